This design comes from an exercise in tuning for a short achievable clock period and few clock cycles on the open sky130 flow, not from production work.
At most, simulation tests tie the RTL to the original design; equivalence was not proved.
Order is by start time. A run may have started before the one above it ended, and the first run may already hold edits.
Not every run is shown, and edits may drop behaviour that the tests do not exercise.
No functional check of the RTL was part of runs 2 to 4, 6, 8 to 15, 17 and 24.
Power and IR drop assume default switching activity.

==> flow/run.sh <==
#!/bin/bash
# synth_recipe.tcl (not shown) runs the flow's synth.tcl, then flattens the netlist and writes it again
# the make line also repeats each setting of config.mk as NAME=value (left out here)
make -C /OpenROAD-flow-scripts/flow DESIGN_CONFIG=/design/flow/config.mk WORK_HOME=/design/flow/orfs CLKGATE_MAP_FILE= SYNTH_SCRIPT=/design/flow/synth_recipe.tcl finish
==> flow/config.mk <==
export PLATFORM = sky130hd
export DESIGN_NAME = rmap
export DESIGN_NICKNAME = rmap
export VERILOG_FILES = /design/flow/design.v
export SDC_FILE = /design/flow/constraint.sdc
export NUM_CORES = 4
export LEC_CHECK = 0
export CAP_MARGIN = 20
export CORE_MARGIN = 2
export CORE_UTILIZATION = 40
export PLACE_DENSITY = 0.6
export SLEW_MARGIN = 20
==> flow/constraint.sdc <==
create_clock -name core_clock -period 6.0 [get_ports {clk}]
set_input_delay 1.2000 -clock core_clock [delete_from_list [all_inputs] [get_ports {clk}]]
set_output_delay 1.2000 -clock core_clock [all_outputs]
set_load 0.01 [all_outputs]
==> flow/design.v <==
module rmap (
    input             clk,
    input             rst,
    input             cmd_valid,
    output            cmd_ready,
    input      [31:0] cmd_word,
    input      [31:0] cmd_data,
    output            rsp_valid,
    input             rsp_ready,
    output reg [3:0]  rsp_status,
    output reg [31:0] rsp_rdata,
    output reg [1:0]  rsp_ebank,
    output reg [6:0]  rsp_eaddr,
    output reg [7:0]  rsp_esel,
    output reg [31:0] rsp_estatus,
    output            bus_req_valid,
    input             bus_req_ready,
    output            bus_req_write,
    output     [6:0]  bus_req_addr,
    output     [7:0]  bus_req_sel,
    output     [15:0] bus_req_wdata,
    input             bus_rsp_valid,
    input      [15:0] bus_rsp_rdata,
    input      [31:0] bus_rsp_status
);
    localparam [6:0] ADDR1    = 7'h60;
    localparam [6:0] ADDR2    = 7'h62;
    localparam [7:0] SEL_BASE = 8'h10;
    localparam [3:0] OP_READ_WORD   = 4'h1;
    localparam [3:0] OP_WRITE_WORD  = 4'h2;
    localparam [3:0] OP_GET_MASK    = 4'h3;
    localparam [3:0] OP_SET_MASK    = 4'h4;
    localparam [3:0] OP_GET_PORT    = 4'h5;
    localparam [3:0] OP_SET_PORT    = 4'h6;
    localparam [3:0] OP_MUX_GET_MASK = 4'h9;
    localparam [3:0] OP_MUX_SET_MASK = 4'hA;
    localparam [3:0] OP_MUX_GET_PORT = 4'hB;
    localparam [3:0] OP_MUX_SET_PORT = 4'hC;
    localparam [3:0] ST_OK          = 4'd0;
    localparam [3:0] ST_TRANSPORT   = 4'd1;
    localparam [3:0] ST_INVALID_SEL = 4'd2;
    localparam [3:0] ST_UNSUPPORTED = 4'd3;
    localparam [3:0] ST_INVALID_CMD = 4'd5;
    localparam [2:0] S_IDLE  = 3'd0;
    localparam [2:0] S_CHECK = 3'd1;
    localparam [2:0] S_REQ   = 3'd2;
    localparam [2:0] S_WAIT  = 3'd3;
    localparam [2:0] S_PROC  = 3'd4;
    localparam [2:0] S_RSP   = 3'd5;
    function [15:0] nswap(input [15:0] w);
        nswap = {w[11:8], w[15:12], w[3:0], w[7:4]};
    endfunction
    reg [2:0]  state;
    reg [31:0] cmd_r;
    reg [31:0] data_r;
    reg        bank_cur;    
    reg        bank_last;
    reg [1:0]  k_cur;       
    reg [1:0]  k_last;
    reg        wr_phase;    
    reg [31:0] acc;         
    reg [15:0] wbuf;        
    reg [15:0] rd_r;        
    reg [31:0] st_r;        
    wire [3:0] op   = cmd_r[3:0];
    wire [3:0] feat = cmd_r[7:4];
    wire [1:0] bank = cmd_r[9:8];
    wire [7:0] idx  = cmd_r[23:16];
    wire       v    = cmd_r[24];
    wire [1:0] f    = feat[1:0];
    wire pol_low  = (f != 2'd0);                  
    wire writable = (f == 2'd0) || (f == 2'd3);   
    wire is_raw      = (op == OP_READ_WORD) || (op == OP_WRITE_WORD);
    wire is_bank_op  = (op >= 4'h1) && (op <= 4'h6);
    wire is_mux_mask = (op == OP_MUX_GET_MASK) || (op == OP_MUX_SET_MASK);
    wire is_mask     = (op == OP_GET_MASK) || (op == OP_SET_MASK) || is_mux_mask;
    wire is_port     = (op == OP_GET_PORT) || (op == OP_SET_PORT) ||
                       (op == OP_MUX_GET_PORT) || (op == OP_MUX_SET_PORT);
    wire is_set      = (op == OP_SET_MASK) || (op == OP_SET_PORT) ||
                       (op == OP_MUX_SET_MASK) || (op == OP_MUX_SET_PORT);
    wire uses_feat   = is_mask || is_port;
    wire reserved_bad = (op == 4'h0) || (op == 4'h7) || (op == 4'h8) || (op >= 4'hD) ||
                        (cmd_r[15:10] != 6'd0) || (cmd_r[31:25] != 7'd0);
    wire bank_bad     = is_bank_op && (bank != 2'd1) && (bank != 2'd2);
    wire feat_bad     = uses_feat && (feat > 4'd3);
    wire port_bad     = (((op == OP_GET_PORT) || (op == OP_SET_PORT)) && (idx >= 8'd16)) ||
                        (((op == OP_MUX_GET_PORT) || (op == OP_MUX_SET_PORT)) && (idx >= 8'd32));
    wire wr_bad       = is_set && !writable;
    wire [7:0]  cur_sel   = is_raw ? idx : (SEL_BASE + {6'd0, k_cur});
    wire [6:0]  cur_addr  = bank_cur ? ADDR2 : ADDR1;
    wire [15:0] rd_logic  = nswap(rd_r);
    wire [4:0]  acc_base  = {(is_mux_mask && bank_cur), k_cur, 2'b00};
    wire [1:0]  slot      = idx[1:0];
    reg [31:0] acc_next;
    reg [15:0] wbuf_next;
    integer s;
    always @(*) begin
        acc_next  = acc;
        wbuf_next = rd_logic;
        for (s = 0; s < 4; s = s + 1) begin
            acc_next[acc_base + s] = rd_logic[4*s + f];
            if (is_mask)
                wbuf_next[4*s + f] = acc[acc_base + s];
            else if (slot == s[1:0])
                wbuf_next[4*s + f] = v ^ pol_low;
        end
    end
    wire last_xact = (k_cur == k_last) && (bank_cur == bank_last);
    assign cmd_ready     = (state == S_IDLE);
    assign rsp_valid     = (state == S_RSP);
    assign bus_req_valid = (state == S_REQ);
    assign bus_req_write = wr_phase;
    assign bus_req_addr  = cur_addr;
    assign bus_req_sel   = cur_sel;
    assign bus_req_wdata = nswap(is_raw ? data_r[15:0] : wbuf);
    always @(posedge clk) begin
        if (rst) begin
            state    <= S_IDLE;
            wr_phase <= 1'b0;
        end else begin
            case (state)
                S_IDLE: begin
                    if (cmd_valid) begin
                        cmd_r  <= cmd_word;
                        data_r <= cmd_data;
                        state  <= S_CHECK;
                    end
                end
                S_CHECK: begin
                    rsp_rdata <= 32'd0;
                    if (reserved_bad) begin
                        rsp_status <= ST_INVALID_CMD;
                        state      <= S_RSP;
                    end else if (bank_bad || feat_bad || port_bad) begin
                        rsp_status <= ST_INVALID_SEL;
                        state      <= S_RSP;
                    end else if (wr_bad) begin
                        rsp_status <= ST_UNSUPPORTED;
                        state      <= S_RSP;
                    end else begin
                        if (is_bank_op) begin
                            bank_cur  <= (bank == 2'd2);
                            bank_last <= (bank == 2'd2);
                        end else if (is_mux_mask) begin
                            bank_cur  <= 1'b0;
                            bank_last <= 1'b1;
                        end else begin
                            bank_cur  <= idx[4];
                            bank_last <= idx[4];
                        end
                        if (is_port) begin
                            k_cur  <= idx[3:2];
                            k_last <= idx[3:2];
                        end else if (is_mask) begin
                            k_cur  <= 2'd0;
                            k_last <= 2'd3;
                        end else begin
                            k_cur  <= 2'd0;
                            k_last <= 2'd0;
                        end
                        wr_phase <= (op == OP_WRITE_WORD);
                        if (is_set)
                            acc <= (is_mux_mask ? data_r : {16'd0, data_r[15:0]}) ^
                                   {32{pol_low}};
                        else
                            acc <= 32'd0;
                        state <= S_REQ;
                    end
                end
                S_REQ: begin
                    if (bus_req_ready)
                        state <= S_WAIT;
                end
                S_WAIT: begin
                    if (bus_rsp_valid) begin
                        rd_r  <= bus_rsp_rdata;
                        st_r  <= bus_rsp_status;
                        state <= S_PROC;
                    end
                end
                S_PROC: begin
                    if (st_r[31]) begin
                        rsp_status  <= ST_TRANSPORT;
                        rsp_ebank   <= bank_cur ? 2'd2 : 2'd1;
                        rsp_eaddr   <= cur_addr;
                        rsp_esel    <= cur_sel;
                        rsp_estatus <= st_r;
                        state       <= S_RSP;
                    end else if (!wr_phase && is_set) begin
                        wbuf     <= wbuf_next;
                        wr_phase <= 1'b1;
                        state    <= S_REQ;
                    end else begin
                        if (!wr_phase)
                            acc <= acc_next;
                        if (last_xact) begin
                            rsp_status <= ST_OK;
                            case (op)
                                OP_READ_WORD:
                                    rsp_rdata <= {16'd0, rd_logic};
                                OP_GET_MASK:
                                    rsp_rdata <= {16'd0, acc_next[15:0] ^ {16{pol_low}}};
                                OP_MUX_GET_MASK:
                                    rsp_rdata <= acc_next ^ {32{pol_low}};
                                OP_GET_PORT, OP_MUX_GET_PORT:
                                    rsp_rdata <= {31'd0, rd_logic[{slot, f}] ^ pol_low};
                                default:
                                    rsp_rdata <= 32'd0;
                            endcase
                            state <= S_RSP;
                        end else begin
                            wr_phase <= 1'b0;
                            if (k_cur != k_last) begin
                                k_cur <= k_cur + 2'd1;
                            end else begin
                                bank_cur <= 1'b1;
                                k_cur    <= 2'd0;
                            end
                            state <= S_REQ;
                        end
                    end
                end
                S_RSP: begin
                    if (rsp_ready)
                        state <= S_IDLE;
                end
                default: state <= S_IDLE;
            endcase
        end
    end
endmodule
==> results.py, run 1 <==
metrics = {
    "floorplanning": {
        "core_um2": 29480,
        "die_area_um2": 31140,
        "die_h_um": 176.5,
        "initial_core_util_pct": 40.36,
        "die_w_um": 176.5,
        "fp-row-count": 63,
        "ioPinCount": 238,
    },
    "yosys": {
        "synth_area_leader_cell": "edfxtp_1",
        "synth_edf_count": 242,
        "ys_seq_area_share_pct": 61.75,
        "ys_seq_elements": 246,
        "synthesis.area_um2": 11900,
        "ys.flop_type": "edfxtp_1",
        "yosys_warnings": 1,
        "synth.top_cell.area_share_pct": 61.07,
        "yosysUniqueCellTypes": 65,
        "async_reset_ff_share_pct": 0,
        "ys_top_cells_by_area": "edfxtp_1 (61%), xnor2_1 (4.8%), nand2_1 (4.6%), mux4_2 (2.6%), a32oi_1 (2.2%)",
        "synthCells": 976,
        "postSynthAreaPerCell_um2": 12.19,
    },
    "setup_path": {
        "start_kind": "register",
        "timing.rr.start": "cmd_r[0]",
        "regToRegEndpoint": "rsp_rdata[12]",
        "worstPathArrival_ps": 3440,
        "critPathRequiredTime_ps": 4800,
        "end_kind": "output pin",
        "r2r_setup_slack_ps": 2370,
        "reg2reg_depth": 10,
        "path_class": "register to output pin",
        "critPathMaxFanout": 22,
        "startpoint": "cmd_r[0]",
    },
    "power_and_ir_drop": {
        "power.switching_w": 0.001094,
        "ir_drop_mv": 0.2214,
        "p_sw_share_pct": 25.35,
        "p_seq_share_pct": 47.3,
        "fin_total_pwr_w": 0.004316,
        "intPower_w": 0.003222,
        "powerDensity_nw_per_um2": 280.8,
        "p_leak_nw": 5.180,
        "combPwrFrac_pct": 14.4,
        "p_clk_share_pct": 38.3,
    },
    "routing": {
        "viasPerCell": 5.481,
        "drc_errors": 0,
        "drt_iter0_drc": 891,
        "vias": 8732,
        "wire_per_inst_um": 21.15,
        "first_pass_iters": 6,
        "ant_nets": 0,
        "routed_wirelength_um": 33690,
    },
    "global_route": {
        "first_global_vias": 8596,
        "antenna_found_initial": 0,
        "grt_pass1_wl_um": 50640,
        "grt_max_degree": 58,
        "grt_usage_pct": 21.39,
        "overflow": 0,
    },
    "cts": {
        "cts_buffers": 28,
        "clkTransAtPathRegs_ps": 70,
        "clock-root-buffer": "clkbuf_16",
        "cts_tree": "done",
        "h-tree-depth": 1,
        "ctsHoldBuffers": 0,
        "cts_setup_buffers": 0,
        "clk-insertion-delay-late_ps": 550,
        "cts_sinks": 246,
        "cts_buffer_depth": 3,
        "cts.repair.resized": 0,
    },
    "run_status": {
        "status": "complete, no violations",
    },
    "hold_path": {
        "min_to": "rsp_estatus[6]",
        "hold_path_depth": 0,
        "hp-class": "register to register",
        "min_from": "st_r[6]",
    },
    "placement": {
        "portBuffers": 223,
        "dpl_cell_area_um2": 14480,
        "pre_cts_ws_ps": 2013,
        "dpl.hpwl_um": 23880,
        "gp_congestion": 0.8926,
    },
    "sta": {
        "slew_violations": 0,
        "fmax_mhz": 215.4,
        "report.final.setup_viol": 0,
        "fin_crit_sh_pct": 77.38,
        "fin_skew_ps": 15.53,
        "layout_setup_ws_ps": 1357,
        "tightest_slew_ps": 1008,
        "slew_headroom_pct": 32.71,
        "hold_viol": 0,
        "tns_ps": 0,
        "rsz0062_at_grt": "no",
        "period_needed_ps": 4643,
    },
    "final_layout": {
        "stdcell_area_um2": 15370,
        "fin_util_pct": 52.14,
        "areaGrowthSynthToFinish_pct": 29.19,
        "nets": 1316,
        "drive_above_1_share_pct": 7.648,
        "antenna_cells": 0,
    },
    "flow_run": {
        "cap_violations": 0,
    },
}
cell type report:
cell class / count / area [µm²]
well taps: 390 / 488.0
flip-flops and latches: 246 / 7347
repair buffers: 237 / 2337
clock inverters: 18 / 148.9
clock buffers: 33 / 740.7
multi-input cells: 645 / 4220
fillers: 2583 / 14110
inverters: 24 / 90.09
state kept, by name, indices dropped and copies added, names as in the netlist:
name	cells
k_last	2
rsp_rdata	32
bank_cur	1
rsp_status	3
data_r	32
st_r	32
acc	32
rsp_esel	8
k_cur	2
bank_last	1
cmd_r	32
rd_r	16
rsp_ebank	2
wbuf	16
wr_phase	1
rsp_estatus	31
state	3
power groups by stage:
| stage | combinational, W | sequential, W | clock [W] |
|---|---|---|---|
| global route | 0.000675 | 0.00205 | 0.00176 |
| detailed placement | 0.000618 | 0.00208 | 0 |
| floorplan | 0.000378 | 0.00206 | 0 |
| global placement | 0.000618 | 0.00208 | 0 |
| CTS | 0.000621 | 0.00204 | 0.00169 |
| finish | 0.000622 | 0.00204 | 0.00165 |
how the worst max path moves through the flow:
stage	to	slack, ps	cells past startpoint
floorplan	rd_r[0]	770	2
CTS	bus_req_wdata[10]	1420	5
finish	bus_req_wdata[1]	1360	5
global placement	bus_req_wdata[12]	2140	5
detailed placement	bus_req_wdata[1]	2010	5
global route	bus_req_wdata[1]	1150	5
worst max-delay path: stages, from the launching register on:
cell and delay [ps]:
edfxtp_1 790, xor2_1 550, nand2_1 720, nand2_1 280, nand2_1 80, clkdlybuf4s50_1 470
cells in the mapped netlist (18+ instances only):
| library cell | n |
|---|---|
| a21oi_1 | 24 |
| a32oi_1 | 30 |
| clkbuf_1 | 40 |
| edfxtp_1 | 242 |
| inv_1 | 20 |
| nand2_1 | 147 |
| nand3_1 | 20 |
| nor2_1 | 58 |
| nor3_1 | 18 |
| o21ai_0 | 44 |
| o22ai_1 | 36 |
| xnor2_1 | 65 |
routing by layer:
| layer | global-route usage [%] | vias to the layer above | share of wire (%) |
|---|---|---|---|
| li1 | - | 4060 | - |
| met1 | 28.42 | 4165 | 41 |
| met2 | 34.13 | 447 | 46 |
| met3 | 6.611 | 60 | 10 |
| met4 | 5.579 | 0 | 2.4 |
| met5 | 0.3205 | - | 0 |
metrics by stage:
step	hold slack, ps	std cells
detailed placement	404.5	1542
finish	405.6	1593
global placement	400.8	1542
CTS	409.2	1593
global route	422.0	1593
floorplan	400.3	988
cell families after synthesis:
family,after synthesis,synth area share [%]
AOI/OAI and AO/OA,207,11.97
xor gates and xnor gates,71,5.226
adders and majority gates,16,1.682
buffers and inverters,97,3.638
DFF,246,61.75
muxes,23,3.438
other,2,0.06312
and+or+nand+nor,314,12.24
placed cells by master (no fill, tap or decap), types with 5 or more instances in the layout:
master / netlist / final
edfxtp_1: 242 / 242
clkdlybuf4s50_1: 0 / 223
nand2_1: 147 / 147
xnor2_1: 65 / 65
nor2_1: 58 / 58
o21ai_0: 44 / 44
o22ai_1: 36 / 36
a32oi_1: 30 / 30
clkbuf_16: 0 / 29
a21oi_1: 24 / 23
inv_1: 20 / 20
nand3_1: 20 / 20
nor3_1: 18 / 16
ha_1: 16 / 15
mux4_2: 14 / 14
conb_1: 2 / 14
buf_4: 16 / 14
nand2b_1: 12 / 12
o211ai_1: 11 / 11
a22oi_1: 9 / 9
a31oi_1: 9 / 9
and3_1: 8 / 8
clkinv_1: 2 / 7
nor2b_1: 7 / 7
xor2_1: 6 / 6
and2_1: 6 / 6
mux2i_1: 6 / 6
o21a_1: 6 / 6
clkinv_2: 0 / 6
or3_1: 5 / 5
nor4_1: 5 / 5
Testbench counts, summed over its fixed seeds: cycles 57,301.
==> run 2: changes to the inputs <==
==> flow/design.v (replaced) <==
module rmap (
    input             clk,
    input             rst,
    input             cmd_valid,
    output            cmd_ready,
    input      [31:0] cmd_word,
    input      [31:0] cmd_data,
    output            rsp_valid,
    input             rsp_ready,
    output     [3:0]  rsp_status,
    output     [31:0] rsp_rdata,
    output     [1:0]  rsp_ebank,
    output     [6:0]  rsp_eaddr,
    output     [7:0]  rsp_esel,
    output reg [31:0] rsp_estatus,
    output            bus_req_valid,
    input             bus_req_ready,
    output            bus_req_write,
    output     [6:0]  bus_req_addr,
    output     [7:0]  bus_req_sel,
    output     [15:0] bus_req_wdata,
    input             bus_rsp_valid,
    input      [15:0] bus_rsp_rdata,
    input      [31:0] bus_rsp_status
);
    localparam [3:0] ST_OK          = 4'd0;
    localparam [3:0] ST_TRANSPORT   = 4'd1;
    localparam [3:0] ST_INVALID_SEL = 4'd2;
    localparam [3:0] ST_UNSUPPORTED = 4'd3;
    localparam [3:0] ST_INVALID_CMD = 4'd5;
    function [15:0] nswap(input [15:0] w);
        nswap = {w[11:8], w[15:12], w[3:0], w[7:4]};
    endfunction
    reg st_idle, st_req, st_out, st_rsp;     
    reg        c_rw;         
    reg        c_raw;        
    reg        c_mask;       
    reg        c_mux;        
    reg        c_set;        
    reg        c_gm;         
    reg        c_gp;         
    reg        c_blast;      
    reg [7:0]  c_idx;        
    reg [3:0]  c_f1h;        
    reg        c_pol;        
    reg [15:0] c_psel;       
    reg [15:0] c_rf;         
    reg [31:0] hm;           
    reg [31:0] acc;          
    reg        q_b, q_wr;
    reg [1:0]  q_k;
    reg [7:0]  q_sel;
    reg        cur_b, cur_last;
    reg [7:0]  cur_sel;
    reg [15:0] wreg;         
    reg [3:0]  status_r;
    reg [31:0] rdata_r;
    reg [1:0]  ebank_r;
    reg [6:0]  eaddr_r;
    reg [7:0]  esel_r;
    wire [3:0] op   = cmd_word[3:0];
    wire [3:0] feat = cmd_word[7:4];
    wire [1:0] bank = cmd_word[9:8];
    wire [7:0] idx  = cmd_word[23:16];
    wire [1:0] f    = feat[1:0];
    wire d_rw     = (op == 4'h1);
    wire d_ww     = (op == 4'h2);
    wire d_raw    = d_rw || d_ww;
    wire d_bankop = (op >= 4'h1) && (op <= 4'h6);
    wire d_muxm   = (op == 4'h9) || (op == 4'hA);
    wire d_mask   = (op == 4'h3) || (op == 4'h4) || d_muxm;
    wire d_lport  = (op == 4'h5) || (op == 4'h6);
    wire d_mport  = (op == 4'hB) || (op == 4'hC);
    wire d_port   = d_lport || d_mport;
    wire d_set    = (op == 4'h4) || (op == 4'h6) || (op == 4'hA) || (op == 4'hC);
    wire d_pol    = (f != 2'd0);
    wire bad_res  = (op == 4'h0) || (op == 4'h7) || (op == 4'h8) || (op >= 4'hD) ||
                    (cmd_word[15:10] != 6'd0) || (cmd_word[31:25] != 7'd0);
    wire bad_bank = d_bankop && (bank != 2'd1) && (bank != 2'd2);
    wire bad_feat = (d_mask || d_port) && (feat[3:2] != 2'd0);
    wire bad_port = (d_lport && (idx[7:4] != 4'd0)) || (d_mport && (idx[7:5] != 3'd0));
    wire bad_wr   = d_set && (f != 2'd0) && (f != 2'd3);
    wire d_legal  = !(bad_res || bad_bank || bad_feat || bad_port || bad_wr);
    wire [3:0] d_code = bad_res ? ST_INVALID_CMD :
                        (bad_bank || bad_feat || bad_port) ? ST_INVALID_SEL : ST_UNSUPPORTED;
    wire       d_b     = d_bankop ? bank[1] : (d_muxm ? 1'b0 : idx[4]);
    wire [1:0] d_k     = d_port ? idx[3:2] : 2'd0;
    wire [7:0] d_sel   = d_raw ? idx : {6'b000100, d_k};
    wire       d_blast = d_bankop ? bank[1] : (d_muxm ? 1'b1 : idx[4]);
    wire cmd_acc  = st_idle && cmd_valid;
    wire rsp_ok   = bus_rsp_valid && !bus_rsp_status[31];
    wire live_req = st_out && rsp_ok && !cur_last;
    wire live_rsp = st_out && rsp_ok && cur_last;
    assign bus_req_valid = st_req || live_req || (cmd_acc && d_legal);
    wire   take = bus_req_valid && bus_req_ready;
    wire       t_b    = st_idle ? d_b : q_b;
    wire [1:0] t_k    = st_idle ? d_k : q_k;
    wire       t_wr   = st_idle ? d_ww : q_wr;
    wire [7:0] t_sel  = st_idle ? d_sel : q_sel;
    wire       p_raw   = st_idle ? d_raw : c_raw;
    wire       p_set   = st_idle ? d_set : c_set;
    wire       p_mask  = st_idle ? d_mask : c_mask;
    wire       p_blast = st_idle ? d_blast : c_blast;
    wire [7:0] p_idx   = st_idle ? idx : c_idx;
    function is_last(input b, input [1:0] k, input wr, input set, input mask, input blast);
        is_last = (!set || wr) && (!mask || (k == 2'd3 && b == blast));
    endfunction
    reg       n_b, n_wr;
    reg [1:0] n_k;
    always @(*) begin
        n_b = t_b; n_k = t_k; n_wr = 1'b0;
        if (p_set && !t_wr) begin
            n_wr = 1'b1;
        end else if (t_k == 2'd3) begin
            n_b = 1'b1; n_k = 2'd0;
        end else begin
            n_k = t_k + 2'd1;
        end
    end
    wire [7:0] n_sel = p_raw ? p_idx : {6'b000100, n_k};
    wire [15:0] L = nswap(bus_rsp_rdata);
    wire [3:0] new4;
    genvar g;
    generate
        for (g = 0; g < 4; g = g + 1) begin : g_new4
            assign new4[g] = (c_f1h[0] &  L[4*g])   | (c_f1h[1] & ~L[4*g+1]) |
                             (c_f1h[2] & ~L[4*g+2]) | (c_f1h[3] & ~L[4*g+3]);
        end
    endgenerate
    wire pbit = (|(c_psel & L)) ^ c_pol;
    reg [15:0] wlog;
    integer j;
    always @(*) begin
        for (j = 0; j < 16; j = j + 1)
            wlog[j] = c_rf[j] ? hm[j / 4] : L[j];
    end
    wire [15:0] live_wdata = st_idle ? nswap(cmd_data[15:0]) : nswap(wlog);
    wire [31:0] live_rdata = c_rw ? {16'd0, L} :
                             c_gm ? (c_mux ? {new4, acc[31:4]} : {16'd0, new4, acc[31:20]}) :
                             c_gp ? {31'd0, pbit} : 32'd0;
    assign cmd_ready     = st_idle;
    assign bus_req_write = st_idle ? d_ww : q_wr;
    assign bus_req_addr  = {5'b11000, t_b, 1'b0};
    assign bus_req_sel   = t_sel;
    assign bus_req_wdata = st_req ? wreg : live_wdata;
    assign rsp_valid  = st_rsp || live_rsp;
    assign rsp_status = st_rsp ? status_r : ST_OK;
    assign rsp_rdata  = st_rsp ? rdata_r : live_rdata;
    assign rsp_ebank  = ebank_r;
    assign rsp_eaddr  = eaddr_r;
    assign rsp_esel   = esel_r;
    always @(posedge clk) begin
        if (rst) begin
            st_idle <= 1'b1;
            st_req  <= 1'b0;
            st_out  <= 1'b0;
            st_rsp  <= 1'b0;
        end else begin
            if (cmd_acc) begin
                st_idle <= 1'b0;
                if (!d_legal) begin
                    st_rsp <= 1'b1;
                end else if (take) begin
                    st_out <= 1'b1;
                end else begin
                    st_req <= 1'b1;
                end
            end
            if (st_req && take) begin
                st_req <= 1'b0;
                st_out <= 1'b1;
            end
            if (st_out && bus_rsp_valid) begin
                if (!rsp_ok) begin
                    st_out <= 1'b0;
                    st_rsp <= 1'b1;
                end else if (cur_last) begin
                    st_out <= 1'b0;
                    if (rsp_ready) st_idle <= 1'b1;
                    else           st_rsp  <= 1'b1;
                end else if (!take) begin
                    st_out <= 1'b0;
                    st_req <= 1'b1;
                end
            end
            if (st_rsp && rsp_ready) begin
                st_rsp  <= 1'b0;
                st_idle <= 1'b1;
            end
        end
    end
    always @(posedge clk) begin
        if (cmd_acc) begin
            c_rw    <= d_rw;
            c_raw   <= d_raw;
            c_mask  <= d_mask;
            c_mux   <= d_muxm;
            c_set   <= d_set;
            c_gm    <= (op == 4'h3) || (op == 4'h9);
            c_gp    <= (op == 4'h5) || (op == 4'hB);
            c_blast <= d_blast;
            c_idx   <= idx;
            c_f1h   <= 4'b0001 << f;
            c_pol   <= d_pol;
            c_psel  <= 16'd1 << {idx[1:0], f};
            c_rf    <= d_mask ? (16'h1111 << f) : (16'd1 << {idx[1:0], f});
            if (d_mask)
                hm <= (d_muxm ? cmd_data : {16'd0, cmd_data[15:0]}) ^ {32{d_pol}};
            else
                hm <= {32{cmd_word[24] ^ d_pol}};
        end else if (take && q_wr && c_mask) begin
            hm <= {4'd0, hm[31:4]};
        end
        if (st_out && bus_rsp_valid)
            acc <= {new4, acc[31:4]};
    end
    always @(posedge clk) begin
        if (take) begin
            cur_b    <= t_b;
            cur_sel  <= t_sel;
            cur_last <= is_last(t_b, t_k, t_wr, p_set, p_mask, p_blast);
            q_b      <= n_b;
            q_k      <= n_k;
            q_wr     <= n_wr;
            q_sel    <= n_sel;
        end else if (cmd_acc) begin
            q_b      <= d_b;
            q_k      <= d_k;
            q_wr     <= d_ww;
            q_sel    <= d_sel;
        end
        if (!st_req)
            wreg <= live_wdata;
    end
    always @(posedge clk) begin
        if (cmd_acc) begin
            status_r <= d_code;
        end else if (st_out && bus_rsp_valid) begin
            status_r    <= rsp_ok ? ST_OK : ST_TRANSPORT;
            rdata_r     <= live_rdata;
            ebank_r     <= cur_b ? 2'd2 : 2'd1;
            eaddr_r     <= {5'b11000, cur_b, 1'b0};
            esel_r      <= cur_sel;
            rsp_estatus <= bus_rsp_status;
        end
    end
endmodule
==> results.py, run 2 <==
metrics = {
    "setup_path": {
        "path_class": "primary input to output pin",
        "start_kind": "primary input",
        "startpoint": "cmd_word[2]",
        "end_kind": "output pin",
        "critPathRequiredTime_ps": 4800,
        "worstPathArrival_ps": 4010,
        "slowest_delay_ps": 810,
        "path_cells": "clkdlybuf4s50_1 > nor3_2 > nor4_1 > a311oi_1 > and4_4 > nor2_1 > inv_1 > clkdlybuf4s50_1",
        "timing.rr.start": "st_idle",
        "critPathMaxFanout": 22,
        "critPathSlowestCell": "clkdlybuf4s50_1",
        "critical_path.most_common_cell": "clkdlybuf4s50_1",
        "critPathBufInv": 3,
        "path_delay_family": "buffers and inverters",
    },
    "yosys": {
        "yosysMostFrequentCell": "edfxtp_1",
        "async_reset_ff_share_pct": 0,
        "ys_seq_area_share_pct": 62.97,
        "synthTopCellsByCount": "edfxtp_1 (212), nand2_1 (89), nor2_1 (68)",
        "synthesis.area_um2": 10750,
        "synth_area_leader_cell": "edfxtp_1",
        "synth.top_cell.area_share_pct": 59.25,
        "yosys_warnings": 1,
        "synthCells": 872,
        "yosysUniqueCellTypes": 67,
        "ys_top_cells_by_area": "edfxtp_1 (59%), dfxtp_1 (3.7%), mux2i_1 (3.5%), nand2_1 (3.1%), xnor2_1 (2.9%)",
        "postSynthAreaPerCell_um2": 12.32,
        "ys.flop_type": "edfxtp_1",
        "synth_edf_count": 212,
        "ys_seq_elements": 232,
    },
    "placement": {
        "gp_congestion": 0.8004,
        "dpl.hpwl_um": 18740,
        "portBuffers": 224,
        "dpl_cell_area_um2": 13170,
    },
    "cts": {
        "clock-root-buffer": "clkbuf_16",
        "cts.repair.resized": 0,
        "cts_sinks": 232,
        "cts_buffer_depth": 3,
        "h-tree-depth": 1,
        "clkTransAtPathRegs_ps": 60,
        "ctsHoldBuffers": 0,
        "cts_buffers": 26,
        "cts_tree": "done",
        "clk-insertion-delay-late_ps": 530,
        "cts_setup_buffers": 0,
    },
    "floorplanning": {
        "die_area_um2": 28190,
        "initial_core_util_pct": 41.00,
        "die_w_um": 167.9,
        "die_h_um": 167.9,
        "ioPinCount": 238,
        "fp-row-count": 59,
        "core_um2": 26210,
    },
    "flow_run": {
        "cap_violations": 0,
    },
    "routing": {
        "first_pass_iters": 5,
        "vias": 7287,
        "ant_nets": 0,
        "wire_per_inst_um": 18.71,
        "drt_iter0_drc": 555,
        "viasPerCell": 5.096,
        "drc_errors": 0,
        "routed_wirelength_um": 26750,
    },
    "sta": {
        "slew_violations": 0,
        "fin_skew_ps": 23.75,
        "tns_ps": 0,
        "report.final.setup_viol": 0,
        "fin_crit_sh_pct": 86.76,
        "tightest_slew_ps": 1067,
        "slew_headroom_pct": 28.77,
        "rsz0062_at_grt": "no",
        "fmax_mhz": 192.1,
        "period_needed_ps": 5205,
        "hold_viol": 0,
    },
    "global_route": {
        "grt_pass1_wl_um": 40640,
        "antenna_found_initial": 0,
        "grt_max_degree": 75,
        "overflow": 0,
        "grt_usage_pct": 18.37,
        "first_global_vias": 7022,
    },
    "final_layout": {
        "antenna_cells": 0,
        "top_regs": "hm (32), rdata_r (32), rsp_estatus (32)",
        "final_cell_mix": "clkdlybuf4s50_1 (224), edfxtp_1 (212), nand2_1 (88), nor2_1 (67)",
        "drive_above_1_share_pct": 11.87,
        "nets": 1194,
        "areaGrowthSynthToFinish_pct": 30.65,
        "fin_util_pct": 53.57,
        "stdcell_area_um2": 14040,
        "final_common_cell": "clkdlybuf4s50_1",
        "fillCellCount": 2255,
    },
    "run_status": {
        "status": "complete, no violations",
    },
    "hold_path": {
        "min_from": "cur_sel[1]",
        "hp-class": "register to register",
    },
    "power_and_ir_drop": {
        "p_leak_nw": 5.064,
        "powerDensity_nw_per_um2": 286.1,
        "ir_drop_mv": 0.1820,
    },
}
[run 2: changes by cell type after synthesis, moves of 14 or more]
cell / before / now
nand2_1: 147 / 89
o21ai_1: 0 / 36
o22ai_1: 36 / 1
mux2i_1: 6 / 38
a32oi_1: 30 / 0
edfxtp_1: 242 / 212
a21oi_2: 0 / 29
xnor2_1: 65 / 36
mux2_2: 3 / 23
dfxtp_1: 4 / 20
ha_1: 16 / 1
mux4_2: 14 / 0
[run 2: routing by layer]
metal  up-vias  share of wire, %  global-route usage [%]
met2       210                48                   31.14
met4         0               2.3                   4.915
met1      3487                45                   25.02
met5         -                 0                       0
met3        38               4.7                   2.374
li1       3552                 -                       -
[run 2: where the power goes]
part,switching [W],internal (W)
sequential,0.0000366,0.00184
combinational,0.000269,0.000257
clock,0.000643,0.000971
total,0.000949,0.00307
[run 2: path summary, 6_finish.rpt]
kind | cells after the start | slack (ps) | to
hold reg to reg | 0 | 420 | esel_r[1]
setup reg to reg | 7 | 3320 | q_sel[1]
hold / removal | 0 | 420 | esel_r[1]
setup / recovery | 8 | 790 | bus_req_valid
[run 2: cell type report]
class / instances / area, µm² / share of cell area, %
sequential: 232 / 6769 / 48.22
multi-input combinational: 550 / 3548 / 25.28
timing repair buffer: 234 / 2317 / 16.51
clock buffer: 32 / 714.4 / 5.089
tap: 335 / 419.2 / 2.986
clock inverter: 16 / 153.9 / 1.096
inverter: 31 / 116.4 / 0.8289
[run 2: cell families after synthesis]
group | share of synthesized area [%]
simple gates | 10.77
flops | 62.97
compound gates | 11.50
buf+inv | 4.576
mux | 6.789
xor+xnor | 3.097
fa+ha+maj | 0.2212
other cells | 0.06989
[run 2: worst reg2reg max path: cells and delay by family (launching register included)]
family | cells | cell delay (ps)
buf+inv | 2 | 690
mux | 3 | 620
compound gates | 1 | 280
simple gates | 1 | 190
flops | 1 | 650
[run 2: stage by stage]
stage / worst slack, ps / std cells / hold slack [ps] / total power, W
after floorplan: 147.4 / 883 / 400.3 / 0.002203
after global placement: 903.2 / 1382 / 405.9 / 0.002434
after detailed placement: 832.5 / 1382 / 405.6 / 0.002441
final: 794.7 / 1430 / 420.9 / 0.004016
after CTS: 828.3 / 1430 / 419.5 / 0.004056
after global routing: 649.4 / 1430 / 438.6 / 0.004164
==> run 3: changes to the inputs <==
--- a/flow/config.mk
+++ b/flow/config.mk
@@ -11,2 +11,3 @@
 export PLACE_DENSITY = 0.6
+export SETUP_SLACK_MARGIN = 3
 export SLEW_MARGIN = 20
==> results.py, run 3 <==
metrics = {
    "final_layout": {
        "areaGrowthSynthToFinish_pct": 50.97,
        "final_common_cell": "edfxtp_1",
        "drive_above_1_share_pct": 37.68,
        "stdcell_area_um2": 16220,
        "final_cell_mix": "edfxtp_1 (212), clkdlybuf4s50_1 (99), buf_4 (80), nand2_1 (76), nor2_1 (63)",
        "nets": 1314,
        "fillCellCount": 2053,
        "top_regs": "hm (32), rdata_r (32), rsp_estatus (32)",
    },
    "setup_path": {
        "critPathMaxFanout": 2,
        "r2r_setup_slack_ps": 3110,
        "worstPathArrival_ps": 2580,
        "critPathRequiredTime_ps": 4800,
        "critPathSlowestCell": "and4_4",
        "path_cells": "clkdlybuf4s15_1 > nor4_1 > nand4_1 > nor3_4 > and4_4 > nor2_4 > inv_2 > buf_6",
        "end_kind": "output pin",
        "slowest_delay_ps": 270,
        "start_kind": "primary input",
        "path_class": "primary input to output pin",
    },
    "power_and_ir_drop": {
        "ir_drop_mv": 0.2086,
        "powerDensity_nw_per_um2": 253.5,
        "p_leak_nw": 6.249,
    },
    "floorplanning": {
        "fp-row-count": 59,
        "die_h_um": 167.9,
        "die_area_um2": 28190,
        "die_w_um": 167.9,
        "core_um2": 26210,
        "ioPinCount": 238,
        "initial_core_util_pct": 41.00,
    },
    "sta": {
        "slew_violations": 0,
        "tns_ps": 0,
        "slew_headroom_pct": 34.17,
        "report.final.setup_viol": 0,
        "hold_viol": 0,
        "tightest_slew_ps": 987.4,
        "fin_skew_ps": 13.90,
        "period_needed_ps": 3777,
        "rsz0062_at_grt": "yes",
        "fin_crit_sh_pct": 62.96,
        "fmax_mhz": 264.7,
        "fin_hold_ws_ps": 419.2,
    },
    "routing": {
        "ant_nets": 0,
        "wire_per_inst_um": 19.52,
        "vias": 8020,
        "routed_wirelength_um": 30230,
        "met3_length_um": 1603,
        "first_pass_iters": 5,
        "wl_met1_um": 12810,
        "drc_errors": 0,
        "drt_iter0_drc": 555,
        "viasPerCell": 5.178,
        "top_layer_used": "met4",
        "routed-wl-met2_um": 15180,
    },
    "global_route": {
        "first_global_vias": 7696,
        "grt_usage_pct": 20.33,
        "grt_pass1_wl_um": 44730,
        "antenna_found_initial": 1,
        "grt_max_degree": 75,
        "overflow": 0,
    },
    "placement": {
        "dpl_cell_area_um2": 13450,
        "dpl.hpwl_um": 18660,
        "portBuffers": 224,
        "gp_congestion": 0.8128,
    },
    "cts": {
        "cts_sinks": 232,
        "cts_tree": "done",
        "clk-insertion-delay-late_ps": 530,
        "clkTransAtPathRegs_ps": 60,
        "cts_buffer_depth": 3,
        "clock-root-buffer": "clkbuf_16",
        "h-tree-depth": 1,
        "cts_buffers": 26,
    },
    "yosys": {
        "synth_edf_count": 212,
        "ys.flop_type": "edfxtp_1",
        "ys_top_cells_by_area": "edfxtp_1 (59%), dfxtp_1 (3.7%), mux2i_1 (3.5%), nand2_1 (3.1%), xnor2_1 (2.9%)",
        "synthCells": 872,
        "ys_seq_area_share_pct": 62.97,
        "yosysUniqueCellTypes": 67,
        "yosysMostFrequentCell": "edfxtp_1",
        "yosys_warnings": 1,
        "postSynthAreaPerCell_um2": 12.32,
        "synth.top_cell.area_share_pct": 59.25,
        "synth_area_leader_cell": "edfxtp_1",
        "async_reset_ff_share_pct": 0,
        "ys_seq_elements": 232,
        "synthesis.area_um2": 10750,
        "synthTopCellsByCount": "edfxtp_1 (212), nand2_1 (89), nor2_1 (68)",
    },
    "flow_run": {
        "cap_violations": 0,
    },
    "run_status": {
        "status": "complete, no violations",
    },
    "hold_path": {
        "hp-class": "register to register",
    },
}
run 3: changes by cell type in the layout (fill, tap and decap cells not counted), moves of 13 or more:
cell / before / now
buf_8: 0 / 13
buf_2: 0 / 30
o21ai_0: 38 / 5
mux2_4: 0 / 22
buf_4: 10 / 80
buf_12: 0 / 19
mux2_2: 23 / 9
mux2i_1: 38 / 25
dlygate4sd2_1: 0 / 25
o21ai_2: 1 / 19
clkdlybuf4s50_1: 224 / 99
buf_6: 0 / 55
run 3: repair_timing:
action | 4_1_cts | 5_1_grt
pin swaps | 52 | 46
cloned | 5 | 2
setup buffers | 65 | 46
hold buffers | 0 | 0
gates resized for setup | 558 | 167
endpoints found under the setup margin | 254 | 183
run 3: logic make-up (layout without fill, tap and decap cells):
logic type	Yosys count	in the layout	synth area share [%]
AO/OA/AOI/OAI	184	185	11.50
XOR/XNOR	38	38	3.097
adder cells (fa/ha/maj)	2	2	0.2212
buffers and inverters	101	429	4.576
flip-flops	232	232	62.97
multiplexers	69	69	6.789
other	2	14	0.06989
AND/OR/NAND/NOR	244	245	10.77
run 3: area by class of cell:
type / instances / area, µm² / share of cell area [%]
multi-input cells: 552 / 4514 / 27.83
well taps: 335 / 419.2 / 2.584
clock buffers: 39 / 730.7 / 4.504
clock inverters: 7 / 63.81 / 0.3934
flip-flops and latches: 232 / 6775 / 41.77
diodes: 1 / 2.502 / 0.01543
inverters: 31 / 132.6 / 0.8176
repair buffers: 352 / 3583 / 22.09
run 3: critical path, delay by kind of cell:
family | cells | cell delay [ps]
and+or+nand+nor | 5 | 1060
buffers and inverters | 3 | 310
run 3: metal layers:
metal / vias up / global-route usage (%)
met5: - / 0
met3: 42 / 3.173
met4: 0 / 4.575
met1: 3934 / 27.26
met2: 230 / 34.94
li1: 3814 / -
run 3: metrics by stage:
stage | worst slack, ps | util, % | power, W | cells
6_report | 2223 | 61.90 | 0.004112 | 1549
5_1_grt | 2145 | 61.89 | 0.004267 | 1548
3_5_place_dp | 809.4 | 51.32 | 0.002464 | 1383
4_1_cts | 2190 | 58.05 | 0.004051 | 1499
3_3_place_gp | 835.3 | 51.32 | 0.002460 | 1383
2_1_floorplan | 2213 | - | 0.002230 | 883
run 3: path summary, 6_finish.rpt:
kind / from / to / cells after the start
hold / removal: cur_sel[1] / esel_r[1] / 0
setup / recovery: cmd_word[13] / bus_req_valid / 8
hold reg to reg: cur_sel[1] / esel_r[1] / 0
setup reg to reg: st_req / wreg[9] / 16
run 3: power breakdown:
group	internal, W	switching [W]	leakage [nW]
logic	0.000377	0.000358	3.70
registers	0.00184	0.0000286	2.17
clock network	0.000881	0.000627	0.383
==> run 4: changes to the inputs <==
--- a/flow/config.mk
+++ b/flow/config.mk
@@ -7,2 +7,3 @@
 export LEC_CHECK = 0
+export ABC_CLOCK_PERIOD_IN_PS = 1000
 export CAP_MARGIN = 20
@@ -11,3 +12,3 @@
 export PLACE_DENSITY = 0.6
-export SETUP_SLACK_MARGIN = 3
+export SETUP_SLACK_MARGIN = 5
 export SLEW_MARGIN = 20
==> results.py, run 4 <==
metrics = {
    "run_status": {
        "status": "complete, no violations",
    },
    "floorplanning": {
        "initial_core_util_pct": 41.00,
        "ioPinCount": 238,
        "die_area_um2": 28190,
        "die_w_um": 167.9,
        "die_h_um": 167.9,
        "fp-row-count": 59,
        "core_um2": 26210,
    },
    "final_layout": {
        "final_cell_mix": "edfxtp_1 (212), buf_6 (139), buf_2 (102), buf_4 (72), nand2_1 (69)",
        "top_regs": "hm (32), rdata_r (32), rsp_estatus (32)",
        "fillCellCount": 1677,
        "multi_input_area_um2": 5303,
        "seq_area_um2": 6774,
        "areaGrowthSynthToFinish_pct": 79.28,
        "nets": 1462,
        "drive_above_1_share_pct": 58.14,
        "antenna_cells": 0,
        "final_common_cell": "edfxtp_1",
    },
    "sta": {
        "fin_skew_ps": 30.10,
        "report.final.setup_viol": 0,
        "slew_violations": 0,
        "fin_hold_ws_ps": 400.1,
        "slew_headroom_pct": 60.78,
        "fin_crit_sh_pct": 63.55,
        "tns_ps": 0,
        "hold_viol": 0,
        "period_needed_ps": 3813,
        "rsz0062_at_grt": "yes",
        "layout_setup_ws_ps": 2187,
        "tightest_slew_ps": 588.3,
        "fmax_mhz": 262.3,
    },
    "global_route": {
        "overflow": 0,
        "grt_max_degree": 39,
        "grt_pass1_wl_um": 54070,
        "antenna_found_initial": 1,
        "first_global_vias": 8807,
        "grt_usage_pct": 25.27,
    },
    "placement": {
        "portBuffers": 224,
        "pre_cts_ws_ps": 867.6,
        "gp_congestion": 0.7677,
        "dpl.hpwl_um": 19170,
    },
    "yosys": {
        "synthCells": 872,
        "yosysMostFrequentCell": "edfxtp_1",
        "async_reset_ff_share_pct": 0,
        "synth_edf_count": 212,
        "ys.flop_type": "edfxtp_1",
        "ys_seq_area_share_pct": 62.97,
        "synthTopCellsByCount": "edfxtp_1 (212), nand2_1 (89), nor2_1 (68)",
        "synthesis.area_um2": 10750,
        "yosys_warnings": 1,
        "postSynthAreaPerCell_um2": 12.32,
        "yosysUniqueCellTypes": 67,
        "synth_area_leader_cell": "edfxtp_1",
        "synth.top_cell.area_share_pct": 59.25,
        "ys_seq_elements": 232,
        "ys_top_cells_by_area": "edfxtp_1 (59%), dfxtp_1 (3.7%), mux2i_1 (3.5%), nand2_1 (3.1%), xnor2_1 (2.9%)",
    },
    "setup_path": {
        "path_cells": "buf_12 > a22o_1 > a221oi_2 > nand4_1 > mux2i_1 > a21oi_1 > mux2_4 > buf_6",
        "critPathMaxFanout": 4,
        "critPathSlowestCell": "mux2_4",
        "start_kind": "primary input",
        "worstPathArrival_ps": 2610,
        "critPathBufInv": 2,
        "end_kind": "output pin",
        "slowest_delay_ps": 310,
        "path_delay_family": "compound AO/OA/AOI/OAI gates",
        "r2r_setup_slack_ps": 3690,
        "critPathRequiredTime_ps": 4800,
        "path_class": "primary input to output pin",
    },
    "cts": {
        "cts_sinks": 232,
        "cts_tree": "done",
        "h-tree-depth": 1,
        "ctsHoldBuffers": 0,
        "cts_buffers": 27,
        "clock-root-buffer": "clkbuf_16",
        "cts_buffer_depth": 3,
        "clkTransAtPathRegs_ps": 60,
        "clk-insertion-delay-late_ps": 550,
    },
    "routing": {
        "wire_per_inst_um": 22.41,
        "drt_iter0_drc": 554,
        "viasPerCell": 5.338,
        "vias": 9070,
        "first_pass_iters": 5,
        "drc_errors": 0,
        "routed_wirelength_um": 38070,
        "ant_nets": 0,
    },
    "power_and_ir_drop": {
        "powerDensity_nw_per_um2": 232.1,
        "fin_total_pwr_w": 0.004472,
        "ir_drop_mv": 0.1913,
        "p_leak_nw": 7.617,
    },
    "hold_path": {
        "hp-class": "register to register",
    },
    "flow_run": {
        "cap_violations": 0,
    },
}
[run 4: through the flow]
| stage | cells | cell area [µm²] | utilization, % |
|---|---|---|---|
| floorplan | 883 | 12030 | - |
| global placement | 1386 | 14110 | 53.85 |
| detailed placement | 1386 | 14110 | 53.85 |
| CTS | 1641 | 18270 | 69.72 |
| global route | 1699 | 19260 | 73.51 |
| finish | 1699 | 19260 | 73.51 |
[run 4: where the power goes]
part	leakage, nW	switching [W]	internal [W]	total, W
sequential	2.17	0.0000316	0.00184	0.00187
clock	0.412	0.000671	0.000958	0.00163
combinational	5.04	0.000449	0.000523	0.000972
total	7.62	0.00115	0.00332	0.00447
[run 4: timing repair]
item / 4_1_cts / 5_1_grt
resized for setup: 1145 / 126
cloned: 46 / 2
setup buffers: 159 / 56
pin swaps: 102 / 103
endpoints found under the setup margin: 517 / 485
[run 4: final timing paths]
path	startpoint	to	cells after the start
setup / recovery	bus_rsp_rdata[4]	rsp_rdata[0]	8
setup reg to reg	st_idle	hm[2]	13
hold / removal	cur_sel[3]	esel_r[3]	0
hold reg to reg	cur_sel[3]	esel_r[3]	0
[run 4: cell type report]
cell class,count,share of cell area [%]
Clock buffer,36,3.683
Clock inverter,14,0.7664
Sequential cell,232,35.16
Tap cell,335,2.176
Inverter,31,0.7859
Timing Repair inverter,2,0.1429
Multi-Input combinational cell,561,27.52
Timing Repair Buffer,488,29.76
[run 4: cells by family after synthesis]
group           synth area share, %
simple gates                  10.77
flops                         62.97
compound gates                11.50
buf+inv                       4.576
mux                           6.789
xor+xnor                      3.097
fa+ha+maj                    0.2212
other cells                 0.06989
[run 4: per-layer routing]
metal / wire length, µm / global-route usage, %
met2: 19720 / 44.54
met4: 1457 / 9.414
met1: 15240 / 31.99
met5: 8 / 0
met3: 1643 / 3.079
==> run 5: changes to the inputs <==
==> flow/design.v (replaced) <==
module rmap (
    input             clk,
    input             rst,
    input             cmd_valid,
    output            cmd_ready,
    input      [31:0] cmd_word,
    input      [31:0] cmd_data,
    output            rsp_valid,
    input             rsp_ready,
    output reg [3:0]  rsp_status,
    output     [31:0] rsp_rdata,
    output reg [1:0]  rsp_ebank,
    output reg [6:0]  rsp_eaddr,
    output reg [7:0]  rsp_esel,
    output reg [31:0] rsp_estatus,
    output            bus_req_valid,
    input             bus_req_ready,
    output            bus_req_write,
    output     [6:0]  bus_req_addr,
    output     [7:0]  bus_req_sel,
    output     [15:0] bus_req_wdata,
    input             bus_rsp_valid,
    input      [15:0] bus_rsp_rdata,
    input      [31:0] bus_rsp_status
);
    localparam [3:0] ST_OK          = 4'd0;
    localparam [3:0] ST_TRANSPORT   = 4'd1;
    localparam [3:0] ST_INVALID_SEL = 4'd2;
    localparam [3:0] ST_UNSUPPORTED = 4'd3;
    localparam [3:0] ST_INVALID_CMD = 4'd5;
    function [15:0] nswap(input [15:0] w);
        nswap = {w[11:8], w[15:12], w[3:0], w[7:4]};
    endfunction
    reg st_idle, st_req, st_out, st_rsp;     
    reg out_nl;              
    reg out_l;               
    reg        c_raw;        
    reg        c_mask;       
    reg        c_mux;        
    reg        c_set;        
    reg        c_gm;         
    reg        c_gp;         
    reg        c_blast;      
    reg [7:0]  c_idx;        
    reg [3:0]  c_f1h;        
    reg [15:0] c_psel;       
    reg        c_pol;        
    reg [15:0] c_rfw;        
    reg [31:0] hm;           
    reg        q_b, q_wr;
    reg [1:0]  q_k;
    reg [7:0]  q_sel;
    reg        cur_b, cur_last;
    reg [1:0]  cur_k;
    reg [7:0]  cur_sel;
    reg [15:0] w_pass;       
    reg [15:0] w_fix;        
    reg        e_rw;         
    reg [3:0]  e_gl;         
    reg [3:0]  e_gh;         
    reg [31:0] racc;         
    wire [3:0] op   = cmd_word[3:0];
    wire [3:0] feat = cmd_word[7:4];
    wire [1:0] bank = cmd_word[9:8];
    wire [7:0] idx  = cmd_word[23:16];
    wire [1:0] f    = feat[1:0];
    wire d_rw     = (op == 4'h1);
    wire d_ww     = (op == 4'h2);
    wire d_raw    = d_rw || d_ww;
    wire d_bankop = (op >= 4'h1) && (op <= 4'h6);
    wire d_muxm   = (op == 4'h9) || (op == 4'hA);
    wire d_mask   = (op == 4'h3) || (op == 4'h4) || d_muxm;
    wire d_lport  = (op == 4'h5) || (op == 4'h6);
    wire d_mport  = (op == 4'hB) || (op == 4'hC);
    wire d_port   = d_lport || d_mport;
    wire d_set    = (op == 4'h4) || (op == 4'h6) || (op == 4'hA) || (op == 4'hC);
    wire d_pol    = (f != 2'd0);
    wire bad_res  = (op == 4'h0) || (op == 4'h7) || (op == 4'h8) || (op >= 4'hD) ||
                    (cmd_word[15:10] != 6'd0) || (cmd_word[31:25] != 7'd0);
    wire bad_bank = d_bankop && (bank != 2'd1) && (bank != 2'd2);
    wire bad_feat = (d_mask || d_port) && (feat[3:2] != 2'd0);
    wire bad_port = (d_lport && (idx[7:4] != 4'd0)) || (d_mport && (idx[7:5] != 3'd0));
    wire bad_wr   = d_set && (f != 2'd0) && (f != 2'd3);
    wire d_legal  = !(bad_res || bad_bank || bad_feat || bad_port || bad_wr);
    wire [3:0] d_code = bad_res ? ST_INVALID_CMD :
                        (bad_bank || bad_feat || bad_port) ? ST_INVALID_SEL : ST_UNSUPPORTED;
    wire       d_b     = d_bankop ? bank[1] : (d_muxm ? 1'b0 : idx[4]);
    wire [1:0] d_k     = d_port ? idx[3:2] : 2'd0;
    wire [7:0] d_sel   = d_raw ? idx : {6'b000100, d_k};
    wire       d_blast = d_bankop ? bank[1] : (d_muxm ? 1'b1 : idx[4]);
    wire [15:0] d_rf   = d_mask ? (16'h1111 << f) : (16'd1 << {idx[1:0], f});
    wire cmd_acc   = st_idle && cmd_valid;
    wire acc_ok    = cmd_acc && d_legal;
    wire acc_bad   = cmd_acc && !d_legal;
    wire rsp_ok    = bus_rsp_valid && !bus_rsp_status[31];
    wire live_req  = out_nl && rsp_ok;
    wire live_rsp  = out_l && rsp_ok;
    wire err       = st_out && bus_rsp_valid && bus_rsp_status[31];
    wire gp_done   = st_out && cur_last && c_gp && rsp_ok;
    wire mid_read  = st_out && rsp_ok && !cur_last;
    assign bus_req_valid = st_req || live_req;
    assign rsp_valid     = st_rsp || live_rsp;
    wire   take      = bus_req_valid && bus_req_ready;
    wire   rsp_taken = rsp_valid && rsp_ready;
    wire ns_idle = (st_idle && !cmd_valid) || rsp_taken;
    wire ns_req  = acc_ok || (bus_req_valid && !bus_req_ready);
    wire ns_out  = take || (st_out && !bus_rsp_valid);
    wire ns_rsp  = acc_bad || err || gp_done || (rsp_valid && !rsp_ready);
    function is_last(input b, input [1:0] k, input wr, input set, input mask, input blast);
        is_last = (!set || wr) && (!mask || (k == 2'd3 && b == blast));
    endfunction
    wire q_last  = is_last(q_b, q_k, q_wr, c_set, c_mask, c_blast);
    wire nl_next = take ? q_last : cur_last;
    reg       n_b, n_wr;
    reg [1:0] n_k;
    always @(*) begin
        n_b = q_b; n_k = q_k; n_wr = 1'b0;
        if (c_set && !q_wr) begin
            n_wr = 1'b1;
        end else if (q_k == 2'd3) begin
            n_b = 1'b1; n_k = 2'd0;
        end else begin
            n_k = q_k + 2'd1;
        end
    end
    wire [7:0] n_sel = c_raw ? c_idx : {6'b000100, n_k};
    wire [15:0] L = nswap(bus_rsp_rdata);
    wire [3:0] new4;
    genvar g;
    generate
        for (g = 0; g < 4; g = g + 1) begin : g_new4
            assign new4[g] = (c_f1h[0] &  L[4*g])   | (c_f1h[1] & ~L[4*g+1]) |
                             (c_f1h[2] & ~L[4*g+2]) | (c_f1h[3] & ~L[4*g+3]);
        end
    endgenerate
    wire pbit = (|(c_psel & L)) ^ c_pol;
    assign bus_req_wdata = (w_pass & bus_rsp_rdata) | w_fix;
    wire [3:0] gl_live;
    generate
        for (g = 0; g < 4; g = g + 1) begin : g_gl
            assign gl_live[g] = (e_gl[0] &  L[4*g])   | (e_gl[1] & ~L[4*g+1]) |
                                (e_gl[2] & ~L[4*g+2]) | (e_gl[3] & ~L[4*g+3]);
        end
    endgenerate
    wire [3:0] gh_live;
    generate
        for (g = 0; g < 4; g = g + 1) begin : g_gh
            assign gh_live[g] = (e_gh[0] &  L[4*g])   | (e_gh[1] & ~L[4*g+1]) |
                                (e_gh[2] & ~L[4*g+2]) | (e_gh[3] & ~L[4*g+3]);
        end
    endgenerate
    assign rsp_rdata = racc | {gh_live, 12'd0, gl_live, 12'd0} | {16'd0, {16{e_rw}} & L};
    wire [31:0] hm_next = cmd_acc ? ((d_mask ? (d_muxm ? cmd_data : {16'd0, cmd_data[15:0]})
                                             : {32{cmd_word[24]}}) ^ {32{d_pol}}) :
                          (take && q_wr && c_mask) ? {4'd0, hm[31:4]} : hm;
    always @(posedge clk) begin
        if (rst) begin
            st_idle <= 1'b1;
            st_req  <= 1'b0;
            st_out  <= 1'b0;
            st_rsp  <= 1'b0;
            out_nl  <= 1'b0;
            out_l   <= 1'b0;
        end else begin
            st_idle <= ns_idle;
            st_req  <= ns_req;
            st_out  <= ns_out;
            st_rsp  <= ns_rsp;
            out_nl  <= ns_out && !nl_next;
            out_l   <= ns_out && nl_next && !c_gp;
        end
    end
    always @(posedge clk) begin
        if (cmd_acc) begin
            c_raw   <= d_raw;
            c_mask  <= d_mask;
            c_mux   <= d_muxm;
            c_set   <= d_set;
            c_gm    <= (op == 4'h3) || (op == 4'h9);
            c_gp    <= (op == 4'h5) || (op == 4'hB);
            c_blast <= d_blast;
            c_idx   <= idx;
            c_f1h   <= 4'b0001 << f;
            c_psel  <= 16'd1 << {idx[1:0], f};
            c_pol   <= d_pol;
            c_rfw   <= nswap(d_rf);
        end
        hm <= hm_next;
    end
    always @(posedge clk) begin
        if (take) begin
            cur_b    <= q_b;
            cur_k    <= q_k;
            cur_sel  <= q_sel;
            cur_last <= q_last;
            q_b      <= n_b;
            q_k      <= n_k;
            q_wr     <= n_wr;
            q_sel    <= n_sel;
        end else if (cmd_acc) begin
            q_b      <= d_b;
            q_k      <= d_k;
            q_wr     <= d_ww;
            q_sel    <= d_sel;
        end
        w_pass <= ns_out ? ~c_rfw : 16'd0;
        if (ns_req)
            w_fix <= st_req  ? w_fix :
                     st_idle ? nswap(cmd_data[15:0]) : bus_req_wdata;
        else
            w_fix <= c_rfw & nswap({{4{hm_next[3]}}, {4{hm_next[2]}}, {4{hm_next[1]}}, {4{hm_next[0]}}});
    end
    always @(posedge clk) begin
        if (ns_rsp) begin
            e_rw <= 1'b0;
            e_gl <= 4'd0;
            e_gh <= 4'd0;
        end else if (cmd_acc) begin
            e_rw <= d_rw;
            e_gl <= ((op == 4'h3) ? 4'b0001 : 4'b0000) << f;
            e_gh <= ((op == 4'h9) ? 4'b0001 : 4'b0000) << f;
        end
        if (cmd_acc)
            racc <= 32'd0;
        else if (mid_read && c_gm)
            racc[{c_mux & cur_b, cur_k, 2'b00} +: 4] <= new4;
        else if (st_out && ns_rsp)
            racc <= rsp_rdata | {31'd0, c_gp & pbit};
        if (acc_bad)
            rsp_status <= d_code;
        else if (err)
            rsp_status <= ST_TRANSPORT;
        else if (!(st_rsp && !rsp_ready))
            rsp_status <= ST_OK;
        if (err) begin
            rsp_ebank   <= cur_b ? 2'd2 : 2'd1;
            rsp_eaddr   <= {5'b11000, cur_b, 1'b0};
            rsp_esel    <= cur_sel;
            rsp_estatus <= bus_rsp_status;
        end
    end
    assign cmd_ready     = st_idle;
    assign bus_req_write = q_wr;
    assign bus_req_addr  = {5'b11000, q_b, 1'b0};
    assign bus_req_sel   = q_sel;
endmodule
==> flow/flow/run.sh (new file) <==
#!/bin/bash
# Standard layout (standard.sh), with the port buffers made of
# sky130_fd_sc_hd__buf_8 cells, and timing repair free to change cell footprints.
export BUFFER_PORTS_ARGS="-buffer_cell sky130_fd_sc_hd__buf_8"
bash standard.sh MATCH_CELL_FOOTPRINT=0 finish > standard_run.log 2>&1
==> flow/standard.sh (new file) <==
#!/bin/bash
# synth_recipe.tcl (not shown) runs the flow's synth.tcl, then flattens the netlist and writes it again
# the make line also repeats each setting of config.mk as NAME=value (left out here)
make -C /OpenROAD-flow-scripts/flow DESIGN_CONFIG=/design/flow/config.mk WORK_HOME=/design/flow/orfs CLKGATE_MAP_FILE= SYNTH_SCRIPT=/design/flow/synth_recipe.tcl "${@:-finish}"
--- a/flow/config.mk
+++ b/flow/config.mk
@@ -7,3 +7,2 @@
 export LEC_CHECK = 0
-export ABC_CLOCK_PERIOD_IN_PS = 1000
 export CAP_MARGIN = 20
@@ -12,3 +11,3 @@
 export PLACE_DENSITY = 0.6
-export SETUP_SLACK_MARGIN = 5
+export SETUP_SLACK_MARGIN = 3
 export SLEW_MARGIN = 20
removed: flow/run.sh
==> results.py, run 5 <==
metrics = {
    "setup_path": {
        "critical_path.most_common_cell": "buf_8",
        "worstPathArrival_ps": 2020,
        "critPathSlowestCell": "a222oi_1",
        "path_delay_family": "buffers and inverters",
        "critPathMaxFanout": 4,
        "critPathBufInv": 3,
        "path_class": "primary input to output pin",
        "critPathRequiredTime_ps": 4800,
        "end_kind": "output pin",
        "start_kind": "primary input",
        "slowest_delay_ps": 310,
        "path_cells": "buf_8 > inv_2 > a222oi_1 > nand2_1 > buf_8",
    },
    "global_route": {
        "grt_max_degree": 64,
        "grt_pass1_wl_um": 48570,
        "grt_usage_pct": 21.94,
        "overflow": 0,
        "first_global_vias": 8396,
        "antenna_found_initial": 0,
    },
    "final_layout": {
        "stdcell_area_um2": 15430,
        "final_common_cell": "buf_8",
        "nets": 1329,
        "fillCellCount": 2235,
        "multi_input_area_um2": 4150,
        "final_cell_mix": "buf_8 (216), edfxtp_1 (164), nor2_1 (102), nand2_1 (99), dfxtp_1 (67)",
        "top_regs": "hm (32), racc (32), rsp_estatus (32)",
        "antenna_cells": 0,
        "drive_above_1_share_pct": 28.07,
        "seq_area_um2": 6287,
        "areaGrowthSynthToFinish_pct": 42.83,
    },
    "floorplanning": {
        "initial_core_util_pct": 40.43,
        "die_h_um": 168.4,
        "fp-row-count": 60,
        "core_um2": 26730,
        "die_area_um2": 28340,
        "die_w_um": 168.4,
        "ioPinCount": 238,
    },
    "sta": {
        "fmax_mhz": 310.3,
        "period_needed_ps": 3222,
        "slew_headroom_pct": 39.00,
        "rsz0062_at_grt": "yes",
        "fin_skew_ps": 20.81,
        "hold_viol": 0,
        "tns_ps": 0,
        "fin_crit_sh_pct": 53.70,
        "tightest_slew_ps": 914.1,
        "report.final.setup_viol": 0,
        "fin_hold_ws_ps": 419.4,
        "slew_violations": 0,
    },
    "routing": {
        "first_pass_iters": 5,
        "wire_per_inst_um": 20.16,
        "ant_nets": 0,
        "routed_wirelength_um": 31510,
        "drc_errors": 0,
        "drt_iter0_drc": 779,
        "vias": 8602,
        "viasPerCell": 5.504,
    },
    "yosys": {
        "synthCells": 989,
        "ys_seq_elements": 232,
        "synth_edf_count": 164,
        "ys_top_cells_by_area": "edfxtp_1 (46%), dfxtp_1 (13%), nor2_1 (3.7%), mux2i_1 (3.6%), nand2_1 (3.6%)",
        "synthesis.area_um2": 10800,
        "synth.top_cell.area_share_pct": 45.58,
        "synth_area_leader_cell": "edfxtp_1",
        "synthTopCellsByCount": "edfxtp_1 (164), nor2_1 (107), nand2_1 (103)",
        "yosys_warnings": 1,
        "async_reset_ff_share_pct": 0,
        "yosysMostFrequentCell": "edfxtp_1",
        "ys_seq_area_share_pct": 58.18,
        "yosysUniqueCellTypes": 69,
        "postSynthAreaPerCell_um2": 10.92,
        "ys.flop_type": "edfxtp_1",
    },
    "hold_path": {
        "hp-class": "register to register",
    },
    "placement": {
        "dpl.hpwl_um": 22470,
        "dpl_cell_area_um2": 14320,
        "gp_congestion": 0.8358,
        "portBuffers": 224,
    },
    "cts": {
        "cts_buffers": 25,
        "cts_tree": "done",
        "h-tree-depth": 1,
        "clk-insertion-delay-late_ps": 530,
        "clock-root-buffer": "clkbuf_16",
        "cts_buffer_depth": 3,
        "clkTransAtPathRegs_ps": 60,
        "cts_sinks": 232,
        "ctsHoldBuffers": 0,
    },
    "power_and_ir_drop": {
        "p_leak_nw": 6.191,
        "powerDensity_nw_per_um2": 246.5,
        "ir_drop_mv": 0.1774,
    },
    "flow_run": {
        "cap_violations": 0,
    },
    "run_status": {
        "status": "complete, no violations",
    },
}
## run 5: timing repair
item | in CTS | in global routing
setup endpoints to repair | 77 | 91
pin swaps | 15 | 9
gates resized for setup | 34 | 21
setup buffers | 14 | 7
## run 5: path summary, 6_finish.rpt
kind	start	end	slack, ps	cells after the start
worst max-delay path	bus_rsp_rdata[10]	rsp_rdata[31]	2780	5
worst min-delay path	cur_sel[1]	rsp_esel[1]	420	0
worst min register to register	cur_sel[1]	rsp_esel[1]	420	0
worst max register to register	cur_k[0]	racc[31]	3180	9
## run 5: cell type report
class,count,share of cell area (%)
Clock buffer,35,4.427
Clock inverter,11,0.5514
Inverter,37,1.030
Multi-Input combinational cell,652,26.90
Sequential cell,232,40.74
Tap cell,341,2.765
Timing Repair Buffer,255,23.59
## run 5: layer usage
| metal | track usage, % | vias to the layer above | part of all wire, % |
|---|---|---|---|
| li1 | - | 4047 | - |
| met1 | 29.41 | 4187 | 43 |
| met2 | 36.75 | 312 | 49 |
| met3 | 3.785 | 56 | 6.2 |
| met4 | 6.184 | 0 | 2.4 |
| met5 | 0 | - | 0 |
## run 5: through the flow
stage                     utilization, %  std cells  total power [W]  setup slack [ps]
after floorplan                        -       1000         0.002080              3006
after global placement             53.59       1496         0.002349              2182
after detailed placement           53.60       1496         0.002354              2121
after CTS                          57.19       1556         0.003824              2804
after global routing               57.74       1563         0.003946              2766
final                              57.74       1563         0.003803              2778
## run 5: kinds of logic after synthesis
group	Yosys count	share of synthesized area, %
other	2	0.06951
and+or+nand+nor	305	12.72
AOI/OAI and AO/OA	250	16.14
buffers and inverters	116	5.304
DFF	232	58.18
muxes	40	3.717
xor gates and xnor gates	35	2.837
adders and majority gates	9	1.031
## run 5: where the power goes
part | switching, W | leakage, nW | internal (W)
Sequential | 0.0000274 | 2.16 | 0.00179
Clock | 0.000623 | 0.371 | 0.000838
Combinational | 0.000259 | 3.66 | 0.000268
Total | 0.000909 | 6.19 | 0.00289
Testbench counts for the RTL of run 5, summed over its fixed seeds: cycles 30,326.
==> run 6: changes to the inputs <==
--- a/flow/design.v
+++ b/flow/design.v
@@ -42,2 +42,4 @@
     reg        c_gp;         
+    reg        c_rw;         
+    reg        c_get;        
     reg        c_blast;      
@@ -57,5 +59,9 @@
     reg [15:0] w_fix;        
+    reg [15:0] rd_q;         
     reg        e_rw;         
-    reg [3:0]  e_gl;         
-    reg [3:0]  e_gh;         
+    reg        e_gl;         
+    reg        e_gh;         
+    reg        e_gp;         
+    reg        a_pend;       
+    reg [2:0]  a_pos;        
     reg [31:0] racc;         
@@ -98,4 +104,3 @@
     wire err       = st_out && bus_rsp_valid && bus_rsp_status[31];
-    wire gp_done   = st_out && cur_last && c_gp && rsp_ok;
-    wire mid_read  = st_out && rsp_ok && !cur_last;
+    wire get_done  = st_out && cur_last && c_get && rsp_ok;
     assign bus_req_valid = st_req || live_req;
@@ -107,3 +112,3 @@
     wire ns_out  = take || (st_out && !bus_rsp_valid);
-    wire ns_rsp  = acc_bad || err || gp_done || (rsp_valid && !rsp_ready);
+    wire ns_rsp  = acc_bad || err || get_done || (rsp_valid && !rsp_ready);
     function is_last(input b, input [1:0] k, input wr, input set, input mask, input blast);
@@ -126,3 +131,3 @@
     wire [7:0] n_sel = c_raw ? c_idx : {6'b000100, n_k};
-    wire [15:0] L = nswap(bus_rsp_rdata);
+    wire [15:0] Lq = nswap(rd_q);
     wire [3:0] new4;
@@ -131,23 +136,10 @@
         for (g = 0; g < 4; g = g + 1) begin : g_new4
-            assign new4[g] = (c_f1h[0] &  L[4*g])   | (c_f1h[1] & ~L[4*g+1]) |
-                             (c_f1h[2] & ~L[4*g+2]) | (c_f1h[3] & ~L[4*g+3]);
+            assign new4[g] = (c_f1h[0] &  Lq[4*g])   | (c_f1h[1] & ~Lq[4*g+1]) |
+                             (c_f1h[2] & ~Lq[4*g+2]) | (c_f1h[3] & ~Lq[4*g+3]);
         end
     endgenerate
-    wire pbit = (|(c_psel & L)) ^ c_pol;
+    wire pbit = (|(c_psel & Lq)) ^ c_pol;
     assign bus_req_wdata = (w_pass & bus_rsp_rdata) | w_fix;
-    wire [3:0] gl_live;
-    generate
-        for (g = 0; g < 4; g = g + 1) begin : g_gl
-            assign gl_live[g] = (e_gl[0] &  L[4*g])   | (e_gl[1] & ~L[4*g+1]) |
-                                (e_gl[2] & ~L[4*g+2]) | (e_gl[3] & ~L[4*g+3]);
-        end
-    endgenerate
-    wire [3:0] gh_live;
-    generate
-        for (g = 0; g < 4; g = g + 1) begin : g_gh
-            assign gh_live[g] = (e_gh[0] &  L[4*g])   | (e_gh[1] & ~L[4*g+1]) |
-                                (e_gh[2] & ~L[4*g+2]) | (e_gh[3] & ~L[4*g+3]);
-        end
-    endgenerate
-    assign rsp_rdata = racc | {gh_live, 12'd0, gl_live, 12'd0} | {16'd0, {16{e_rw}} & L};
+    assign rsp_rdata = racc | {{4{e_gh}} & new4, 12'd0, {4{e_gl}} & new4, 12'd0} |
+                       {16'd0, {16{e_rw}} & Lq} | {31'd0, e_gp & pbit};
     wire [31:0] hm_next = cmd_acc ? ((d_mask ? (d_muxm ? cmd_data : {16'd0, cmd_data[15:0]})
@@ -169,3 +161,3 @@
             out_nl  <= ns_out && !nl_next;
-            out_l   <= ns_out && nl_next && !c_gp;
+            out_l   <= ns_out && nl_next && !c_get;
         end
@@ -180,2 +172,4 @@
             c_gp    <= (op == 4'h5) || (op == 4'hB);
+            c_rw    <= d_rw;
+            c_get   <= d_rw || (op == 4'h3) || (op == 4'h9) || (op == 4'h5) || (op == 4'hB);
             c_blast <= d_blast;
@@ -208,3 +202,4 @@
             w_fix <= st_req  ? w_fix :
-                     st_idle ? nswap(cmd_data[15:0]) : bus_req_wdata;
+                     st_idle ? nswap(cmd_data[15:0]) :
+                     (w_fix & ~w_pass) | (bus_rsp_rdata & w_pass);
         else
@@ -213,17 +208,21 @@
     always @(posedge clk) begin
-        if (ns_rsp) begin
+        if (st_out)
+            rd_q <= bus_rsp_rdata;
+        if (get_done) begin
+            e_rw <= c_rw;
+            e_gl <= c_gm && !c_mux;
+            e_gh <= c_gm && c_mux;
+            e_gp <= c_gp;
+        end else if (!(st_rsp && !rsp_ready)) begin
             e_rw <= 1'b0;
-            e_gl <= 4'd0;
-            e_gh <= 4'd0;
-        end else if (cmd_acc) begin
-            e_rw <= d_rw;
-            e_gl <= ((op == 4'h3) ? 4'b0001 : 4'b0000) << f;
-            e_gh <= ((op == 4'h9) ? 4'b0001 : 4'b0000) << f;
-        end
+            e_gl <= 1'b0;
+            e_gh <= 1'b0;
+            e_gp <= 1'b0;
+        end
+        a_pend <= st_out && rsp_ok && !cur_last && c_gm;
+        a_pos  <= {c_mux & cur_b, cur_k};
         if (cmd_acc)
             racc <= 32'd0;
-        else if (mid_read && c_gm)
-            racc[{c_mux & cur_b, cur_k, 2'b00} +: 4] <= new4;
-        else if (st_out && ns_rsp)
-            racc <= rsp_rdata | {31'd0, c_gp & pbit};
+        else if (a_pend)
+            racc[{a_pos, 2'b00} +: 4] <= new4;
         if (acc_bad)
==> flow/flow/run.sh (replaced) <==
#!/bin/bash
# Standard layout (standard.sh), with the port buffers made of
# sky130_fd_sc_hd__buf_8 cells instead of the default delay-buffer cells.
export BUFFER_PORTS_ARGS="-buffer_cell sky130_fd_sc_hd__buf_8"
bash standard.sh > standard_run.log 2>&1
==> results.py, run 6 <==
metrics = {
    "run_status": {
        "status": "complete, no violations",
    },
    "placement": {
        "gp_congestion": 0.8200,
        "dp_cells": 1530,
        "dpl_cell_area_um2": 14710,
        "portBuffers": 224,
        "dpl.hpwl_um": 22000,
    },
    "cts": {
        "clkTransAtPathRegs_ps": 60,
        "cts_tree": "done",
        "clock-root-buffer": "clkbuf_16",
        "cts_sinks": 249,
        "clk-insertion-delay-late_ps": 520,
        "cts_buffer_depth": 3,
        "cts_buffers": 27,
        "h-tree-depth": 1,
    },
    "global_route": {
        "grt_pass1_wl_um": 47530,
        "grt_max_degree": 64,
        "grt_usage_pct": 21.37,
        "antenna_found_initial": 0,
        "first_global_vias": 8110,
        "overflow": 0,
    },
    "final_layout": {
        "stdcell_area_um2": 16030,
        "fin_cells": 1611,
        "final_cell_mix": "buf_8 (225), edfxtp_1 (186), nor2_1 (128), dfxtp_1 (61), a21oi_1 (58)",
        "fillCellCount": 2302,
        "top_regs": "hm (32), racc (32), rsp_estatus (32)",
        "drive_above_1_share_pct": 29.22,
        "nets": 1335,
        "final_common_cell": "buf_8",
        "areaGrowthSynthToFinish_pct": 44.00,
    },
    "yosys": {
        "postSynthAreaPerCell_um2": 11.27,
        "synthesis.area_um2": 11130,
        "ys_top_cells_by_area": "edfxtp_1 (50%), dfxtp_1 (11%), nor2_1 (4.3%), a21oi_1 (2.7%), xnor2_1 (2.5%)",
        "synth_edf_count": 186,
        "yosysMostFrequentCell": "edfxtp_1",
        "synth.top_cell.area_share_pct": 50.17,
        "yosysUniqueCellTypes": 59,
        "ys_seq_elements": 249,
        "ys.flop_type": "edfxtp_1",
        "synth_area_leader_cell": "edfxtp_1",
        "synthCells": 988,
        "ys_seq_area_share_pct": 61.50,
        "synthTopCellsByCount": "edfxtp_1 (186), nor2_1 (129), dfxtp_1 (63)",
        "yosys_warnings": 1,
        "async_reset_ff_share_pct": 0,
    },
    "routing": {
        "vias": 8382,
        "viasPerCell": 5.203,
        "routed_wirelength_um": 31300,
        "ant_nets": 0,
        "drt_iter0_drc": 701,
        "drc_errors": 0,
        "wire_per_inst_um": 19.43,
        "first_pass_iters": 7,
    },
    "sta": {
        "slew_violations": 0,
        "tns_ps": 0,
        "fmax_mhz": 287.6,
        "slew_headroom_pct": 30.23,
        "period_needed_ps": 3477,
        "tightest_slew_ps": 1044,
        "report.final.setup_viol": 0,
        "fin_crit_sh_pct": 57.95,
        "rsz0062_at_grt": "yes",
        "fin_skew_ps": 7.104,
        "hold_viol": 0,
    },
    "floorplanning": {
        "initial_core_util_pct": 40.29,
        "ioPinCount": 238,
        "die_w_um": 170.8,
        "fp-row-count": 61,
        "die_area_um2": 29180,
        "core_um2": 27630,
        "die_h_um": 170.8,
    },
    "power_and_ir_drop": {
        "powerDensity_nw_per_um2": 254.5,
        "p_leak_nw": 6.199,
        "ir_drop_mv": 0.1870,
    },
    "setup_path": {
        "end_kind": "output pin",
        "critPathRequiredTime_ps": 4800,
        "start_kind": "register",
        "path_class": "register to output pin",
        "critPathMaxFanout": 2,
        "worstPathArrival_ps": 2280,
    },
    "hold_path": {
        "hp-class": "register to register",
    },
    "flow_run": {
        "cap_violations": 0,
    },
}
-- run 6: layout make-up --
type                    count  area, µm²  area share, %
flip-flops and latches    249       6849          42.73
multi-input cells         631       3986          24.87
repair buffers            266       3726          23.24
clock buffers              31      710.7          4.433
well taps                 378      473.0          2.950
clock inverters            18      142.6         0.8898
inverters                  37      140.1         0.8742
diodes                      1      2.502        0.01561
-- run 6: cell families after synthesis --
logic type               synth area share (%)
AO/OA/AOI/OAI                           12.82
multiplexers                            2.551
buffers and inverters                   5.170
other                                 0.06746
flip-flops                              61.50
adder cells (fa/ha/maj)                0.5620
XOR/XNOR                                2.675
AND/OR/NAND/NOR                         14.65
-- run 6: layer usage --
metal  vias up  track usage, %  routed length [µm]
li1       4037               -                   -
met1      4042           28.40               13500
met2       252           35.93               15360
met3        51           3.678                1705
met4         0           6.411                 739
met5         -               0                   0
-- run 6: final timing paths --
check	start	endpoint	cells past startpoint	slack, ps
setup / recovery	rd_q[0]	rsp_rdata[0]	6	2520
hold / removal	cur_k[1]	a_pos[1]	0	370
setup reg to reg	a_pos[0]	racc[17]	8	3240
hold reg to reg	cur_k[1]	a_pos[1]	0	370
-- run 6: what timing repair did --
action                                  4_1_cts  5_1_grt
endpoints found under the setup margin       32       35
gates resized for setup                      31       15
pin swaps                                    15       13
setup buffers                                25        6
hold buffers                                  0        0
-- run 6: report_power, final --
group	internal [W]	switching, W	leakage [nW]
sequential	0.00193	0.0000303	2.32
clock	0.000932	0.000677	0.421
combinational	0.000273	0.000240	3.45
-- run 6: through the flow --
| step | total power (W) | utilization (%) | setup slack (ps) | hold slack [ps] |
|---|---|---|---|---|
| 3_3_place_gp | 0.002477 | 53.13 | 2047 | 352.7 |
| 2_1_floorplan | 0.002217 | - | 2767 | 323.3 |
| 6_report | 0.004079 | 58.02 | 2523 | 365.2 |
| 4_1_cts | 0.004107 | 57.60 | 2521 | 362.7 |
| 3_5_place_dp | 0.002484 | 53.22 | 2384 | 350.9 |
| 5_1_grt | 0.004226 | 58.01 | 2440 | 380.4 |
-- run 6: worst max-delay path: stages (launching register included) --
cell and delay (ps):
edfxtp_1 410, a22o_1 260, a221oi_2 240, nand4_1 190, xor2_1 180, a221o_1 340, buf_8 140
==> run 7: changes to the inputs <==
==> flow/design.v: back to that of run 5 <==
==> results.py, run 7 <==
metrics = {
    "run_status": {
        "status": "complete, no violations",
    },
    "final_layout": {
        "nets": 1335,
        "areaGrowthSynthToFinish_pct": 43.86,
        "final_cell_mix": "buf_8 (217), edfxtp_1 (164), nor2_1 (101), nand2_1 (100), dfxtp_1 (67)",
        "top_regs": "hm (32), racc (32), rsp_estatus (32)",
        "stdcell_area_um2": 15540,
        "drive_above_1_share_pct": 28.15,
        "final_common_cell": "buf_8",
        "antenna_cells": 0,
        "fin_cells": 1570,
    },
    "placement": {
        "gp_congestion": 0.8242,
        "dpl.hpwl_um": 22400,
        "dpl_cell_area_um2": 14310,
        "dp_cells": 1496,
        "portBuffers": 224,
    },
    "sta": {
        "tightest_slew_ps": 946.8,
        "slew_violations": 0,
        "fin_skew_ps": 16.33,
        "tns_ps": 0,
        "fmax_mhz": 310.5,
        "fin_hold_ws_ps": 425.0,
        "report.final.setup_viol": 0,
        "hold_viol": 0,
        "fin_crit_sh_pct": 53.67,
        "slew_headroom_pct": 36.81,
        "rsz0062_at_grt": "yes",
        "period_needed_ps": 3220,
    },
    "floorplanning": {
        "die_area_um2": 28340,
        "die_w_um": 168.4,
        "ioPinCount": 238,
        "die_h_um": 168.4,
        "initial_core_util_pct": 40.43,
        "fp-row-count": 60,
        "core_um2": 26730,
    },
    "setup_path": {
        "regToRegEndpoint": "racc[31]",
        "worstPathArrival_ps": 2020,
        "path_class": "primary input to output pin",
        "end_kind": "output pin",
        "critPathRequiredTime_ps": 4800,
        "reg2reg_depth": 9,
        "timing.rr.start": "cur_k[0]",
        "start_kind": "primary input",
        "critPathMaxFanout": 4,
        "r2r_setup_slack_ps": 3190,
    },
    "power_and_ir_drop": {
        "fin_total_pwr_w": 0.003940,
        "power.switching_w": 0.0009277,
        "p_leak_nw": 6.269,
        "p_sw_share_pct": 23.55,
        "combPwrFrac_pct": 13.4,
        "p_clk_share_pct": 40.5,
        "ir_drop_mv": 0.1576,
        "intPower_w": 0.003012,
        "powerDensity_nw_per_um2": 253.5,
        "p_seq_share_pct": 46.1,
    },
    "routing": {
        "drt_iter0_drc": 818,
        "drc_errors": 0,
        "vias": 8597,
        "viasPerCell": 5.476,
        "ant_nets": 0,
        "routed_wirelength_um": 31860,
        "first_pass_iters": 5,
        "wire_per_inst_um": 20.29,
    },
    "global_route": {
        "antenna_found_initial": 0,
        "grt_max_degree": 62,
        "grt_pass1_wl_um": 48490,
        "first_global_vias": 8389,
        "overflow": 0,
        "grt_usage_pct": 21.98,
    },
    "yosys": {
        "ys_seq_elements": 232,
        "ys.flop_type": "edfxtp_1",
        "async_reset_ff_share_pct": 0,
        "synthesis.area_um2": 10800,
        "ys_seq_area_share_pct": 58.18,
        "synth_area_leader_cell": "edfxtp_1",
        "yosysMostFrequentCell": "edfxtp_1",
        "postSynthAreaPerCell_um2": 10.92,
        "synthTopCellsByCount": "edfxtp_1 (164), nor2_1 (107), nand2_1 (103)",
        "synth_edf_count": 164,
        "synth.top_cell.area_share_pct": 45.58,
        "yosysUniqueCellTypes": 69,
        "ys_top_cells_by_area": "edfxtp_1 (46%), dfxtp_1 (13%), nor2_1 (3.7%), mux2i_1 (3.6%), nand2_1 (3.6%)",
        "synthCells": 989,
        "yosys_warnings": 1,
    },
    "cts": {
        "cts_buffer_depth": 3,
        "cts_buffers": 27,
        "clkTransAtPathRegs_ps": 60,
        "cts_sinks": 232,
        "ctsHoldBuffers": 0,
        "clk-insertion-delay-late_ps": 530,
        "clock-root-buffer": "clkbuf_16",
        "h-tree-depth": 1,
        "cts_tree": "done",
    },
    "hold_path": {
        "hp-class": "register to register",
        "hold_path_depth": 0,
        "min_from": "cur_sel[5]",
        "min_to": "rsp_esel[5]",
    },
    "flow_run": {
        "cap_violations": 0,
    },
}
## run 7: layout make-up
class / instances / area (µm²)
clock buffers: 42 / 762.0
clock inverters: 7 / 88.84
well taps: 341 / 426.7
fillers: 2223 / 11180
repair buffers: 259 / 3681
flip-flops and latches: 232 / 6287
inverters: 37 / 153.9
multi-input cells: 652 / 4143
## run 7: worst max-delay path, cell delays in order
cell and delay (ps):
buf_12 110, a21oi_2 100, o211ai_1 100, a221o_1 350, buf_8 150
## run 7: power by group through the flow
| stage | logic, W | clock network, W | registers [W] |
|---|---|---|---|
| after global routing | 0.000567 | 0.00168 | 0.00182 |
| after floorplan | 0.000239 | 0 | 0.00184 |
| after CTS | 0.000519 | 0.00162 | 0.00182 |
| after detailed placement | 0.000503 | 0 | 0.00185 |
| after global placement | 0.000500 | 0 | 0.00185 |
| final | 0.000529 | 0.00159 | 0.00182 |
## run 7: logic make-up (layout without fill, tap and decap cells)
kind of cell | after synthesis | count (layout) | synth area share (%)
buffers and inverters | 116 | 345 | 5.304
AOI/OAI and AO/OA | 250 | 250 | 16.14
and+or+nand+nor | 305 | 305 | 12.72
adders and majority gates | 9 | 9 | 1.031
DFF | 232 | 232 | 58.18
xor gates and xnor gates | 35 | 35 | 2.837
other | 2 | 13 | 0.06951
muxes | 40 | 40 | 3.717
## run 7: per-layer routing
layer / wire, µm / vias to the layer above / global-route usage (%)
li1: - / 4054 / -
met1: 13700 / 4210 / 29.09
met2: 15880 / 284 / 38.25
met3: 1742 / 49 / 3.244
met4: 537 / 0 / 4.948
met5: 0 / - / 0
## run 7: worst max-delay path by stage
stage	from	end	depth (start not counted)
CTS	bus_rsp_rdata[8]	rsp_rdata[15]	5
detailed placement	cmd_word[4]	w_fix[3]	8
floorplan	cmd_word[3]	hm[16]	10
global placement	cmd_word[1]	hm[29]	8
finish	bus_rsp_rdata[8]	rsp_rdata[15]	5
global route	bus_rsp_rdata[8]	rsp_rdata[15]	5
## run 7: repair_timing
action	4_1_cts	5_1_grt
resized for setup	36	19
pin swaps	15	4
setup buffers	14	11
endpoints found under the setup margin	72	77
## run 7: through the flow
stage          utilization (%)  setup slack, ps
2_1_floorplan                -             3003
3_3_place_gp             53.54             2316
3_5_place_dp             53.55             2272
4_1_cts                  57.49             2795
5_1_grt                  58.16             2743
6_report                 58.16             2780
Testbench counts for the RTL of run 7, summed over its fixed seeds: cycles 30,326.
==> run 8: changes to the inputs <==
--- a/flow/design.v
+++ b/flow/design.v
@@ -42,2 +42,4 @@
     reg        c_gp;         
+    reg        c_rw;         
+    reg        c_get;        
     reg        c_blast;      
@@ -45,3 +47,2 @@
     reg [3:0]  c_f1h;        
-    reg [15:0] c_psel;       
     reg        c_pol;        
@@ -57,5 +58,3 @@
     reg [15:0] w_fix;        
-    reg        e_rw;         
-    reg [3:0]  e_gl;         
-    reg [3:0]  e_gh;         
+    reg [1:0]  c_slot;       
     reg [31:0] racc;         
@@ -98,4 +97,3 @@
     wire err       = st_out && bus_rsp_valid && bus_rsp_status[31];
-    wire gp_done   = st_out && cur_last && c_gp && rsp_ok;
-    wire mid_read  = st_out && rsp_ok && !cur_last;
+    wire get_done  = st_out && cur_last && c_get && rsp_ok;
     assign bus_req_valid = st_req || live_req;
@@ -107,3 +105,3 @@
     wire ns_out  = take || (st_out && !bus_rsp_valid);
-    wire ns_rsp  = acc_bad || err || gp_done || (rsp_valid && !rsp_ready);
+    wire ns_rsp  = acc_bad || err || get_done || (rsp_valid && !rsp_ready);
     function is_last(input b, input [1:0] k, input wr, input set, input mask, input blast);
@@ -135,19 +133,4 @@
     endgenerate
-    wire pbit = (|(c_psel & L)) ^ c_pol;
     assign bus_req_wdata = (w_pass & bus_rsp_rdata) | w_fix;
-    wire [3:0] gl_live;
-    generate
-        for (g = 0; g < 4; g = g + 1) begin : g_gl
-            assign gl_live[g] = (e_gl[0] &  L[4*g])   | (e_gl[1] & ~L[4*g+1]) |
-                                (e_gl[2] & ~L[4*g+2]) | (e_gl[3] & ~L[4*g+3]);
-        end
-    endgenerate
-    wire [3:0] gh_live;
-    generate
-        for (g = 0; g < 4; g = g + 1) begin : g_gh
-            assign gh_live[g] = (e_gh[0] &  L[4*g])   | (e_gh[1] & ~L[4*g+1]) |
-                                (e_gh[2] & ~L[4*g+2]) | (e_gh[3] & ~L[4*g+3]);
-        end
-    endgenerate
-    assign rsp_rdata = racc | {gh_live, 12'd0, gl_live, 12'd0} | {16'd0, {16{e_rw}} & L};
+    assign rsp_rdata = racc;
     wire [31:0] hm_next = cmd_acc ? ((d_mask ? (d_muxm ? cmd_data : {16'd0, cmd_data[15:0]})
@@ -169,3 +152,3 @@
             out_nl  <= ns_out && !nl_next;
-            out_l   <= ns_out && nl_next && !c_gp;
+            out_l   <= ns_out && nl_next && !c_get;
         end
@@ -180,2 +163,5 @@
             c_gp    <= (op == 4'h5) || (op == 4'hB);
+            c_rw    <= d_rw;
+            c_slot  <= idx[1:0];
+            c_get   <= d_rw || (op == 4'h3) || (op == 4'h9) || (op == 4'h5) || (op == 4'hB);
             c_blast <= d_blast;
@@ -183,4 +169,2 @@
             c_f1h   <= 4'b0001 << f;
-            c_psel  <= 16'd1 << {idx[1:0], f};
-            c_pol   <= d_pol;
             c_rfw   <= nswap(d_rf);
@@ -208,3 +192,4 @@
             w_fix <= st_req  ? w_fix :
-                     st_idle ? nswap(cmd_data[15:0]) : bus_req_wdata;
+                     st_idle ? nswap(cmd_data[15:0]) :
+                     (w_fix & ~w_pass) | (bus_rsp_rdata & w_pass);
         else
@@ -213,17 +198,12 @@
     always @(posedge clk) begin
-        if (ns_rsp) begin
-            e_rw <= 1'b0;
-            e_gl <= 4'd0;
-            e_gh <= 4'd0;
-        end else if (cmd_acc) begin
-            e_rw <= d_rw;
-            e_gl <= ((op == 4'h3) ? 4'b0001 : 4'b0000) << f;
-            e_gh <= ((op == 4'h9) ? 4'b0001 : 4'b0000) << f;
-        end
         if (cmd_acc)
             racc <= 32'd0;
-        else if (mid_read && c_gm)
-            racc[{c_mux & cur_b, cur_k, 2'b00} +: 4] <= new4;
-        else if (st_out && ns_rsp)
-            racc <= rsp_rdata | {31'd0, c_gp & pbit};
+        else if (st_out && rsp_ok) begin
+            if (c_rw)
+                racc <= {16'd0, L};
+            else if (c_gp)
+                racc <= {31'd0, new4[c_slot]};
+            else if (c_gm)
+                racc[{c_mux & cur_b, cur_k, 2'b00} +: 4] <= new4;
+        end
         if (acc_bad)
==> results.py, run 8 <==
metrics = {
    "routing": {
        "wire_per_inst_um": 18.68,
        "ant_nets": 0,
        "drc_errors": 0,
        "met3_length_um": 1825,
        "routed-wl-met2_um": 12470,
        "routed_wirelength_um": 27370,
        "drt_iter0_drc": 507,
        "first_pass_iters": 6,
        "vias": 7586,
        "viasPerCell": 5.178,
        "wl_met1_um": 12650,
        "top_layer_used": "met4",
    },
    "cts": {
        "clkTransAtPathRegs_ps": 60,
        "clk-insertion-delay-late_ps": 520,
        "cts_buffers": 24,
        "ctsHoldBuffers": 0,
        "cts_buffer_depth": 3,
        "h-tree-depth": 1,
        "cts_sinks": 208,
        "clock-root-buffer": "clkbuf_16",
        "cts_tree": "done",
    },
    "yosys": {
        "yosysUniqueCellTypes": 69,
        "ys_top_cells_by_area": "edfxtp_1 (46%), dfxtp_1 (12%), nor2_1 (4.9%), nand2_1 (3.2%), a21oi_1 (3.0%)",
        "synth_comb_area_leader": "simple AND/OR/NAND/NOR gates",
        "ys_seq_elements": 208,
        "synth_edf_count": 149,
        "synth_area_leader_cell": "edfxtp_1",
        "yosysMostFrequentCell": "edfxtp_1",
        "postSynthAreaPerCell_um2": 10.71,
        "synthCells": 910,
        "synthAdderAreaFrac_pct": 1.142,
        "synth-simple-area-share_pct": 16.53,
        "ys.flop_type": "edfxtp_1",
        "synthesis.area_um2": 9747,
        "ys_seq_area_share_pct": 58.02,
        "async_reset_ff_share_pct": 0,
        "synthXorXnorAreaFrac_pct": 2.875,
        "synth.top_cell.area_share_pct": 45.91,
        "synthTopCellsByCount": "edfxtp_1 (149), nor2_1 (126), nand2_1 (84)",
        "synthMuxAreaShare_pct": 3.363,
        "yosys_warnings": 1,
        "synth_compound_area_share_pct": 12.81,
    },
    "sta": {
        "tns_ps": 0,
        "fin_crit_sh_pct": 49.70,
        "slew_violations": 0,
        "hold_viol": 0,
        "fmax_mhz": 335.4,
        "fin_skew_ps": 13.03,
        "fin_hold_ws_ps": 417.6,
        "period_needed_ps": 2982,
        "report.final.setup_viol": 0,
        "tightest_slew_ps": 1057,
        "rsz0062_at_grt": "no",
        "slew_headroom_pct": 29.52,
    },
    "floorplanning": {
        "die_area_um2": 25630,
        "ioPinCount": 238,
        "core_um2": 24110,
        "initial_core_util_pct": 40.43,
        "die_w_um": 160.1,
        "die_h_um": 160.1,
        "fp-row-count": 57,
    },
    "global_route": {
        "antenna_found_initial": 0,
        "grt_usage_pct": 21.12,
        "first_global_vias": 7342,
        "grt_pass1_wl_um": 42700,
        "overflow": 0,
        "grt_max_degree": 63,
    },
    "final_layout": {
        "final_common_cell": "buf_8",
        "nets": 1249,
        "areaGrowthSynthToFinish_pct": 44.76,
        "antenna_cells": 0,
        "fin_cells": 1465,
        "top_regs": "hm (32), racc (32), rsp_estatus (32)",
        "final_cell_mix": "buf_8 (224), edfxtp_1 (149), nor2_1 (125), nand2_1 (83), dfxtp_1 (58)",
        "drive_above_1_share_pct": 27.78,
    },
    "setup_path": {
        "slowest_delay_ps": 170,
        "critPathSlowestCell": "a21oi_2",
        "critPathRequiredTime_ps": 4800,
        "start_kind": "primary input",
        "path_class": "primary input to output pin",
        "timing.rr.start": "st_req",
        "path_cells": "buf_8 > inv_4 > nor2_4 > a21oi_2 > inv_2 > buf_8",
        "critPathMaxFanout": 4,
        "worstPathArrival_ps": 1780,
        "r2r_setup_slack_ps": 3290,
        "critical_path.most_common_cell": "buf_8",
        "reg2reg_depth": 7,
        "end_kind": "output pin",
    },
    "hold_path": {
        "hp-class": "register to register",
        "min_from": "cur_sel[5]",
        "min_to": "rsp_esel[5]",
        "hold_path_depth": 0,
    },
    "flow_run": {
        "cap_violations": 0,
    },
    "power_and_ir_drop": {
        "p_leak_nw": 5.471,
        "powerDensity_nw_per_um2": 248.3,
        "ir_drop_mv": 0.1345,
    },
    "placement": {
        "gp_congestion": 0.7833,
        "dp_cells": 1416,
        "portBuffers": 224,
        "dpl.hpwl_um": 19930,
    },
    "run_status": {
        "status": "complete, no violations",
    },
}
==> run 8: timing repair <==
action / in CTS / in global routing
pin swaps: 2 / 2
resized for setup: 2 / 6
setup endpoints to repair: 3 / 6
setup buffers: 2 / 3
==> run 8: worst max-delay path: cells and delay by family <==
| kind | cells | cell delay (ps) |
|---|---|---|
| buffers and inverters | 4 | 370 |
| AOI/OAI and AO/OA | 1 | 170 |
| and+or+nand+nor | 1 | 40 |
==> run 8: power breakdown <==
part / leakage, nW / switching (W) / internal, W
Sequential: 1.93 / 0.0000256 / 0.00161
Clock: 0.373 / 0.000581 / 0.000817
Combinational: 3.16 / 0.000226 / 0.000247
Total: 5.47 / 0.000832 / 0.00267
==> run 8: worst max-delay path by stage <==
stage	from	to	slack [ps]	cells after the start
2_1_floorplan	bus_rsp_status[31]	rsp_status[0]	3060	3
4_1_cts	bus_rsp_valid	bus_req_valid	3000	6
3_5_place_dp	bus_rsp_valid	out_l	2380	10
3_3_place_gp	bus_rsp_valid	out_l	2470	10
5_1_grt	bus_rsp_valid	bus_req_valid	2980	6
6_report	bus_rsp_valid	bus_req_valid	3020	6
==> run 8: per-stage QoR <==
step           utilization, %  instance area [µm²]  power (W)  worst slack [ps]
3_5_place_dp            55.12                13290   0.002135              2376
2_1_floorplan               -                 9793   0.001883              3055
4_1_cts                 58.34                14060   0.003530              2996
6_report                58.53                14110   0.003503              3018
3_3_place_gp            55.09                13280   0.002129              2468
5_1_grt                 58.53                14110   0.003633              2982
==> run 8: cell type report <==
class	count	area [µm²]
Clock buffer	30	654.4
Timing Repair Buffer	243	3506
Tap cell	324	405.4
Sequential cell	208	5657
Inverter	28	107.6
Clock inverter	14	100.1
Fill cell	2064	9996
Multi-Input combinational cell	618	3680
==> run 8: logic make-up after synthesis <==
kind of cell,after synthesis
and+or+nand+nor,342
DFF,208
AOI/OAI and AO/OA,191
buffers and inverters,95
xor gates and xnor gates,32
muxes,31
adders and majority gates,9
other,2
==> run 8: routing by layer <==
metal,track usage [%],vias to the layer above
li1,-,3682
met1,30.64,3627
met2,32.76,248
met3,4.338,29
met4,4.668,0
met5,0,-
==> run 9: changes to the inputs <==
--- a/flow/design.v
+++ b/flow/design.v
@@ -47,3 +47,2 @@
     reg [3:0]  c_f1h;        
-    reg        c_pol;        
     reg [15:0] c_rfw;        
--- a/flow/config.mk
+++ b/flow/config.mk
@@ -7,2 +7,3 @@
 export LEC_CHECK = 0
+export ABC_CLOCK_PERIOD_IN_PS = 300
 export CAP_MARGIN = 20
==> results.py, run 9 <==
metrics = {
    "setup_path": {
        "start_kind": "primary input",
        "path_class": "primary input to output pin",
        "r2r_setup_slack_ps": 3290,
        "critPathRequiredTime_ps": 4800,
        "startpoint": "bus_rsp_valid",
        "critPathMaxFanout": 4,
        "reg2reg_depth": 7,
        "cp-endpoint": "bus_req_valid",
        "timing.rr.start": "st_req",
        "end_kind": "output pin",
        "worstPathArrival_ps": 1780,
    },
    "sta": {
        "fin_skew_ps": 13.03,
        "fmax_mhz": 335.4,
        "slew_violations": 0,
        "tns_ps": 0,
        "period_needed_ps": 2982,
        "report.final.setup_viol": 0,
        "fin_hold_ws_ps": 417.6,
        "slew_headroom_pct": 29.52,
        "tightest_slew_ps": 1057,
        "fin_crit_sh_pct": 49.70,
        "hold_viol": 0,
        "layout_setup_ws_ps": 3018,
        "rsz0062_at_grt": "no",
    },
    "final_layout": {
        "fillCellCount": 2064,
        "areaGrowthSynthToFinish_pct": 44.76,
        "stdcell_area_um2": 14110,
        "multi_input_area_um2": 3680,
        "drive_above_1_share_pct": 27.78,
        "nets": 1249,
        "antenna_cells": 0,
        "final_common_cell": "buf_8",
        "seq_area_um2": 5657,
        "top_regs": "hm (32), racc (32), rsp_estatus (32)",
        "final_cell_mix": "buf_8 (224), edfxtp_1 (149), nor2_1 (125), nand2_1 (83), dfxtp_1 (58)",
    },
    "run_status": {
        "status": "complete, no violations",
    },
    "yosys": {
        "ys_seq_area_share_pct": 58.02,
        "synth.top_cell.area_share_pct": 45.91,
        "synth_edf_count": 149,
        "yosysMostFrequentCell": "edfxtp_1",
        "yosysUniqueCellTypes": 69,
        "async_reset_ff_share_pct": 0,
        "ys_seq_elements": 208,
        "yosys_warnings": 1,
        "synthesis.area_um2": 9747,
        "synthTopCellsByCount": "edfxtp_1 (149), nor2_1 (126), nand2_1 (84)",
        "postSynthAreaPerCell_um2": 10.71,
        "ys_top_cells_by_area": "edfxtp_1 (46%), dfxtp_1 (12%), nor2_1 (4.9%), nand2_1 (3.2%), a21oi_1 (3.0%)",
        "synthCells": 910,
        "synth_area_leader_cell": "edfxtp_1",
        "ys.flop_type": "edfxtp_1",
    },
    "power_and_ir_drop": {
        "p_leak_nw": 5.471,
        "p_sw_share_pct": 23.75,
        "intPower_w": 0.002671,
        "power.switching_w": 0.0008319,
        "combPwrFrac_pct": 13.5,
        "fin_total_pwr_w": 0.003503,
        "p_clk_share_pct": 39.9,
        "powerDensity_nw_per_um2": 248.3,
        "p_seq_share_pct": 46.6,
        "ir_drop_mv": 0.1345,
    },
    "global_route": {
        "grt_pass1_wl_um": 42700,
        "first_global_vias": 7342,
        "grt_max_degree": 63,
        "antenna_found_initial": 0,
        "grt_usage_pct": 21.12,
        "overflow": 0,
    },
    "cts": {
        "cts_sinks": 208,
        "clkTransAtPathRegs_ps": 60,
        "cts_tree": "done",
        "clk-insertion-delay-late_ps": 520,
        "cts_buffers": 24,
        "cts_buffer_depth": 3,
        "ctsHoldBuffers": 0,
        "h-tree-depth": 1,
        "clock-root-buffer": "clkbuf_16",
    },
    "floorplanning": {
        "die_h_um": 160.1,
        "die_w_um": 160.1,
        "core_um2": 24110,
        "die_area_um2": 25630,
        "initial_core_util_pct": 40.43,
        "ioPinCount": 238,
        "fp-row-count": 57,
    },
    "placement": {
        "pre_cts_ws_ps": 2376,
        "dpl.hpwl_um": 19930,
        "gp_congestion": 0.7833,
        "dpl_cell_area_um2": 13290,
        "portBuffers": 224,
    },
    "routing": {
        "routed_wirelength_um": 27370,
        "first_pass_iters": 6,
        "drc_errors": 0,
        "ant_nets": 0,
        "viasPerCell": 5.178,
        "wire_per_inst_um": 18.68,
        "vias": 7586,
        "drt_iter0_drc": 507,
    },
    "hold_path": {
        "hold_path_depth": 0,
        "min_from": "cur_sel[5]",
        "hp-class": "register to register",
    },
    "flow_run": {
        "cap_violations": 0,
    },
}
-- run 9: cell counts in the layout (fill, tap and decap cells not counted) --
No cell type changed its count.
-- run 9: cell families after synthesis --
| group | Yosys count | share of synthesized area [%] |
|---|---|---|
| other cells | 2 | 0.07705 |
| fa+ha+maj | 9 | 1.143 |
| compound gates | 191 | 12.81 |
| simple gates | 342 | 16.53 |
| mux | 31 | 3.363 |
| flops | 208 | 58.02 |
| xor+xnor | 32 | 2.875 |
| buf+inv | 95 | 5.173 |
-- run 9: worst min path at each step --
stage	endpoint	slack, ps
2_1_floorplan	rsp_esel[0]	400
3_3_place_gp	rsp_esel[5]	400
3_5_place_dp	rsp_esel[5]	400
4_1_cts	rsp_esel[1]	420
5_1_grt	rsp_esel[5]	430
6_report	rsp_esel[5]	420
-- run 9: layout make-up --
type                    count  share of cell area [%]
well taps                 324                   2.873
repair buffers            243                   24.85
inverters                  28                  0.7626
clock inverters            14                  0.7094
multi-input cells         618                   26.08
flip-flops and latches    208                   40.09
clock buffers              30                   4.638
-- run 9: power groups by stage --
stage / Clock (W) / Combinational [W] / Sequential (W)
finish: 0.00140 / 0.000473 / 0.00163
global route: 0.00148 / 0.000510 / 0.00164
CTS: 0.00142 / 0.000474 / 0.00163
detailed placement: 0 / 0.000471 / 0.00166
global placement: 0 / 0.000468 / 0.00166
floorplan: 0 / 0.000229 / 0.00165
-- run 9: layer usage --
layer / part of all wire (%) / track usage (%) / up-vias
li1: - / - / 3682
met1: 46 / 30.64 / 3627
met2: 46 / 32.76 / 248
met3: 6.7 / 4.338 / 29
met4: 1.5 / 4.668 / 0
met5: 0 / 0 / -
-- run 9: repair_timing --
item                                    CTS  global route
gates resized for setup                   2             6
pin swaps                                 2             2
hold endpoints to repair                  0             0
setup buffers                             2             3
endpoints found under the setup margin    3             6
-- run 9: stage by stage --
stage          utilization (%)  instances
6_report                 58.53       1465
5_1_grt                  58.53       1465
4_1_cts                  58.34       1462
3_5_place_dp             55.12       1416
3_3_place_gp             55.09       1416
2_1_floorplan                -        921
-- run 9: worst max-delay path, cell delays in order --
cell and delay, ps:
buf_8 100, inv_4 70, nor2_4 40, a21oi_2 170
inv_2 70, buf_8 130
==> run 10: changes to the inputs <==
--- a/flow/design.v
+++ b/flow/design.v
@@ -93,14 +93,16 @@
     wire rsp_ok    = bus_rsp_valid && !bus_rsp_status[31];
-    wire live_req  = out_nl && rsp_ok;
-    wire live_rsp  = out_l && rsp_ok;
+    wire live_req  = st_out && !cur_last && rsp_ok;
+    wire live_rsp  = st_out && cur_last && !c_get && rsp_ok;
     wire err       = st_out && bus_rsp_valid && bus_rsp_status[31];
     wire get_done  = st_out && cur_last && c_get && rsp_ok;
-    assign bus_req_valid = st_req || live_req;
-    assign rsp_valid     = st_rsp || live_rsp;
-    wire   take      = bus_req_valid && bus_req_ready;
-    wire   rsp_taken = rsp_valid && rsp_ready;
+    assign bus_req_valid = st_req || (out_nl && bus_rsp_valid && !bus_rsp_status[31]);
+    assign rsp_valid     = st_rsp || (out_l && bus_rsp_valid && !bus_rsp_status[31]);
+    wire   req_v     = st_req || live_req;
+    wire   rsp_v     = st_rsp || live_rsp;
+    wire   take      = req_v && bus_req_ready;
+    wire   rsp_taken = rsp_v && rsp_ready;
     wire ns_idle = (st_idle && !cmd_valid) || rsp_taken;
-    wire ns_req  = acc_ok || (bus_req_valid && !bus_req_ready);
+    wire ns_req  = acc_ok || (req_v && !bus_req_ready);
     wire ns_out  = take || (st_out && !bus_rsp_valid);
-    wire ns_rsp  = acc_bad || err || get_done || (rsp_valid && !rsp_ready);
+    wire ns_rsp  = acc_bad || err || get_done || (rsp_v && !rsp_ready);
     function is_last(input b, input [1:0] k, input wr, input set, input mask, input blast);
--- a/flow/config.mk
+++ b/flow/config.mk
@@ -7,3 +7,2 @@
 export LEC_CHECK = 0
-export ABC_CLOCK_PERIOD_IN_PS = 300
 export CAP_MARGIN = 20
==> results.py, run 10 <==
metrics = {
    "final_layout": {
        "final_common_cell": "buf_8",
        "areaGrowthSynthToFinish_pct": 44.23,
        "drive_above_1_share_pct": 26.33,
        "top_regs": "hm (32), racc (32), rsp_estatus (32)",
        "final_cell_mix": "buf_8 (224), edfxtp_1 (149), nor2_1 (128), nand2_1 (82), a21oi_1 (64)",
        "antenna_cells": 0,
        "nets": 1255,
        "stdcell_area_um2": 14040,
    },
    "power_and_ir_drop": {
        "combPwrFrac_pct": 13.6,
        "intPower_w": 0.002680,
        "p_clk_share_pct": 39.6,
        "fin_total_pwr_w": 0.003525,
        "p_leak_nw": 5.413,
        "power.switching_w": 0.0008441,
        "ir_drop_mv": 0.1658,
        "p_seq_share_pct": 46.7,
        "powerDensity_nw_per_um2": 251.0,
        "p_sw_share_pct": 23.95,
    },
    "yosys": {
        "yosysMostFrequentCell": "edfxtp_1",
        "synthTopCellsByCount": "edfxtp_1 (149), nor2_1 (129), nand2_1 (83)",
        "ys_seq_area_share_pct": 58.10,
        "synth_area_leader_cell": "edfxtp_1",
        "synthesis.area_um2": 9734,
        "async_reset_ff_share_pct": 0,
        "postSynthAreaPerCell_um2": 10.48,
        "synth.top_cell.area_share_pct": 45.96,
        "ys_seq_elements": 208,
        "ys_top_cells_by_area": "edfxtp_1 (46%), dfxtp_1 (12%), nor2_1 (5.0%), a21oi_1 (3.3%), nand2_1 (3.2%)",
        "synthCells": 929,
        "yosysUniqueCellTypes": 66,
        "synth_edf_count": 149,
        "yosys_warnings": 1,
        "ys.flop_type": "edfxtp_1",
    },
    "global_route": {
        "grt_pass1_wl_um": 43250,
        "first_global_vias": 7363,
        "antenna_found_initial": 0,
        "overflow": 0,
        "grt_max_degree": 66,
        "grt_usage_pct": 21.48,
    },
    "routing": {
        "vias": 7772,
        "first_pass_iters": 5,
        "routed_wirelength_um": 28110,
        "viasPerCell": 5.283,
        "drt_iter0_drc": 671,
        "ant_nets": 0,
        "wire_per_inst_um": 19.11,
        "drc_errors": 0,
    },
    "run_status": {
        "status": "complete, no violations",
    },
    "sta": {
        "fin_hold_ws_ps": 418.7,
        "report.final.setup_viol": 0,
        "slew_headroom_pct": 28.95,
        "fin_skew_ps": 7.610,
        "period_needed_ps": 2944,
        "fmax_mhz": 339.7,
        "tns_ps": 0,
        "rsz0062_at_grt": "no",
        "slew_violations": 0,
        "tightest_slew_ps": 1065,
        "fin_crit_sh_pct": 49.06,
        "hold_viol": 0,
    },
    "floorplanning": {
        "ioPinCount": 238,
        "die_w_um": 160,
        "die_h_um": 160,
        "core_um2": 24110,
        "die_area_um2": 25600,
        "initial_core_util_pct": 40.38,
        "fp-row-count": 57,
    },
    "flow_run": {
        "cap_violations": 0,
    },
    "hold_path": {
        "hold_path_depth": 0,
        "hp-class": "register to register",
        "min_to": "rsp_esel[4]",
        "min_from": "cur_sel[4]",
    },
    "setup_path": {
        "r2r_setup_slack_ps": 3260,
        "path_class": "primary input to output pin",
        "path_delay_family": "buffers and inverters",
        "critPathRequiredTime_ps": 4800,
        "critPathBufInv": 3,
        "reg2reg_depth": 11,
        "timing.rr.start": "cur_k[0]",
        "regToRegEndpoint": "racc[15]",
        "critical_path.most_common_cell": "buf_8",
        "end_kind": "output pin",
        "slowest_delay_ps": 190,
        "critPathSlowestCell": "a21o_1",
        "path_cells": "buf_8 > inv_2 > nor2_2 > a21o_1 > buf_8",
        "start_kind": "primary input",
        "critPathMaxFanout": 4,
        "worstPathArrival_ps": 1740,
    },
    "cts": {
        "clk-insertion-delay-late_ps": 510,
        "clock-root-buffer": "clkbuf_16",
        "cts_sinks": 208,
        "clkTransAtPathRegs_ps": 60,
        "ctsHoldBuffers": 0,
        "cts_buffers": 24,
        "cts_buffer_depth": 3,
        "h-tree-depth": 1,
        "cts_tree": "done",
    },
    "placement": {
        "gp_congestion": 0.8025,
        "portBuffers": 224,
        "dpl_cell_area_um2": 13220,
        "dpl.hpwl_um": 20260,
    },
}
run 10: layer usage:
metal / wire length (µm) / share of wire, % / GRT usage (%)
met1: 12460 / 44 / 31.00
met2: 13140 / 47 / 33.81
met3: 2018 / 7.2 / 3.688
met4: 493 / 1.8 / 5.324
met5: 0 / 0 / 0
run 10: how the worst max path moves through the flow:
stage | start | endpoint | cells after the start
CTS | bus_rsp_valid | rsp_valid | 5
detailed placement | bus_rsp_status[31] | out_l | 8
global placement | bus_rsp_status[31] | out_l | 8
global route | cmd_word[0] | register | 8
finish | bus_rsp_valid | rsp_valid | 5
floorplan | cmd_word[3] | register | 9
run 10: worst reg2reg max path: stages (launching register included):
cell,delay [ps]
edfxtp_1,510
inv_1,130
ha_1,160
ha_1,200
inv_1,70
ha_1,300
nor2_1,170
nand2_1,110
nor3_1,550
a22o_1,250
a222oi_1,90
nor2_1,130
run 10: power by group through the flow:
stage	registers (W)	logic (W)	clock network, W
final	0.00165	0.000481	0.00140
after global routing	0.00165	0.000519	0.00148
after CTS	0.00165	0.000481	0.00142
after detailed placement	0.00168	0.000479	0
after global placement	0.00167	0.000475	0
after floorplan	0.00166	0.000230	0
run 10: metrics by stage:
step | worst slack (ps) | util, % | cells
after global routing | 3018 | 58.24 | 1471
after CTS | 2988 | 58.11 | 1470
after detailed placement | 1943 | 54.85 | 1425
after floorplan | 3008 | - | 940
after global placement | 1996 | 54.85 | 1425
final | 3056 | 58.24 | 1471
run 10: area by class of cell:
type,instances,area (µm²)
timing repair inverter,1,7.507
clock buffer,33,705.7
clock inverter,11,52.55
multi-input combinational,628,3636
sequential,208,5658
tap,324,405.4
timing repair buffer,233,3443
inverter,33,131.4
fill,2069,10070
run 10: timing repair:
action | 4_1_cts | 5_1_grt
gates cloned | 0 | 1
resized for setup | 1 | 7
pin swaps | 0 | 1
setup buffers | 1 | 0
setup endpoints to repair | 19 | 44
run 10: kinds of logic (layout without fill, tap and decap cells):
kind of cell | count (synthesis) | in the layout | share of synthesized area [%]
other cells | 2 | 13 | 0.07715
mux | 31 | 31 | 3.368
xor+xnor | 32 | 32 | 2.879
simple gates | 349 | 349 | 16.75
fa+ha+maj | 9 | 9 | 1.144
buf+inv | 104 | 311 | 5.373
flops | 208 | 208 | 58.10
compound gates | 194 | 194 | 12.31
==> run 11: changes to the inputs <==
--- a/flow/config.mk
+++ b/flow/config.mk
@@ -9,4 +9,4 @@
 export CORE_MARGIN = 2
-export CORE_UTILIZATION = 40
-export PLACE_DENSITY = 0.6
+export CORE_UTILIZATION = 70
+export PLACE_DENSITY = 0.8
 export SETUP_SLACK_MARGIN = 3
==> results.py, run 11 <==
metrics = {
    "run_status": {
        "status": "stopped before the end",
        "stop_stage": "global placement",
        "error": "[ERROR GPL-0301] Utilization 100.943 % exceeds 100%.",
    },
    "floorplanning": {
        "die_w_um": 121.9,
        "initial_core_util_pct": 70.95,
        "die_h_um": 121.9,
        "fp-row-count": 43,
        "ioPinCount": 238,
    },
    "yosys": {
        "synth.top_cell.area_share_pct": 45.96,
        "ys_seq_area_share_pct": 58.10,
        "synth_area_leader_cell": "edfxtp_1",
        "synthesis.area_um2": 9734,
        "synthTopCellsByCount": "edfxtp_1 (149), nor2_1 (129), nand2_1 (83)",
        "postSynthAreaPerCell_um2": 10.48,
        "synthCells": 929,
        "async_reset_ff_share_pct": 0,
        "yosys_warnings": 1,
        "yosysMostFrequentCell": "edfxtp_1",
        "ys_seq_elements": 208,
        "ys_top_cells_by_area": "edfxtp_1 (46%), dfxtp_1 (12%), nor2_1 (5.0%), a21oi_1 (3.3%), nand2_1 (3.2%)",
        "ys.flop_type": "edfxtp_1",
        "yosysUniqueCellTypes": 66,
        "synth_edf_count": 149,
    },
    "placement": {
        "portBuffers": 224,
    },
}
==> run 11: cell counts after synthesis <==
No cell type changed its count.
==> run 11: kinds of logic after synthesis <==
kind of cell	after synthesis	share of synthesized area [%]
muxes	31	3.368
xor gates and xnor gates	32	2.879
buffers and inverters	104	5.373
AOI/OAI and AO/OA	194	12.31
adders and majority gates	9	1.144
other	2	0.07715
DFF	208	58.10
and+or+nand+nor	349	16.75
==> run 12: changes to the inputs <==
--- a/flow/config.mk
+++ b/flow/config.mk
@@ -9,4 +9,4 @@
 export CORE_MARGIN = 2
-export CORE_UTILIZATION = 70
-export PLACE_DENSITY = 0.8
+export CORE_UTILIZATION = 55
+export PLACE_DENSITY = 0.7
 export SETUP_SLACK_MARGIN = 3
==> results.py, run 12 <==
metrics = {
    "final_layout": {
        "nets": 1254,
        "fin_util_pct": 80.05,
        "antenna_cells": 0,
        "drive_above_1_share_pct": 25.52,
        "fillCellCount": 1068,
        "final_common_cell": "buf_8",
        "final_cell_mix": "buf_8 (225), edfxtp_1 (149), nor2_1 (128), nand2_1 (82), a21oi_1 (64)",
        "top_regs": "hm (32), racc (32), rsp_estatus (32)",
        "areaGrowthSynthToFinish_pct": 42.24,
    },
    "sta": {
        "tns_ps": 0,
        "report.final.setup_viol": 0,
        "rsz0062_at_grt": "no",
        "period_needed_ps": 2957,
        "slew_violations": 0,
        "hold_viol": 0,
        "slew_headroom_pct": 32.09,
        "fin_skew_ps": 7.371,
        "tightest_slew_ps": 1019,
        "fmax_mhz": 338.1,
        "fin_crit_sh_pct": 49.29,
    },
    "routing": {
        "drc_errors": 0,
        "routed_wirelength_um": 26470,
        "ant_nets": 0,
        "drt_iter0_drc": 825,
        "first_pass_iters": 5,
        "wire_per_inst_um": 19.33,
        "vias": 7982,
        "viasPerCell": 5.831,
    },
    "setup_path": {
        "path_class": "primary input to output pin",
        "critPathSlowestCell": "a21o_1",
        "critPathMaxFanout": 4,
        "critPathBufInv": 3,
        "slowest_delay_ps": 190,
        "path_cells": "buf_8 > inv_2 > nor2_2 > a21o_1 > buf_8",
        "r2r_setup_slack_ps": 3230,
        "end_kind": "output pin",
        "reg2reg_depth": 9,
        "worstPathArrival_ps": 1760,
        "timing.rr.start": "st_idle",
        "start_kind": "primary input",
        "path_delay_family": "buffers and inverters",
        "critical_path.most_common_cell": "buf_8",
        "critPathRequiredTime_ps": 4800,
    },
    "power_and_ir_drop": {
        "p_leak_nw": 5.373,
        "powerDensity_nw_per_um2": 246.4,
        "ir_drop_mv": 0.2342,
    },
    "placement": {
        "dpl.hpwl_um": 18800,
        "gp_congestion": 0.8900,
        "portBuffers": 224,
    },
    "global_route": {
        "antenna_found_initial": 0,
        "grt_pass1_wl_um": 40640,
        "grt_max_degree": 68,
        "first_global_vias": 7384,
        "grt_usage_pct": 28.16,
        "overflow": 0,
    },
    "floorplanning": {
        "die_w_um": 137.0,
        "core_um2": 17300,
        "die_h_um": 137.0,
        "initial_core_util_pct": 56.28,
        "fp-row-count": 48,
        "die_area_um2": 18780,
        "ioPinCount": 238,
    },
    "cts": {
        "h-tree-depth": 1,
        "cts_tree": "done",
        "clk-insertion-delay-late_ps": 500,
        "cts_sinks": 208,
        "clock-root-buffer": "clkbuf_16",
        "ctsHoldBuffers": 0,
        "cts_buffers": 22,
        "clkTransAtPathRegs_ps": 60,
        "cts_buffer_depth": 3,
    },
    "hold_path": {
        "hold_path_depth": 0,
        "hp-class": "register to register",
        "min_from": "cur_sel[0]",
        "min_to": "rsp_esel[0]",
    },
    "run_status": {
        "status": "complete, no violations",
    },
    "yosys": {
        "yosysUniqueCellTypes": 66,
        "ys_seq_elements": 208,
        "synth_area_leader_cell": "edfxtp_1",
        "ys_top_cells_by_area": "edfxtp_1 (46%), dfxtp_1 (12%), nor2_1 (5.0%), a21oi_1 (3.3%), nand2_1 (3.2%)",
        "synthesis.area_um2": 9734,
        "synthCells": 929,
        "synth.top_cell.area_share_pct": 45.96,
        "postSynthAreaPerCell_um2": 10.48,
        "yosysMostFrequentCell": "edfxtp_1",
        "ys_seq_area_share_pct": 58.10,
        "async_reset_ff_share_pct": 0,
        "synth_edf_count": 149,
        "ys.flop_type": "edfxtp_1",
        "synthTopCellsByCount": "edfxtp_1 (149), nor2_1 (129), nand2_1 (83)",
        "yosys_warnings": 1,
    },
    "flow_run": {
        "cap_violations": 0,
    },
}
-- run 12: cell counts after synthesis --
No cell type changed its count.
-- run 12: layout make-up --
cell class	count	area (µm²)	share of cell area (%)
Sequential cell	208	5655	40.85
Timing Repair Buffer	233	3451	24.92
Timing Repair inverter	1	5.005	0.03615
Inverter	33	127.6	0.9217
Clock inverter	5	51.30	0.3705
Tap cell	225	281.5	2.033
Clock buffer	35	630.6	4.554
Multi-Input combinational cell	629	3643	26.31
-- run 12: metal layers --
metal / track usage, % / vias up / wire length, µm / share of wire, %
met5: 0 / - / 0 / 0
met4: 6.644 / 0 / 598 / 2.3
met3: 5.778 / 48 / 2834 / 11
met2: 46.99 / 456 / 12890 / 49
met1: 37.94 / 3772 / 10150 / 38
li1: - / 3706 / - / -
-- run 12: per-stage QoR --
| stage | cell area, µm² | total power, W | setup WS (ps) | hold WS (ps) | cells |
|---|---|---|---|---|---|
| final | 13850 | 0.003411 | 3043 | 413.9 | 1369 |
| after global placement | 13090 | 0.002130 | 2075 | 402.4 | 1325 |
| after floorplan | 9781 | 0.001892 | 3008 | 400.3 | 940 |
| after global routing | 13850 | 0.003524 | 3000 | 427.4 | 1369 |
| after CTS | 13800 | 0.003424 | 3038 | 410.2 | 1367 |
| after detailed placement | 13090 | 0.002143 | 1927 | 407.4 | 1325 |
-- run 12: kinds of logic (layout without fill, tap and decap cells) --
group / after synthesis / count (layout) / synth area share [%]
AO/OA/AOI/OAI: 194 / 194 / 12.31
XOR/XNOR: 32 / 32 / 2.879
multiplexers: 31 / 31 / 3.368
adder cells (fa/ha/maj): 9 / 9 / 1.144
flip-flops: 208 / 208 / 58.10
AND/OR/NAND/NOR: 349 / 350 / 16.75
other: 2 / 13 / 0.07715
buffers and inverters: 104 / 307 / 5.373
-- run 12: worst max path at each step --
stage	start	to	slack, ps	depth (start not counted)
final	bus_rsp_valid	rsp_valid	3040	5
after CTS	st_idle	register	3040	9
after detailed placement	bus_rsp_status[31]	out_l	1930	8
after global routing	st_req	bus_req_valid	3000	3
after floorplan	cmd_word[3]	register	3010	9
after global placement	bus_rsp_status[31]	out_l	2070	8
-- run 12: power breakdown --
part,internal (W),total (W),switching (W)
sequential,0.00161,0.00164,0.0000295
combinational,0.000249,0.000480,0.000230
clock,0.000763,0.00129,0.000526
total,0.00263,0.00341,0.000786
-- run 12: worst reg2reg max path, stage by stage, from the launching register on --
cell and delay (ps):
dfxtp_1 310, buf_4 440, nand2_2 110, inv_2 310
buf_8 430, nor2_1 100, mux2_2 280, nor3_2 360
nand2_1 140, mux2i_1 140
-- run 12: timing repair --
action,in CTS,in global routing
gates cloned,2,0
pin swaps,1,0
hold endpoints to repair,0,0
endpoints found under the setup margin,42,17
resized for setup,6,3
setup buffers,0,2
==> run 13: changes to the inputs <==
--- a/flow/design.v
+++ b/flow/design.v
@@ -97,4 +97,6 @@
     wire get_done  = st_out && cur_last && c_get && rsp_ok;
-    assign bus_req_valid = st_req || (out_nl && bus_rsp_valid && !bus_rsp_status[31]);
-    assign rsp_valid     = st_rsp || (out_l && bus_rsp_valid && !bus_rsp_status[31]);
+    rmap_vgate u_req_v (.hold(st_req), .arm(out_nl), .v(bus_rsp_valid),
+                        .fail(bus_rsp_status[31]), .y(bus_req_valid));
+    rmap_vgate u_rsp_v (.hold(st_rsp), .arm(out_l), .v(bus_rsp_valid),
+                        .fail(bus_rsp_status[31]), .y(rsp_valid));
     wire   req_v     = st_req || live_req;
@@ -227 +229,10 @@
 endmodule
+module rmap_vgate (
+    input  hold,
+    input  arm,
+    input  v,
+    input  fail,
+    output y
+);
+    assign y = hold || (arm && v && !fail);
+endmodule
--- a/flow/config.mk
+++ b/flow/config.mk
@@ -13 +13,3 @@
 export SLEW_MARGIN = 20
+export SYNTH_HIERARCHICAL = 1
+export SYNTH_MINIMUM_KEEP_SIZE = 0
==> results.py, run 13 <==
metrics = {
    "run_status": {
        "status": "complete, no violations",
    },
    "setup_path": {
        "critical_path.most_common_cell": "buf_8",
        "worstPathArrival_ps": 1700,
        "path_delay_family": "buffers and inverters",
        "regToRegEndpoint": "racc[5]",
        "critPathSlowestCell": "buf_8",
        "timing.rr.start": "cur_k[0]",
        "end_kind": "output pin",
        "path_cells": "buf_8 > nand2_1 > nand2b_1 > buf_8",
        "reg2reg_depth": 11,
        "critPathMaxFanout": 3,
        "path_class": "primary input to output pin",
        "critPathRequiredTime_ps": 4800,
        "slowest_delay_ps": 160,
        "start_kind": "primary input",
        "r2r_setup_slack_ps": 3220,
        "critPathBufInv": 2,
    },
    "yosys": {
        "synth.top_cell.area_share_pct": 45.96,
        "synth_area_leader_cell": "edfxtp_1",
        "yosysMostFrequentCell": "edfxtp_1",
        "ys_top_cells_by_area": "edfxtp_1 (46%), dfxtp_1 (12%), nor2_1 (5.0%), a21oi_1 (3.4%), nand2_1 (3.1%)",
        "async_reset_ff_share_pct": 0,
        "yosys_warnings": 7,
        "ys_seq_area_share_pct": 58.09,
        "synth_edf_count": 149,
        "postSynthAreaPerCell_um2": 10.51,
        "yosysUniqueCellTypes": 65,
        "synthTopCellsByCount": "edfxtp_1 (149), nor2_1 (130), nand2_1 (80)",
        "synthCells": 926,
        "synthesis.area_um2": 9736,
        "ys_seq_elements": 208,
        "ys.flop_type": "edfxtp_1",
    },
    "global_route": {
        "top_usage_layer": "met2",
        "grt_usage_pct": 29.01,
        "antenna_found_initial": 0,
        "use_met1_pct": 39.40,
        "first_global_vias": 7704,
        "grt_pass1_wl_um": 42080,
        "overflow": 0,
        "met3_usage_pct": 4.815,
        "met2_usage_pct": 48.34,
        "grt_max_degree": 65,
    },
    "final_layout": {
        "fin_util_pct": 80.11,
        "antenna_cells": 0,
        "drive_above_1_share_pct": 25.57,
        "top_regs": "hm (32), racc (32), rsp_estatus (32)",
        "areaGrowthSynthToFinish_pct": 42.32,
        "nets": 1252,
        "final_common_cell": "buf_8",
        "fin_cells": 1367,
        "final_cell_mix": "buf_8 (224), edfxtp_1 (149), nor2_1 (130), nand2_1 (79), a21oi_1 (65)",
    },
    "floorplanning": {
        "core_um2": 17300,
        "die_area_um2": 18780,
        "initial_core_util_pct": 56.29,
        "fp-row-count": 48,
        "ioPinCount": 238,
        "die_w_um": 137.0,
        "die_h_um": 137.0,
    },
    "sta": {
        "layout_setup_ws_ps": 3096,
        "slew_violations": 0,
        "hold_viol": 0,
        "tightest_slew_ps": 1072,
        "fmax_mhz": 344.4,
        "tns_ps": 0,
        "fin_crit_sh_pct": 48.39,
        "report.final.setup_viol": 0,
        "fin_skew_ps": 14.96,
        "period_needed_ps": 2904,
        "slew_headroom_pct": 27.96,
        "rsz0062_at_grt": "no",
    },
    "cts": {
        "cts_sinks": 208,
        "cts_buffers": 22,
        "cts_buffer_depth": 3,
        "h-tree-depth": 1,
        "cts_tree": "done",
        "clock-root-buffer": "clkbuf_16",
        "clk-insertion-delay-late_ps": 500,
        "clkTransAtPathRegs_ps": 60,
    },
    "power_and_ir_drop": {
        "ir_drop_mv": 0.2245,
        "intPower_w": 0.002652,
        "power.switching_w": 0.0008111,
        "p_leak_nw": 5.369,
        "combPwrFrac_pct": 13.9,
        "p_sw_share_pct": 23.42,
        "powerDensity_nw_per_um2": 249.9,
        "fin_total_pwr_w": 0.003463,
        "p_clk_share_pct": 38.6,
        "p_seq_share_pct": 47.4,
    },
    "placement": {
        "pre_cts_ws_ps": 2314,
        "dp_cells": 1324,
        "portBuffers": 224,
        "dpl.hpwl_um": 19060,
        "gp_congestion": 0.8861,
    },
    "routing": {
        "drc_errors": 0,
        "ant_nets": 0,
        "viasPerCell": 5.917,
        "drt_iter0_drc": 909,
        "routed_wirelength_um": 27740,
        "wire_per_inst_um": 20.29,
        "vias": 8088,
        "first_pass_iters": 6,
    },
    "hold_path": {
        "hold_path_depth": 0,
        "min_from": "cur_sel[0]",
        "min_to": "rsp_esel[0]",
        "hp-class": "register to register",
    },
    "flow_run": {
        "cap_violations": 0,
    },
}
## run 13: cell types whose count changed after synthesis, moves of 2 or more
cell       change
a221oi_1       +3
nand3_1        -2
a222oi_1       -2
nand2_1        -3
nor3_1         +4
o21bai_1       +2
o21ai_0        -5
o2bb2ai_1      +4
## run 13: power by group through the flow
stage	combinational [W]	sequential, W	clock [W]
global placement	0.000464	0.00167	0
CTS	0.000480	0.00164	0.00135
detailed placement	0.000473	0.00167	0
finish	0.000483	0.00164	0.00134
floorplan	0.000230	0.00166	0
global route	0.000515	0.00165	0.00139
## run 13: modules after synthesis, one instance, submodules excluded
module,copies in the design,cells,cell area (µm²)
rmap_vgate,2,2,11.26
rmap,1,922,9713
## run 13: layer usage
layer / part of all wire (%) / vias to the layer above
li1: - / 3700
met1: 39 / 3862
met2: 49 / 480
met3: 10 / 46
met4: 2.0 / 0
met5: 0 / -
## run 13: kinds of logic after synthesis
group	after synthesis	share of synthesized area, %
xor+xnor	32	2.879
buf+inv	102	5.295
simple gates	348	16.69
other cells	2	0.07714
fa+ha+maj	9	1.144
compound gates	194	12.45
mux	31	3.367
flops	208	58.09
## run 13: area by class of cell
class                   instances  area [µm²]
flip-flops and latches        208        5655
multi-input cells             628        3636
fillers                      1055        3441
repair buffers                233        3435
clock buffers                  33       685.7
well taps                     225       281.5
inverters                      32       125.1
clock inverters                 7       32.53
repair inverters                1       5.005
## run 13: worst max-delay path by stage
| stage | from | endpoint | cells after the start |
|---|---|---|---|
| 4_1_cts | cmd_valid | register | 7 |
| 3_5_place_dp | bus_rsp_status[31] | out_l | 9 |
| 3_3_place_gp | bus_rsp_status[31] | out_l | 9 |
| 5_1_grt | cur_k[0] | racc[0] | 10 |
| 2_1_floorplan | cmd_word[3] | register | 9 |
| 6_report | bus_rsp_rdata[1] | bus_req_wdata[1] | 4 |
## run 13: timing repair
item / CTS / global route
gates resized for setup: 4 / 1
setup endpoints to repair: 53 / 10
hold buffers: 0 / 0
pin swaps: 1 / 0
setup buffers: 0 / 0
gates cloned: 2 / 0
## run 13: per-stage QoR
stage / hold WS, ps / instance area [µm²]
finish: 418.5 / 13860
global route: 442.2 / 13860
CTS: 421.9 / 13840
detailed placement: 407.5 / 13100
global placement: 400.7 / 13100
floorplan: 400.3 / 9782
==> run 14: changes to the inputs <==
--- a/flow/config.mk
+++ b/flow/config.mk
@@ -9,4 +9,4 @@
 export CORE_MARGIN = 2
-export CORE_UTILIZATION = 55
-export PLACE_DENSITY = 0.7
+export CORE_UTILIZATION = 40
+export PLACE_DENSITY = 0.6
 export SETUP_SLACK_MARGIN = 3
==> results.py, run 14 <==
metrics = {
    "power_and_ir_drop": {
        "power.switching_w": 0.0008068,
        "p_sw_share_pct": 23.55,
        "p_clk_share_pct": 38.1,
        "p_leak_nw": 5.356,
        "ir_drop_mv": 0.1399,
        "p_seq_share_pct": 48.2,
        "powerDensity_nw_per_um2": 245.5,
        "intPower_w": 0.002619,
        "combPwrFrac_pct": 13.7,
    },
    "final_layout": {
        "antenna_cells": 0,
        "top_regs": "hm (32), racc (32), rsp_estatus (32)",
        "fillCellCount": 2091,
        "fin_util_pct": 57.91,
        "fin_cells": 1465,
        "drive_above_1_share_pct": 25.59,
        "seq_area_um2": 5659,
        "multi_input_area_um2": 3643,
        "final_common_cell": "buf_8",
        "nets": 1251,
        "areaGrowthSynthToFinish_pct": 43.38,
        "final_cell_mix": "buf_8 (224), edfxtp_1 (149), nor2_1 (130), nand2_1 (79), a21oi_1 (65)",
    },
    "setup_path": {
        "start_kind": "primary input",
        "critPathSlowestCell": "buf_8",
        "critPathMaxFanout": 3,
        "path_delay_family": "buffers and inverters",
        "worstPathArrival_ps": 1700,
        "critPathRequiredTime_ps": 4800,
        "path_class": "primary input to output pin",
        "critical_path.most_common_cell": "buf_8",
        "path_cells": "buf_8 > nand2_1 > nand2b_1 > buf_8",
        "slowest_delay_ps": 170,
        "end_kind": "output pin",
        "critPathBufInv": 2,
    },
    "hold_path": {
        "hp-class": "register to register",
    },
    "cts": {
        "clk-insertion-delay-late_ps": 500,
        "cts_sinks": 208,
        "clock-root-buffer": "clkbuf_16",
        "cts_setup_buffers": 0,
        "ctsHoldBuffers": 0,
        "clkTransAtPathRegs_ps": 60,
        "cts_tree": "done",
        "cts_buffers": 23,
        "h-tree-depth": 1,
        "cts_buffer_depth": 3,
    },
    "yosys": {
        "ys.flop_type": "edfxtp_1",
        "ys_seq_elements": 208,
        "synth_area_leader_cell": "edfxtp_1",
        "async_reset_ff_share_pct": 0,
        "ys_seq_area_share_pct": 58.09,
        "synthesis.area_um2": 9736,
        "yosysUniqueCellTypes": 65,
        "yosys_warnings": 7,
        "synthTopCellsByCount": "edfxtp_1 (149), nor2_1 (130), nand2_1 (80)",
        "synth.top_cell.area_share_pct": 45.96,
        "postSynthAreaPerCell_um2": 10.51,
        "synth_edf_count": 149,
        "ys_top_cells_by_area": "edfxtp_1 (46%), dfxtp_1 (12%), nor2_1 (5.0%), a21oi_1 (3.4%), nand2_1 (3.1%)",
        "yosysMostFrequentCell": "edfxtp_1",
        "synthCells": 926,
    },
    "routing": {
        "viasPerCell": 5.253,
        "drt_iter0_drc": 525,
        "first_pass_iters": 5,
        "wire_per_inst_um": 18.88,
        "ant_nets": 0,
        "routed_wirelength_um": 27670,
        "drc_errors": 0,
        "vias": 7695,
    },
    "sta": {
        "fin_skew_ps": 10.66,
        "fin_crit_sh_pct": 48.26,
        "report.final.setup_viol": 0,
        "tightest_slew_ps": 1047,
        "hold_viol": 0,
        "fmax_mhz": 345.3,
        "period_needed_ps": 2896,
        "rsz0062_at_grt": "no",
        "slew_headroom_pct": 30.17,
        "slew_violations": 0,
        "tns_ps": 0,
    },
    "global_route": {
        "overflow": 0,
        "grt_pass1_wl_um": 42780,
        "met3_usage_pct": 3.792,
        "use_met1_pct": 30.39,
        "top_usage_layer": "met2",
        "antenna_found_initial": 0,
        "grt_max_degree": 65,
        "grt_usage_pct": 21.15,
        "first_global_vias": 7389,
        "met2_usage_pct": 33.69,
    },
    "placement": {
        "gp_congestion": 0.8519,
        "dpl.hpwl_um": 20300,
        "portBuffers": 224,
        "dp_cells": 1423,
    },
    "floorplanning": {
        "core_um2": 24110,
        "fp-row-count": 57,
        "die_h_um": 160.0,
        "initial_core_util_pct": 40.39,
        "ioPinCount": 238,
        "die_w_um": 160.0,
        "die_area_um2": 25600,
    },
    "run_status": {
        "status": "complete, no violations",
    },
    "flow_run": {
        "cap_violations": 0,
    },
}
[run 14: through the flow]
step                worst slack [ps]  hold WS, ps  power [W]  cell area [µm²]
finish                          3104        417.3   0.003426            13960
global route                    3037        423.4   0.003554            13960
CTS                             3079        419.6   0.003462            13940
detailed placement              2313        404.5   0.002153            13230
global placement                2364        403.0   0.002146            13220
floorplan                       3008        400.3   0.001893             9782
[run 14: power by group through the flow]
stage / logic (W) / registers [W] / clock network [W]
6_report: 0.000471 / 0.00165 / 0.00131
5_1_grt: 0.000506 / 0.00166 / 0.00139
4_1_cts: 0.000474 / 0.00165 / 0.00134
3_5_place_dp: 0.000472 / 0.00168 / 0
3_3_place_gp: 0.000467 / 0.00168 / 0
2_1_floorplan: 0.000230 / 0.00166 / 0
[run 14: final cells by class]
class / instances / share of cell area (%)
Sequential cell: 208 / 40.54
Tap cell: 324 / 2.904
Clock inverter: 5 / 0.1972
Timing Repair Buffer: 232 / 24.55
Multi-Input combinational cell: 627 / 26.10
Clock buffer: 36 / 4.760
Timing Repair inverter: 1 / 0.03586
Inverter: 32 / 0.9053
[run 14: per-layer routing]
layer | wire [µm] | part of all wire [%]
met1 | 12450 | 45
met2 | 12800 | 46
met3 | 1974 | 7.1
met4 | 440 | 1.6
met5 | 0 | 0
[run 14: what timing repair did]
action / CTS / global route
endpoints found under the hold margin: 0 / 0
resized for setup: 4 / 3
pin swaps: 0 / 0
endpoints found under the setup margin: 55 / 25
cloned: 1 / 0
[run 14: modules after synthesis, one instance, submodules excluded]
module,area (µm²),flops+latches,times used,cells inside
rmap,9713,208,1,922
rmap_vgate,11.26,0,2,2
[run 14: path summary, 6_finish.rpt]
kind                            depth (start not counted)                to  slack (ps)        startpoint
worst min register to register                          0       rsp_esel[0]         420        cur_sel[0]
worst min-delay path                                    0       rsp_esel[0]         420        cur_sel[0]
worst max-delay path                                    4  bus_req_wdata[1]        3100  bus_rsp_rdata[1]
worst max register to register                         10           racc[0]        3350          cur_k[0]
[run 14: cells by family (layout without fill, tap and decap cells)]
logic type | count (synthesis) | in the layout | share of synthesized area (%)
xor gates and xnor gates | 32 | 32 | 2.879
and+or+nand+nor | 348 | 348 | 16.69
adders and majority gates | 9 | 9 | 1.144
buffers and inverters | 102 | 306 | 5.295
other | 2 | 13 | 0.07714
DFF | 208 | 208 | 58.09
AOI/OAI and AO/OA | 194 | 194 | 12.45
muxes | 31 | 31 | 3.367
==> run 15: changes to the inputs <==
--- a/flow/design.v
+++ b/flow/design.v
@@ -43,3 +43,2 @@
     reg        c_rw;         
-    reg        c_get;        
     reg        c_blast;      
@@ -59,2 +58,4 @@
     reg [31:0] racc;         
+    reg        e_rw;         
+    reg        c_dfr;        
     wire [3:0] op   = cmd_word[3:0];
@@ -94,5 +95,5 @@
     wire live_req  = st_out && !cur_last && rsp_ok;
-    wire live_rsp  = st_out && cur_last && !c_get && rsp_ok;
+    wire live_rsp  = st_out && cur_last && !c_dfr && rsp_ok;
     wire err       = st_out && bus_rsp_valid && bus_rsp_status[31];
-    wire get_done  = st_out && cur_last && c_get && rsp_ok;
+    wire get_done  = st_out && cur_last && c_dfr && rsp_ok;
     rmap_vgate u_req_v (.hold(st_req), .arm(out_nl), .v(bus_rsp_valid),
@@ -136,4 +137,16 @@
     endgenerate
-    assign bus_req_wdata = (w_pass & bus_rsp_rdata) | w_fix;
-    assign rsp_rdata = racc;
+    genvar gw;
+    generate
+        for (gw = 0; gw < 16; gw = gw + 1) begin : g_wd
+            rmap_rdbit u (.r(w_fix[gw]), .erw(w_pass[gw]), .lj(bus_rsp_rdata[gw]),
+                          .y(bus_req_wdata[gw]));
+        end
+    endgenerate
+    genvar gj;
+    generate
+        for (gj = 0; gj < 16; gj = gj + 1) begin : g_rsp
+            rmap_rdbit u (.r(racc[gj]), .erw(e_rw), .lj(L[gj]), .y(rsp_rdata[gj]));
+        end
+    endgenerate
+    assign rsp_rdata[31:16] = racc[31:16];
     wire [31:0] hm_next = cmd_acc ? ((d_mask ? (d_muxm ? cmd_data : {16'd0, cmd_data[15:0]})
@@ -155,3 +168,3 @@
             out_nl  <= ns_out && !nl_next;
-            out_l   <= ns_out && nl_next && !c_get;
+            out_l   <= ns_out && nl_next && !c_dfr;
         end
@@ -168,3 +181,3 @@
             c_slot  <= idx[1:0];
-            c_get   <= d_rw || (op == 4'h3) || (op == 4'h9) || (op == 4'h5) || (op == 4'hB);
+            c_dfr   <= (op == 4'h3) || (op == 4'h9) || (op == 4'h5) || (op == 4'hB);
             c_blast <= d_blast;
@@ -201,2 +214,7 @@
     always @(posedge clk) begin
+        if (ns_rsp) begin
+            e_rw <= 1'b0;
+        end else if (cmd_acc) begin
+            e_rw <= d_rw;
+        end
         if (cmd_acc)
@@ -238 +256,9 @@
 endmodule
+module rmap_rdbit (
+    input  r,
+    input  erw,
+    input  lj,
+    output y
+);
+    assign y = r || (erw && lj);
+endmodule
--- a/flow/config.mk
+++ b/flow/config.mk
@@ -11,3 +11,3 @@
 export PLACE_DENSITY = 0.6
-export SETUP_SLACK_MARGIN = 3
+export SETUP_SLACK_MARGIN = 4
 export SLEW_MARGIN = 20
==> results.py, run 15 <==
metrics = {
    "run_status": {
        "status": "complete, no violations",
    },
    "cts": {
        "h-tree-depth": 1,
        "cts_buffer_depth": 3,
        "clk-insertion-delay-late_ps": 510,
        "cts_buffers": 23,
        "ctsHoldBuffers": 0,
        "clock-root-buffer": "clkbuf_16",
        "cts_sinks": 209,
        "cts_tree": "done",
        "clkTransAtPathRegs_ps": 50,
    },
    "sta": {
        "hold_viol": 0,
        "period_needed_ps": 2847,
        "fmax_mhz": 351.2,
        "slew_violations": 0,
        "fin_hold_ws_ps": 417.4,
        "fin_crit_sh_pct": 47.46,
        "fin_skew_ps": 7.238,
        "tightest_slew_ps": 628.3,
        "report.final.setup_viol": 0,
        "tns_ps": 0,
        "slew_headroom_pct": 58.07,
        "rsz0062_at_grt": "yes",
    },
    "floorplanning": {
        "die_w_um": 162.9,
        "fp-row-count": 58,
        "die_area_um2": 26540,
        "core_um2": 24960,
        "ioPinCount": 238,
        "initial_core_util_pct": 40.46,
        "die_h_um": 162.9,
    },
    "placement": {
        "dpl.hpwl_um": 21430,
        "portBuffers": 224,
        "dp_cells": 1445,
        "gp_congestion": 0.8195,
    },
    "routing": {
        "routed_wirelength_um": 36740,
        "wire_per_inst_um": 21.90,
        "vias": 9294,
        "viasPerCell": 5.539,
        "drt_iter0_drc": 627,
        "ant_nets": 0,
        "drc_errors": 0,
        "first_pass_iters": 6,
    },
    "global_route": {
        "antenna_found_initial": 0,
        "first_global_vias": 9023,
        "grt_usage_pct": 27.30,
        "grt_max_degree": 41,
        "overflow": 0,
        "grt_pass1_wl_um": 54880,
    },
    "final_layout": {
        "top_regs": "hm (32), racc (32), rsp_estatus (32)",
        "nets": 1459,
        "antenna_cells": 0,
        "fin_cells": 1678,
        "drive_above_1_share_pct": 50.00,
        "fin_util_pct": 70.99,
        "areaGrowthSynthToFinish_pct": 75.45,
        "final_cell_mix": "buf_8 (215), edfxtp_1 (149), buf_4 (101), nor2_1 (97), nand2_1 (64)",
        "final_common_cell": "buf_8",
    },
    "power_and_ir_drop": {
        "fin_total_pwr_w": 0.003800,
        "p_sw_share_pct": 24.56,
        "intPower_w": 0.002867,
        "ir_drop_mv": 0.1531,
        "p_clk_share_pct": 37.9,
        "powerDensity_nw_per_um2": 214.4,
        "p_leak_nw": 7.136,
        "p_seq_share_pct": 43.2,
        "combPwrFrac_pct": 18.9,
        "power.switching_w": 0.0009330,
    },
    "setup_path": {
        "critPathSlowestCell": "a21o_1",
        "start_kind": "primary input",
        "path_class": "primary input to output pin",
        "path_delay_family": "buffers and inverters",
        "worstPathArrival_ps": 1650,
        "critPathRequiredTime_ps": 4800,
        "critPathMaxFanout": 3,
        "slowest_delay_ps": 200,
        "critical_path.most_common_cell": "buf_8",
        "critPathBufInv": 2,
        "path_cells": "buf_8 > a21o_1 > buf_8",
        "end_kind": "output pin",
    },
    "yosys": {
        "synthTopCellsByCount": "edfxtp_1 (149), nor2_1 (111), nand2_1 (81)",
        "yosys_warnings": 7,
        "ys_seq_area_share_pct": 56.19,
        "synthCells": 963,
        "synthesis.area_um2": 10100,
        "ys_top_cells_by_area": "edfxtp_1 (44%), dfxtp_1 (12%), nor2_1 (4.1%), o21ai_0 (3.7%), nand2_1 (3.0%)",
        "async_reset_ff_share_pct": 0,
        "yosysMostFrequentCell": "edfxtp_1",
        "ys_seq_elements": 209,
        "synth.top_cell.area_share_pct": 44.30,
        "ys.flop_type": "edfxtp_1",
        "synth_edf_count": 149,
        "synth_area_leader_cell": "edfxtp_1",
        "postSynthAreaPerCell_um2": 10.49,
        "yosysUniqueCellTypes": 79,
    },
    "flow_run": {
        "cap_violations": 0,
    },
    "hold_path": {
        "hp-class": "register to register",
    },
}
==> run 15: stage by stage <==
step                setup slack (ps)  instance area [µm²]
floorplan                       2924                10830
global placement                2022                13940
detailed placement              2206                13940
CTS                             3155                17070
global route                    3155                17720
finish                          3153                17720
==> run 15: power by group through the flow <==
| stage | registers [W] | clock network (W) | logic, W |
|---|---|---|---|
| 3_5_place_dp | 0.00167 | 0 | 0.000510 |
| 4_1_cts | 0.00164 | 0.00146 | 0.000670 |
| 6_report | 0.00164 | 0.00144 | 0.000717 |
| 5_1_grt | 0.00165 | 0.00152 | 0.000755 |
| 2_1_floorplan | 0.00166 | 0 | 0.000268 |
| 3_3_place_gp | 0.00167 | 0 | 0.000508 |
==> run 15: final timing paths <==
| path | start | endpoint | slack (ps) | cells after the start |
|---|---|---|---|---|
| max reg2reg | c_rw | racc[30] | 3660 | 7 |
| min | cur_sel[1] | rsp_esel[1] | 420 | 0 |
| min reg2reg | cur_sel[1] | rsp_esel[1] | 420 | 0 |
| max | bus_rsp_rdata[1] | bus_req_wdata[1] | 3150 | 3 |
==> run 15: cells by family (layout without fill, tap and decap cells) <==
group | Yosys count | count (layout) | synth area share, %
flops | 209 | 209 | 56.19
fa+ha+maj | 9 | 9 | 1.102
other cells | 2 | 13 | 0.07435
simple gates | 320 | 330 | 15.46
buf+inv | 119 | 477 | 6.107
mux | 10 | 10 | 1.164
xor+xnor | 33 | 33 | 2.936
compound gates | 261 | 267 | 16.97
==> run 15: final cells by class <==
cell class / instances / area, µm²
Fill cell: 1788 / 7242
Sequential cell: 209 / 5704
Timing Repair Buffer: 400 / 5373
Multi-Input combinational cell: 662 / 5271
Clock buffer: 28 / 594.3
Tap cell: 330 / 412.9
Inverter: 33 / 171.4
Clock inverter: 12 / 156.4
Timing Repair inverter: 4 / 38.79
==> run 15: per-module statistics from Yosys, one instance, submodules excluded <==
module      flip-flops and latches  copies in the design  cell area [µm²]  cells inside
rmap                           209                     1             9838           927
rmap_rdbit                       0                    32            7.507             1
rmap_vgate                       0                     2            11.26             2
==> run 15: what timing repair did <==
action / 4_1_cts / 5_1_grt
gates cloned: 29 / 0
setup buffers: 124 / 40
gates resized for setup: 246 / 72
pin swaps: 116 / 68
setup endpoints to repair: 391 / 320
==> run 15: metal layers <==
| metal | wire (µm) | GRT usage (%) | part of all wire, % | up-vias |
|---|---|---|---|---|
| li1 | - | - | - | 4275 |
| met1 | 14840 | 36.29 | 40 | 4503 |
| met2 | 18090 | 45.13 | 49 | 441 |
| met3 | 2766 | 4.813 | 7.5 | 75 |
| met4 | 1047 | 9.292 | 2.8 | 0 |
| met5 | 0 | 0 | 0 | - |
==> run 15: worst reg2reg max path: stages (launching register included) <==
cell,delay [ps]
edfxtp_1,650
nor2_2,620
and3_4,340
buf_6,120
nand2_4,60
nor3_4,270
a22oi_2,120
nor2_1,100
==> run 16: changes to the inputs <==
--- a/flow/design.v
+++ b/flow/design.v
@@ -137,9 +137,3 @@
     endgenerate
-    genvar gw;
-    generate
-        for (gw = 0; gw < 16; gw = gw + 1) begin : g_wd
-            rmap_rdbit u (.r(w_fix[gw]), .erw(w_pass[gw]), .lj(bus_rsp_rdata[gw]),
-                          .y(bus_req_wdata[gw]));
-        end
-    endgenerate
+    assign bus_req_wdata = (w_pass & bus_rsp_rdata) | w_fix;
     genvar gj;
==> results.py, run 16 <==
metrics = {
    "yosys": {
        "synthTopCellsByCount": "edfxtp_1 (149), nor2_1 (128), nand2_1 (82)",
        "postSynthAreaPerCell_um2": 10.49,
        "ys_seq_elements": 209,
        "synthesis.area_um2": 10080,
        "ys_seq_area_share_pct": 56.31,
        "synth_edf_count": 149,
        "synth.top_cell.area_share_pct": 44.39,
        "yosysMostFrequentCell": "edfxtp_1",
        "yosys_warnings": 7,
        "ys.flop_type": "edfxtp_1",
        "synthCells": 961,
        "synth_area_leader_cell": "edfxtp_1",
        "yosysUniqueCellTypes": 65,
        "ys_top_cells_by_area": "edfxtp_1 (44%), dfxtp_1 (12%), nor2_1 (4.8%), nand2_1 (3.1%), a21oi_1 (3.0%)",
        "async_reset_ff_share_pct": 0,
    },
    "setup_path": {
        "slowest_delay_ps": 220,
        "path_delay_family": "buffers and inverters",
        "critPathMaxFanout": 3,
        "end_kind": "output pin",
        "r2r_setup_slack_ps": 3700,
        "path_cells": "buf_12 > a21o_4 > buf_8",
        "critPathSlowestCell": "a21o_4",
        "critPathRequiredTime_ps": 4800,
        "timing.rr.start": "st_out",
        "reg2reg_depth": 9,
        "worstPathArrival_ps": 1650,
        "critPathBufInv": 2,
        "start_kind": "primary input",
        "path_class": "primary input to output pin",
    },
    "cts": {
        "cts_tree": "done",
        "clk-insertion-delay-late_ps": 520,
        "clock-root-buffer": "clkbuf_16",
        "cts_sinks": 209,
        "cts_buffer_depth": 3,
        "cts_buffers": 24,
        "clkTransAtPathRegs_ps": 60,
        "h-tree-depth": 1,
        "ctsHoldBuffers": 0,
    },
    "sta": {
        "fin_skew_ps": 22.00,
        "slew_headroom_pct": 59.87,
        "slew_violations": 0,
        "hold_viol": 0,
        "fin_crit_sh_pct": 47.57,
        "report.final.setup_viol": 0,
        "tns_ps": 0,
        "tightest_slew_ps": 593.7,
        "fmax_mhz": 350.4,
        "rsz0062_at_grt": "yes",
        "period_needed_ps": 2854,
        "fin_hold_ws_ps": 421.7,
    },
    "final_layout": {
        "drive_above_1_share_pct": 52.13,
        "final_cell_mix": "buf_8 (211), edfxtp_1 (149), nor2_1 (99), buf_4 (85), buf_6 (58)",
        "final_common_cell": "buf_8",
        "nets": 1449,
        "top_regs": "hm (32), racc (32), rsp_estatus (32)",
        "antenna_cells": 0,
        "areaGrowthSynthToFinish_pct": 78.68,
    },
    "floorplanning": {
        "die_h_um": 162.7,
        "die_w_um": 162.7,
        "core_um2": 24960,
        "ioPinCount": 238,
        "fp-row-count": 58,
        "die_area_um2": 26480,
        "initial_core_util_pct": 40.37,
    },
    "power_and_ir_drop": {
        "fin_total_pwr_w": 0.003758,
        "p_clk_share_pct": 36.8,
        "power.switching_w": 0.0009466,
        "p_seq_share_pct": 44.1,
        "combPwrFrac_pct": 19.0,
        "intPower_w": 0.002811,
        "powerDensity_nw_per_um2": 208.7,
        "ir_drop_mv": 0.2214,
        "p_sw_share_pct": 25.19,
        "p_leak_nw": 7.113,
    },
    "global_route": {
        "grt_max_degree": 67,
        "overflow": 0,
        "grt_usage_pct": 25.59,
        "antenna_found_initial": 0,
        "grt_pass1_wl_um": 51970,
        "first_global_vias": 8727,
    },
    "placement": {
        "portBuffers": 224,
        "gp_congestion": 0.8026,
        "dpl.hpwl_um": 21110,
    },
    "routing": {
        "viasPerCell": 5.357,
        "drt_iter0_drc": 822,
        "ant_nets": 0,
        "vias": 8951,
        "wire_per_inst_um": 21.08,
        "first_pass_iters": 5,
        "drc_errors": 0,
        "routed_wirelength_um": 35230,
    },
    "run_status": {
        "status": "complete, no violations",
    },
    "hold_path": {
        "hold_path_depth": 0,
        "min_to": "rsp_esel[3]",
        "min_from": "cur_sel[3]",
        "hp-class": "register to register",
    },
    "flow_run": {
        "cap_violations": 0,
    },
}
-- run 16: worst max-delay path by stage --
| stage | start | end | slack [ps] | cells after the start |
|---|---|---|---|---|
| 2_1_floorplan | cmd_word[1] | hm[16] | 3230 | 9 |
| 3_3_place_gp | cmd_word[4] | register | 2450 | 8 |
| 3_5_place_dp | cmd_word[4] | register | 2450 | 8 |
| 4_1_cts | bus_rsp_rdata[4] | rsp_rdata[0] | 3140 | 3 |
| 5_1_grt | bus_rsp_rdata[8] | rsp_rdata[12] | 3140 | 3 |
| 6_report | bus_rsp_rdata[4] | rsp_rdata[0] | 3150 | 3 |
-- run 16: worst register-to-register path, delay by kind of cell, from the launching register on --
family / cells / cell delay, ps
AO/OA/AOI/OAI: 1 / 240
buffers and inverters: 3 / 370
flip-flops: 1 / 610
multiplexers: 2 / 440
AND/OR/NAND/NOR: 3 / 480
-- run 16: power groups by stage --
stage | logic (W) | registers (W) | clock network, W
floorplan | 0.000294 | 0.00167 | 0
global placement | 0.000549 | 0.00168 | 0
detailed placement | 0.000552 | 0.00168 | 0
CTS | 0.000667 | 0.00166 | 0.00140
global route | 0.000757 | 0.00166 | 0.00146
finish | 0.000715 | 0.00166 | 0.00138
-- run 16: final cells by class --
cell class / count / area (µm²)
repair buffers: 394 / 5343
repair inverters: 3 / 36.28
flip-flops and latches: 209 / 5704
inverters: 30 / 140.1
well taps: 330 / 412.9
clock inverters: 14 / 88.84
clock buffers: 30 / 644.4
fillers: 1738 / 6955
multi-input cells: 661 / 5639
-- run 16: cell families (layout without fill, tap and decap cells) --
kind of cell	after synthesis	after routing	synth area share (%)
XOR/XNOR	33	33	2.868
buffers and inverters	114	471	6.133
AND/OR/NAND/NOR	351	357	16.69
AO/OA/AOI/OAI	211	217	13.47
flip-flops	209	209	56.31
other	2	13	0.07452
multiplexers	32	32	3.352
adder cells (fa/ha/maj)	9	9	1.105
-- run 16: what timing repair did --
item,CTS,global route
cloned,17,7
gates resized for setup,230,108
setup buffers,122,34
pin swaps,63,53
endpoints found under the hold margin,0,0
setup endpoints to repair,323,352
-- run 16: per-layer routing --
metal  up-vias  wire length, µm  global-route usage (%)
met5         -                0                       0
met4         0              818                   6.798
met3        51             2573                   4.787
met2       346            17060                   41.64
met1      4376            14780                   35.23
li1       4178                -                       -
-- run 16: through the flow --
stage | utilization [%] | instances | cell area (µm²) | setup slack (ps)
3_3_place_gp | 57.52 | 1447 | 14360 | 2449
3_5_place_dp | 57.54 | 1447 | 14370 | 2445
6_report | 72.14 | 1671 | 18010 | 3146
2_1_floorplan | - | 972 | 11260 | 3226
5_1_grt | 72.14 | 1671 | 18010 | 3144
4_1_cts | 68.85 | 1630 | 17190 | 3143
-- run 16: per-module statistics from Yosys, one instance, submodules excluded --
| module | cells | flops+latches | copies in the design | cell area, µm² |
|---|---|---|---|---|
| rmap_vgate | 2 | 0 | 2 | 11.26 |
| rmap | 941 | 209 | 1 | 9936 |
| rmap_rdbit | 1 | 0 | 16 | 7.507 |
Testbench counts for the RTL of run 16, summed over its fixed seeds: cycles 30,911.
==> run 17: changes to the inputs <==
--- a/flow/design.v
+++ b/flow/design.v
@@ -34,2 +34,3 @@
     reg st_idle, st_req, st_out, st_rsp;     
+    reg st_req_n, st_rsp_n;                  
     reg out_nl;              
@@ -56,4 +57,6 @@
     reg [15:0] w_fix;        
+    reg [15:0] w_fix_n;      
     reg [1:0]  c_slot;       
     reg [31:0] racc;         
+    reg [15:0] racc_n;       
     reg        e_rw;         
@@ -98,6 +101,8 @@
     wire get_done  = st_out && cur_last && c_dfr && rsp_ok;
-    rmap_vgate u_req_v (.hold(st_req), .arm(out_nl), .v(bus_rsp_valid),
-                        .fail(bus_rsp_status[31]), .y(bus_req_valid));
-    rmap_vgate u_rsp_v (.hold(st_rsp), .arm(out_l), .v(bus_rsp_valid),
-                        .fail(bus_rsp_status[31]), .y(rsp_valid));
+    wire fail_n, req_n1, rsp_n1;
+    rmap_inv   u_fail_n (.a(bus_rsp_status[31]), .y(fail_n));
+    rmap_nand3 u_req_a  (.a(out_nl), .b(bus_rsp_valid), .c(fail_n), .y(req_n1));
+    rmap_nand2 u_req_b  (.a(st_req_n), .b(req_n1), .y(bus_req_valid));
+    rmap_nand3 u_rsp_a  (.a(out_l), .b(bus_rsp_valid), .c(fail_n), .y(rsp_n1));
+    rmap_nand2 u_rsp_b  (.a(st_rsp_n), .b(rsp_n1), .y(rsp_valid));
     wire   req_v     = st_req || live_req;
@@ -137,3 +142,10 @@
     endgenerate
-    assign bus_req_wdata = (w_pass & bus_rsp_rdata) | w_fix;
+    genvar gw;
+    generate
+        for (gw = 0; gw < 16; gw = gw + 1) begin : g_wd
+            wire n1;
+            rmap_nand2 ua (.a(w_pass[gw]), .b(bus_rsp_rdata[gw]), .y(n1));
+            rmap_nand2 ub (.a(w_fix_n[gw]), .b(n1), .y(bus_req_wdata[gw]));
+        end
+    endgenerate
     genvar gj;
@@ -141,3 +153,5 @@
         for (gj = 0; gj < 16; gj = gj + 1) begin : g_rsp
-            rmap_rdbit u (.r(racc[gj]), .erw(e_rw), .lj(L[gj]), .y(rsp_rdata[gj]));
+            wire n1;
+            rmap_nand2 ua (.a(e_rw), .b(L[gj]), .y(n1));
+            rmap_nand2 ub (.a(racc_n[gj]), .b(n1), .y(rsp_rdata[gj]));
         end
@@ -148,2 +162,21 @@
                           (take && q_wr && c_mask) ? {4'd0, hm[31:4]} : hm;
+    reg [31:0] racc_next;
+    always @(*) begin
+        racc_next = racc;
+        if (cmd_acc)
+            racc_next = 32'd0;
+        else if (st_out && rsp_ok) begin
+            if (c_rw)
+                racc_next = {16'd0, L};
+            else if (c_gp)
+                racc_next = {31'd0, new4[c_slot]};
+            else if (c_gm)
+                racc_next[{c_mux & cur_b, cur_k, 2'b00} +: 4] = new4;
+        end
+    end
+    wire [15:0] w_fix_next =
+        ns_req ? (st_req  ? w_fix :
+                  st_idle ? nswap(cmd_data[15:0]) :
+                  (w_fix & ~w_pass) | (bus_rsp_rdata & w_pass)) :
+                 c_rfw & nswap({{4{hm_next[3]}}, {4{hm_next[2]}}, {4{hm_next[1]}}, {4{hm_next[0]}}});
     always @(posedge clk) begin
@@ -152,2 +185,4 @@
             st_req  <= 1'b0;
+            st_req_n <= 1'b1;
+            st_rsp_n <= 1'b1;
             st_out  <= 1'b0;
@@ -159,2 +194,4 @@
             st_req  <= ns_req;
+            st_req_n <= !ns_req;
+            st_rsp_n <= !ns_rsp;
             st_out  <= ns_out;
@@ -200,8 +237,4 @@
         w_pass <= ns_out ? ~c_rfw : 16'd0;
-        if (ns_req)
-            w_fix <= st_req  ? w_fix :
-                     st_idle ? nswap(cmd_data[15:0]) :
-                     (w_fix & ~w_pass) | (bus_rsp_rdata & w_pass);
-        else
-            w_fix <= c_rfw & nswap({{4{hm_next[3]}}, {4{hm_next[2]}}, {4{hm_next[1]}}, {4{hm_next[0]}}});
+        w_fix   <= w_fix_next;
+        w_fix_n <= ~w_fix_next;
     end
@@ -213,12 +246,4 @@
         end
-        if (cmd_acc)
-            racc <= 32'd0;
-        else if (st_out && rsp_ok) begin
-            if (c_rw)
-                racc <= {16'd0, L};
-            else if (c_gp)
-                racc <= {31'd0, new4[c_slot]};
-            else if (c_gm)
-                racc[{c_mux & cur_b, cur_k, 2'b00} +: 4] <= new4;
-        end
+        racc   <= racc_next;
+        racc_n <= ~racc_next[15:0];
         if (acc_bad)
@@ -241,18 +266,22 @@
 endmodule
-module rmap_vgate (
-    input  hold,
-    input  arm,
-    input  v,
-    input  fail,
+module rmap_inv (
+    input  a,
     output y
 );
-    assign y = hold || (arm && v && !fail);
-endmodule
-module rmap_rdbit (
-    input  r,
-    input  erw,
-    input  lj,
+    assign y = !a;
+endmodule
+module rmap_nand2 (
+    input  a,
+    input  b,
     output y
 );
-    assign y = r || (erw && lj);
-endmodule
+    assign y = !(a && b);
+endmodule
+module rmap_nand3 (
+    input  a,
+    input  b,
+    input  c,
+    output y
+);
+    assign y = !(a && b && c);
+endmodule
==> results.py, run 17 <==
metrics = {
    "power_and_ir_drop": {
        "ir_drop_mv": 0.1928,
        "power.switching_w": 0.001066,
        "intPower_w": 0.003131,
        "powerDensity_nw_per_um2": 222.6,
        "p_sw_share_pct": 25.40,
        "p_clk_share_pct": 37.0,
        "p_seq_share_pct": 44.7,
        "combPwrFrac_pct": 18.2,
        "p_leak_nw": 7.768,
    },
    "floorplanning": {
        "die_w_um": 168.1,
        "initial_core_util_pct": 40.29,
        "die_area_um2": 28240,
        "die_h_um": 168.1,
        "fp-row-count": 60,
        "ioPinCount": 238,
        "core_um2": 26730,
    },
    "hold_path": {
        "hp-class": "register to register",
    },
    "final_layout": {
        "stdcell_area_um2": 18850,
        "top_regs": "hm (32), racc (32), rsp_estatus (32)",
        "drive_above_1_share_pct": 51.24,
        "nets": 1522,
        "final_cell_mix": "buf_8 (209), edfxtp_1 (133), buf_4 (96), dfxtp_1 (92), nor2_1 (90)",
        "areaGrowthSynthToFinish_pct": 75.11,
        "antenna_cells": 0,
        "final_common_cell": "buf_8",
        "fillCellCount": 1894,
        "fin_cells": 1758,
        "seq_area_um2": 6223,
        "multi_input_area_um2": 6066,
    },
    "placement": {
        "dpl.hpwl_um": 21950,
        "dpl_cell_area_um2": 15100,
        "gp_congestion": 0.8352,
        "dp_cells": 1539,
        "portBuffers": 224,
    },
    "routing": {
        "first_pass_iters": 4,
        "routed_wirelength_um": 37700,
        "drc_errors": 0,
        "ant_nets": 0,
        "wire_per_inst_um": 21.45,
        "vias": 9577,
        "drt_iter0_drc": 588,
        "viasPerCell": 5.448,
    },
    "yosys": {
        "ys_seq_elements": 243,
        "synth.top_cell.area_share_pct": 37.09,
        "synth_edf_count": 133,
        "yosysUniqueCellTypes": 61,
        "yosysMostFrequentCell": "edfxtp_1",
        "ys_top_cells_by_area": "edfxtp_1 (37%), dfxtp_1 (20%), nand2_1 (4.2%), nor2_1 (3.7%), a21oi_1 (3.5%)",
        "synthTopCellsByCount": "edfxtp_1 (133), nand2_1 (121), dfxtp_1 (110)",
        "synthesis.area_um2": 10770,
        "async_reset_ff_share_pct": 0,
        "synthCells": 1047,
        "yosys_warnings": 7,
        "ys_seq_area_share_pct": 57.55,
        "synth_area_leader_cell": "edfxtp_1",
        "ys.flop_type": "edfxtp_1",
        "postSynthAreaPerCell_um2": 10.28,
    },
    "setup_path": {
        "critPathRequiredTime_ps": 6430,
        "end_kind": "register",
        "timing.rr.start": "st_idle",
        "slowest_delay_ps": 520,
        "regToRegEndpoint": "w_fix[0]",
        "r2r_setup_slack_ps": 3600,
        "startpoint": "cmd_word[1]",
        "path_class": "primary input to register",
        "critical_path.most_common_cell": "buf_12",
        "critPathBufInv": 3,
        "path_cells": "buf_12 > maj3_2 > and2_4 > or4_4 > and4bb_4 > buf_12 > nor4_4 > buf_4 > a22o_1",
        "start_kind": "primary input",
        "path_delay_family": "simple AND/OR/NAND/NOR gates",
        "cp-endpoint": "w_fix[0]",
        "critPathMaxFanout": 7,
        "path_depth": 9,
        "reg2reg_depth": 7,
        "worstPathArrival_ps": 3290,
        "critPathSlowestCell": "or4_4",
    },
    "sta": {
        "rsz0062_at_grt": "yes",
        "tightest_slew_ps": 978.7,
        "fin_skew_ps": 21.36,
        "slew_violations": 0,
        "slew_headroom_pct": 34.52,
        "period_needed_ps": 2858,
        "fin_crit_sh_pct": 47.64,
        "hold_viol": 0,
        "report.final.setup_viol": 0,
        "tns_ps": 0,
        "fmax_mhz": 349.9,
    },
    "run_status": {
        "status": "complete, no violations",
    },
    "cts": {
        "clk-insertion-delay-late_ps": 540,
        "clock-root-buffer": "clkbuf_16",
        "h-tree-depth": 1,
        "cts_tree": "done",
        "cts_sinks": 243,
        "cts_buffers": 27,
        "cts_buffer_depth": 3,
        "clkTransAtPathRegs_ps": 60,
    },
    "global_route": {
        "grt_max_degree": 92,
        "overflow": 0,
        "antenna_found_initial": 0,
        "grt_pass1_wl_um": 55570,
        "first_global_vias": 9110,
        "grt_usage_pct": 25.61,
    },
    "flow_run": {
        "cap_violations": 0,
    },
}
==> run 17: cell types whose count changed after synthesis, moves of 9 or more <==
cell,change
dfxtp_1,+50
nand2_1,+39
nor2_1,-23
a22o_1,+22
mux2i_1,-21
nand2b_1,-19
a22oi_1,+18
o21ai_0,+18
edfxtp_1,-16
a21oi_1,+15
and3b_1,+14
nor3_1,+12
nand3_1,-9
==> run 17: per-module statistics from Yosys (local to each module, per instance) <==
| module | cell area [µm²] | flip-flops and latches |
|---|---|---|
| rmap_inv | 3.754 | 0 |
| rmap | 10510 | 243 |
| rmap_nand2 | 3.754 | 0 |
| rmap_nand3 | 5.005 | 0 |
==> run 17: worst min path at each step <==
stage / start / end / slack [ps] / depth (start not counted)
6_report: cur_sel[5] / rsp_esel[5] / 420 / 0
5_1_grt: cur_sel[7] / rsp_esel[7] / 430 / 0
4_1_cts: cur_sel[5] / rsp_esel[5] / 420 / 0
3_5_place_dp: cur_sel[5] / rsp_esel[5] / 410 / 0
3_3_place_gp: cur_sel[0] / rsp_esel[0] / 400 / 0
2_1_floorplan: cur_sel[0] / rsp_esel[0] / 400 / 0
==> run 17: power groups by stage <==
stage          registers [W]  logic, W  clock network, W
3_3_place_gp         0.00191  0.000533                 0
6_report             0.00188  0.000766           0.00155
3_5_place_dp         0.00191  0.000538                 0
5_1_grt              0.00188  0.000809           0.00165
2_1_floorplan        0.00190  0.000290                 0
4_1_cts              0.00187  0.000687           0.00157
==> run 17: per-layer routing <==
layer | vias to the layer above | part of all wire [%] | global-route usage, %
li1 | 4474 | - | -
met1 | 4721 | 43 | 34.77
met2 | 325 | 49 | 43.89
met3 | 57 | 5.5 | 3.738
met4 | 0 | 2.3 | 5.210
met5 | - | 0 | 0
==> run 17: cell type report <==
class | count | area share [%]
clock buffers | 41 | 4.128
clock inverters | 8 | 0.2190
inverters | 27 | 0.6836
multi-input cells | 713 | 32.17
flip-flops and latches | 243 | 33.01
well taps | 341 | 2.263
repair buffers | 383 | 27.43
repair inverters | 2 | 0.09291
==> run 17: per-stage QoR <==
stage	total power, W	util, %	worst slack [ps]	hold slack (ps)
CTS	0.004133	66.90	3196	417.2
floorplan	0.002185	-	2807	400.3
detailed placement	0.002446	56.51	1776	407.1
finish	0.004197	70.54	3142	416.8
global route	0.004341	70.54	3125	425.6
global placement	0.002441	56.51	1870	402.8
==> run 17: cells by family (layout without fill, tap and decap cells) <==
| family | after synthesis | count (layout) | synth area share, % |
|---|---|---|---|
| simple gates | 387 | 400 | 17.58 |
| compound gates | 250 | 251 | 14.72 |
| flops | 243 | 243 | 57.55 |
| buf+inv | 116 | 461 | 5.625 |
| xor+xnor | 34 | 34 | 2.766 |
| fa+ha+maj | 8 | 8 | 0.9180 |
| mux | 7 | 7 | 0.7670 |
| other cells | 2 | 13 | 0.06975 |
==> run 17: timing repair <==
item                                    in CTS  in global routing
pin swaps                                  103                 61
hold buffers                                 0                  0
gates resized for setup                    197                126
gates cloned                                19                  4
setup buffers                              112                 35
endpoints found under the setup margin     395                367
==> run 18: changes to the inputs <==
--- a/flow/design.v
+++ b/flow/design.v
@@ -87,3 +87,4 @@
     wire [3:0] d_code = bad_res ? ST_INVALID_CMD :
-                        (bad_bank || bad_feat || bad_port) ? ST_INVALID_SEL : ST_UNSUPPORTED;
+                        (bad_bank || bad_feat || bad_port) ? ST_INVALID_SEL :
+                        bad_wr ? ST_UNSUPPORTED : ST_OK;
     wire       d_b     = d_bankop ? bank[1] : (d_muxm ? 1'b0 : idx[4]);
@@ -176,7 +177,8 @@
     end
+    wire [31:0] hm_run = (take && q_wr && c_mask) ? {4'd0, hm[31:4]} : hm;
     wire [15:0] w_fix_next =
-        ns_req ? (st_req  ? w_fix :
-                  st_idle ? nswap(cmd_data[15:0]) :
-                  (w_fix & ~w_pass) | (bus_rsp_rdata & w_pass)) :
-                 c_rfw & nswap({{4{hm_next[3]}}, {4{hm_next[2]}}, {4{hm_next[1]}}, {4{hm_next[0]}}});
+        st_idle ? nswap(cmd_data[15:0]) :
+        (req_v && !bus_req_ready) ? (st_req ? w_fix :
+                                     (w_fix & ~w_pass) | (bus_rsp_rdata & w_pass)) :
+        c_rfw & nswap({{4{hm_run[3]}}, {4{hm_run[2]}}, {4{hm_run[1]}}, {4{hm_run[0]}}});
     always @(posedge clk) begin
@@ -241,10 +243,9 @@
     always @(posedge clk) begin
-        if (ns_rsp) begin
+        if (cmd_acc)
+            e_rw <= d_rw;
+        else if (ns_rsp)
             e_rw <= 1'b0;
-        end else if (cmd_acc) begin
-            e_rw <= d_rw;
-        end
         racc   <= racc_next;
         racc_n <= ~racc_next[15:0];
-        if (acc_bad)
+        if (cmd_acc)
             rsp_status <= d_code;
==> results.py, run 18 <==
metrics = {
    "sta": {
        "period_needed_ps": 2802,
        "fin_crit_sh_pct": 46.69,
        "rsz0062_at_grt": "yes",
        "slew_violations": 0,
        "tns_ps": 0,
        "hold_viol": 0,
        "fin_skew_ps": 6.793,
        "slew_headroom_pct": 50.62,
        "fmax_mhz": 356.9,
        "tightest_slew_ps": 739.9,
        "report.final.setup_viol": 0,
    },
    "setup_path": {
        "path_class": "primary input to output pin",
        "startpoint": "bus_rsp_status[31]",
        "end_kind": "output pin",
        "critPathRequiredTime_ps": 4800,
        "worstPathArrival_ps": 1600,
        "reg2reg_depth": 8,
        "start_kind": "primary input",
        "critPathMaxFanout": 2,
        "r2r_setup_slack_ps": 3720,
        "regToRegEndpoint": "racc[1]",
        "timing.rr.start": "cur_k[1]",
    },
    "routing": {
        "drt_iter0_drc": 745,
        "first_pass_iters": 5,
        "vias": 9375,
        "routed_wirelength_um": 36980,
        "ant_nets": 0,
        "wire_per_inst_um": 21.85,
        "viasPerCell": 5.541,
        "drc_errors": 0,
    },
    "cts": {
        "cts_tree": "done",
        "cts_sinks": 243,
        "clock-root-buffer": "clkbuf_16",
        "h-tree-depth": 1,
        "cts_buffers": 26,
        "clkTransAtPathRegs_ps": 60,
        "ctsHoldBuffers": 0,
        "clk-insertion-delay-late_ps": 520,
        "cts_buffer_depth": 3,
    },
    "floorplanning": {
        "initial_core_util_pct": 40.92,
        "fp-row-count": 59,
        "die_area_um2": 28130,
        "core_um2": 26210,
        "die_w_um": 167.7,
        "die_h_um": 167.7,
        "ioPinCount": 238,
    },
    "yosys": {
        "synth.top_cell.area_share_pct": 37.53,
        "synth_edf_count": 134,
        "synth_compound_area_share_pct": 19.09,
        "async_reset_ff_share_pct": 0,
        "synth_area_leader_cell": "edfxtp_1",
        "synth_comb_area_leader": "compound AO/OA/AOI/OAI gates",
        "ys_top_cells_by_area": "edfxtp_1 (38%), dfxtp_1 (20%), nand2_1 (4.8%), a221o_1 (3.6%), nor2_1 (2.9%)",
        "ys_seq_elements": 243,
        "yosys_warnings": 7,
        "yosysMostFrequentCell": "nand2_1",
        "synthMuxAreaShare_pct": 0.8751,
        "yosysUniqueCellTypes": 70,
        "ys_seq_area_share_pct": 57.88,
        "synthesis.area_um2": 10720,
        "synthCells": 995,
        "synthXorXnorAreaFrac_pct": 0.6534,
        "ys.flop_type": "edfxtp_1",
        "synth-simple-area-share_pct": 15.23,
        "synthAdderAreaFrac_pct": 0.9102,
        "postSynthAreaPerCell_um2": 10.78,
        "synthTopCellsByCount": "nand2_1 (137), edfxtp_1 (134), dfxtp_1 (109)",
    },
    "power_and_ir_drop": {
        "p_seq_share_pct": 44.2,
        "fin_total_pwr_w": 0.004263,
        "powerDensity_nw_per_um2": 227.6,
        "ir_drop_mv": 0.1774,
        "power.switching_w": 0.001056,
        "p_sw_share_pct": 24.76,
        "combPwrFrac_pct": 17.0,
        "intPower_w": 0.003207,
        "p_leak_nw": 7.676,
        "p_clk_share_pct": 38.8,
    },
    "final_layout": {
        "final_common_cell": "buf_8",
        "areaGrowthSynthToFinish_pct": 74.71,
        "nets": 1462,
        "drive_above_1_share_pct": 53.65,
        "fillCellCount": 1848,
        "final_cell_mix": "buf_8 (207), edfxtp_1 (134), dfxtp_1 (92), buf_4 (83)",
        "antenna_cells": 0,
        "fin_cells": 1692,
        "top_regs": "hm (32), racc (32), rsp_estatus (32)",
    },
    "placement": {
        "dp_cells": 1487,
        "gp_congestion": 0.8024,
        "dpl.hpwl_um": 23080,
        "portBuffers": 224,
    },
    "global_route": {
        "first_global_vias": 9176,
        "grt_pass1_wl_um": 55750,
        "overflow": 0,
        "grt_max_degree": 32,
        "grt_usage_pct": 25.86,
        "antenna_found_initial": 0,
    },
    "hold_path": {
        "hp-class": "register to register",
        "min_from": "cur_sel[6]",
        "min_to": "rsp_esel[6]",
        "hold_path_depth": 0,
    },
    "flow_run": {
        "cap_violations": 0,
    },
    "run_status": {
        "status": "complete, no violations",
    },
}
## run 18: changes by cell type after synthesis, moves of 12 or more
cell and delta:
a21oi_1 -52, a221o_1 +39, o21ai_0 -39, nand3_1 -25, xnor2_1 -24, a211oi_1 +23
nor2_1 -21, nand2_1 +16, a22oi_1 -15, and3b_1 -14, a21boi_0 +12
## run 18: metrics by stage
stage	hold WS (ps)	worst slack, ps	util, %	cell area (µm²)
after detailed placement	404.5	2443	57.59	15090
final	414.3	3198	71.49	18730
after floorplan	400.3	3211	-	11920
after CTS	417.3	3206	68.69	18000
after global placement	400.8	2493	57.59	15090
after global routing	425.7	3186	71.49	18730
## run 18: logic make-up after synthesis
family | after synthesis
other | 2
adders and majority gates | 8
buffers and inverters | 111
muxes | 8
xor gates and xnor gates | 8
and+or+nand+nor | 352
DFF | 243
AOI/OAI and AO/OA | 263
## run 18: area by class of cell
| cell class | instances | area [µm²] | share of cell area, % |
|---|---|---|---|
| inverters | 27 | 135.1 | 0.7213 |
| multi-input cells | 660 | 5904 | 31.52 |
| flip-flops and latches | 243 | 6230 | 33.25 |
| repair inverters | 6 | 71.32 | 0.3807 |
| well taps | 335 | 419.2 | 2.237 |
| clock inverters | 4 | 21.27 | 0.1135 |
| repair buffers | 373 | 5079 | 27.11 |
| clock buffers | 44 | 874.6 | 4.668 |
## run 18: critical path, cell delays in order
cell	delay (ps)
buf_12	110
inv_12	50
nand3_4	50
nand2_2	80
buf_8	110
## run 18: Yosys stat by module (local to each module, per instance)
module | copies in the design | flops+latches | cells | area, µm²
rmap | 1 | 243 | 926 | 10460
rmap_inv | 1 | 0 | 1 | 3.754
rmap_nand3 | 2 | 0 | 1 | 5.005
rmap_nand2 | 66 | 0 | 1 | 3.754
## run 18: per-layer routing
metal	vias up	GRT usage (%)	part of all wire, %
met2	322	43.39	49
met1	4590	35.96	44
met5	-	0	0
met4	0	5.747	1.6
met3	47	3.309	5.2
li1	4416	-	-
## run 18: repair_timing
action	4_1_cts	5_1_grt
pin swaps	84	67
setup buffers	108	26
setup endpoints to repair	398	360
cloned	23	0
endpoints found under the hold margin	0	0
gates resized for setup	207	111
## run 18: worst max-delay path by stage
stage                     to  slack (ps)  cells after the start
5_1_grt        bus_req_valid        3190                      5
2_1_floorplan         hm[13]        3210                      8
6_report           rsp_valid        3200                      5
3_3_place_gp        racc[19]        2490                      7
4_1_cts            rsp_valid        3210                      5
3_5_place_dp        racc[16]        2440                      7
## run 18: power by group through the flow
stage	registers, W	logic (W)	clock network (W)
after detailed placement	0.00191	0.000574	0
after global placement	0.00191	0.000569	0
final	0.00189	0.000723	0.00165
after global routing	0.00189	0.000766	0.00175
after CTS	0.00188	0.000694	0.00168
after floorplan	0.00190	0.000296	0
Testbench counts for the RTL of run 18, summed over its fixed seeds: cycles 30,911.
==> run 19: changes to the inputs <==
--- a/flow/config.mk
+++ b/flow/config.mk
@@ -9,5 +9,5 @@
 export CORE_MARGIN = 2
-export CORE_UTILIZATION = 40
-export PLACE_DENSITY = 0.6
-export SETUP_SLACK_MARGIN = 4
+export CORE_UTILIZATION = 55
+export PLACE_DENSITY = 0.7
+export SETUP_SLACK_MARGIN = 5
 export SLEW_MARGIN = 20
==> results.py, run 19 <==
metrics = {
    "placement": {
        "dpl.hpwl_um": 21480,
        "portBuffers": 224,
        "dpl_cell_area_um2": 15120,
        "gp_congestion": 0.8943,
    },
    "cts": {
        "cts_sinks": 243,
        "cts_buffer_depth": 3,
        "cts_buffers": 25,
        "clock-root-buffer": "clkbuf_16",
        "ctsHoldBuffers": 0,
        "h-tree-depth": 1,
    },
    "yosys": {
        "postSynthAreaPerCell_um2": 10.78,
        "ys_top_cells_by_area": "edfxtp_1 (38%), dfxtp_1 (20%), nand2_1 (4.8%), a221o_1 (3.6%), nor2_1 (2.9%)",
        "synth_edf_count": 134,
        "synth_area_leader_cell": "edfxtp_1",
        "ys_seq_area_share_pct": 57.88,
        "synthesis.area_um2": 10720,
        "async_reset_ff_share_pct": 0,
        "yosysUniqueCellTypes": 70,
        "ys.flop_type": "edfxtp_1",
        "synth.top_cell.area_share_pct": 37.53,
        "yosys_warnings": 7,
        "ys_seq_elements": 243,
        "synthCells": 995,
        "synthTopCellsByCount": "nand2_1 (137), edfxtp_1 (134), dfxtp_1 (109)",
        "yosysMostFrequentCell": "nand2_1",
    },
    "floorplanning": {
        "fp-row-count": 51,
        "ioPinCount": 238,
        "die_w_um": 143.6,
        "die_h_um": 143.6,
        "initial_core_util_pct": 55.64,
    },
    "sta": {
        "worst_endpoint_kind": "output port",
        "grt-worst-endpoint": "bus_req_valid",
    },
    "run_status": {
        "stop_stage": "global routing",
        "error": "[ERROR DPL-0038] Utilization greater than 100%, impossible to legalize",
        "status": "stopped before the end",
    },
    "global_route": {
        "grt_max_degree": 29,
    },
}
## run 19: logic make-up after synthesis
group | after synthesis | share of synthesized area (%)
AO/OA/AOI/OAI | 263 | 19.09
XOR/XNOR | 8 | 0.6535
multiplexers | 8 | 0.8751
other | 2 | 0.07004
adder cells (fa/ha/maj) | 8 | 0.9101
AND/OR/NAND/NOR | 352 | 15.23
flip-flops | 243 | 57.88
buffers and inverters | 111 | 5.297
## run 19: what timing repair did
item / 4_1_cts
setup buffers: 136
endpoints found under the setup margin: 437
cloned: 29
gates resized for setup: 252
pin swaps: 125
## run 19: worst min-delay path by stage
| stage | start | end | slack, ps | cells past startpoint |
|---|---|---|---|---|
| 3_3_place_gp | cur_sel[2] | rsp_esel[2] | 400 | 0 |
| 2_1_floorplan | cur_sel[0] | rsp_esel[0] | 400 | 0 |
| 3_5_place_dp | cur_sel[7] | rsp_esel[7] | 410 | 0 |
| 4_1_cts | cur_sel[7] | rsp_esel[7] | 420 | 0 |
## run 19: modules after synthesis, one instance, submodules excluded
module      flops+latches  cells inside  cell area (µm²)  copies in the design
rmap                  243           926            10460                     1
rmap_inv                0             1            3.754                     1
rmap_nand2              0             1            3.754                    66
rmap_nand3              0             1            5.005                     2
## run 19: power by group through the flow
stage | registers (W) | clock network [W] | logic [W]
after CTS | 0.00188 | 0.00150 | 0.000740
after detailed placement | 0.00192 | 0 | 0.000567
after global placement | 0.00192 | 0 | 0.000554
after floorplan | 0.00190 | 0 | 0.000312
## run 19: metrics by stage
step | setup WS (ps) | power [W] | utilization (%) | instances
after floorplan | 3212 | 0.002215 | - | 1006
after global placement | 2554 | 0.002473 | 78.48 | 1414
after detailed placement | 2512 | 0.002491 | 78.48 | 1414
after CTS | 3206 | 0.004124 | 95.86 | 1623
==> run 20: changes to the inputs <==
==> flow/flow/run.sh (replaced) <==
#!/bin/bash
# Standard layout (standard.sh), with the port buffers made of
# sky130_fd_sc_hd__buf_8 cells instead of the default delay-buffer cells,
# and the bus-response pins grouped with the outputs they drive (pins.tcl,
# applied just before place_pins).
export BUFFER_PORTS_ARGS="-buffer_cell sky130_fd_sc_hd__buf_8"
export PRE_IO_PLACEMENT_TCL="$PWD/flow/pins.tcl"
bash standard.sh > standard_run.log 2>&1
==> flow/flow/pins.tcl (new file) <==
# Pin groups for place_pins: each bus-response input next to the outputs it
# drives in the same cycle, so those input-to-output paths stay short.
set_io_pin_constraint -group -order -pin_names {bus_rsp_status[31] bus_rsp_valid bus_req_valid rsp_valid}
set_io_pin_constraint -group -order -pin_names {bus_rsp_rdata[0] bus_req_wdata[0] rsp_rdata[4]}
set_io_pin_constraint -group -order -pin_names {bus_rsp_rdata[1] bus_req_wdata[1] rsp_rdata[5]}
set_io_pin_constraint -group -order -pin_names {bus_rsp_rdata[2] bus_req_wdata[2] rsp_rdata[6]}
set_io_pin_constraint -group -order -pin_names {bus_rsp_rdata[3] bus_req_wdata[3] rsp_rdata[7]}
set_io_pin_constraint -group -order -pin_names {bus_rsp_rdata[4] bus_req_wdata[4] rsp_rdata[0]}
set_io_pin_constraint -group -order -pin_names {bus_rsp_rdata[5] bus_req_wdata[5] rsp_rdata[1]}
set_io_pin_constraint -group -order -pin_names {bus_rsp_rdata[6] bus_req_wdata[6] rsp_rdata[2]}
set_io_pin_constraint -group -order -pin_names {bus_rsp_rdata[7] bus_req_wdata[7] rsp_rdata[3]}
set_io_pin_constraint -group -order -pin_names {bus_rsp_rdata[8] bus_req_wdata[8] rsp_rdata[12]}
set_io_pin_constraint -group -order -pin_names {bus_rsp_rdata[9] bus_req_wdata[9] rsp_rdata[13]}
set_io_pin_constraint -group -order -pin_names {bus_rsp_rdata[10] bus_req_wdata[10] rsp_rdata[14]}
set_io_pin_constraint -group -order -pin_names {bus_rsp_rdata[11] bus_req_wdata[11] rsp_rdata[15]}
set_io_pin_constraint -group -order -pin_names {bus_rsp_rdata[12] bus_req_wdata[12] rsp_rdata[8]}
set_io_pin_constraint -group -order -pin_names {bus_rsp_rdata[13] bus_req_wdata[13] rsp_rdata[9]}
set_io_pin_constraint -group -order -pin_names {bus_rsp_rdata[14] bus_req_wdata[14] rsp_rdata[10]}
set_io_pin_constraint -group -order -pin_names {bus_rsp_rdata[15] bus_req_wdata[15] rsp_rdata[11]}
--- a/flow/config.mk
+++ b/flow/config.mk
@@ -9,5 +9,5 @@
 export CORE_MARGIN = 2
-export CORE_UTILIZATION = 55
-export PLACE_DENSITY = 0.7
-export SETUP_SLACK_MARGIN = 5
+export CORE_UTILIZATION = 40
+export PLACE_DENSITY = 0.6
+export SETUP_SLACK_MARGIN = 4
 export SLEW_MARGIN = 20
==> results.py, run 20 <==
metrics = {
    "run_status": {
        "status": "complete, no violations",
    },
    "cts": {
        "cts_buffers": 27,
        "cts_tree": "done",
        "cts_sinks": 243,
        "clock-root-buffer": "clkbuf_16",
        "cts_buffer_depth": 3,
        "clk-insertion-delay-late_ps": 530,
        "h-tree-depth": 1,
        "clkTransAtPathRegs_ps": 50,
    },
    "setup_path": {
        "reg2reg_depth": 8,
        "critPathMaxFanout": 2,
        "path_depth": 5,
        "startpoint": "bus_rsp_status[31]",
        "critPathRequiredTime_ps": 4800,
        "critPathSlowestCell": "buf_12",
        "end_kind": "output pin",
        "path_delay_family": "buffers and inverters",
        "critPathBufInv": 3,
        "path_cells": "buf_12 > inv_12 > nand3_2 > nand2_2 > buf_8",
        "worstPathArrival_ps": 1590,
        "start_kind": "primary input",
        "slowest_delay_ps": 110,
        "path_class": "primary input to output pin",
        "timing.rr.start": "cur_k[0]",
    },
    "global_route": {
        "grt_max_degree": 45,
        "antenna_found_initial": 0,
        "grt_pass1_wl_um": 53340,
        "overflow": 0,
        "first_global_vias": 8757,
        "grt_usage_pct": 24.82,
    },
    "placement": {
        "gp_congestion": 0.7983,
        "portBuffers": 224,
        "dpl.hpwl_um": 23420,
        "dp_cells": 1487,
    },
    "yosys": {
        "ys_top_cells_by_area": "edfxtp_1 (38%), dfxtp_1 (20%), nand2_1 (4.8%), a221o_1 (3.6%), nor2_1 (2.9%)",
        "synth_area_leader_cell": "edfxtp_1",
        "yosysMostFrequentCell": "nand2_1",
        "synth.top_cell.area_share_pct": 37.53,
        "ys_seq_elements": 243,
        "synthCells": 995,
        "yosysUniqueCellTypes": 70,
        "synth_edf_count": 134,
        "synthesis.area_um2": 10720,
        "ys.flop_type": "edfxtp_1",
        "async_reset_ff_share_pct": 0,
        "postSynthAreaPerCell_um2": 10.78,
        "synthTopCellsByCount": "nand2_1 (137), edfxtp_1 (134), dfxtp_1 (109)",
        "ys_seq_area_share_pct": 57.88,
        "yosys_warnings": 7,
    },
    "hold_path": {
        "hp-class": "register to register",
        "hold_path_depth": 0,
        "min_from": "cur_sel[6]",
    },
    "floorplanning": {
        "core_um2": 26210,
        "die_w_um": 167.7,
        "fp-row-count": 59,
        "die_area_um2": 28130,
        "initial_core_util_pct": 40.92,
        "ioPinCount": 238,
        "die_h_um": 167.7,
    },
    "final_layout": {
        "multi_input_area_um2": 5741,
        "fin_util_pct": 70.08,
        "fin_cells": 1678,
        "areaGrowthSynthToFinish_pct": 71.27,
        "seq_area_um2": 6230,
        "fillCellCount": 1855,
        "final_cell_mix": "buf_8 (208), edfxtp_1 (134), dfxtp_1 (92), buf_4 (82), nor2_1 (63)",
        "top_regs": "hm (32), racc (32), rsp_estatus (32)",
        "final_common_cell": "buf_8",
        "drive_above_1_share_pct": 50.93,
        "nets": 1449,
        "antenna_cells": 0,
    },
    "routing": {
        "drc_errors": 0,
        "ant_nets": 0,
        "drt_iter0_drc": 830,
        "vias": 9314,
        "viasPerCell": 5.551,
        "first_pass_iters": 5,
        "wire_per_inst_um": 21.88,
        "routed_wirelength_um": 36710,
    },
    "power_and_ir_drop": {
        "powerDensity_nw_per_um2": 225.1,
        "ir_drop_mv": 0.2398,
        "p_leak_nw": 7.534,
    },
    "sta": {
        "report.final.setup_viol": 0,
        "tightest_slew_ps": 747.0,
        "period_needed_ps": 2790,
        "fin_skew_ps": 13.40,
        "fmax_mhz": 358.4,
        "slew_violations": 0,
        "hold_viol": 0,
        "rsz0062_at_grt": "yes",
        "tns_ps": 0,
        "slew_headroom_pct": 50.14,
        "fin_crit_sh_pct": 46.51,
    },
    "flow_run": {
        "cap_violations": 0,
    },
}
run 20: cell counts after synthesis:
No cell type changed its count.
run 20: worst paths after layout:
check / to / slack, ps
max: bus_req_valid / 3210
min: rsp_esel[6] / 420
max reg2reg: racc[2] / 3730
min reg2reg: rsp_esel[6] / 420
run 20: worst register-to-register path, stage by stage (launching register included):
cell	delay [ps]
edfxtp_1	460
inv_2	120
ha_4	140
ha_4	200
nor2b_4	110
or4b_4	530
a21o_1	220
a22o_1	220
and2_1	160
run 20: cell type report:
type | instances | share of cell area (%)
flip-flops and latches | 243 | 33.92
clock buffers | 43 | 4.292
multi-input cells | 658 | 31.26
repair inverters | 6 | 0.3475
repair buffers | 361 | 26.97
inverters | 27 | 0.7971
well taps | 335 | 2.282
clock inverters | 5 | 0.1363
run 20: cells by family (layout without fill, tap and decap cells):
family	count (synthesis)	in the layout	synth area share [%]
compound gates	263	264	19.09
simple gates	352	357	15.23
other cells	2	13	0.07004
flops	243	243	57.88
mux	8	8	0.8751
fa+ha+maj	8	8	0.9101
buf+inv	111	442	5.297
xor+xnor	8	8	0.6535
run 20: layer usage:
layer  part of all wire [%]  GRT usage (%)  vias up  routed length [µm]
met1                     43          33.81     4577               15860
met3                    6.3          4.089       42                2302
li1                       -              -     4362                   -
met2                     49          42.16      333               17950
met4                    1.6          4.726        0                 594
met5                      0              0        -                   0
run 20: what timing repair did:
action	in CTS	in global routing
hold buffers	0	0
gates resized for setup	165	92
pin swaps	71	70
setup buffers	93	33
cloned	13	4
hold endpoints to repair	0	0
setup endpoints to repair	398	347
run 20: modules after synthesis (local to each module, per instance):
module | copies in the design | cells inside | flip-flops and latches
rmap_nand2 | 66 | 1 | 0
rmap_nand3 | 2 | 1 | 0
rmap_inv | 1 | 1 | 0
rmap | 1 | 926 | 243
run 20: power by group:
group	switching [W]	internal, W
Sequential	0.0000493	0.00184
Combinational	0.000338	0.000368
Clock	0.000651	0.000894
run 20: stage by stage:
step                instance area, µm²  setup slack [ps]  total power [W]  hold WS (ps)
floorplan                        11920              3211         0.002199         400.3
global placement                 15100              2419         0.002487         401.5
detailed placement               15100              2352         0.002493         405.7
CTS                              17570              3210         0.004105         418.9
global route                     18370              3196         0.004268         425.1
finish                           18370              3210         0.004135         417.0
==> run 21: changes to the inputs <==
--- a/flow/config.mk
+++ b/flow/config.mk
@@ -9,4 +9,4 @@
 export CORE_MARGIN = 2
-export CORE_UTILIZATION = 40
-export PLACE_DENSITY = 0.6
+export CORE_UTILIZATION = 55
+export PLACE_DENSITY = 0.7
 export SETUP_SLACK_MARGIN = 4
==> results.py, run 21 <==
metrics = {
    "placement": {
        "dpl_cell_area_um2": 15020,
        "portBuffers": 224,
        "gp_congestion": 0.8422,
        "pre_cts_ws_ps": 2791,
        "dp_cells": 1419,
        "dpl.hpwl_um": 22350,
    },
    "cts": {
        "cts_buffers": 25,
        "cts_buffer_depth": 3,
        "h-tree-depth": 1,
        "clock-root-buffer": "clkbuf_16",
        "cts_sinks": 243,
    },
    "floorplanning": {
        "die_h_um": 143.6,
        "initial_core_util_pct": 55.64,
        "fp-row-count": 51,
        "die_w_um": 143.6,
        "ioPinCount": 238,
    },
    "global_route": {
        "grt_max_degree": 44,
        "overflow": 847,
        "grt_usage_pct": 91.05,
    },
    "yosys": {
        "yosysMostFrequentCell": "nand2_1",
        "ys_seq_elements": 243,
        "synthTopCellsByCount": "nand2_1 (137), edfxtp_1 (134), dfxtp_1 (109)",
        "ys_seq_area_share_pct": 57.88,
        "synth_area_leader_cell": "edfxtp_1",
        "yosys_warnings": 7,
        "synthCells": 995,
        "ys.flop_type": "edfxtp_1",
        "synthesis.area_um2": 10720,
        "yosysUniqueCellTypes": 70,
        "postSynthAreaPerCell_um2": 10.78,
        "synth.top_cell.area_share_pct": 37.53,
        "async_reset_ff_share_pct": 0,
        "synth_edf_count": 134,
        "ys_top_cells_by_area": "edfxtp_1 (38%), dfxtp_1 (20%), nand2_1 (4.8%), a221o_1 (3.6%), nor2_1 (2.9%)",
    },
    "run_status": {
        "status": "stopped before the end",
        "error": "[ERROR GRT-0232] Routing congestion too high. Check the congestion heatmap in the GUI.",
        "stop_stage": "global routing",
    },
    "sta": {
        "worst_endpoint_kind": "output port",
        "grt-worst-endpoint": "bus_req_valid",
    },
}
run 21: cell counts after synthesis:
Identical to the previous run, type by type.
run 21: timing repair:
item	4_1_cts
gates resized for setup	220
hold buffers	0
endpoints found under the setup margin	385
cloned	19
pin swaps	122
setup buffers	109
run 21: cells by family after synthesis:
kind of cell	after synthesis	synth area share, %
AND/OR/NAND/NOR	352	15.23
AO/OA/AOI/OAI	263	19.09
flip-flops	243	57.88
buffers and inverters	111	5.297
adder cells (fa/ha/maj)	8	0.9101
XOR/XNOR	8	0.6535
multiplexers	8	0.8751
other	2	0.07004
run 21: worst max-delay path by stage:
stage / end / slack [ps] / cells past startpoint
floorplan: hm[13] / 3210 / 8
global placement: hm[0] / 2880 / 6
detailed placement: hm[0] / 2790 / 6
CTS: rsp_valid / 3200 / 5
run 21: per-stage QoR:
stage	power, W	hold slack (ps)
2_1_floorplan	0.002199	400.3
3_3_place_gp	0.002469	401.8
3_5_place_dp	0.002486	405.7
4_1_cts	0.004046	420.4
run 21: Yosys stat by module, one instance, submodules excluded:
module      times used  cell area, µm²  cells inside
rmap                 1           10460           926
rmap_inv             1           3.754             1
rmap_nand2          66           3.754             1
rmap_nand3           2           5.005             1
run 21: power groups by stage:
stage | Sequential, W | Clock (W) | Combinational, W
after floorplan | 0.00190 | 0 | 0.000296
after global placement | 0.00191 | 0 | 0.000557
after detailed placement | 0.00191 | 0 | 0.000571
after CTS | 0.00189 | 0.00149 | 0.000671
run 21: layer usage:
| layer | track usage (%) | GRT overflow |
|---|---|---|
| met5 | 24.06 | 0 |
| met4 | 104.2 | 255 |
| met3 | 72.71 | 11 |
| met2 | 112.1 | 572 |
| met1 | 85.02 | 9 |
==> run 22: changes to the inputs <==
--- a/flow/design.v
+++ b/flow/design.v
@@ -61,3 +61,6 @@
     reg [15:0] racc_n;       
+    reg [3:0]  racc_nh;      
     reg        e_rw;         
+    reg        e_g0l;        
+    reg        e_g0h;        
     reg        c_dfr;        
@@ -156,6 +159,17 @@
             rmap_nand2 ua (.a(e_rw), .b(L[gj]), .y(n1));
-            rmap_nand2 ub (.a(racc_n[gj]), .b(n1), .y(rsp_rdata[gj]));
+            if (gj >= 12) begin : g_m
+                wire n2;
+                rmap_nand2 uc (.a(e_g0l), .b(L[4*(gj-12)]), .y(n2));
+                rmap_nand3 ub (.a(racc_n[gj]), .b(n1), .c(n2), .y(rsp_rdata[gj]));
+            end else begin : g_w
+                rmap_nand2 ub (.a(racc_n[gj]), .b(n1), .y(rsp_rdata[gj]));
+            end
+        end
+        for (gj = 28; gj < 32; gj = gj + 1) begin : g_rsh
+            wire n1;
+            rmap_nand2 ua (.a(e_g0h), .b(L[4*(gj-28)]), .y(n1));
+            rmap_nand2 ub (.a(racc_nh[gj-28]), .b(n1), .y(rsp_rdata[gj]));
         end
     endgenerate
-    assign rsp_rdata[31:16] = racc[31:16];
+    assign rsp_rdata[27:16] = racc[27:16];
     wire [31:0] hm_next = cmd_acc ? ((d_mask ? (d_muxm ? cmd_data : {16'd0, cmd_data[15:0]})
@@ -214,3 +228,4 @@
             c_slot  <= idx[1:0];
-            c_dfr   <= (op == 4'h3) || (op == 4'h9) || (op == 4'h5) || (op == 4'hB);
+            c_dfr   <= (((op == 4'h3) || (op == 4'h9)) && (f != 2'd0)) ||
+                       (op == 4'h5) || (op == 4'hB);
             c_blast <= d_blast;
@@ -243,8 +258,14 @@
     always @(posedge clk) begin
-        if (cmd_acc)
-            e_rw <= d_rw;
-        else if (ns_rsp)
-            e_rw <= 1'b0;
+        if (cmd_acc) begin
+            e_rw  <= d_rw;
+            e_g0l <= (op == 4'h3) && (f == 2'd0);
+            e_g0h <= (op == 4'h9) && (f == 2'd0);
+        end else if (ns_rsp) begin
+            e_rw  <= 1'b0;
+            e_g0l <= 1'b0;
+            e_g0h <= 1'b0;
+        end
         racc   <= racc_next;
         racc_n <= ~racc_next[15:0];
+        racc_nh <= ~racc_next[31:28];
         if (cmd_acc)
--- a/flow/config.mk
+++ b/flow/config.mk
@@ -9,4 +9,4 @@
 export CORE_MARGIN = 2
-export CORE_UTILIZATION = 55
-export PLACE_DENSITY = 0.7
+export CORE_UTILIZATION = 40
+export PLACE_DENSITY = 0.6
 export SETUP_SLACK_MARGIN = 4
==> results.py, run 22 <==
metrics = {
    "yosys": {
        "synth-simple-area-share_pct": 14.97,
        "async_reset_ff_share_pct": 0,
        "synth_compound_area_share_pct": 19.90,
        "synth_edf_count": 136,
        "ys_seq_elements": 249,
        "synthCells": 1018,
        "synthMuxAreaShare_pct": 0.7605,
        "yosysMostFrequentCell": "nand2_1",
        "yosys_warnings": 7,
        "synthXorXnorAreaFrac_pct": 0.7832,
        "synthesis.area_um2": 11020,
        "ys.flop_type": "edfxtp_1",
        "ys_seq_area_share_pct": 57.57,
        "synth_comb_area_leader": "compound AO/OA/AOI/OAI gates",
        "synthAdderAreaFrac_pct": 0.8854,
        "ys_top_cells_by_area": "edfxtp_1 (37%), dfxtp_1 (21%), nand2_1 (5.1%), a221o_1 (3.3%), nor2_1 (2.5%)",
        "postSynthAreaPerCell_um2": 10.83,
        "synthTopCellsByCount": "nand2_1 (151), edfxtp_1 (136), dfxtp_1 (113)",
        "synth.top_cell.area_share_pct": 37.05,
        "synth_area_leader_cell": "edfxtp_1",
        "yosysUniqueCellTypes": 79,
    },
    "sta": {
        "tns_ps": 0,
        "period_needed_ps": 2794,
        "fin_crit_sh_pct": 46.57,
        "report.final.setup_viol": 0,
        "layout_setup_ws_ps": 3206,
        "fmax_mhz": 357.9,
        "fin_skew_ps": 12.42,
        "hold_viol": 0,
        "slew_violations": 0,
        "rsz0062_at_grt": "yes",
        "tightest_slew_ps": 681.4,
        "slew_headroom_pct": 54.53,
    },
    "placement": {
        "dpl_cell_area_um2": 15510,
        "portBuffers": 224,
        "dpl.hpwl_um": 23680,
        "pre_cts_ws_ps": 2104,
        "dp_cells": 1520,
        "gp_congestion": 0.7993,
    },
    "global_route": {
        "grt_pass1_wl_um": 57170,
        "grt_usage_pct": 25.86,
        "antenna_found_initial": 0,
        "grt_max_degree": 53,
        "overflow": 0,
        "first_global_vias": 9472,
    },
    "final_layout": {
        "drive_above_1_share_pct": 52.03,
        "final_cell_mix": "buf_8 (207), edfxtp_1 (136), dfxtp_1 (100), buf_4 (74), nand2_1 (66)",
        "fin_util_pct": 71.26,
        "areaGrowthSynthToFinish_pct": 74.71,
        "antenna_cells": 0,
        "nets": 1481,
        "stdcell_area_um2": 19260,
        "fin_cells": 1719,
        "final_common_cell": "buf_8",
        "top_regs": "hm (32), racc (32), rsp_estatus (32)",
    },
    "hold_path": {
        "hold_path_depth": 0,
        "hp-class": "register to register",
    },
    "floorplanning": {
        "core_um2": 27030,
        "initial_core_util_pct": 40.79,
        "die_w_um": 170.0,
        "die_h_um": 170.0,
        "die_area_um2": 28900,
        "fp-row-count": 60,
        "ioPinCount": 238,
    },
    "routing": {
        "vias": 9805,
        "first_pass_iters": 7,
        "drt_iter0_drc": 722,
        "viasPerCell": 5.704,
        "ant_nets": 0,
        "wire_per_inst_um": 22.51,
        "routed_wirelength_um": 38700,
        "drc_errors": 0,
    },
    "power_and_ir_drop": {
        "powerDensity_nw_per_um2": 231.4,
        "p_leak_nw": 7.723,
        "ir_drop_mv": 0.2469,
    },
    "cts": {
        "clk-insertion-delay-late_ps": 530,
        "clkTransAtPathRegs_ps": 60,
        "cts_sinks": 249,
        "cts_buffer_depth": 3,
        "cts_tree": "done",
        "clock-root-buffer": "clkbuf_16",
        "cts_buffers": 28,
        "h-tree-depth": 1,
    },
    "setup_path": {
        "end_kind": "output pin",
        "worstPathArrival_ps": 1590,
        "critPathRequiredTime_ps": 4800,
        "path_class": "primary input to output pin",
        "critPathMaxFanout": 2,
        "start_kind": "primary input",
        "reg2reg_depth": 8,
    },
    "run_status": {
        "status": "complete, no violations",
    },
    "flow_run": {
        "cap_violations": 0,
    },
}
## run 22: cell count changes after synthesis, sizes merged, moves of 5 or more
| cell | delta |
|---|---|
| nand2 | +16 |
| nor2 | -9 |
| and3 | -9 |
| nand4 | +5 |
| a31oi | +8 |
| or2 | -5 |
| a32o | +12 |
| clkbuf | -6 |
## run 22: worst paths after layout
path,start,end,slack [ps]
setup / recovery,bus_rsp_status[31],rsp_valid,3210
hold / removal,cur_sel[4],rsp_esel[4],410
setup reg to reg,cur_k[0],racc_n[3],3690
hold reg to reg,cur_sel[4],rsp_esel[4],410
## run 22: worst max-delay path: stages
cell and delay (ps):
buf_12 110, inv_12 40, nand3_2 60, nand2_2 80, buf_8 100
## run 22: what timing repair did
action | in CTS | in global routing
setup buffers | 97 | 26
hold buffers | 0 | 0
resized for setup | 202 | 111
pin swaps | 85 | 83
setup endpoints to repair | 409 | 334
cloned | 19 | 5
## run 22: stage by stage
| step | power (W) | hold slack (ps) |
|---|---|---|
| finish | 0.004456 | 411.6 |
| global route | 0.004588 | 419.7 |
| CTS | 0.004425 | 416.9 |
| detailed placement | 0.002568 | 404.5 |
| global placement | 0.002561 | 401.1 |
| floorplan | 0.002263 | 400.3 |
## run 22: power breakdown
group | internal [W] | switching [W] | total [W]
Clock | 0.00105 | 0.000699 | 0.00175
Combinational | 0.000401 | 0.000373 | 0.000774
Sequential | 0.00188 | 0.0000530 | 0.00193
## run 22: per-module statistics from Yosys, one instance, submodules excluded
| module | cells | copies in the design |
|---|---|---|
| rmap_nand3 | 1 | 6 |
| rmap_inv | 1 | 1 |
| rmap | 937 | 1 |
| rmap_nand2 | 1 | 74 |
## run 22: cells by family after synthesis
logic type                 count (synthesis)
and+or+nand+nor                          352
AOI/OAI and AO/OA                        282
DFF                                      249
buffers and inverters                    109
xor gates and xnor gates                   9
adders and majority gates                  8
muxes                                      7
other                                      2
## run 22: per-layer routing
layer / vias to the layer above / track usage (%) / wire (µm)
met5: - / 0 / 0
met4: 0 / 4.794 / 653
met3: 41 / 3.256 / 2255
met2: 358 / 44.12 / 19150
met1: 4863 / 35.71 / 16640
li1: 4543 / - / -
## run 22: area by class of cell
type	instances	area, µm²
clock inverter	10	55.05
timing repair buffer	361	5026
multi-input combinational	680	6237
tap	341	426.7
sequential	249	6365
timing repair inverter	6	62.56
clock buffer	42	913.4
fill	1892	7767
inverter	30	172.7
Testbench counts for the RTL of run 22, summed over its fixed seeds: cycles 30,763.
==> run 23: changes to the inputs <==
--- a/flow/config.mk
+++ b/flow/config.mk
@@ -10,3 +10,3 @@
 export CORE_UTILIZATION = 40
-export PLACE_DENSITY = 0.6
+export PLACE_DENSITY = 0.75
 export SETUP_SLACK_MARGIN = 4
==> results.py, run 23 <==
metrics = {
    "run_status": {
        "status": "complete, no violations",
    },
    "global_route": {
        "grt_usage_pct": 26.54,
        "grt_max_degree": 52,
        "antenna_found_initial": 0,
        "grt_pass1_wl_um": 59030,
        "first_global_vias": 9978,
        "overflow": 0,
    },
    "final_layout": {
        "fin_util_pct": 71.26,
        "areaGrowthSynthToFinish_pct": 74.71,
        "final_cell_mix": "buf_8 (207), edfxtp_1 (136), dfxtp_1 (100), nand2_4 (68), nand2_1 (65)",
        "stdcell_area_um2": 19260,
        "antenna_cells": 0,
        "final_common_cell": "buf_8",
        "top_regs": "hm (32), racc (32), rsp_estatus (32)",
        "drive_above_1_share_pct": 52.37,
        "nets": 1476,
    },
    "routing": {
        "vias": 10390,
        "first_pass_iters": 5,
        "viasPerCell": 6.070,
        "drt_iter0_drc": 1120,
        "drc_errors": 0,
        "ant_nets": 0,
        "wire_per_inst_um": 24.18,
        "routed_wirelength_um": 41400,
    },
    "yosys": {
        "synth.top_cell.area_share_pct": 37.05,
        "yosysMostFrequentCell": "nand2_1",
        "synth_edf_count": 136,
        "synthesis.area_um2": 11020,
        "yosysUniqueCellTypes": 79,
        "ys_seq_area_share_pct": 57.57,
        "yosys_warnings": 7,
        "postSynthAreaPerCell_um2": 10.83,
        "ys_top_cells_by_area": "edfxtp_1 (37%), dfxtp_1 (21%), nand2_1 (5.1%), a221o_1 (3.3%), nor2_1 (2.5%)",
        "synthCells": 1018,
        "synth_area_leader_cell": "edfxtp_1",
        "async_reset_ff_share_pct": 0,
        "synthTopCellsByCount": "nand2_1 (151), edfxtp_1 (136), dfxtp_1 (113)",
        "ys_seq_elements": 249,
        "ys.flop_type": "edfxtp_1",
    },
    "sta": {
        "hold_viol": 0,
        "tns_ps": 0,
        "rsz0062_at_grt": "yes",
        "fin_crit_sh_pct": 46.57,
        "fmax_mhz": 357.9,
        "fin_skew_ps": 21.01,
        "report.final.setup_viol": 0,
        "period_needed_ps": 2794,
        "slew_violations": 0,
        "tightest_slew_ps": 672.3,
        "slew_headroom_pct": 55.02,
    },
    "placement": {
        "gp_congestion": 0.8527,
        "portBuffers": 224,
        "dpl.hpwl_um": 23530,
        "dpl_cell_area_um2": 15510,
    },
    "setup_path": {
        "start_kind": "primary input",
        "critPathMaxFanout": 2,
        "worstPathArrival_ps": 1590,
        "critPathRequiredTime_ps": 4800,
        "path_class": "primary input to output pin",
        "end_kind": "output pin",
    },
    "cts": {
        "cts_sinks": 249,
        "cts_tree": "done",
        "h-tree-depth": 1,
        "cts_buffer_depth": 3,
        "ctsHoldBuffers": 0,
        "clkTransAtPathRegs_ps": 60,
        "clk-insertion-delay-late_ps": 540,
        "clock-root-buffer": "clkbuf_16",
        "cts_buffers": 26,
    },
    "hold_path": {
        "hp-class": "register to register",
    },
    "floorplanning": {
        "core_um2": 27030,
        "die_w_um": 170.0,
        "die_h_um": 170.0,
        "fp-row-count": 60,
        "die_area_um2": 28900,
        "ioPinCount": 238,
        "initial_core_util_pct": 40.79,
    },
    "flow_run": {
        "cap_violations": 0,
    },
    "power_and_ir_drop": {
        "ir_drop_mv": 0.1863,
        "p_leak_nw": 7.681,
        "powerDensity_nw_per_um2": 228.5,
    },
}
run 23: routing by layer:
layer | track usage, % | up-vias | part of all wire (%)
li1 | - | 4537 | -
met2 | 45.68 | 654 | 50
met5 | 0 | - | 0
met3 | 3.721 | 135 | 8.7
met1 | 34.33 | 5066 | 37
met4 | 9.179 | 0 | 4.1
run 23: area by class of cell:
class                   instances  area (µm²)
repair inverters                6       66.31
repair buffers                350        4937
clock inverters                 8       71.32
inverters                      30       173.9
fillers                      1671        7767
multi-input cells             688        6411
flip-flops and latches        249        6365
clock buffers                  40       807.0
well taps                     341       426.7
run 23: per-module statistics from Yosys (local to each module, per instance):
module | cells | times used
rmap_nand3 | 1 | 6
rmap_nand2 | 1 | 74
rmap_inv | 1 | 1
rmap | 937 | 1
run 23: worst max-delay path, cell delays in order:
cell and delay, ps:
buf_12 110, inv_12 40, nand3_2 50, nand2_2 80, buf_8 100
run 23: worst paths after layout:
check	start	cells after the start	slack, ps	endpoint
hold reg to reg	cur_sel[2]	0	420	rsp_esel[2]
setup reg to reg	st_idle	7	3740	hm[9]
setup / recovery	bus_rsp_status[31]	5	3210	bus_req_valid
hold / removal	cur_sel[2]	0	420	rsp_esel[2]
run 23: repair_timing:
action	in CTS	in global routing
hold endpoints to repair	0	0
setup buffers	93	18
resized for setup	234	103
setup endpoints to repair	413	334
pin swaps	121	77
gates cloned	28	5
run 23: where the power goes:
part,total (W),internal [W],switching (W)
Clock,0.00166,0.000970,0.000687
Combinational,0.000808,0.000414,0.000394
Sequential,0.00194,0.00188,0.0000575
Total,0.00440,0.00326,0.00114
run 23: cells by family after synthesis:
kind of cell | after synthesis | synth area share, %
simple gates | 352 | 14.97
compound gates | 282 | 19.90
flops | 249 | 57.57
buf+inv | 109 | 5.062
xor+xnor | 9 | 0.7833
fa+ha+maj | 8 | 0.8853
mux | 7 | 0.7605
other cells | 2 | 0.06813
run 23: per-stage QoR:
step	worst slack [ps]	hold slack (ps)	power [W]	instances
6_report	3206	417.0	0.004400	1712
5_1_grt	3184	432.2	0.004512	1712
4_1_cts	3197	418.5	0.004324	1689
3_5_place_dp	2129	404.5	0.002564	1520
3_3_place_gp	2211	401.5	0.002550	1519
2_1_floorplan	3303	400.3	0.002263	1029
==> run 24: changes to the inputs <==
--- a/flow/design.v
+++ b/flow/design.v
@@ -65,2 +65,4 @@
     reg        e_g0h;        
+    reg [3:1]  e_gl_n;       
+    reg [3:1]  e_gh_n;       
     reg        c_dfr;        
@@ -160,5 +162,9 @@
             if (gj >= 12) begin : g_m
-                wire n2;
+                wire n2, t1, t2, t3, w;
                 rmap_nand2 uc (.a(e_g0l), .b(L[4*(gj-12)]), .y(n2));
-                rmap_nand3 ub (.a(racc_n[gj]), .b(n1), .c(n2), .y(rsp_rdata[gj]));
+                rmap_nor2  u1 (.a(e_gl_n[1]), .b(L[4*(gj-12)+1]), .y(t1));
+                rmap_nor2  u2 (.a(e_gl_n[2]), .b(L[4*(gj-12)+2]), .y(t2));
+                rmap_nor2  u3 (.a(e_gl_n[3]), .b(L[4*(gj-12)+3]), .y(t3));
+                rmap_nor3  uw (.a(t1), .b(t2), .c(t3), .y(w));
+                rmap_nand4 ub (.a(racc_n[gj]), .b(n1), .c(n2), .d(w), .y(rsp_rdata[gj]));
             end else begin : g_w
@@ -168,5 +174,9 @@
         for (gj = 28; gj < 32; gj = gj + 1) begin : g_rsh
-            wire n1;
+            wire n1, t1, t2, t3, w;
             rmap_nand2 ua (.a(e_g0h), .b(L[4*(gj-28)]), .y(n1));
-            rmap_nand2 ub (.a(racc_nh[gj-28]), .b(n1), .y(rsp_rdata[gj]));
+            rmap_nor2  u1 (.a(e_gh_n[1]), .b(L[4*(gj-28)+1]), .y(t1));
+            rmap_nor2  u2 (.a(e_gh_n[2]), .b(L[4*(gj-28)+2]), .y(t2));
+            rmap_nor2  u3 (.a(e_gh_n[3]), .b(L[4*(gj-28)+3]), .y(t3));
+            rmap_nor3  uw (.a(t1), .b(t2), .c(t3), .y(w));
+            rmap_nand3 ub (.a(racc_nh[gj-28]), .b(n1), .c(w), .y(rsp_rdata[gj]));
         end
@@ -228,4 +238,3 @@
             c_slot  <= idx[1:0];
-            c_dfr   <= (((op == 4'h3) || (op == 4'h9)) && (f != 2'd0)) ||
-                       (op == 4'h5) || (op == 4'hB);
+            c_dfr   <= (op == 4'h5) || (op == 4'hB);
             c_blast <= d_blast;
@@ -262,2 +271,4 @@
             e_g0h <= (op == 4'h9) && (f == 2'd0);
+            e_gl_n <= ~(((op == 4'h3) ? 3'b001 : 3'b000) << (f - 2'd1)) | {3{f == 2'd0}};
+            e_gh_n <= ~(((op == 4'h9) ? 3'b001 : 3'b000) << (f - 2'd1)) | {3{f == 2'd0}};
         end else if (ns_rsp) begin
@@ -266,2 +277,4 @@
             e_g0h <= 1'b0;
+            e_gl_n <= 3'b111;
+            e_gh_n <= 3'b111;
         end
@@ -309 +322,25 @@
 endmodule
+module rmap_nand4 (
+    input  a,
+    input  b,
+    input  c,
+    input  d,
+    output y
+);
+    assign y = !(a && b && c && d);
+endmodule
+module rmap_nor2 (
+    input  a,
+    input  b,
+    output y
+);
+    assign y = !(a || b);
+endmodule
+module rmap_nor3 (
+    input  a,
+    input  b,
+    input  c,
+    output y
+);
+    assign y = !(a || b || c);
+endmodule
--- a/flow/config.mk
+++ b/flow/config.mk
@@ -10,3 +10,3 @@
 export CORE_UTILIZATION = 40
-export PLACE_DENSITY = 0.75
+export PLACE_DENSITY = 0.6
 export SETUP_SLACK_MARGIN = 4
==> results.py, run 24 <==
metrics = {
    "run_status": {
        "status": "complete, no violations",
    },
    "cts": {
        "cts_tree": "done",
        "clock-root-buffer": "clkbuf_16",
        "h-tree-depth": 1,
        "clk-insertion-delay-late_ps": 550,
        "cts_buffer_depth": 3,
        "clkTransAtPathRegs_ps": 60,
        "cts_sinks": 254,
        "cts_buffers": 28,
        "ctsHoldBuffers": 0,
    },
    "placement": {
        "portBuffers": 224,
        "dp_cells": 1653,
        "dpl.hpwl_um": 25150,
        "pre_cts_ws_ps": 2529,
        "gp_congestion": 0.8330,
    },
    "routing": {
        "routed_wirelength_um": 41450,
        "first_pass_iters": 4,
        "drt_iter0_drc": 823,
        "ant_nets": 0,
        "drc_errors": 0,
        "viasPerCell": 5.478,
        "wire_per_inst_um": 21.98,
        "vias": 10330,
    },
    "setup_path": {
        "critPathBufInv": 3,
        "start_kind": "primary input",
        "slowest_delay_ps": 160,
        "critPathRequiredTime_ps": 4800,
        "critPathMaxFanout": 6,
        "critPathSlowestCell": "nor3_2",
        "worstPathArrival_ps": 1880,
        "path_delay_family": "buffers and inverters",
        "end_kind": "output pin",
        "path_class": "primary input to output pin",
        "path_cells": "buf_12 > buf_4 > nor2_4 > nor3_2 > nand3_1 > buf_8",
    },
    "sta": {
        "tightest_slew_ps": 857.6,
        "hold_viol": 0,
        "layout_setup_ws_ps": 2918,
        "slew_headroom_pct": 42.69,
        "slew_violations": 0,
        "fin_crit_sh_pct": 51.37,
        "period_needed_ps": 3082,
        "tns_ps": 0,
        "report.final.setup_viol": 0,
        "fmax_mhz": 324.4,
        "fin_hold_ws_ps": 412.9,
        "fin_skew_ps": 19.20,
        "rsz0062_at_grt": "yes",
    },
    "power_and_ir_drop": {
        "fin_total_pwr_w": 0.004622,
        "powerDensity_nw_per_um2": 223.2,
        "p_leak_nw": 8.271,
        "ir_drop_mv": 0.2170,
    },
    "yosys": {
        "postSynthAreaPerCell_um2": 10.45,
        "async_reset_ff_share_pct": 0,
        "yosysMostFrequentCell": "nand2_1",
        "synth.top_cell.area_share_pct": 36.60,
        "synthAdderAreaFrac_pct": 1.276,
        "ys_seq_area_share_pct": 56.15,
        "synth_area_leader_cell": "edfxtp_1",
        "synthTopCellsByCount": "nand2_1 (158), edfxtp_1 (141), dfxtp_1 (113)",
        "yosysUniqueCellTypes": 80,
        "synth-simple-area-share_pct": 18.38,
        "synthXorXnorAreaFrac_pct": 3.028,
        "synth_edf_count": 141,
        "ys.flop_type": "edfxtp_1",
        "synthesis.area_um2": 11570,
        "synth_comb_area_leader": "simple AND/OR/NAND/NOR gates",
        "ys_seq_elements": 254,
        "ys_top_cells_by_area": "edfxtp_1 (37%), dfxtp_1 (20%), nand2_1 (5.1%), nor2_1 (3.3%), xnor2_1 (2.8%)",
        "yosys_warnings": 7,
        "synthMuxAreaShare_pct": 0.8760,
        "synthCells": 1107,
        "synth_compound_area_share_pct": 15.38,
    },
    "global_route": {
        "grt_pass1_wl_um": 61710,
        "antenna_found_initial": 0,
        "grt_usage_pct": 26.31,
        "overflow": 0,
        "grt_max_degree": 62,
        "first_global_vias": 10030,
    },
    "floorplanning": {
        "initial_core_util_pct": 40.42,
        "die_h_um": 174.1,
        "die_w_um": 174.1,
        "fp-row-count": 62,
        "ioPinCount": 238,
        "core_um2": 28630,
        "die_area_um2": 30300,
    },
    "final_layout": {
        "nets": 1609,
        "final_common_cell": "buf_8",
        "fin_cells": 1886,
        "top_regs": "hm (32), racc (32), rsp_estatus (32)",
        "seq_area_um2": 6515,
        "antenna_cells": 0,
        "drive_above_1_share_pct": 55.19,
        "fillCellCount": 1918,
        "areaGrowthSynthToFinish_pct": 78.98,
        "final_cell_mix": "buf_8 (222), edfxtp_1 (141), dfxtp_1 (100), buf_4 (75), nand2_1 (71)",
        "multi_input_area_um2": 6935,
    },
    "flow_run": {
        "cap_violations": 0,
    },
    "hold_path": {
        "hp-class": "register to register",
    },
}
-- run 24: where the power goes --
group	leakage (nW)	switching (W)	internal, W
sequential	2.27	0.0000587	0.00192
clock	0.462	0.000707	0.00104
combinational	5.54	0.000422	0.000481
-- run 24: logic make-up after synthesis --
kind of cell / Yosys count
simple gates: 430
compound gates: 256
flops: 254
buf+inv: 103
xor+xnor: 40
fa+ha+maj: 12
mux: 10
other cells: 2
-- run 24: path summary, 6_finish.rpt --
| path | start | to | slack, ps | depth (start not counted) |
|---|---|---|---|---|
| setup / recovery | bus_rsp_rdata[7] | rsp_rdata[28] | 2920 | 6 |
| hold / removal | cur_sel[4] | rsp_esel[4] | 410 | 0 |
| setup reg to reg | cur_k[1] | racc_n[7] | 3540 | 11 |
| hold reg to reg | cur_sel[4] | rsp_esel[4] | 410 | 0 |
-- run 24: modules after synthesis, one instance, submodules excluded --
module      times used  cells  area (µm²)
rmap                 1    994       11080
rmap_inv             1      1       3.754
rmap_nand2          70      1       3.754
rmap_nand3           6      1       5.005
rmap_nand4           4      1       6.256
rmap_nor2           24      1       3.754
rmap_nor3            8      1       10.01
-- run 24: through the flow --
stage	cell area, µm²	util (%)
2_1_floorplan	12950	-
5_1_grt	20710	72.34
6_report	20710	72.34
3_5_place_dp	16030	56.00
3_3_place_gp	16030	56.00
4_1_cts	19630	68.59
-- run 24: layout make-up --
| cell class | count | area share [%] |
|---|---|---|
| clock inverter | 14 | 0.5740 |
| clock buffer | 38 | 3.958 |
| inverter | 23 | 0.7674 |
| tap | 384 | 2.320 |
| sequential | 254 | 31.46 |
| multi-input combinational | 769 | 33.49 |
| timing repair buffer | 404 | 27.43 |
-- run 24: repair_timing --
| item | 4_1_cts | 5_1_grt |
|---|---|---|
| pin swaps | 132 | 110 |
| resized for setup | 284 | 166 |
| cloned | 21 | 2 |
| setup endpoints to repair | 326 | 345 |
| setup buffers | 120 | 38 |
-- run 24: per-layer routing --
layer / GRT usage (%) / share of wire, %
met1: 35.11 / 42
met2: 44.36 / 50
met3: 4.681 / 6.0
met4: 6.653 / 2.5
met5: 0 / 0

## port drivers added, routing unchanged
No port has a modelled driver above. Below, the same layouts with a new extraction and two added sets of constraints.
Step 1 sets driving cells, clkbuf_16 on the clock port and buf_2 on the other inputs (assumed; they add their load-dependent delay and slew).
Step 2 adds t to the input delays and takes it off the output delays; t is the mean of the earliest and latest rising clock arrival at the registers after step 1. Input paths then give back, and output paths get back, about the clock's delay inside the block.
Three values: no drivers, after step 1, after step 2; two values: the first two.
run | shift t [ns] | setup WS [ns] | worst hold slack (ns) | worst setup path after step 2
run 1 | 0.591 | 1.357 / 1.306 / 1.898 | 0.406 / 0.406 / 0.406 | register to output
run 2 | 0.565 | 0.795 / 0.767 / 0.767 | 0.421 / 0.421 / 0.421 | input to output
run 3 | 0.568 | 2.223 / 2.182 / 2.182 | 0.419 / 0.419 / 0.419 | input to output
run 4 | 0.589 | 2.187 / 2.137 / 2.137 | 0.400 / 0.400 / 0.400 | input to output
run 5 | 0.566 | 2.778 / 2.716 / 2.520 | 0.419 / 0.419 / 0.419 | input to register
run 6 | 0.573 | 2.523 / 2.471 / 2.536 | 0.365 / 0.365 / 0.365 | input to register
run 7 | 0.575 | 2.780 / 2.688 / 2.554 | 0.425 / 0.425 / 0.425 | input to register
run 8 | 0.553 | 3.018 / 2.954 / 2.604 | 0.418 / 0.418 / 0.418 | input to register
run 9 | 0.553 | 3.018 / 2.954 / 2.604 | 0.418 / 0.418 / 0.418 | input to register
run 10 | 0.557 | 3.056 / 2.996 / 2.618 | 0.419 / 0.419 / 0.419 | input to register
run 12 | 0.538 | 3.043 / 2.978 / 2.650 | 0.414 / 0.414 / 0.414 | input to register
run 13 | 0.534 | 3.096 / 3.032 / 2.591 | 0.418 / 0.418 / 0.418 | input to register
run 14 | 0.542 | 3.104 / 3.061 / 2.585 | 0.417 / 0.417 / 0.417 | input to register
run 15 | 0.554 | 3.153 / 3.104 / 2.628 | 0.417 / 0.417 / 0.417 | input to register
run 16 | 0.564 | 3.146 / 3.100 / 2.775 | 0.422 / 0.422 / 0.422 | input to register
run 17 | 0.581 | 3.142 / 3.141 / 2.569 | 0.417 / 0.417 / 0.417 | input to register
run 18 | 0.571 | 3.198 / 3.128 / 2.782 | 0.414 / 0.414 / 0.414 | input to register
run 20 | 0.574 | 3.210 / 3.146 / 2.829 | 0.417 / 0.417 / 0.417 | input to register
run 22 | 0.579 | 3.206 / 3.123 / 2.787 | 0.412 / 0.412 / 0.412 | input to register
run 23 | 0.575 | 3.206 / 3.121 / 2.903 | 0.417 / 0.417 / 0.417 | input to register
run 24 | 0.594 | 2.918 / 2.849 / 2.849 | 0.413 / 0.413 / 0.413 | input to output
After both steps setup and hold are still met in every run listed. For run 17, which loses most, drivers alone change the setup slack by -0.001 ns; drivers and shift together by -0.573 ns.
